What follows belongs to an exercise in optimizing a design on an open flow for small area and few clock cycles; a production flow would make more cautious choices. At most, simulation tests tie the RTL to the original design; equivalence was not proved. Runs are listed by start time; runs that overlapped did not see each other's results, and the first one shown may already differ from the original design. Some runs may be left out. An edit can pass the tests and still lose a function that they never use. No functional check of the RTL was part of runs 1, 3 to 5, 8, 9 and 14. Power figures rest on the tool's default switching activity, not on a simulated workload.

**flow/design.v**
```verilog
module rtmp_chunk_decoder (
    input  wire        clk,
    input  wire        rst,
    input  wire        in_valid,
    output wire        in_ready,
    input  wire [1:0]  in_kind,
    input  wire [7:0]  in_data,
    output wire        out_valid,
    input  wire        out_ready,
    output wire [2:0]  out_kind,
    output wire [16:0] out_csid,
    output wire [1:0]  out_fmt,
    output wire [31:0] out_ts,
    output wire [23:0] out_len,
    output wire [7:0]  out_type,
    output wire [31:0] out_msid,
    output wire [23:0] out_chunk_len,
    output wire        out_start,
    output wire [7:0]  out_data,
    output wire [7:0]  out_code,
    output wire [2:0]  out_phase,
    output wire        out_partial
);
    localparam NS = 8;                  
    localparam IN_BYTE   = 2'd0;
    localparam IN_EOS    = 2'd1;
    localparam IN_TFAULT = 2'd2;
    localparam IN_HSDONE = 2'd3;
    localparam EV_HDR    = 3'd0;
    localparam EV_DATA   = 3'd1;
    localparam EV_MSG    = 3'd2;
    localparam EV_FAULT  = 3'd3;
    localparam EV_CLOSED = 3'd4;
    localparam M_HS     = 2'd0;
    localparam M_EST    = 2'd1;
    localparam M_FAILED = 2'd2;
    localparam M_CLOSED = 2'd3;
    localparam P_BH0 = 3'd0;
    localparam P_BH1 = 3'd1;
    localparam P_BH2 = 3'd2;
    localparam P_MH  = 3'd3;
    localparam P_EXT = 3'd4;
    localparam P_PAY = 3'd5;
    localparam E_TRANSPORT = 8'd1;
    localparam E_INCOMPLETE = 8'd2;
    localparam E_ORPHAN    = 8'd3;
    localparam E_LENCONF   = 8'd5;
    localparam E_LIMIT     = 8'd6;
    localparam E_SETCHUNK  = 8'd7;
    localparam PD_NONE  = 2'd0;
    localparam PD_MSG   = 2'd1;
    localparam PD_FAULT = 2'd2;
    reg [1:0]  mode;
    reg [2:0]  phase;
    reg [31:0] max_chunk;
    reg [1:0]  fmt;
    reg [5:0]  sel;
    reg [7:0]  bh_lo;
    reg [16:0] csid;
    reg [7:0]  mh [0:10];
    reg [3:0]  mh_n;
    reg [23:0] ext;                     
    reg [2:0]  ext_n;
    reg [23:0] chunk_rem;
    reg [2:0]  idx;                     
    reg [3:0]  count;                   
    reg        t_v    [0:NS-1];
    reg [16:0] t_csid [0:NS-1];
    reg [31:0] t_ts   [0:NS-1];
    reg [23:0] t_len  [0:NS-1];
    reg [7:0]  t_type [0:NS-1];
    reg [31:0] t_msid [0:NS-1];
    reg [23:0] t_rem  [0:NS-1];
    reg [31:0] t_scs  [0:NS-1];         
    reg [2:0]  err_phase;
    reg        o_valid;
    reg [2:0]  o_kind;
    reg [16:0] o_csid;
    reg [1:0]  o_fmt;
    reg [31:0] o_ts;
    reg [23:0] o_len;
    reg [7:0]  o_type;
    reg [31:0] o_msid;
    reg [23:0] o_clen;
    reg        o_start;
    reg [7:0]  o_data;
    reg [7:0]  o_code;
    reg [2:0]  o_phase;
    reg        o_partial;
    reg [1:0]  pend;
    wire can_take = !o_valid || (out_ready && pend == PD_NONE);
    wire kind_ok  = (mode == M_EST) || (mode == M_HS && in_kind != IN_BYTE);
    assign in_ready = can_take && kind_ok;
    wire accept   = in_valid && in_ready;
    wire pop      = o_valid && out_ready;
    wire [7:0] b = in_data;
    reg        bh_done;                 
    reg [16:0] bh_csid;
    wire [1:0] bh_fmt = (phase == P_BH0) ? b[7:6] : fmt;
    always @(*) begin
        bh_done = 1'b0;
        bh_csid = 17'd0;
        case (phase)
            P_BH0: begin
                bh_csid = {11'd0, b[5:0]};
                bh_done = (b[5:0] >= 6'd2);
            end
            P_BH1: begin
                bh_csid = 17'd64 + {9'd0, b};
                bh_done = (sel == 6'd0);
            end
            P_BH2: begin
                bh_csid = 17'd64 + {1'b0, b, bh_lo};
                bh_done = 1'b1;
            end
            default: ;
        endcase
    end
    reg        hit;
    reg [2:0]  hit_idx;
    integer    i;
    always @(*) begin
        hit = 1'b0;
        hit_idx = 3'd0;
        for (i = 0; i < NS; i = i + 1) begin
            if (t_v[i] && t_csid[i] == bh_csid) begin
                hit = 1'b1;
                hit_idx = i[2:0];
            end
        end
    end
    wire bh_orphan  = !hit && bh_fmt != 2'd0;
    wire bh_lenconf = hit && bh_fmt != 2'd3 && t_rem[hit_idx] != 24'd0;
    wire bh_limit   = !hit && bh_fmt == 2'd0 && count >= NS;
    wire [7:0] bh_code = bh_orphan ? E_ORPHAN : bh_lenconf ? E_LENCONF : E_LIMIT;
    wire bh_fault   = bh_orphan || bh_lenconf || bh_limit;
    wire [2:0] bh_idx = hit ? hit_idx : count[2:0];
    reg [3:0] mh_len;
    always @(*) begin
        case (fmt)
            2'd0: mh_len = 4'd11;
            2'd1: mh_len = 4'd7;
            2'd2: mh_len = 4'd3;
            default: mh_len = 4'd0;
        endcase
    end
    reg [7:0] mhx [0:10];
    integer k;
    always @(*) begin
        for (k = 0; k < 11; k = k + 1)
            mhx[k] = (phase == P_MH && {28'd0, mh_n} == k) ? b : mh[k];
    end
    wire        mh_last = (mh_n + 4'd1 == mh_len);
    wire [23:0] t_field = {mhx[0], mhx[1], mhx[2]};
    wire        t_escape = (t_field == 24'hFFFFFF);
    wire        ext_last = (ext_n == 3'd3);
    reg        hc;                      
    reg [31:0] hc_tv;
    reg [2:0]  hc_idx;
    reg [1:0]  hc_fmt;
    always @(*) begin
        hc = 1'b0;
        hc_tv = 32'd0;
        hc_idx = idx;
        hc_fmt = fmt;
        case (phase)
            P_BH0, P_BH1, P_BH2: begin
                hc = bh_done && !bh_fault && bh_fmt == 2'd3;
                hc_idx = hit_idx;
                hc_fmt = 2'd3;
            end
            P_MH: begin
                hc = mh_last && !t_escape;
                hc_tv = {8'd0, t_field};
            end
            P_EXT: begin
                hc = ext_last;
                hc_tv = {ext, b};
            end
            default: ;
        endcase
    end
    wire [31:0] e_ts   = t_ts[hc_idx];
    wire [23:0] e_len  = t_len[hc_idx];
    wire [7:0]  e_type = t_type[hc_idx];
    wire [31:0] e_msid = t_msid[hc_idx];
    wire [23:0] e_rem  = t_rem[hc_idx];
    reg [31:0] n_ts;
    reg [23:0] n_len;
    reg [7:0]  n_type;
    reg [31:0] n_msid;
    always @(*) begin
        n_ts   = e_ts;
        n_len  = e_len;
        n_type = e_type;
        n_msid = e_msid;
        case (hc_fmt)
            2'd0: begin
                n_ts   = hc_tv;
                n_len  = {mhx[3], mhx[4], mhx[5]};
                n_type = mhx[6];
                n_msid = {mhx[10], mhx[9], mhx[8], mhx[7]};
            end
            2'd1: begin
                n_ts   = e_ts + hc_tv;
                n_len  = {mhx[3], mhx[4], mhx[5]};
                n_type = mhx[6];
            end
            2'd2: begin
                n_ts   = e_ts + hc_tv;
            end
            default: ;
        endcase
    end
    wire        hc_start = (e_rem == 24'd0);
    wire [23:0] hc_rem   = hc_start ? n_len : e_rem;
    wire [23:0] hc_clen  = ({8'd0, hc_rem} < max_chunk) ? hc_rem : max_chunk[23:0];
    wire        hc_empty = (hc_clen == 24'd0);
    wire        hc_scs_bad = hc_empty && n_type == 8'd1;
    wire [23:0] p_rem     = t_rem[idx] - 24'd1;
    wire [23:0] p_crem    = chunk_rem - 24'd1;
    wire [31:0] p_scs     = {t_scs[idx][23:0], b};
    wire        p_msgdone = (p_crem == 24'd0) && (p_rem == 24'd0);
    wire        p_is_scs  = (t_type[idx] == 8'd1);
    wire        p_scs_bad = p_is_scs && (t_len[idx] != 24'd4 || p_scs == 32'd0);
    reg partial;
    integer j;
    always @(*) begin
        partial = 1'b0;
        for (j = 0; j < NS; j = j + 1)
            if (t_v[j] && t_rem[j] != 24'd0)
                partial = 1'b1;
    end
    integer n;
    always @(posedge clk) begin
        if (rst) begin
            mode      <= M_HS;
            phase     <= P_BH0;
            max_chunk <= 32'd128;
            fmt       <= 2'd0;
            sel       <= 6'd0;
            bh_lo     <= 8'd0;
            csid      <= 17'd0;
            mh_n      <= 4'd0;
            ext       <= 24'd0;
            ext_n     <= 3'd0;
            chunk_rem <= 24'd0;
            idx       <= 3'd0;
            count     <= 4'd0;
            err_phase <= 3'd0;
            o_valid   <= 1'b0;
            pend      <= PD_NONE;
            for (n = 0; n < 11; n = n + 1)
                mh[n] <= 8'd0;
            for (n = 0; n < NS; n = n + 1)
                t_v[n] <= 1'b0;
        end else begin
            if (pop) begin
                if (pend == PD_MSG) begin
                    o_kind <= EV_MSG;
                    o_csid <= csid;
                    o_ts   <= t_ts[idx];
                    o_len  <= t_len[idx];
                    o_type <= t_type[idx];
                    o_msid <= t_msid[idx];
                    pend   <= PD_NONE;
                end else if (pend == PD_FAULT) begin
                    o_kind  <= EV_FAULT;
                    o_code  <= E_SETCHUNK;
                    o_csid  <= csid;
                    o_fmt   <= fmt;
                    o_phase <= err_phase;
                    pend    <= PD_NONE;
                end else begin
                    o_valid <= 1'b0;
                end
            end
            if (accept) begin
                case (in_kind)
                    IN_HSDONE: begin
                        if (mode == M_HS)
                            mode <= M_EST;
                    end
                    IN_TFAULT: begin
                        mode      <= M_FAILED;
                        err_phase <= phase;
                        o_valid   <= 1'b1;
                        o_kind    <= EV_FAULT;
                        o_code    <= E_TRANSPORT;
                        o_csid    <= csid;
                        o_fmt     <= fmt;
                        o_phase   <= phase;
                    end
                    IN_EOS: begin
                        o_valid <= 1'b1;
                        if (mode == M_HS) begin
                            mode      <= M_CLOSED;
                            o_kind    <= EV_CLOSED;
                            o_partial <= 1'b0;
                        end else if (phase == P_BH0 || phase == P_PAY) begin
                            mode      <= M_CLOSED;
                            o_kind    <= EV_CLOSED;
                            o_partial <= partial;
                        end else begin
                            mode      <= M_FAILED;
                            err_phase <= phase;
                            o_kind    <= EV_FAULT;
                            o_code    <= E_INCOMPLETE;
                            o_csid    <= csid;
                            o_fmt     <= fmt;
                            o_phase   <= phase;
                        end
                    end
                    default: begin  
                        if (phase == P_BH0) begin
                            fmt   <= b[7:6];
                            sel   <= b[5:0];
                            csid  <= 17'd0;
                            mh_n  <= 4'd0;
                            ext_n <= 3'd0;
                            if (!bh_done)
                                phase <= P_BH1;
                        end
                        if (phase == P_BH1 && !bh_done) begin
                            bh_lo <= b;
                            phase <= P_BH2;
                        end
                        if (bh_done) begin
                            csid <= bh_csid;
                            if (bh_fault) begin
                                mode      <= M_FAILED;
                                err_phase <= phase;
                                o_valid   <= 1'b1;
                                o_kind    <= EV_FAULT;
                                o_code    <= bh_code;
                                o_csid    <= bh_csid;
                                o_fmt     <= bh_fmt;
                                o_phase   <= phase;
                            end else begin
                                idx <= bh_idx;
                                if (!hit) begin
                                    t_v[count[2:0]]    <= 1'b1;
                                    t_csid[count[2:0]] <= bh_csid;
                                    t_rem[count[2:0]]  <= 24'd0;
                                    count              <= count + 4'd1;
                                end
                                if (bh_fmt != 2'd3)
                                    phase <= P_MH;
                            end
                        end
                        if (phase == P_MH) begin
                            mh[mh_n] <= b;
                            mh_n     <= mh_n + 4'd1;
                            if (mh_last && t_escape) begin
                                ext_n <= 3'd0;
                                phase <= P_EXT;
                            end
                        end
                        if (phase == P_EXT) begin
                            ext   <= {ext[15:0], b};
                            ext_n <= ext_n + 3'd1;
                        end
                        if (hc) begin
                            t_ts[hc_idx]   <= n_ts;
                            t_len[hc_idx]  <= n_len;
                            t_type[hc_idx] <= n_type;
                            t_msid[hc_idx] <= n_msid;
                            t_rem[hc_idx]  <= hc_rem;
                            chunk_rem      <= hc_clen;
                            o_valid <= 1'b1;
                            o_kind  <= EV_HDR;
                            o_csid  <= (phase == P_MH || phase == P_EXT) ? csid : bh_csid;
                            o_fmt   <= hc_fmt;
                            o_ts    <= n_ts;
                            o_len   <= n_len;
                            o_type  <= n_type;
                            o_msid  <= n_msid;
                            o_clen  <= hc_clen;
                            o_start <= hc_start;
                            if (hc_empty) begin
                                phase <= P_BH0;
                                if (hc_scs_bad) begin
                                    mode      <= M_FAILED;
                                    err_phase <= phase;
                                    pend      <= PD_FAULT;
                                end else begin
                                    pend <= PD_MSG;
                                end
                            end else begin
                                phase <= P_PAY;
                            end
                        end
                        if (phase == P_PAY) begin
                            t_rem[idx] <= p_rem;
                            t_scs[idx] <= p_scs;
                            chunk_rem  <= p_crem;
                            o_valid <= 1'b1;
                            o_kind  <= EV_DATA;
                            o_csid  <= csid;
                            o_data  <= b;
                            if (p_crem == 24'd0)
                                phase <= P_BH0;
                            if (p_msgdone) begin
                                if (p_scs_bad) begin
                                    mode      <= M_FAILED;
                                    err_phase <= phase;
                                    pend      <= PD_FAULT;
                                end else begin
                                    pend <= PD_MSG;
                                    if (p_is_scs)
                                        max_chunk <= p_scs;
                                end
                            end
                        end
                    end
                endcase
            end
        end
    end
    assign out_valid     = o_valid;
    assign out_kind      = o_kind;
    assign out_csid      = o_csid;
    assign out_fmt       = o_fmt;
    assign out_ts        = o_ts;
    assign out_len       = o_len;
    assign out_type      = o_type;
    assign out_msid      = o_msid;
    assign out_chunk_len = o_clen;
    assign out_start     = o_start;
    assign out_data      = o_data;
    assign out_code      = o_code;
    assign out_phase     = o_phase;
    assign out_partial   = o_partial;
endmodule
```
**flow/run.sh**
```bash
#!/bin/bash
# synth_recipe.tcl (not shown) runs the flow's synth.tcl, then flattens the netlist and writes it again
# the make line also repeats each setting of config.mk as NAME=value (left out here)
make -C /OpenROAD-flow-scripts/flow DESIGN_CONFIG=/design/flow/config.mk WORK_HOME=/design/flow/orfs CLKGATE_MAP_FILE= SYNTH_SCRIPT=/design/flow/synth_recipe.tcl finish
```
**flow/config.mk**
```make
export PLATFORM = sky130hd
export DESIGN_NAME = rtmp_chunk_decoder
export DESIGN_NICKNAME = rtmp_chunk_decoder
export VERILOG_FILES = /design/flow/design.v
export SDC_FILE = /design/flow/constraint.sdc
export NUM_CORES = 4
export LEC_CHECK = 0
export CAP_MARGIN = 20
export CORE_MARGIN = 2
export CORE_UTILIZATION = 40
export SLEW_MARGIN = 20
```
**flow/constraint.sdc**
```tcl
create_clock -name core_clock -period 12.0 [get_ports {clk}]
set_input_delay 2.4000 -clock core_clock [delete_from_list [all_inputs] [get_ports {clk}]]
set_output_delay 2.4000 -clock core_clock [all_outputs]
set_load 0.01 [all_outputs]
```
==> run summary, run 1 <==
clk sinks 1688; largest family of logic cells by synthesized area multiplexers; vias in the first global route 56800; Synth Warn # 2; area share of the largest cell type after synthesis 55.8%; Total Wirelength 271 mm; drt pass-1 iters 6; Post-Syn Area per Cell 12.8 um2; Worst Setup Start Kind input port; register bit total from synthesis 1688; Max Cap Violations 0; number of enable flip-flop cells after synthesis 1531; later-pin clock latency in the skew report 0.86 ns; initial antenna violation count 13; synth cell count leaders edfxtp_1 (1531), nand2_1 (783), mux2i_1 (452), nor2_1 (416), a21oi_1 (384); status timing/DRC/antenna clean; post-synthesis adder-cell area fraction 1.16%; total design power 12.3 mW; Yosys cell types 100; Die X 458 um; Clock Skews 0.0550 ns; worst r2r src phase[1]; Syn-to-layout area delta 13.5%; clk root buf clkbuf_16; Rows 166; overall die height 458 um; htree depth 4; Critical Path Sink Type flip-flop; pwr dens 131 mW/mm2; Clk pin slew, worst setup/hold paths 0.06 ns; total negative slack 0 ns; HP Start ext[7]; antenna viol nets, final 0; total grt overflow 0; Peak VDD IR 0.137 mV; Port Buffer Count 178; fmax 88.4 MHz; mux cell area share after synthesis 13.9%; Max transition margin 20.3%; Ports 179; CP required 12.78 ns; most frequent cell after synthesis edfxtp_1; XOR/XNOR share of the synthesized area 1.89%; Final setup viols 0; DRC Markers 0; synthesized cell area 0.0824 mm2; Initial DRC Count 6792; CP max stage delay 0.58 ns; register area share after synthesis 59.6%; post-route insts no fill 9407; hpwl dp 174 mm; simple-gate portion of the synthesized area 10.6%; period utilization 94.3%; Crit path arrival time 12.10 ns; Initial Util 40.2%; die area 0.210 mm2; largest area contributor in the netlist edfxtp_1; Clock Tree Buf Depth 3; Post-Syn Instances 6459; via count 58400; Post-CTS Hold Fix Bufs 0; Cells after DPL 9068; first-pass GRT wire length 392 mm; RSZ-0062 raised after global routing no; Num CTS Buffers 182; Slew Limit Fails 0; critical setup path kind input port to flip-flop; Area contributors post-synth edfxtp_1 (56%), mux4_2 (7.9%), mux2i_1 (5.5%), dfxtp_1 (3.8%), nand2_1 (3.6%); fill count 18200; Post-synth ARST share 0%; wire per inst 28.8 um; CORE AREA 0.205 mm2; Crit. Startpoint in_data[0]; ratio of cells with drive above 1 in the final layout 13.2%; compound-gate portion of the synthesized area 10.0%; Worst-Margin Slew 1.19 ns; routed vias/inst 6.20; Worst path slowest cell or4_1; Final Hold Viols 0; Critical Path Fanout Max 39; largest net degree at the start of global routing 144; CTS tree done; GP Congestion 0.957; HP Class flip-flop to flip-flop; Most used DFF post-synth edfxtp_1; minimum clock period 11.32 ns; Tot GR Track Use 25.2%; Pleak 32.2 nW; Nets 6656
==> per-stage QoR <==
stage          area, um2  hold WS [ns]  utilization [%]  setup WS [ns]
2_1_floorplan      82400         0.431                -         0.0164
3_3_place_gp       87600         0.441             42.8          0.147
3_5_place_dp       87600         0.446             42.8         0.0628
4_1_cts            93500         0.448             45.6          0.925
5_1_grt            93500         0.478             45.7         0.0817
6_report           93500         0.448             45.7          0.682
==> power by group <==
part	switching (mW)	internal (mW)	total, mW
clock network	2.39	3.15	5.54
logic	0.201	0.115	0.316
registers	0.0438	6.39	6.43
total	2.64	9.65	12.3
==> logic make-up (layout without fill, tap and decap cells) <==
kind of cell	after synthesis	count (layout)
AOI/OAI and AO/OA	1287	1287
xor gates and xnor gates	173	173
adders and majority gates	76	76
buffers and inverters	601	858
DFF	1688	1688
muxes	781	781
other	0	3
and+or+nand+nor	1853	1853
==> worst max-delay path: cells and delay by family <==
kind / cells / cell delay (ns)
and+or+nand+nor: 13 / 3.37
buffers and inverters: 6 / 1.55
xor gates and xnor gates: 1 / 0.26
AOI/OAI and AO/OA: 16 / 4.17
adders and majority gates: 1 / 0.26
==> timing repair <==
action / in CTS / in global routing
gates resized for setup: 0 / 1
setup buffers: 0 / 0
endpoints found under the setup margin: 0 / 2
==> sequential cells by signal, indices dropped and copies added (netlist names), 8 cells and up, named ones only <==
signal / flops
csid: 17
ext: 24
o_ts: 32
o_type: 8
t_type: 64
o_data: 8
t_ts: 256
o_clen: 24
o_msid: 32
t_csid: 136
t_rem: 192
t_len: 192
mh: 88
t_scs: 192
t_msid: 256
chunk_rem: 24
o_csid: 17
t_v: 8
max_chunk: 32
o_len: 24
bh_lo: 8
o_code: 8
==> final timing paths <==
| path | end | slack (ns) | depth (start not counted) |
|---|---|---|---|
| max | pend[0] | 0.68 | 37 |
| min reg2reg | ext[15] | 0.45 | 2 |
| max reg2reg | pend[0] | 1.49 | 37 |
| min | ext[15] | 0.45 | 2 |
==> cells in the final DEF, fill, tap and decap left out, types with 85 or more instances in the layout <==
cell type / synthesis / final
a21oi_1: 384 / 379
buf_4: 4 / 165
clkbuf_16: 0 / 186
clkdlybuf4s50_1: 0 / 169
dfxtp_1: 157 / 154
edfxtp_1: 1531 / 1531
inv_1: 157 / 156
mux2i_1: 452 / 452
mux4_2: 288 / 288
nand2_1: 783 / 782
nand3_1: 96 / 96
nor2_1: 416 / 393
nor4_1: 148 / 145
o21ai_0: 246 / 242
o22ai_1: 144 / 144
xnor2_1: 85 / 85
xor2_1: 85 / 85
==> final cells by class <==
class	instances	area [um2]	area share [%]
Multi-Input combinational cell	4170	31200	33.4
Antenna cell	3	7.51	0.00803
Clock inverter	102	896	0.958
Timing Repair Buffer	364	3390	3.62
Inverter	160	611	0.653
Sequential cell	1688	49100	52.5
Tap cell	2688	3360	3.60
Clock buffer	232	4940	5.28
==> layer usage <==
metal | global-route usage (%) | routed length (um)
met4 | 8.69 | 8670
met5 | 0 | 0
met1 | 34.2 | 111000
met3 | 4.09 | 21700
met2 | 41.1 | 129000
==> run 2, diff against run 1 <==
==> flow/design.v (replaced) <==
module rtmp_chunk_decoder (
    input  wire        clk,
    input  wire        rst,
    input  wire        in_valid,
    output wire        in_ready,
    input  wire [1:0]  in_kind,
    input  wire [7:0]  in_data,
    output wire        out_valid,
    input  wire        out_ready,
    output wire [2:0]  out_kind,
    output wire [16:0] out_csid,
    output wire [1:0]  out_fmt,
    output wire [31:0] out_ts,
    output wire [23:0] out_len,
    output wire [7:0]  out_type,
    output wire [31:0] out_msid,
    output wire [23:0] out_chunk_len,
    output wire        out_start,
    output wire [7:0]  out_data,
    output wire [7:0]  out_code,
    output wire [2:0]  out_phase,
    output wire        out_partial
);
    localparam NR = 7;                  
    localparam EW = 137;                
    localparam IN_BYTE   = 2'd0;
    localparam IN_EOS    = 2'd1;
    localparam IN_TFAULT = 2'd2;
    localparam IN_HSDONE = 2'd3;
    localparam EV_HDR    = 3'd0;
    localparam EV_DATA   = 3'd1;
    localparam EV_MSG    = 3'd2;
    localparam EV_FAULT  = 3'd3;
    localparam EV_CLOSED = 3'd4;
    localparam M_HS   = 2'd0;
    localparam M_EST  = 2'd1;
    localparam M_DEAD = 2'd2;
    localparam P_BH0 = 3'd0;
    localparam P_BH1 = 3'd1;
    localparam P_BH2 = 3'd2;
    localparam P_MH  = 3'd3;
    localparam P_EXT = 3'd4;
    localparam P_PAY = 3'd5;
    reg [1:0]  mode;
    reg [2:0]  phase;                   
    reg        look;                    
    reg        cscan;                   
    reg [2:0]  sc;                      
    reg        two;                     
    reg [1:0]  fmt;
    reg [16:0] csid;
    reg [3:0]  mh_n;
    reg        esc;                     
    reg [23:0] dreg;                    
    reg [23:0] crem;                    
    reg [23:0] maxc;                    
    reg [3:0]  count;                   
    reg        c_v;
    reg [16:0] c_csid;
    reg [31:0] c_ts;
    reg [23:0] c_len;
    reg [7:0]  c_type;
    reg [31:0] c_msid;
    reg [23:0] c_rem;                   
    reg [NR-1:0]    rv;
    reg [NR*EW-1:0] ring;
    reg        o_valid;
    reg [2:0]  o_kind;
    reg        pend;                    
    reg [7:0]  o_data;
    reg [2:0]  o_code;
    reg        o_start;
    reg        o_part;
    wire pop      = o_valid && out_ready;
    wire can_take = !o_valid || (out_ready && !pend);
    wire kind_ok  = (mode == M_EST) || (mode == M_HS && in_kind != IN_BYTE);
    assign in_ready = can_take && kind_ok && !look && !cscan;
    wire accept   = in_valid && in_ready;
    wire [7:0] b  = in_data;
    wire [EW-1:0] cur  = {c_csid, c_ts, c_len, c_type, c_msid, c_rem};
    wire [EW-1:0] head = ring[NR*EW-1 -: EW];
    wire          h_v  = rv[NR-1];
    wire [16:0]   h_csid = head[EW-1 -: 17];
    wire [23:0]   h_rem  = head[23:0];
    wire c_hit  = c_v && c_csid == csid;
    wire h_hit  = h_v && h_csid == csid;
    wire swap   = look && !c_hit && sc != 3'd7 && (h_hit || (!h_v && c_v));
    wire        c_busy  = |c_rem;
    wire        len4    = (c_len == 24'd4);
    wire [23:0] rem_eff = len4 ? {21'd0, c_rem[2:0]} : c_rem;
    wire        hc_cont = (fmt == 2'd3) && c_busy;
    wire [23:0] hc_rsel = hc_cont ? rem_eff : c_len;
    wire [23:0] hc_clen = (hc_rsel < maxc) ? hc_rsel : maxc;
    wire        hc_zero = (hc_rsel == 24'd0);
    wire        hc_t1   = (phase == P_MH && fmt == 2'd1) ? (b == 8'd1) : (c_type == 8'd1);
    wire [3:0] mh_last_n = (fmt == 2'd0) ? 4'd10 : (fmt == 2'd1) ? 4'd6 : 4'd2;
    wire       mh_last   = (mh_n == mh_last_n);
    wire [23:0] tsf      = {dreg[15:0], b};
    wire       esc_now   = (mh_n == 4'd2) ? (tsf == 24'hFFFFFF) : esc;
    wire [31:0] ts_add   = {(phase == P_EXT) ? dreg[23:16] : 8'd0, tsf};
    wire [31:0] ts_new   = ((fmt == 2'd0) ? 32'd0 : c_ts) + ts_add;
    wire [23:0] crem_dec = crem - 24'd1;
    wire        cdone    = (crem == 24'd1);
    wire        mdone    = (rem_eff == 24'd1);
    wire [2:0]  r3       = c_rem[2:0];
    wire [23:0] rem_pay  = mdone ? 24'd0 :
                           len4  ? {c_rem[23:20],
                                    (r3 == 3'd2) ? b : c_rem[19:12],
                                    (r3 == 3'd3) ? b : c_rem[11:4],
                                    (r3 == 3'd4) ? (|b) : c_rem[3],
                                    r3 - 3'd1}
                                 : c_rem - 24'd1;
    wire        scs_zero = !c_rem[3] && c_rem[11:4] == 8'd0 && c_rem[19:12] == 8'd0 && b == 8'd0;
    wire        scs_bad  = !len4 || scs_zero;
    wire [23:0] scs_val  = c_rem[3] ? 24'hFFFFFF : {c_rem[11:4], c_rem[19:12], b};
    always @(posedge clk) begin
        ring <= {ring[(NR-1)*EW-1:0], swap ? cur : head};
        if (rst)
            rv <= {NR{1'b0}};
        else
            rv <= {rv[NR-2:0], swap ? c_v : h_v};
    end
    always @(posedge clk) begin
        if (rst) begin
            mode    <= M_HS;
            phase   <= P_BH0;
            look    <= 1'b0;
            cscan   <= 1'b0;
            fmt     <= 2'd0;
            csid    <= 17'd0;
            maxc    <= 24'd128;
            count   <= 4'd0;
            c_v     <= 1'b0;
            o_valid <= 1'b0;
            pend    <= 1'b0;
        end else begin
            if (pop) begin
                if (pend) begin
                    o_kind <= (mode == M_DEAD) ? EV_FAULT : EV_MSG;
                    pend   <= 1'b0;
                end else begin
                    o_valid <= 1'b0;
                end
            end
            if (swap) begin
                c_v    <= h_v;
                {c_csid, c_ts, c_len, c_type, c_msid, c_rem} <= head;
            end
            if (look) begin
                sc <= sc + 3'd1;
                if (c_hit) begin
                    look <= 1'b0;
                    if (fmt != 2'd3 && c_busy) begin
                        mode    <= M_DEAD;
                        o_valid <= 1'b1;
                        o_kind  <= EV_FAULT;
                        o_code  <= 3'd5;
                    end else if (fmt != 2'd3) begin
                        phase <= P_MH;
                        mh_n  <= 4'd0;
                    end
                end else if (sc == 3'd7) begin
                    look <= 1'b0;
                    if (fmt != 2'd0 || count[3]) begin
                        mode    <= M_DEAD;
                        o_valid <= 1'b1;
                        o_kind  <= EV_FAULT;
                        o_code  <= (fmt != 2'd0) ? 3'd3 : 3'd6;
                    end else begin
                        c_v    <= 1'b1;
                        c_csid <= csid;
                        count  <= count + 4'd1;
                        phase  <= P_MH;
                        mh_n   <= 4'd0;
                    end
                end
            end
            if (cscan) begin
                sc <= sc + 3'd1;
                if (h_v && |h_rem)
                    o_part <= 1'b1;
                if (sc == 3'd6) begin
                    cscan   <= 1'b0;
                    mode    <= M_DEAD;
                    o_valid <= 1'b1;
                    o_kind  <= EV_CLOSED;
                end
            end
            if (accept) begin
                case (in_kind)
                    IN_HSDONE: begin
                        if (mode == M_HS)
                            mode <= M_EST;
                    end
                    IN_TFAULT: begin
                        mode    <= M_DEAD;
                        o_valid <= 1'b1;
                        o_kind  <= EV_FAULT;
                        o_code  <= 3'd1;
                    end
                    IN_EOS: begin
                        if (phase == P_BH0 || phase == P_PAY) begin
                            cscan  <= 1'b1;
                            sc     <= 3'd0;
                            o_part <= c_v && c_busy;
                        end else begin
                            mode    <= M_DEAD;
                            o_valid <= 1'b1;
                            o_kind  <= EV_FAULT;
                            o_code  <= 3'd2;
                        end
                    end
                    default: begin  
                        case (phase)
                            P_BH0: begin
                                fmt <= b[7:6];
                                two <= b[0];
                                if (b[5:1] != 5'd0) begin
                                    csid <= {11'd0, b[5:0]};
                                    look <= 1'b1;
                                    sc   <= 3'd0;
                                end else begin
                                    csid  <= 17'd0;
                                    phase <= P_BH1;
                                end
                            end
                            P_BH1: begin
                                dreg[7:0] <= b;
                                if (!two) begin
                                    csid <= 17'd64 + {9'd0, b};
                                    look <= 1'b1;
                                    sc   <= 3'd0;
                                end else begin
                                    phase <= P_BH2;
                                end
                            end
                            P_BH2: begin
                                csid <= 17'd64 + {1'b0, b, dreg[7:0]};
                                look <= 1'b1;
                                sc   <= 3'd0;
                            end
                            P_MH: begin
                                mh_n <= mh_n + 4'd1;
                                case (mh_n)
                                    4'd0, 4'd1: dreg <= {dreg[15:0], b};
                                    4'd2: begin
                                        esc <= esc_now;
                                        if (!esc_now)
                                            c_ts <= ts_new;
                                    end
                                    4'd3: c_len[23:16] <= b;
                                    4'd4: c_len[15:8]  <= b;
                                    4'd5: c_len[7:0]   <= b;
                                    4'd6: c_type       <= b;
                                    4'd7: c_msid[7:0]  <= b;
                                    4'd8: c_msid[15:8] <= b;
                                    4'd9: c_msid[23:16] <= b;
                                    default: c_msid[31:24] <= b;
                                endcase
                                if (mh_last && esc_now) begin
                                    phase <= P_EXT;
                                    mh_n  <= 4'd0;
                                end
                            end
                            P_EXT: begin
                                mh_n <= mh_n + 4'd1;
                                dreg <= {dreg[15:0], b};
                                if (mh_n == 4'd3)
                                    c_ts <= ts_new;
                            end
                            default: begin  
                                crem    <= crem_dec;
                                c_rem   <= rem_pay;
                                o_valid <= 1'b1;
                                o_kind  <= EV_DATA;
                                o_data  <= b;
                                if (mdone && c_type == 8'd1 && scs_bad) begin
                                    mode   <= M_DEAD;
                                    pend   <= 1'b1;
                                    o_code <= 3'd7;
                                end else begin
                                    if (cdone)
                                        phase <= P_BH0;
                                    if (mdone) begin
                                        pend <= 1'b1;
                                        if (c_type == 8'd1)
                                            maxc <= scs_val;
                                    end
                                end
                            end
                        endcase
                    end
                endcase
            end
            if ((look && c_hit && fmt == 2'd3) ||
                (accept && in_kind == IN_BYTE &&
                 ((phase == P_MH && mh_last && !esc_now) || (phase == P_EXT && mh_n == 4'd3)))) begin
                c_rem   <= hc_cont ? c_rem : c_len;
                crem    <= hc_clen;
                o_valid <= 1'b1;
                o_kind  <= EV_HDR;
                o_start <= !hc_cont;
                if (hc_zero) begin
                    pend <= 1'b1;
                    if (hc_t1) begin
                        mode   <= M_DEAD;
                        o_code <= 3'd7;
                    end else begin
                        phase <= P_BH0;
                    end
                end else begin
                    phase <= P_PAY;
                end
            end
        end
    end
    assign out_valid     = o_valid;
    assign out_kind      = o_kind;
    assign out_csid      = csid;
    assign out_fmt       = fmt;
    assign out_ts        = c_ts;
    assign out_len       = c_len;
    assign out_type      = c_type;
    assign out_msid      = c_msid;
    assign out_chunk_len = crem;
    assign out_start     = o_start;
    assign out_data      = o_data;
    assign out_code      = {5'd0, o_code};
    assign out_phase     = phase;
    assign out_partial   = o_part;
endmodule
==> run 2 against run 1 <==
Net effect:
- sequential cell count is 455 lower
- non-clock buffer count is 154 lower
- fmax is 69% higher
- count of clock-buffer cells in the layout is 65 lower
- combinational power is 23% lower
- design area is 51% lower
- synthesized cell count is 51% lower
- critical path depth is 32 lower
- sequential share of layout area is 5.6 points higher
- power is 33% lower
- highest routed layer is now met5
- global-route usage is 7.1 points lower
==> run summary, run 2 <==
status timing/DRC/antenna clean; critical path, cell by cell clkdlybuf4s50_1 > nand2b_1 > a21boi_0 > o31a_1 > clkdlybuf4s50_1; CP dominant cell by count clkdlybuf4s50_1; HP Start ring[364]; Worst Setup Start Kind input port; die area 0.100 mm2 (-52%); Worst path slowest cell clkdlybuf4s50_1; Post-Syn Instances 3152 (-51%); most frequent cell after synthesis dfxtp_1; Slew Limit Fails 0 (unchanged); HP Class flip-flop to flip-flop; GP Congestion 0.918 (-4.1%); reg2reg setup slack 6.74 ns (+5.25 ns); Pleak 17.4 nW (-46%); total design power 8.18 mW (-33%); vias in the first global route 22300 (-61%); R2R cell count 14 (-62%); first-pass GRT wire length 138 mm (-65%); Hold Slack 0.314 ns (-0.134 ns); via count 23600 (-60%); Clock Tree Buf Depth 3 (unchanged); Critical Path Fanout Max 4 (-90%); critical setup path kind input port to primary output; drt pass-1 iters 6 (unchanged); clk root buf clkbuf_16; largest area contributor in the netlist dfxtp_1; Worst Hold Path Cells 0 (-2); Initial DRC Count 1940 (-71%); PostCTS Resize Cnt 0 (unchanged); initial antenna violation count 2 (-11); Post-Syn Area per Cell 12.4 um2 (-2.7%); wire per inst 19.6 um (-32%); Ports 179 (unchanged); fmax 149 MHz (+69%); Top delay family on crit path buffers and inverters; Reg with most FFs ring; worst reg2reg path endpoint crem[20]; CP required 9.60 ns (-3.18 ns); period utilization 55.8% (-38 points); Crit path arrival time 4.30 ns (-7.80 ns); Tot GR Track Use 18.2% (-7.1 points); Peak VDD IR 0.137 mV (about the same); largest net degree at the start of global routing 162 (+13%); CP max stage delay 0.58 ns (about the same); Post-CTS Setup Bufs 0 (unchanged); DRC Markers 0 (unchanged); Area contributors post-synth dfxtp_1 (52%), edfxtp_1 (16%), mux2_2 (4.9%), mux2i_1 (2.9%), nor2_1 (2.7%); later-pin clock latency in the skew report 0.70 ns (-0.16 ns); register area share after synthesis 68.4% (+8.8 points); pwr dens 177 mW/mm2 (+35%); Rows 114 (-31%); register bit total from synthesis 1233 (-27%); synthesized cell area 0.0392 mm2 (-52%); clk sinks 1233 (-27%); overall die height 317 um (-31%); Clk pin slew, worst setup/hold paths 0.06 ns (about the same); total grt overflow 0 (unchanged); CORE AREA 0.0969 mm2 (-53%); Total Wirelength 92.5 mm (-66%); Syn-to-layout area delta 17.7%; Post-CTS Hold Fix Bufs 0 (unchanged); Antenna Diode Count 0 (-3); Worst-Margin Slew 1.01 ns (-0.173 ns); hpwl dp 63.3 mm (-64%); synth cell count leaders dfxtp_1 (1023), nor2_1 (277), edfxtp_1 (210), a21oi_1 (187), mux2_2 (171); Initial Util 40.4% (+0.18 points); worst r2r src c_rem[17]; routed vias/inst 5.01 (-19%); Critical Path Sink Type primary output; total negative slack 0 ns (unchanged); Die X 317 um (-31%); htree depth 3 (-1); Hold Crit Endpoint ring[501]; Yosys cell types 78 (-22%); Max Cap Violations 0 (unchanged); Crit. Startpoint out_ready; Most used DFF post-synth dfxtp_1; ratio of cells with drive above 1 in the final layout 12.8% (-0.44 points); Final Hold Viols 0 (unchanged); Post-synth ARST share 0% (unchanged); Synth Warn # 1 (-1); CTS tree done; Num CTS Buffers 112 (-38%); minimum clock period 6.70 ns (-4.62 ns); Port Buffer Count 173 (-2.8%); most frequent cells in the layout dfxtp_1 (1023), nor2_1 (274), edfxtp_1 (210); largest registers ring x959, c_msid x32, c_ts x32; Max transition margin 32.3% (+12 points); Clock Skews 0.0235 ns (-0.0315 ns); RSZ-0062 raised after global routing no; number of enable flip-flop cells after synthesis 210 (-86%); antenna viol nets, final 0 (unchanged); commonest non-fill, non-tap cell in the layout dfxtp_1; area share of the largest cell type after synthesis 52.3% (-3.5 points); Final setup viols 0 (unchanged); Nets 3419 (-49%); Critical path buffers and inverters 2 (-4); flip-flop count of the largest register after layout 959
==> run 2: changes by cell type after synthesis, moves of 194 or more <==
cell      change
dfxtp_1     +866
nand2_1     -626
mux2i_1     -339
clkbuf_1    -194
mux4_2      -288
edfxtp_1   -1321
a21oi_1     -197
==> run 2: metal layers <==
| metal | vias up | global-route usage (%) | routed length [um] | part of all wire, % |
|---|---|---|---|---|
| li1 | 11400 | - | - | - |
| met1 | 11300 | 25.4 | 42500 | 46 |
| met2 | 747 | 27.1 | 39900 | 43 |
| met3 | 183 | 4.55 | 7170 | 7.8 |
| met4 | 2 | 6.64 | 2910 | 3.1 |
| met5 | - | 0 | 12 | 0.013 |
==> run 2: cell families after synthesis <==
kind of cell | Yosys count | share of synthesized area, %
buf+inv | 225 | 2.28
other cells | 1 | 0.00958
fa+ha+maj | 73 | 2.35
flops | 1233 | 68.4
xor+xnor | 98 | 2.19
simple gates | 732 | 8.91
mux | 285 | 7.85
compound gates | 505 | 8.00
==> run 2: power by group <==
group | internal, mW | switching (mW) | leakage, nW
Clock | 2.03 | 1.57 | 1.91
Combinational | 0.108 | 0.136 | 5.24
Sequential | 4.27 | 0.0655 | 10.3
==> run 2: worst max path at each step <==
stage,end,slack (ns),depth (start not counted)
floorplan,c_rem[10],5.22,3
global placement,c_rem[6],5.29,9
detailed placement,c_rem[10],5.13,10
CTS,in_ready,5.32,5
global route,in_ready,5.17,5
finish,in_ready,5.30,5
==> run 2: metrics by stage <==
step | setup slack [ns] | utilization (%) | std cells | area (um2)
after global placement | 5.29 | 43.6 | 4494 | 42200
after CTS | 5.32 | 47.6 | 4706 | 46100
after floorplan | 5.22 | - | 3156 | 39200
final | 5.30 | 47.6 | 4706 | 46100
after detailed placement | 5.13 | 43.6 | 4494 | 42200
after global routing | 5.17 | 47.6 | 4706 | 46100
==> run 2: layout make-up <==
class                           instances  area [um2]
Clock buffer                          167        3440
Clock inverter                         45         399
Fill cell                            8627       50800
Inverter                               77         294
Multi-Input combinational cell       1698       11600
Sequential cell                      1233       26800
Tap cell                             1276        1600
Timing Repair Buffer                  210        2020
Testbench counts for the RTL of run 2, summed over its fixed seeds: cycles 103,148.
==> run 3, diff against run 2 <==
--- a/flow/design.v
+++ b/flow/design.v
@@ -74,7 +74,8 @@
     wire pop      = o_valid && out_ready;
     wire can_take = !o_valid || (out_ready && !pend);
     wire kind_ok  = (mode == M_EST) || (mode == M_HS && in_kind != IN_BYTE);
-    assign in_ready = can_take && kind_ok && !look && !cscan;
+    wire ovl      = pend && mode != M_DEAD && phase == P_BH0 && in_kind == IN_BYTE && in_data[5:1] != 5'd0;
+    assign in_ready = kind_ok && !look && !cscan && (can_take || (out_ready && ovl));
     wire accept   = in_valid && in_ready;
     wire [7:0] b  = in_data;
     wire [EW-1:0] cur  = {c_csid, c_ts, c_len, c_type, c_msid, c_rem};
@@ -82,9 +83,11 @@
     wire          h_v  = rv[NR-1];
     wire [16:0]   h_csid = head[EW-1 -: 17];
     wire [23:0]   h_rem  = head[23:0];
-    wire c_hit  = c_v && c_csid == csid;
-    wire h_hit  = h_v && h_csid == csid;
-    wire swap   = look && !c_hit && sc != 3'd7 && (h_hit || (!h_v && c_v));
+    wire c_hit  = c_v && c_csid == dreg[16:0];
+    wire h_hit  = h_v && h_csid == dreg[16:0];
+    wire look_go = look && (!o_valid || out_ready);    
+    wire h_busy = |h_rem;
+    wire swap   = look_go && !c_hit && sc != 3'd7 && (h_hit || (!h_v && c_v));
     wire        c_busy  = |c_rem;
     wire        len4    = (c_len == 24'd4);
     wire [23:0] rem_eff = len4 ? {21'd0, c_rem[2:0]} : c_rem;
@@ -146,8 +149,10 @@
                 c_v    <= h_v;
                 {c_csid, c_ts, c_len, c_type, c_msid, c_rem} <= head;
             end
-            if (look) begin
+            if (look_go) begin
                 sc <= sc + 3'd1;
+                if (c_hit || h_hit && fmt != 2'd3 || sc == 3'd7)
+                    csid <= dreg[16:0];
                 if (c_hit) begin
                     look <= 1'b0;
                     if (fmt != 2'd3 && c_busy) begin
@@ -159,6 +164,17 @@
                         phase <= P_MH;
                         mh_n  <= 4'd0;
                     end
+                end else if (h_hit && fmt != 2'd3) begin
+                    look <= 1'b0;
+                    if (h_busy) begin
+                        mode    <= M_DEAD;
+                        o_valid <= 1'b1;
+                        o_kind  <= EV_FAULT;
+                        o_code  <= 3'd5;
+                    end else begin
+                        phase <= P_MH;
+                        mh_n  <= 4'd0;
+                    end
                 end else if (sc == 3'd7) begin
                     look <= 1'b0;
                     if (fmt != 2'd0 || count[3]) begin
@@ -168,7 +184,7 @@
                         o_code  <= (fmt != 2'd0) ? 3'd3 : 3'd6;
                     end else begin
                         c_v    <= 1'b1;
-                        c_csid <= csid;
+                        c_csid <= dreg[16:0];
                         count  <= count + 4'd1;
                         phase  <= P_MH;
                         mh_n   <= 4'd0;
@@ -177,7 +193,7 @@
             end
             if (cscan) begin
                 sc <= sc + 3'd1;
-                if (h_v && |h_rem)
+                if (h_v && h_busy)
                     o_part <= 1'b1;
                 if (sc == 3'd6) begin
                     cscan   <= 1'b0;
@@ -216,7 +232,7 @@
                                 fmt <= b[7:6];
                                 two <= b[0];
                                 if (b[5:1] != 5'd0) begin
-                                    csid <= {11'd0, b[5:0]};
+                                    dreg[16:0] <= {11'd0, b[5:0]};
                                     look <= 1'b1;
                                     sc   <= 3'd0;
                                 end else begin
@@ -225,9 +241,10 @@
                                 end
                             end
                             P_BH1: begin
-                                dreg[7:0] <= b;
+                                if (two)
+                                    dreg[7:0] <= b;
                                 if (!two) begin
-                                    csid <= 17'd64 + {9'd0, b};
+                                    dreg[16:0] <= 17'd64 + {9'd0, b};
                                     look <= 1'b1;
                                     sc   <= 3'd0;
                                 end else begin
@@ -235,7 +252,7 @@
                                 end
                             end
                             P_BH2: begin
-                                csid <= 17'd64 + {1'b0, b, dreg[7:0]};
+                                dreg[16:0] <= 17'd64 + {1'b0, b, dreg[7:0]};
                                 look <= 1'b1;
                                 sc   <= 3'd0;
                             end
@@ -292,7 +309,7 @@
                     end
                 endcase
             end
-            if ((look && c_hit && fmt == 2'd3) ||
+            if ((look_go && c_hit && fmt == 2'd3) ||
                 (accept && in_kind == IN_BYTE &&
                  ((phase == P_MH && mh_last && !esc_now) || (phase == P_EXT && mh_n == 4'd3)))) begin
                 c_rem   <= hc_cont ? c_rem : c_len;
--- a/flow/config.mk
+++ b/flow/config.mk
@@ -5,7 +5,10 @@
 export SDC_FILE = /design/flow/constraint.sdc
 export NUM_CORES = 4
 export LEC_CHECK = 0
+export ABC_AREA = 1
 export CAP_MARGIN = 20
 export CORE_MARGIN = 2
-export CORE_UTILIZATION = 40
+export CORE_UTILIZATION = 55
+export CTS_BUF_LIST = sky130_fd_sc_hd__clkbuf_4 sky130_fd_sc_hd__clkbuf_8
+export CTS_CLUSTER_SIZE = 30
 export SLEW_MARGIN = 20
==> run 3 against run 2 <==
Net effect:
- first-iteration DRC count grew 12%
- worst hold slack worse by 0.034 ns
- global-route usage is 8.8 points higher
- largest cell class unchanged
- combinational power up 36%
- non-clock buffer count down 9
- final cell count rose by 16%
- critical path depth up 2
- register-to-register slack worse by 0.10 ns
- via count increased by 20%
- die area is 24% lower
- fmax decreased by 5.2%
==> run summary, run 3 <==
Num CTS Buffers 182 (+63%); NetSw 1.89 mW (+6.7%); first-pass GRT wire length 155 mm (+13%); critical setup path kind input port to primary output; Port Buffer Count 173 (unchanged); Yosys cell types 61 (-22%); Post-Place Setup Slack 4.90 ns (-0.225 ns); fill count 6081 (-30%); PostCTS Resize Cnt 0 (unchanged); GP Congestion 0.941 (+2.5%); via count 28300 (+20%); vias in the first global route 26700 (+20%); Rows 99 (-13%); Clock Tree Buf Depth 3 (unchanged); wire per inst 18.7 um (-4.7%); status timing/DRC/antenna clean; ratio of cells with drive above 1 in the final layout 8.96% (-3.8 points); drt pass-1 iters 6 (unchanged); die area 0.0759 mm2 (-24%); initial antenna violation count 2 (unchanged); period utilization 58.9% (+3.1 points); Die X 275 um (-13%); Total Wirelength 102 mm (+11%); Initial DRC Count 2170 (+12%); CTS tree done; Worst-Margin Slew 0.993 ns (-0.0206 ns); Peak VDD IR 0.192 mV (+40%); Post-Syn Instances 4107 (+30%); total negative slack 0 ns (unchanged); pwr dens 176 mW/mm2 (-0.79%); CORE AREA 0.0730 mm2 (-25%); synth cell count leaders dfxtp_1 (1023), nand2_1 (782), o21ai_0 (454), inv_1 (430), nor2_1 (266); Post-CTS Hold Fix Bufs 0 (unchanged); critical path, cell by cell clkdlybuf4s50_1 > inv_1 > buf_4 > nand3_1 > nand3_1 > a31oi_2 > clkdlybuf4s50_1; Synth Warn # 1 (unchanged); Tot GR Track Use 26.9% (+8.8 points); Reg with most FFs ring; Sw Ratio 22.8% (+1.1 points); Most used DFF post-synth dfxtp_1; number of enable flip-flop cells after synthesis 210 (unchanged); clk sinks 1233 (unchanged); Final Hold Viols 0 (unchanged); minimum clock period 7.07 ns (+0.371 ns); hpwl dp 69.6 mm (+10%); clk root buf clkbuf_8; routed vias/inst 5.18 (+3.5%); Final Worst Setup Slack 4.93 ns (-0.371 ns); Worst path slowest cell clkdlybuf4s50_1; Cells after DPL 5122 (+14%); Hold Slack 0.280 ns (-0.0339 ns); Clk pin slew, worst setup/hold paths 0.07 ns (about the same); Initial Util 55.6% (+15 points); sequential power share 52.1% (-0.9 points); clock power share 43.9% (about the same); htree depth 4 (+1); area share of the largest cell type after synthesis 50.5% (-1.8 points); Crit path arrival time 4.67 ns (+0.37 ns); Final setup viols 0 (unchanged); Nets 4435 (+30%); most frequent cell after synthesis dfxtp_1; Post-synth ARST share 0% (unchanged); Post-Syn Area per Cell 9.87 um2 (-21%); reg2reg setup slack 6.64 ns (-0.10 ns); Util after Layout 64.6% (+17 points); Max Cap Violations 0 (unchanged); Post-CTS Setup Bufs 0 (unchanged); total grt overflow 0 (unchanged); Worst Setup Start Kind input port; Area contributors post-synth dfxtp_1 (51%), edfxtp_1 (16%), nand2_1 (7.2%), o21ai_0 (5.6%), inv_1 (4.0%); Critical Path Sink Type primary output; register bit total from synthesis 1233 (unchanged); internal power 6.41 mW (about the same); Ports 179 (unchanged); post-route insts no fill 5459 (+16%); Pleak 20.4 nW (+17%); commonest non-fill, non-tap cell in the layout dfxtp_1; Post-DP Area 0.0430 mm2 (+1.7%); most frequent cells in the layout dfxtp_1 (1023), nand2_1 (782), o21ai_0 (454); Critical Path Fanout Max 13 (+9); overall die height 275 um (-13%); Syn-to-layout area delta 16.2%; total design power 8.29 mW (+1.4%); fmax 141 MHz (-5.2%); antenna viol nets, final 0 (unchanged); CP max stage delay 0.76 ns (+0.18 ns); later-pin clock latency in the skew report 0.86 ns (+0.16 ns); Final Cell Area 0.0471 mm2 (+2.2%); Clock Skews 0.0567 ns (+0.0332 ns); Max transition margin 33.6% (+1.3 points); synthesized cell area 0.0405 mm2 (+3.5%); largest net degree at the start of global routing 213 (+31%); CP required 9.60 ns (about the same); largest registers ring x959, c_msid x32, c_ts x32; flip-flop count of the largest register after layout 959 (unchanged); largest area contributor in the netlist dfxtp_1; RSZ-0062 raised after global routing no; Slew Limit Fails 0 (unchanged); register area share after synthesis 66.1% (-2.3 points); HP Class flip-flop to flip-flop; DRC Markers 0 (unchanged); Comb pwr share 4.0% (+1.0 points)
[run 3: changes by cell type after synthesis, sizes merged, moves of 26 or more]
cell / change
and2: -33
buf: +37
clkbuf: -37
inv: +364
mux2: -172
mux2i: -113
nand2: +632
nand3: +147
nand4: +26
nor4: -30
o21ai: +360
or3: -47
xnor2: -45
[run 3: final timing paths]
| kind | from | to | cells after the start |
|---|---|---|---|
| max | in_data[1] | in_ready | 7 |
| min | ring[687] | ring[824] | 0 |
| max reg2reg | c_rem[0] | crem[10] | 19 |
| min reg2reg | ring[687] | ring[824] | 0 |
[run 3: cells by family after synthesis]
family          after synthesis  synth area share (%)
fa+ha+maj                    73                  2.27
xor+xnor                     43                 0.929
compound gates              798                  10.6
simple gates               1365                  14.1
flops                      1233                  66.1
other cells                   1               0.00925
buf+inv                     594                  5.98
[run 3: routing by layer]
metal	vias up	wire (um)	part of all wire, %	global-route usage [%]
li1	14000	-	-	-
met5	-	11	0.011	0
met1	13100	45400	44	35.8
met2	951	46800	46	43.0
met3	261	6050	5.9	5.32
met4	2	4040	3.9	11.3
[run 3: final cells by class]
| class | count | area, um2 | area share (%) |
|---|---|---|---|
| flip-flops and latches | 1233 | 26800 | 56.9 |
| multi-input cells | 2284 | 11400 | 24.1 |
| well taps | 959 | 1200 | 2.55 |
| diodes | 1 | 2.50 | 0.00531 |
| clock inverters | 45 | 567 | 1.20 |
| inverters | 446 | 1690 | 3.58 |
| clock buffers | 290 | 3540 | 7.52 |
| repair buffers | 201 | 1980 | 4.20 |
[run 3: critical path: cells and delay by family]
family          cells  cell delay [ns]
compound gates      1             0.26
buf+inv             4             1.66
simple gates        2             0.35
[run 3: power groups by stage]
stage               logic [mW]  clock network [mW]  registers (mW)
floorplan                0.195                   0            4.39
finish                   0.333                3.64            4.32
detailed placement       0.330                   0            4.41
global placement         0.328                   0            4.41
CTS                      0.332                3.72            4.32
global route             0.370                3.90            4.32
==> run 4, diff against run 3 <==
--- a/flow/design.v
+++ b/flow/design.v
@@ -48,13 +48,11 @@
     reg [2:0]  sc;                      
     reg        two;                     
     reg [1:0]  fmt;
-    reg [16:0] csid;
     reg [3:0]  mh_n;
     reg        esc;                     
     reg [23:0] dreg;                    
     reg [23:0] crem;                    
     reg [23:0] maxc;                    
-    reg [3:0]  count;                   
     reg        c_v;
     reg [16:0] c_csid;
     reg [31:0] c_ts;
@@ -67,7 +65,6 @@
     reg        o_valid;
     reg [2:0]  o_kind;
     reg        pend;                    
-    reg [7:0]  o_data;
     reg [2:0]  o_code;
     reg        o_start;
     reg        o_part;
@@ -130,9 +127,7 @@
             look    <= 1'b0;
             cscan   <= 1'b0;
             fmt     <= 2'd0;
-            csid    <= 17'd0;
             maxc    <= 24'd128;
-            count   <= 4'd0;
             c_v     <= 1'b0;
             o_valid <= 1'b0;
             pend    <= 1'b0;
@@ -151,8 +146,6 @@
             end
             if (look_go) begin
                 sc <= sc + 3'd1;
-                if (c_hit || h_hit && fmt != 2'd3 || sc == 3'd7)
-                    csid <= dreg[16:0];
                 if (c_hit) begin
                     look <= 1'b0;
                     if (fmt != 2'd3 && c_busy) begin
@@ -177,7 +170,7 @@
                     end
                 end else if (sc == 3'd7) begin
                     look <= 1'b0;
-                    if (fmt != 2'd0 || count[3]) begin
+                    if (fmt != 2'd0 || c_v) begin
                         mode    <= M_DEAD;
                         o_valid <= 1'b1;
                         o_kind  <= EV_FAULT;
@@ -185,7 +178,6 @@
                     end else begin
                         c_v    <= 1'b1;
                         c_csid <= dreg[16:0];
-                        count  <= count + 4'd1;
                         phase  <= P_MH;
                         mh_n   <= 4'd0;
                     end
@@ -236,7 +228,6 @@
                                     look <= 1'b1;
                                     sc   <= 3'd0;
                                 end else begin
-                                    csid  <= 17'd0;
                                     phase <= P_BH1;
                                 end
                             end
@@ -290,7 +281,7 @@
                                 c_rem   <= rem_pay;
                                 o_valid <= 1'b1;
                                 o_kind  <= EV_DATA;
-                                o_data  <= b;
+                                dreg[7:0] <= b;
                                 if (mdone && c_type == 8'd1 && scs_bad) begin
                                     mode   <= M_DEAD;
                                     pend   <= 1'b1;
@@ -333,7 +324,10 @@
     end
     assign out_valid     = o_valid;
     assign out_kind      = o_kind;
-    assign out_csid      = csid;
+    wire f_miss = (o_code == 3'd3 || o_code == 3'd6);
+    wire f_zero = ((phase == P_BH1 || phase == P_BH2) && !o_code[2] && o_code != 3'd3) || !c_v;
+    assign out_csid      = (o_kind == EV_FAULT && f_miss) ? dreg[16:0] :
+                           (o_kind == EV_FAULT && f_zero) ? 17'd0 : c_csid;
     assign out_fmt       = fmt;
     assign out_ts        = c_ts;
     assign out_len       = c_len;
@@ -341,7 +335,7 @@
     assign out_msid      = c_msid;
     assign out_chunk_len = crem;
     assign out_start     = o_start;
-    assign out_data      = o_data;
+    assign out_data      = dreg[7:0];
     assign out_code      = {5'd0, o_code};
     assign out_phase     = phase;
     assign out_partial   = o_part;
==> flow/flow/run.sh (new file) <==
#!/bin/bash
# The standard layout, with the port buffers made of the smallest buffer
# cell instead of the one buffer_ports picks by default.
set -euo pipefail
export BUFFER_PORTS_ARGS="-buffer_cell sky130_fd_sc_hd__buf_1"
bash standard.sh > standard_flow.log 2>&1
==> flow/standard.sh (new file) <==
#!/bin/bash
# synth_recipe.tcl (not shown) runs the flow's synth.tcl, then flattens the netlist and writes it again
# the make line also repeats each setting of config.mk as NAME=value (left out here)
make -C /OpenROAD-flow-scripts/flow DESIGN_CONFIG=/design/flow/config.mk WORK_HOME=/design/flow/orfs CLKGATE_MAP_FILE= SYNTH_SCRIPT=/design/flow/synth_recipe.tcl "${@:-finish}"
==> flow/config.mk (replaced) <==
export PLATFORM = sky130hd
export DESIGN_NAME = rtmp_chunk_decoder
export DESIGN_NICKNAME = rtmp_chunk_decoder
export VERILOG_FILES = /design/flow/design.v
export SDC_FILE = /design/flow/constraint.sdc
export NUM_CORES = 4
export LEC_CHECK = 0
export CAP_MARGIN = 20
export CORE_MARGIN = 2
export CORE_UTILIZATION = 40
export CTS_BUF_LIST = sky130_fd_sc_hd__clkbuf_16
export CTS_CLUSTER_DIAMETER = 100
export CTS_CLUSTER_SIZE = 30
export SLEW_MARGIN = 20
removed: flow/run.sh
==> run 4 against run 3 <==
Net effect:
- still clean on timing, DRC and antenna
- worst hold slack gained 0.042 ns
- combinational power is 21% lower
- routed wire length fell by 16%
- count of clock-buffer cells in the layout is 241 lower
- register-to-register slack lost 0.31 ns
- design area fell by 11%
- critical path depth decreased by 2
- via count decreased by 21%
- largest cell class unchanged
==> run summary, run 4 <==
status timing/DRC/antenna clean; fill count 8801 (+45%); total grt overflow 0 (unchanged); Ports 179 (unchanged); Port Buffer Count 173 (unchanged); first-pass GRT wire length 130 mm (-16%); total negative slack 0 ns (unchanged); fmax 150 MHz (+5.9%); CORE AREA 0.0952 mm2 (+30%); PostCTS Resize Cnt 0 (unchanged); Post-Syn Instances 3109 (-24%); Die X 314 um (+14%); reg2reg setup slack 6.33 ns (-0.31 ns); minimum clock period 6.68 ns (-0.391 ns); Clock Skews 0.0297 ns (-0.0270 ns); Area contributors post-synth dfxtp_1 (52%), edfxtp_1 (16%), mux2_2 (4.4%), mux2i_1 (3.9%), nor2_1 (2.5%); Synth Warn # 1 (unchanged); area share of the largest cell type after synthesis 52.1% (+1.5 points); Syn-to-layout area delta 8.53%; hpwl dp 57.7 mm (-17%); Tot GR Track Use 17.1% (-9.8 points); flip-flop count of the largest register after layout 959 (unchanged); Post-CTS Hold Fix Bufs 0 (unchanged); Clock Tree Buf Depth 3 (unchanged); htree depth 2 (-2); largest area contributor in the netlist dfxtp_1; R2R cell count 14 (-5); Most used DFF post-synth dfxtp_1; Num CTS Buffers 47 (-74%); most frequent cells in the layout dfxtp_1 (1002), nor2_1 (252), edfxtp_1 (202); most frequent cell after synthesis dfxtp_1; Max Cap Violations 0 (unchanged); CP required 9.60 ns (about the same); Worst-Margin Slew 1.22 ns (+0.227 ns); die area 0.0988 mm2 (+30%); Post-CTS Setup Bufs 0 (unchanged); pwr dens 154 mW/mm2 (-12%); crit path to in_ready; RSZ-0062 raised after global routing no; largest net degree at the start of global routing 166 (-22%); Critical Path Fanout Max 16 (+3); CTS tree done; Worst Setup Start Kind input port; routed vias/inst 4.96 (-4.3%); Slew Limit Fails 0 (unchanged); worst reg2reg path endpoint crem[0]; overall die height 314 um (+14%); synth cell count leaders dfxtp_1 (1002), nor2_1 (253), edfxtp_1 (202), a21oi_1 (162), nand2_1 (158); Final Hold Viols 0 (unchanged); Pleak 15.8 nW (-23%); clk root buf clkbuf_16; clk sinks 1204 (-2.4%); Peak VDD IR 0.107 mV (-44%); Final setup viols 0 (unchanged); largest registers ring x959, c_msid x32, c_ts x32; wire per inst 19.1 um (+1.8%); synthesized cell area 0.0385 mm2 (-5.0%); Cells after DPL 4418 (-14%); Crit. Startpoint in_data[3]; Reg with most FFs ring; ratio of cells with drive above 1 in the final layout 8.24% (-0.72 points); Initial DRC Count 1704 (-21%); Post-synth ARST share 0% (unchanged); antenna viol nets, final 0 (unchanged); Post-Syn Area per Cell 12.4 um2 (+26%); Initial Util 40.5% (-15 points); Rows 113 (+14%); via count 22300 (-21%); Nets 3288 (-26%); vias in the first global route 20700 (-22%); critical setup path kind input port to primary output; worst r2r src c_len[21]; DRC Markers 0 (unchanged); register area share after synthesis 67.8% (+1.7 points); Max transition margin 18.7% (-15 points); post-route insts no fill 4506 (-17%); drt pass-1 iters 5 (-1); Worst Hold Path Cells 0 (unchanged); Clk pin slew, worst setup/hold paths 0.12 ns (+0.05 ns); Yosys cell types 80 (+31%); Critical Path Sink Type primary output; commonest non-fill, non-tap cell in the layout dfxtp_1; HP Class flip-flop to flip-flop; Crit path arrival time 4.28 ns (-0.39 ns); GP Congestion 0.906 (-3.7%); initial antenna violation count 3 (+1); number of enable flip-flop cells after synthesis 202 (-3.8%); period utilization 55.7% (-3.3 points); register bit total from synthesis 1204 (-2.4%); later-pin clock latency in the skew report 0.68 ns (-0.18 ns); Total Wirelength 85.9 mm (-16%)
## run 4: changes by cell type after synthesis, moves of 140 or more
cell / delta
nand2_1: -624
nand3_1: -140
mux2_2: +150
o21ai_0: -300
inv_1: -360
mux2i_1: +149
## run 4: cell families (layout without fill, tap and decap cells)
family                     after synthesis  count (layout)  synth area share, %
other                                    1               6              0.00974
buffers and inverters                  225             352                 2.41
muxes                                  299             299                 8.26
DFF                                   1204            1204                 67.8
and+or+nand+nor                        696             696                 8.60
AOI/OAI and AO/OA                      508             508                 8.17
xor gates and xnor gates               104             104                 2.36
adders and majority gates               72              72                 2.36
## run 4: critical path, stage by stage
cell       delay (ns)
clkbuf_2         0.39
or4_1            0.68
o2111ai_1        0.32
a31oi_1          0.27
buf_1            0.21
## run 4: power breakdown
part	internal (mW)	total [mW]	leakage (nW)	switching (mW)
logic	0.0914	0.262	4.99	0.171
clock network	0.767	1.98	0.805	1.22
registers	4.15	4.20	10.0	0.0551
total	5.01	6.45	15.8	1.44
## run 4: routing by layer
metal	vias to the layer above	GRT usage, %	part of all wire (%)
li1	11000	-	-
met4	2	5.20	3.0
met5	-	0	0.013
met1	10700	25.4	49
met2	535	24.9	42
met3	134	3.53	6.2
## run 4: stage by stage
stage / util [%] / area (um2) / setup WS, ns / total power, mW / hold WS [ns]
4_1_cts: 43.9 / 41800 / 5.38 / 6.53 / 0.317
6_report: 43.9 / 41800 / 5.32 / 6.45 / 0.322
2_1_floorplan: - / 38500 / 5.01 / 4.44 / 0.310
3_5_place_dp: 42.4 / 40400 / 5.04 / 4.56 / 0.312
5_1_grt: 43.9 / 41800 / 5.23 / 6.69 / 0.323
3_3_place_gp: 42.4 / 40300 / 5.22 / 4.55 / 0.310
## run 4: how the worst min path moves through the flow
stage          slack (ns)        end  startpoint
3_3_place_gp         0.31  ring[922]   ring[785]
5_1_grt              0.32  ring[552]   ring[415]
2_1_floorplan        0.31  ring[137]     ring[0]
3_5_place_dp         0.31  ring[930]   ring[793]
4_1_cts              0.32  ring[552]   ring[415]
6_report             0.32  ring[379]   ring[242]
## run 4: final cells by class
type                            instances  area [um2]  area share [%]
Inverter                               70         268           0.641
Multi-Input combinational cell       1684       11500            27.6
Tap cell                             1265        1580            3.79
Sequential cell                      1204       26100            62.5
Antenna cell                            1        2.50         0.00599
Clock buffer                           49        1230            2.93
Clock inverter                         38         221           0.530
Timing Repair Buffer                  195         850            2.03
==> run 5, diff against run 4 <==
--- a/flow/config.mk
+++ b/flow/config.mk
@@ -8,7 +8,7 @@
 export CAP_MARGIN = 20
 export CORE_MARGIN = 2
 export CORE_UTILIZATION = 40
-export CTS_BUF_LIST = sky130_fd_sc_hd__clkbuf_16
-export CTS_CLUSTER_DIAMETER = 100
-export CTS_CLUSTER_SIZE = 30
+export CTS_BUF_LIST = sky130_fd_sc_hd__clkbuf_8
+export CTS_CLUSTER_DIAMETER = 80
+export CTS_CLUSTER_SIZE = 16
 export SLEW_MARGIN = 20
==> run 5 against run 4 <==
Net effect:
- synthesized cell count unchanged
- final cell count increased by 1.5%
- sequential share of layout area decreased by 0.11 points
- clock skew increased by 0.024 ns
- clock power about the same
- critical endpoint unchanged
==> run summary, run 5 <==
Yosys cell types 80 (unchanged); overall die height 314 um (unchanged); via count 22600 (+1.2%); Die X 314 um (unchanged); Post-Syn Area per Cell 12.4 um2 (unchanged); hpwl dp 57.7 mm (unchanged); minimum clock period 6.69 ns (+0.00591 ns); PostCTS Resize Cnt 0 (unchanged); Post-CTS Hold Fix Bufs 0 (unchanged); Critical Path Fanout Max 16 (unchanged); commonest non-fill, non-tap cell in the layout dfxtp_1; Num CTS Buffers 87 (+85%); period utilization 55.7% (about the same); largest area contributor in the netlist dfxtp_1; CP required 9.60 ns (about the same); register area share after synthesis 67.8% (unchanged); Synth Warn # 1 (unchanged); Final setup viols 0 (unchanged); Most used DFF post-synth dfxtp_1; Util after Layout 44.0% (+0.080 points); clk root buf clkbuf_8; Initial DRC Count 1654 (-2.9%); Port Buffer Count 173 (unchanged); htree depth 3 (+1); GP Congestion 0.906 (unchanged); synth cell count leaders dfxtp_1 (1002), nor2_1 (253), edfxtp_1 (202), a21oi_1 (162), nand2_1 (158); flip-flop count of the largest register after layout 959 (unchanged); Rows 113 (unchanged); Tot GR Track Use 17.3% (+0.24 points); Clk pin slew, worst setup/hold paths 0.10 ns (-0.02 ns); Clock Tree Buf Depth 3 (unchanged); Post-DP Area 0.0404 mm2 (unchanged); critical setup path kind input port to primary output; Syn-to-layout area delta 8.73%; status timing/DRC/antenna clean; Critical Path Sink Type primary output; pwr dens 153 mW/mm2 (-0.61%); first-pass GRT wire length 131 mm (+0.96%); initial antenna violation count 5 (+2); die area 0.0988 mm2 (unchanged); fmax 150 MHz (about the same); HP Class flip-flop to flip-flop; Worst-Margin Slew 1.10 ns (-0.117 ns); Worst Setup Start Kind input port; Post-synth ARST share 0% (unchanged); most frequent cell after synthesis dfxtp_1; Reg with most FFs ring; drt pass-1 iters 5 (unchanged); most frequent cells in the layout dfxtp_1 (1002), nor2_1 (252), edfxtp_1 (202); Total Wirelength 86.9 mm (+1.1%); later-pin clock latency in the skew report 0.76 ns (+0.08 ns); routed vias/inst 4.94 (-0.32%); largest registers ring x959, c_msid x32, c_ts x32; Clock Skews 0.0537 ns (+0.0240 ns); CORE AREA 0.0952 mm2 (unchanged); ratio of cells with drive above 1 in the final layout 9.32% (+1.1 points); wire per inst 19.0 um (-0.38%); Post-CTS Setup Bufs 0 (unchanged); area share of the largest cell type after synthesis 52.1% (unchanged); Ports 179 (unchanged); total grt overflow 0 (unchanged); Initial Util 40.5% (unchanged); Final Cell Area 0.0419 mm2 (+0.18%); number of enable flip-flop cells after synthesis 202 (unchanged); vias in the first global route 21200 (+2.2%); total negative slack 0 ns (unchanged); DRC Markers 0 (unchanged); CTS tree done; RSZ-0062 raised after global routing no; Nets 3328 (+1.2%); register bit total from synthesis 1204 (unchanged); clk sinks 1204 (unchanged); Crit path arrival time 4.29 ns (about the same); Post-Syn Instances 3109 (unchanged); Peak VDD IR 0.101 mV (-5.3%); Max transition margin 26.5% (+7.8 points); synthesized cell area 0.0385 mm2 (unchanged); antenna viol nets, final 0 (unchanged); Max Cap Violations 0 (unchanged); Area contributors post-synth dfxtp_1 (52%), edfxtp_1 (16%), mux2_2 (4.4%), mux2i_1 (3.9%), nor2_1 (2.5%); Final Hold Viols 0 (unchanged); Slew Limit Fails 0 (unchanged); largest net degree at the start of global routing 166 (unchanged); fill count 8821 (+0.23%); Pleak 15.9 nW (+0.94%)
## run 5: where the power goes
group          internal (mW)  leakage (nW)  switching, mW
Clock                  0.698         0.952           1.26
Sequential              4.15          10.0         0.0551
Combinational         0.0914          4.99          0.171
Total                   4.94          15.9           1.48
## run 5: area by class of cell
type,instances,area [um2],share of cell area [%]
flip-flops and latches,1204,26100,62.4
well taps,1265,1580,3.78
clock buffers,88,1210,2.89
repair buffers,195,850,2.03
clock inverters,64,308,0.735
multi-input cells,1684,11500,27.5
inverters,70,268,0.639
diodes,3,7.51,0.0179
## run 5: final timing paths
check                                  to  cells after the start        from  slack (ns)
worst min register to register  ring[625]                      0   ring[488]        0.30
worst max-delay path             in_ready                      5  in_data[3]        5.31
worst min-delay path            ring[625]                      0   ring[488]        0.30
worst max register to register    crem[0]                     14   c_len[21]        6.35
## run 5: critical path: stages
cell and delay, ns:
clkbuf_2 0.39, or4_1 0.68, o2111ai_1 0.32, a31oi_1 0.27, buf_1 0.21
## run 5: kinds of logic (layout without fill, tap and decap cells)
logic type               after synthesis  after routing  share of synthesized area (%)
adder cells (fa/ha/maj)               72             72                           2.36
XOR/XNOR                             104            104                           2.36
flip-flops                          1204           1204                           67.8
other                                  1              8                        0.00974
multiplexers                         299            299                           8.26
AND/OR/NAND/NOR                      696            696                           8.60
AO/OA/AOI/OAI                        508            508                           8.17
buffers and inverters                225            417                           2.41
## run 5: through the flow
stage / setup WS [ns] / instances / power, mW / hold WS (ns)
final: 5.31 / 4573 / 6.42 / 0.303
after global routing: 5.24 / 4572 / 6.69 / 0.322
after CTS: 5.38 / 4570 / 6.51 / 0.309
after detailed placement: 5.04 / 4418 / 4.56 / 0.312
after global placement: 5.22 / 4418 / 4.55 / 0.310
after floorplan: 5.01 / 3113 / 4.44 / 0.310
## run 5: layer usage
metal  part of all wire [%]  track usage [%]  up-vias
met1                     49             25.4    10800
li1                       -                -    11100
met4                    3.0             5.93        2
met3                    6.4             4.03      156
met5                  0.013                0        -
met2                     42             25.0      584
==> run 6, diff against run 5 <==
--- a/flow/design.v
+++ b/flow/design.v
@@ -45,12 +45,10 @@
     reg [2:0]  phase;                   
     reg        look;                    
     reg        cscan;                   
-    reg [2:0]  sc;                      
-    reg        two;                     
     reg [1:0]  fmt;
-    reg [3:0]  mh_n;
-    reg        esc;                     
-    reg [23:0] dreg;                    
+    reg [3:0]  mh_n;                    
+    wire [2:0] sc = mh_n[2:0];
+    reg [23:0] dreg;
     reg [23:0] crem;                    
     reg [23:0] maxc;                    
     reg        c_v;
@@ -66,7 +64,6 @@
     reg [2:0]  o_kind;
     reg        pend;                    
     reg [2:0]  o_code;
-    reg        o_start;
     reg        o_part;
     wire pop      = o_valid && out_ready;
     wire can_take = !o_valid || (out_ready && !pend);
@@ -96,7 +93,7 @@
     wire [3:0] mh_last_n = (fmt == 2'd0) ? 4'd10 : (fmt == 2'd1) ? 4'd6 : 4'd2;
     wire       mh_last   = (mh_n == mh_last_n);
     wire [23:0] tsf      = {dreg[15:0], b};
-    wire       esc_now   = (mh_n == 4'd2) ? (tsf == 24'hFFFFFF) : esc;
+    wire       esc_now   = (mh_n == 4'd2) ? (tsf == 24'hFFFFFF) : dreg[23];
     wire [31:0] ts_add   = {(phase == P_EXT) ? dreg[23:16] : 8'd0, tsf};
     wire [31:0] ts_new   = ((fmt == 2'd0) ? 32'd0 : c_ts) + ts_add;
     wire [23:0] crem_dec = crem - 24'd1;
@@ -145,7 +142,7 @@
                 {c_csid, c_ts, c_len, c_type, c_msid, c_rem} <= head;
             end
             if (look_go) begin
-                sc <= sc + 3'd1;
+                mh_n <= mh_n + 4'd1;
                 if (c_hit) begin
                     look <= 1'b0;
                     if (fmt != 2'd3 && c_busy) begin
@@ -184,7 +181,7 @@
                 end
             end
             if (cscan) begin
-                sc <= sc + 3'd1;
+                mh_n <= mh_n + 4'd1;
                 if (h_v && h_busy)
                     o_part <= 1'b1;
                 if (sc == 3'd6) begin
@@ -209,7 +206,7 @@
                     IN_EOS: begin
                         if (phase == P_BH0 || phase == P_PAY) begin
                             cscan  <= 1'b1;
-                            sc     <= 3'd0;
+                            mh_n   <= 4'd0;
                             o_part <= c_v && c_busy;
                         end else begin
                             mode    <= M_DEAD;
@@ -222,22 +219,22 @@
                         case (phase)
                             P_BH0: begin
                                 fmt <= b[7:6];
-                                two <= b[0];
+                                dreg[8] <= b[0];
                                 if (b[5:1] != 5'd0) begin
                                     dreg[16:0] <= {11'd0, b[5:0]};
                                     look <= 1'b1;
-                                    sc   <= 3'd0;
+                                    mh_n <= 4'd0;
                                 end else begin
                                     phase <= P_BH1;
                                 end
                             end
                             P_BH1: begin
-                                if (two)
+                                if (dreg[8])
                                     dreg[7:0] <= b;
-                                if (!two) begin
+                                if (!dreg[8]) begin
                                     dreg[16:0] <= 17'd64 + {9'd0, b};
                                     look <= 1'b1;
-                                    sc   <= 3'd0;
+                                    mh_n <= 4'd0;
                                 end else begin
                                     phase <= P_BH2;
                                 end
@@ -245,14 +242,14 @@
                             P_BH2: begin
                                 dreg[16:0] <= 17'd64 + {1'b0, b, dreg[7:0]};
                                 look <= 1'b1;
-                                sc   <= 3'd0;
+                                mh_n <= 4'd0;
                             end
                             P_MH: begin
                                 mh_n <= mh_n + 4'd1;
                                 case (mh_n)
                                     4'd0, 4'd1: dreg <= {dreg[15:0], b};
                                     4'd2: begin
-                                        esc <= esc_now;
+                                        dreg[23] <= esc_now;
                                         if (!esc_now)
                                             c_ts <= ts_new;
                                     end
@@ -307,7 +304,7 @@
                 crem    <= hc_clen;
                 o_valid <= 1'b1;
                 o_kind  <= EV_HDR;
-                o_start <= !hc_cont;
+                dreg[23] <= !hc_cont;
                 if (hc_zero) begin
                     pend <= 1'b1;
                     if (hc_t1) begin
@@ -334,7 +331,7 @@
     assign out_type      = c_type;
     assign out_msid      = c_msid;
     assign out_chunk_len = crem;
-    assign out_start     = o_start;
+    assign out_start     = dreg[23];
     assign out_data      = dreg[7:0];
     assign out_code      = {5'd0, o_code};
     assign out_phase     = phase;
--- a/flow/config.mk
+++ b/flow/config.mk
@@ -8,7 +8,7 @@
 export CAP_MARGIN = 20
 export CORE_MARGIN = 2
 export CORE_UTILIZATION = 40
-export CTS_BUF_LIST = sky130_fd_sc_hd__clkbuf_8
+export CTS_BUF_LIST = sky130_fd_sc_hd__clkbuf_16
 export CTS_CLUSTER_DIAMETER = 80
-export CTS_CLUSTER_SIZE = 16
+export CTS_CLUSTER_SIZE = 30
 export SLEW_MARGIN = 20
==> run 6 against run 5 <==
Net effect:
- synthesized cell count shrank 0.71%
- clock skew shrank 0.028 ns
- clock power grew 7%
- sequential share of layout area shrank 0.22 points
- global-route usage grew 0.36 points
- register-to-register slack gained 0.11 ns
- critical endpoint unchanged
==> run summary, run 6 <==
status timing/DRC/antenna clean; hpwl dp 60.5 mm (+4.9%); Final Worst Setup Slack 5.53 ns (+0.214 ns); R2R cell count 18 (+4); Antenna Diode Count 0 (-3); initial antenna violation count 1 (-4); Worst Setup Start Kind input port; Worst-Margin Slew 1.03 ns (-0.0713 ns); Post-Syn Instances 3087 (-0.71%); Clock Tree Buf Depth 3 (unchanged); Post-synth ARST share 0% (unchanged); number of enable flip-flop cells after synthesis 196 (-3.0%); Max transition margin 30.7% (+4.2 points); reg2reg setup slack 6.46 ns (+0.11 ns); later-pin clock latency in the skew report 0.66 ns (-0.10 ns); most frequent cells in the layout dfxtp_1 (1002), nand2_1 (218), nor2_1 (208); CORE AREA 0.0949 mm2 (-0.30%); routed vias/inst 5.02 (+1.7%); Total Wirelength 88.3 mm (+1.6%); period utilization 53.9% (-1.8 points); total design power 6.53 mW (+1.7%); htree depth 2 (-1); Critical Path Sink Type primary output; Reg with most FFs ring; Yosys cell types 84 (+5.0%); DRC Markers 0 (unchanged); GP Congestion 0.886 (-2.2%); worst reg2reg path endpoint crem[0]; overall die height 313 um (-0.42%); critical setup path kind input port to primary output; Initial Util 40.3% (-0.22 points); Slew Limit Fails 0 (unchanged); Most used DFF post-synth dfxtp_1; register bit total from synthesis 1198 (-0.50%); Clock Skews 0.0256 ns (-0.0281 ns); first-pass GRT wire length 133 mm (+1.9%); Syn-to-layout area delta 9.30%; Initial DRC Count 1845 (+12%); minimum clock period 6.47 ns (-0.214 ns); Die X 313 um (-0.42%); Final setup viols 0 (unchanged); Worst Hold Path Cells 0 (unchanged); total grt overflow 0 (unchanged); RSZ-0062 raised after global routing no; synthesized cell area 0.0382 mm2 (-0.85%); Post-CTS Hold Fix Bufs 0 (unchanged); vias in the first global route 21700 (+2.5%); Clk pin slew, worst setup/hold paths 0.10 ns (about the same); Hold Crit Endpoint ring[708]; most frequent cell after synthesis dfxtp_1; Crit path arrival time 4.07 ns (-0.22 ns); worst r2r src c_len[14]; Peak VDD IR 0.124 mV (+23%); clk sinks 1198 (-0.50%); pwr dens 156 mW/mm2 (+2.1%); Final Hold Viols 0 (unchanged); Rows 113 (unchanged); register area share after synthesis 67.9% (+0.11 points); Ports 179 (unchanged); Post-Place Setup Slack 5.52 ns (+0.484 ns); Port Buffer Count 173 (unchanged); PostCTS Resize Cnt 0 (unchanged); largest net degree at the start of global routing 149 (-10%); Area contributors post-synth dfxtp_1 (53%), edfxtp_1 (15%), mux2_2 (4.3%), mux2i_1 (3.4%), ha_1 (2.3%); HP Class flip-flop to flip-flop; synth cell count leaders dfxtp_1 (1002), nand2_1 (218), nor2_1 (210), edfxtp_1 (196), a21oi_1 (148); ratio of cells with drive above 1 in the final layout 8.87% (-0.45 points); commonest non-fill, non-tap cell in the layout dfxtp_1; Pleak 15.6 nW (-2.2%); CP required 9.60 ns (about the same); Num CTS Buffers 50 (-43%); Tot GR Track Use 17.7% (+0.36 points); antenna viol nets, final 0 (unchanged); largest registers ring x959, c_msid x32, c_ts x32; flip-flop count of the largest register after layout 959 (unchanged); via count 22600 (+0.058%); fill count 8786 (-0.40%); largest area contributor in the netlist dfxtp_1; CTS tree done; HP Start ring[571]; clk root buf clkbuf_16; total negative slack 0 ns (unchanged); die area 0.0980 mm2 (-0.84%); wire per inst 19.6 um (+3.2%); area share of the largest cell type after synthesis 52.5% (+0.45 points); Max Cap Violations 0 (unchanged); Synth Warn # 1 (unchanged); Post-Syn Area per Cell 12.4 um2 (-0.14%); drt pass-1 iters 6 (+1); fmax 155 MHz (+3.3%); Nets 3281 (-1.4%); Critical Path Fanout Max 18 (+2); Post-CTS Setup Bufs 0 (unchanged)
run 6: cell types whose count changed after synthesis, sizes merged, moves of 19 or more:
| cell | previous run | this run |
|---|---|---|
| nor2 | 253 | 210 |
| o21ai | 154 | 115 |
| nand3 | 39 | 74 |
| and2 | 36 | 9 |
| o311ai | 1 | 23 |
| mux2i | 149 | 130 |
| nand2 | 158 | 219 |
| buf | 40 | 60 |
| nor2b | 26 | 60 |
| inv | 70 | 49 |
run 6: worst max-delay path, stage by stage:
cell and delay (ns):
clkbuf_2 0.37, or4_1 0.69, o211ai_1 0.23, a21oi_1 0.15
buf_1 0.21
run 6: stage by stage:
stage / std cells / hold slack (ns) / cell area, um2 / util, %
6_report: 4501 / 0.319 / 41700 / 44.0
5_1_grt: 4501 / 0.319 / 41700 / 44.0
4_1_cts: 4500 / 0.322 / 41700 / 44.0
3_5_place_dp: 4409 / 0.312 / 40100 / 42.3
3_3_place_gp: 4409 / 0.310 / 40100 / 42.3
2_1_floorplan: 3091 / 0.310 / 38200 / -
run 6: how the worst max path moves through the flow:
stage / from / endpoint / slack, ns / cells past startpoint
after CTS: in_data[1] / in_ready / 5.53 / 5
after global placement: in_data[1] / in_ready / 5.55 / 5
after global routing: in_data[1] / in_ready / 5.46 / 5
final: in_data[1] / in_ready / 5.53 / 5
after detailed placement: in_data[1] / in_ready / 5.52 / 5
after floorplan: rst / c_rem[10] / 5.15 / 4
run 6: layer usage:
metal	up-vias	global-route usage, %	part of all wire, %	wire, um
met5	-	0	0	0
met4	0	5.90	3.1	2750
met3	156	2.75	5.7	5060
met2	622	27.5	44	39200
met1	10900	25.2	47	41300
li1	10900	-	-	-
run 6: kinds of logic after synthesis:
logic type	Yosys count	share of synthesized area (%)
fa+ha+maj	70	2.31
buf+inv	211	2.31
simple gates	745	9.26
mux	276	7.72
xor+xnor	103	2.36
other cells	1	0.00982
flops	1198	67.9
compound gates	483	8.08
run 6: final cells by class:
cell class | count | area, um2 | share of cell area [%]
inverter | 49 | 189 | 0.453
multi-input combinational | 1682 | 11400 | 27.4
clock inverter | 38 | 272 | 0.650
clock buffer | 53 | 1330 | 3.18
sequential | 1198 | 25900 | 62.2
timing repair buffer | 216 | 988 | 2.37
tap | 1265 | 1580 | 3.79
run 6: power breakdown:
part / internal (mW) / switching (mW) / leakage [nW]
clock: 0.841 / 1.26 / 0.874
combinational: 0.0871 / 0.164 / 4.80
sequential: 4.12 / 0.0557 / 9.92
Testbench counts for the RTL of run 6, summed over its fixed seeds: cycles 102,636.
==> run 7, diff against run 6 <==
--- a/flow/config.mk
+++ b/flow/config.mk
@@ -11,4 +11,5 @@
 export CTS_BUF_LIST = sky130_fd_sc_hd__clkbuf_16
 export CTS_CLUSTER_DIAMETER = 80
 export CTS_CLUSTER_SIZE = 30
+export GPL_TIMING_DRIVEN = 0
 export SLEW_MARGIN = 20
==> run 7 against run 6 <==
Net effect:
- still clean on timing, DRC and antenna
- non-clock buffer count up 121
- design area increased by 1.3%
- worst hold slack lost 0.0026 ns
- core utilization rose by 0.58 points
- routed wire length up 12%
- fmax fell by 3.7%
- sequential power hardly changed
- combinational power up 6%
- clock power rose by 5%
- count of clock-buffer cells in the layout increased by 2
- worst setup slack got worse by 0.25 ns
- global-route usage rose by 2.0 points
- largest power group unchanged
==> run summary, run 7 <==
status timing/DRC/antenna clean; pwr dens 157 mW/mm2 (+0.43%); Total Wirelength 99.0 mm (+12%); Num CTS Buffers 52 (+4.0%); most frequent cell after synthesis dfxtp_1; Most used DFF post-synth dfxtp_1; most frequent cells in the layout dfxtp_1 (1002), nand2_1 (218), nor2_1 (210); overall die height 313 um (unchanged); Post-synth ARST share 0% (unchanged); Antenna Diode Count 0 (unchanged); GP Congestion 0.946 (+6.7%); Critical Path Sink Type flip-flop; Ports 179 (unchanged); Post-CTS Hold Fix Bufs 0 (unchanged); Worst-Margin Slew 1.12 ns (+0.0862 ns); Synth Warn # 1 (unchanged); RSZ-0062 raised after global routing no; later-pin clock latency in the skew report 0.68 ns (+0.02 ns); Post-Syn Instances 3087 (unchanged); Post-CTS Setup Bufs 0 (unchanged); area share of the largest cell type after synthesis 52.5% (unchanged); register area share after synthesis 67.9% (unchanged); initial antenna violation count 10 (+9); CTS tree done; largest area contributor in the netlist dfxtp_1; worst r2r src c_rem[0]; R2R cell count 21 (+3); Initial DRC Count 1944 (+5.4%); largest net degree at the start of global routing 86 (-42%); HP Start ring[713]; Pleak 15.8 nW (+1.5%); PostCTS Resize Cnt 0 (unchanged); number of enable flip-flop cells after synthesis 196 (unchanged); via count 23400 (+3.5%); CP required 12.29 ns (+2.69 ns); total design power 6.65 mW (+1.8%); commonest non-fill, non-tap cell in the layout dfxtp_1; Reg with most FFs ring; Peak VDD IR 0.131 mV (+5.1%); Final setup viols 0 (unchanged); antenna viol nets, final 0 (unchanged); synth cell count leaders dfxtp_1 (1002), nand2_1 (218), nor2_1 (210), edfxtp_1 (196), a21oi_1 (148); Crit. Startpoint in_data[5]; fill count 8805 (+0.22%); DRC Markers 0 (unchanged); Register Area 0.0259 mm2 (unchanged); Crit path arrival time 7.00 ns (+2.93 ns); Clk pin slew, worst setup/hold paths 0.11 ns (about the same); HP Class flip-flop to flip-flop; Util after Layout 44.6% (+0.58 points); minimum clock period 6.72 ns (+0.245 ns); vias in the first global route 22300 (+2.8%); Worst Hold Path Cells 0 (unchanged); Max transition margin 25.5% (-5.2 points); fmax 149 MHz (-3.7%); wire per inst 21.4 um (+9.1%); Clock Skews 0.0308 ns (+0.00523 ns); routed vias/inst 5.06 (+0.69%); largest registers ring x959, c_msid x32, c_ts x32; die area 0.0980 mm2 (unchanged); register bit total from synthesis 1198 (unchanged); drt pass-1 iters 5 (-1); Worst Setup Start Kind input port; Post-Syn Area per Cell 12.4 um2 (unchanged); Syn-to-layout area delta 10.7%; Port Buffer Count 172 (-0.58%); Area contributors post-synth dfxtp_1 (53%), edfxtp_1 (15%), mux2_2 (4.3%), mux2i_1 (3.4%), ha_1 (2.3%); Yosys cell types 84 (unchanged); Clock Tree Buf Depth 3 (unchanged); clk root buf clkbuf_16; hpwl dp 71.6 mm (+18%); flip-flop count of the largest register after layout 959 (unchanged); Final Hold Viols 0 (unchanged); critical setup path kind input port to flip-flop; CORE AREA 0.0949 mm2 (unchanged); Tot GR Track Use 19.7% (+2.0 points); htree depth 2 (unchanged); ratio of cells with drive above 1 in the final layout 8.74% (-0.13 points); first-pass GRT wire length 145 mm (+8.9%); Slew Limit Fails 0 (unchanged); Initial Util 40.3% (unchanged); Max Cap Violations 0 (unchanged); Die X 313 um (unchanged); total negative slack 0 ns (unchanged); synthesized cell area 0.0382 mm2 (unchanged); Rows 113 (unchanged); total grt overflow 0 (unchanged); Nets 3404 (+3.7%); clk sinks 1198 (unchanged); area taken by multi-input logic gates 0.0114 mm2 (-0.31%); Critical Path Fanout Max 8 (-10); period utilization 56.0% (+2.0 points)
run 7: cell families after synthesis:
group           Yosys count  share of synthesized area (%)
xor+xnor                103                           2.36
simple gates            745                           9.26
other cells               1                        0.00982
mux                     276                           7.72
flops                  1198                           67.9
compound gates          483                           8.08
buf+inv                 211                           2.31
fa+ha+maj                70                           2.31
run 7: worst paths after layout:
kind | endpoint | slack, ns
hold / removal | ring[850] | 0.32
setup / recovery | c_rem[18] | 5.28
setup reg to reg | crem[22] | 6.29
hold reg to reg | ring[850] | 0.32
run 7: worst max-delay path, stage by stage:
cell and delay, ns:
buf_1 0.61, inv_1 0.26, nor4b_1 0.97, a41o_1 0.29
nor4_1 0.09, nor3_1 0.91, o21ai_0 0.49, a21oi_1 0.97
run 7: power by group:
part	switching, mW	internal, mW	total (mW)
Clock	1.30	0.905	2.21
Sequential	0.0469	4.12	4.17
Combinational	0.177	0.0903	0.267
run 7: stage by stage:
step	hold WS, ns	cells	area [um2]	worst slack (ns)
6_report	0.316	4628	42300	5.28
5_1_grt	0.307	4628	42300	5.15
4_1_cts	0.315	4628	42300	5.29
3_5_place_dp	0.312	4531	40500	4.58
3_3_place_gp	0.310	4528	40400	1.73
2_1_floorplan	0.310	3091	38200	5.15
run 7: layout make-up:
cell class / instances / share of cell area, %
buffer: 162 / 1.68
multi-input combinational: 1682 / 27.0
clock inverter: 42 / 0.920
tap: 1265 / 3.74
timing repair buffer: 175 / 1.64
sequential: 1198 / 61.3
clock buffer: 55 / 3.25
inverter: 49 / 0.453
run 7: per-layer routing:
metal	global-route usage [%]	routed length, um
met5	0	53
met4	6.12	3020
met3	3.31	5830
met2	31.3	44600
met1	27.5	45600
==> run 8, diff against run 7 <==
--- a/flow/design.v
+++ b/flow/design.v
@@ -87,7 +87,15 @@
     wire [23:0] rem_eff = len4 ? {21'd0, c_rem[2:0]} : c_rem;
     wire        hc_cont = (fmt == 2'd3) && c_busy;
     wire [23:0] hc_rsel = hc_cont ? rem_eff : c_len;
-    wire [23:0] hc_clen = (hc_rsel < maxc) ? hc_rsel : maxc;
+    wire [24:0] hc_lt;
+    assign hc_lt[0] = 1'b0;
+    genvar gc;
+    generate
+        for (gc = 0; gc < 24; gc = gc + 1) begin : g_hc_cmp
+            assign hc_lt[gc+1] = (hc_rsel[gc] ^ maxc[gc]) ? maxc[gc] : hc_lt[gc];
+        end
+    endgenerate
+    wire [23:0] hc_clen = hc_lt[24] ? hc_rsel : maxc;
     wire        hc_zero = (hc_rsel == 24'd0);
     wire        hc_t1   = (phase == P_MH && fmt == 2'd1) ? (b == 8'd1) : (c_type == 8'd1);
     wire [3:0] mh_last_n = (fmt == 2'd0) ? 4'd10 : (fmt == 2'd1) ? 4'd6 : 4'd2;
@@ -95,7 +103,17 @@
     wire [23:0] tsf      = {dreg[15:0], b};
     wire       esc_now   = (mh_n == 4'd2) ? (tsf == 24'hFFFFFF) : dreg[23];
     wire [31:0] ts_add   = {(phase == P_EXT) ? dreg[23:16] : 8'd0, tsf};
-    wire [31:0] ts_new   = ((fmt == 2'd0) ? 32'd0 : c_ts) + ts_add;
+    wire [31:0] ts_base  = (fmt == 2'd0) ? 32'd0 : c_ts;
+    wire [32:0] ts_cy;
+    wire [31:0] ts_new;
+    assign ts_cy[0] = 1'b0;
+    genvar gi;
+    generate
+        for (gi = 0; gi < 32; gi = gi + 1) begin : g_ts_add
+            assign ts_new[gi]  = ts_base[gi] ^ ts_add[gi] ^ ts_cy[gi];
+            assign ts_cy[gi+1] = (ts_base[gi] & ts_add[gi]) | (ts_cy[gi] & (ts_base[gi] ^ ts_add[gi]));
+        end
+    endgenerate
     wire [23:0] crem_dec = crem - 24'd1;
     wire        cdone    = (crem == 24'd1);
     wire        mdone    = (rem_eff == 24'd1);
--- a/flow/config.mk
+++ b/flow/config.mk
@@ -11,5 +11,4 @@
 export CTS_BUF_LIST = sky130_fd_sc_hd__clkbuf_16
 export CTS_CLUSTER_DIAMETER = 80
 export CTS_CLUSTER_SIZE = 30
-export GPL_TIMING_DRIVEN = 0
 export SLEW_MARGIN = 20
==> run 8 against run 7 <==
Net effect:
- the layout now fails its checks (setup timing)
- routed wire length is 11% lower
- worst setup slack got worse by 6.5 ns
- core utilization shrank 0.35 points
- non-clock buffer count fell by 122
- global-route usage decreased by 2.0 points
- power is 2.2% lower
- critical path depth is 28 higher
- clock power fell by 6%
- sequential share of layout area increased by 1.4 points
- synthesized cell count is 2.5% lower
- critical endpoint is now c_ts[31]
- largest cell class unchanged
- largest power group unchanged
- highest routed layer unchanged
==> run summary, run 8 <==
Total Wirelength 88.1 mm (-11%); Syn-to-layout area delta 9.45%; Clock Skews 0.0550 ns (+0.0242 ns); Critical path buffers and inverters 2 (unchanged); Clock Tree Buf Depth 3 (unchanged); Worst Setup Start Kind input port; Clk pin slew, worst setup/hold paths 0.12 ns (about the same); vias in the first global route 20800 (-6.7%); Post-synth ARST share 0% (unchanged); fmax 75.6 MHz (-49%); Post-CTS Hold Fix Bufs 0 (unchanged); DRC Markers 0 (unchanged); routed vias/inst 5.06 (about the same); hpwl dp 60.3 mm (-16%); Final setup viols 5 (+5); Synth Warn # 1 (unchanged); Max transition margin 24.1% (-1.4 points); minimum clock period 13.22 ns (+6.51 ns); overall die height 311 um (-0.54%); HP Class flip-flop to flip-flop; CTS tree done; first-pass GRT wire length 132 mm (-8.9%); commonest non-fill, non-tap cell in the layout dfxtp_1; Hold Slack 0.302 ns (-0.0141 ns); critical setup path kind input port to flip-flop; via count 22300 (-4.8%); Post-Syn Instances 3009 (-2.5%); Num CTS Buffers 50 (-3.8%); htree depth 2 (unchanged); most frequent cells in the layout dfxtp_1 (1002), nand2_1 (206), nor2_1 (197); status failed layout checks; post-route insts no fill 4403 (-4.9%); pwr dens 157 mW/mm2 (about the same); synthesized cell area 0.0378 mm2 (-1.1%); Initial DRC Count 2124 (+9.3%); total negative slack -3.37 ns (-3.37 ns); RSZ-0062 raised after global routing yes; Port Buffer Count 173 (+0.58%); Final Worst Setup Slack -1.22 ns (-6.51 ns); Most used DFF post-synth dfxtp_1; Post-Place Setup Slack -2.03 ns (-6.61 ns); later-pin clock latency in the skew report 0.67 ns (about the same); CORE AREA 0.0935 mm2 (-1.5%); CP required 12.42 ns (+0.13 ns); number of enable flip-flop cells after synthesis 196 (unchanged); Pleak 14.9 nW (-5.7%); Tot GR Track Use 17.7% (-2.0 points); register bit total from synthesis 1198 (unchanged); period utilization 110% (+54 points); Critical Path Fanout Max 2 (-6); drt pass-1 iters 6 (+1); initial antenna violation count 5 (-5); Peak VDD IR 0.127 mV (-3.1%); antenna viol nets, final 0 (unchanged); Cells after DPL 4313 (-4.8%); Max Cap Violations 0 (unchanged); Area contributors post-synth dfxtp_1 (53%), edfxtp_1 (16%), mux2_2 (5.0%), mux2i_1 (2.9%), nand2_1 (2.1%); Yosys cell types 80 (-4.8%); largest area contributor in the netlist dfxtp_1; largest net degree at the start of global routing 145 (+69%); clk root buf clkbuf_16; Top delay family on crit path adder cells; register area share after synthesis 68.7% (+0.74 points); Worst-Margin Slew 1.14 ns (+0.0205 ns); die area 0.0969 mm2 (-1.1%); wire per inst 20.0 um (-6.5%); Slew Limit Fails 0 (unchanged); total grt overflow 0 (unchanged); GP Congestion 0.875 (-7.4%); Reg with most FFs ring; clk sinks 1198 (unchanged); CP max stage delay 0.37 ns (-0.60 ns); largest registers ring x959, c_msid x32, c_ts x32; area share of the largest cell type after synthesis 53.1% (+0.58 points); CP dominant cell by count fa_2; Fail Reasons setup timing; Critical Path Sink Type flip-flop; Worst path slowest cell fa_2; Final Hold Viols 0 (unchanged); Antenna Diode Count 0 (unchanged); total design power 6.50 mW (-2.2%); Post-Syn Area per Cell 12.6 um2 (+1.5%); Ports 179 (unchanged); synth cell count leaders dfxtp_1 (1002), nand2_1 (207), nor2_1 (199), edfxtp_1 (196), mux2_2 (168); Rows 112 (-0.88%); Nets 3172 (-6.8%); Die X 311 um (-0.54%); flip-flop count of the largest register after layout 959 (unchanged); Initial Util 40.4% (+0.16 points); most frequent cell after synthesis dfxtp_1; Crit path arrival time 13.64 ns (+6.64 ns); ratio of cells with drive above 1 in the final layout 11.1% (+2.3 points)
-- run 8: layout make-up --
class	count	area [um2]
clock buffers	51	1280
clock inverters	39	284
fillers	8611	52100
inverters	52	205
multi-input cells	1594	11000
flip-flops and latches	1198	25900
well taps	1254	1570
repair buffers	215	1020
-- run 8: repair_timing --
action,CTS,global route
pin swaps,0,2
cloned,0,0
gates resized for setup,1,7
setup buffers,0,0
endpoints found under the setup margin,5,5
-- run 8: metrics by stage --
| stage | cell area, um2 | util, % |
|---|---|---|
| 4_1_cts | 41300 | 44.2 |
| 3_5_place_dp | 39700 | 42.5 |
| 6_report | 41300 | 44.2 |
| 2_1_floorplan | 37900 | - |
| 3_3_place_gp | 39700 | 42.5 |
| 5_1_grt | 41300 | 44.2 |
-- run 8: report_power, final --
group / leakage (nW) / switching (mW) / total, mW / internal, mW
clock network: 0.842 / 1.26 / 2.07 / 0.812
logic: 4.15 / 0.162 / 0.243 / 0.0815
registers: 9.93 / 0.0589 / 4.19 / 4.13
total: 14.9 / 1.48 / 6.50 / 5.02
-- run 8: cell families (layout without fill, tap and decap cells) --
family                     Yosys count  count (layout)  share of synthesized area (%)
muxes                              279             279                           7.95
other                                1               5                        0.00993
AOI/OAI and AO/OA                  469             469                           7.79
buffers and inverters              221             357                           2.50
DFF                               1198            1198                           68.7
xor gates and xnor gates            79              79                           1.83
adders and majority gates           47              47                           2.15
and+or+nand+nor                    715             715                           9.08
-- run 8: final timing paths --
| check | from | end | slack (ns) | cells past startpoint |
|---|---|---|---|---|
| setup / recovery | in_data[1] | c_ts[31] | -1.22 | 36 |
| hold / removal | ring[764] | ring[901] | 0.30 | 0 |
| setup reg to reg | fmt[1] | c_ts[31] | -0.01 | 38 |
| hold reg to reg | ring[764] | ring[901] | 0.30 | 0 |
-- run 8: metal layers --
metal	vias to the layer above	part of all wire [%]	track usage (%)
li1	10700	-	-
met1	10800	45	24.8
met2	646	45	27.9
met3	147	6.5	3.30
met4	6	2.9	5.28
met5	-	0.039	0
==> run 9, diff against run 8 <==
--- a/flow/design.v
+++ b/flow/design.v
@@ -104,16 +104,27 @@
     wire       esc_now   = (mh_n == 4'd2) ? (tsf == 24'hFFFFFF) : dreg[23];
     wire [31:0] ts_add   = {(phase == P_EXT) ? dreg[23:16] : 8'd0, tsf};
     wire [31:0] ts_base  = (fmt == 2'd0) ? 32'd0 : c_ts;
-    wire [32:0] ts_cy;
+    wire [24:0] ts_cy;
+    wire [8:0]  ts_c0, ts_c1;
+    wire [7:0]  ts_s0, ts_s1;
     wire [31:0] ts_new;
     assign ts_cy[0] = 1'b0;
+    assign ts_c0[0] = 1'b0;
+    assign ts_c1[0] = 1'b1;
     genvar gi;
     generate
-        for (gi = 0; gi < 32; gi = gi + 1) begin : g_ts_add
+        for (gi = 0; gi < 24; gi = gi + 1) begin : g_ts_add
             assign ts_new[gi]  = ts_base[gi] ^ ts_add[gi] ^ ts_cy[gi];
             assign ts_cy[gi+1] = (ts_base[gi] & ts_add[gi]) | (ts_cy[gi] & (ts_base[gi] ^ ts_add[gi]));
         end
+        for (gi = 0; gi < 8; gi = gi + 1) begin : g_ts_top
+            assign ts_s0[gi]   = ts_base[24+gi] ^ ts_add[24+gi] ^ ts_c0[gi];
+            assign ts_c0[gi+1] = (ts_base[24+gi] & ts_add[24+gi]) | (ts_c0[gi] & (ts_base[24+gi] ^ ts_add[24+gi]));
+            assign ts_s1[gi]   = ts_base[24+gi] ^ ts_add[24+gi] ^ ts_c1[gi];
+            assign ts_c1[gi+1] = (ts_base[24+gi] & ts_add[24+gi]) | (ts_c1[gi] & (ts_base[24+gi] ^ ts_add[24+gi]));
+        end
     endgenerate
+    assign ts_new[31:24] = ts_cy[24] ? ts_s1 : ts_s0;
     wire [23:0] crem_dec = crem - 24'd1;
     wire        cdone    = (crem == 24'd1);
     wire        mdone    = (rem_eff == 24'd1);
==> run 9 against run 8 <==
Net effect:
- still fails the layout checks on setup timing
- non-clock buffer count grew 3
- first-iteration DRC count fell by 11%
- clock power about the same
==> run summary, run 9 <==
Fail Reasons setup timing; minimum clock period 12.78 ns (-0.442 ns); Top delay family on crit path adder cells; drt pass-1 iters 6 (unchanged); Post-synth ARST share 0% (unchanged); CP max stage delay 0.39 ns (+0.02 ns); Worst Setup Start Kind input port; GP Congestion 0.884 (+0.94%); register bit total from synthesis 1198 (unchanged); period utilization 106% (-3.7 points); Peak VDD IR 0.112 mV (-12%); Initial DRC Count 1895 (-11%); most frequent cells in the layout dfxtp_1 (1002), nand2_1 (763), nor2_1 (207); Max transition margin 30.8% (+6.7 points); Nets 3479 (+9.7%); Clk pin slew, worst setup/hold paths 0.12 ns (about the same); Area contributors post-synth dfxtp_1 (54%), edfxtp_1 (16%), nand2_1 (7.7%), mux2i_1 (2.6%), nor2_1 (2.1%); area share of the largest cell type after synthesis 53.6% (+0.50 points); Syn-to-layout area delta 9.53% (about the same); vias in the first global route 21200 (+1.8%); antenna viol nets, final 0 (unchanged); later-pin clock latency in the skew report 0.65 ns (-0.02 ns); Critical path buffers and inverters 3 (+1); htree depth 2 (unchanged); Critical Path Sink Type flip-flop; largest registers ring x959, c_msid x32, c_ts x32; Post-Syn Area per Cell 11.2 um2 (-11%); RSZ-0062 raised after global routing yes; HP Class flip-flop to flip-flop; Final Hold Viols 0 (unchanged); Pleak 15.6 nW (+4.5%); Max Cap Violations 0 (unchanged); Clock Skews 0.0449 ns (-0.0101 ns); synthesized cell area 0.0374 mm2 (-0.93%); Tot GR Track Use 18.1% (+0.40 points); Yosys cell types 68 (-15%); Initial Util 40.2% (-0.19 points); Clock Tree Buf Depth 3 (unchanged); M1 GR Usage 27.1% (+2.3 points); CTS tree done; Critical Path Fanout Max 2 (unchanged); die area 0.0960 mm2 (-0.91%); Synth Warn # 1 (unchanged); met3 GRT Util 3.44% (+0.14 points); Port Buffer Count 173 (unchanged); Rows 112 (unchanged); register area share after synthesis 69.3% (+0.64 points); Slew Limit Fails 0 (unchanged); overall die height 310 um (-0.46%); number of enable flip-flop cells after synthesis 196 (unchanged); Die X 310 um (-0.46%); Reg with most FFs ring; Total Wirelength 88.6 mm (+0.50%); commonest non-fill, non-tap cell in the layout dfxtp_1; Ports 179 (unchanged); ratio of cells with drive above 1 in the final layout 5.30% (-5.8 points); largest net degree at the start of global routing 91 (-37%); total negative slack -1.65 ns (+1.73 ns); GRT met2 Usage 26.9% (-1.0 points); critical setup path kind input port to flip-flop; flip-flop count of the largest register after layout 959 (unchanged); Most Crowded Layer GR met1; Worst-Margin Slew 1.04 ns (-0.100 ns); Post-CTS Hold Fix Bufs 0 (unchanged); Util after Layout 44.0% (-0.18 points); total grt overflow 0 (unchanged); via count 23000 (+3.4%); CP required 12.41 ns (about the same); largest area contributor in the netlist dfxtp_1; routed vias/inst 4.89 (-3.4%); pwr dens 159 mW/mm2 (+1.2%); Crit path arrival time 13.19 ns (-0.45 ns); status failed layout checks; first-pass GRT wire length 133 mm (+0.66%); DRC Markers 0 (unchanged); Final setup viols 3 (-2); CORE AREA 0.0930 mm2 (-0.45%); Cells after DPL 4618 (+7.1%); initial antenna violation count 2 (-3); CP dominant cell by count fa_2; clk sinks 1198 (unchanged); Num CTS Buffers 50 (unchanged); wire per inst 18.8 um (-6.1%); most frequent cell after synthesis dfxtp_1; Worst path slowest cell fa_2; Post-Syn Instances 3334 (+11%); Most used DFF post-synth dfxtp_1; fmax 78.2 MHz (+3.5%); post-route insts no fill 4711 (+7.0%); Final Worst Setup Slack -0.780 ns (+0.442 ns); synth cell count leaders dfxtp_1 (1002), nand2_1 (763), nor2_1 (210), edfxtp_1 (196), clkbuf_1 (158); hpwl dp 58.8 mm (-2.4%); clk root buf clkbuf_16
## run 9: final cells by class
class | instances | area, um2
fill | 8806 | 52100
antenna | 1 | 2.50
multi-input combinational | 1898 | 10700
clock buffer | 53 | 1330
clock inverter | 38 | 278
timing repair buffer | 218 | 1000
inverter | 51 | 196
tap | 1254 | 1570
sequential | 1198 | 25900
## run 9: per-layer routing
| metal | vias up | wire length (um) |
|---|---|---|
| li1 | 11300 | - |
| met1 | 11000 | 43300 |
| met2 | 612 | 37500 |
| met3 | 121 | 5660 |
| met4 | 0 | 2040 |
| met5 | - | 0 |
## run 9: power by group
part / internal, mW / switching (mW) / total (mW)
sequential: 4.13 / 0.0612 / 4.19
clock: 0.840 / 1.25 / 2.09
combinational: 0.0821 / 0.161 / 0.243
total: 5.05 / 1.47 / 6.52
## run 9: per-stage QoR
step                total power, mW  hold WS (ns)  worst slack [ns]  area, um2
floorplan                      4.40         0.310            -0.971      37500
global placement               4.52         0.310             -1.51      39400
detailed placement             4.52         0.312             -1.54      39400
CTS                            6.59         0.299            -0.775      41000
global route                   6.76         0.303             -1.04      41000
finish                         6.52         0.307            -0.780      41000
## run 9: path summary, 6_finish.rpt
path                to  slack, ns  cells past startpoint        from
max           c_ts[31]      -0.78                     38  in_data[0]
min          ring[677]       0.31                      0   ring[540]
max reg2reg   c_ts[31]       0.34                     39      fmt[1]
min reg2reg  ring[677]       0.31                      0   ring[540]
## run 9: what timing repair did
item,in CTS,in global routing
resized for setup,3,2
setup buffers,0,1
setup endpoints to repair,3,4
cloned,0,0
endpoints found under the hold margin,0,0
## run 9: cells by family (layout without fill, tap and decap cells)
family                   count (synthesis)  in the layout  synth area share, %
other                                    1              6               0.0100
XOR/XNOR                                84             84                 1.97
buffers and inverters                  242            360                 2.64
AO/OA/AOI/OAI                          457            457                 7.58
adder cells (fa/ha/maj)                 49             49                 2.21
flip-flops                            1198           1198                 69.3
AND/OR/NAND/NOR                       1200           1200                 13.5
multiplexers                           103            103                 2.78
==> run 10, diff against run 9 <==
--- a/flow/design.v
+++ b/flow/design.v
@@ -61,15 +61,20 @@
     reg [NR-1:0]    rv;
     reg [NR*EW-1:0] ring;
     reg        o_valid;
+    reg        o_start;
+    reg        tsh;                     
+    reg        tse;                     
+    reg        tsc;                     
     reg [2:0]  o_kind;
     reg        pend;                    
     reg [2:0]  o_code;
     reg        o_part;
-    wire pop      = o_valid && out_ready;
-    wire can_take = !o_valid || (out_ready && !pend);
+    wire ov       = o_valid && !tsh;    
+    wire pop      = ov && out_ready;
+    wire can_take = !o_valid || (pop && !pend);
     wire kind_ok  = (mode == M_EST) || (mode == M_HS && in_kind != IN_BYTE);
     wire ovl      = pend && mode != M_DEAD && phase == P_BH0 && in_kind == IN_BYTE && in_data[5:1] != 5'd0;
-    assign in_ready = kind_ok && !look && !cscan && (can_take || (out_ready && ovl));
+    assign in_ready = kind_ok && !look && !cscan && (can_take || (pop && ovl));
     wire accept   = in_valid && in_ready;
     wire [7:0] b  = in_data;
     wire [EW-1:0] cur  = {c_csid, c_ts, c_len, c_type, c_msid, c_rem};
@@ -79,7 +84,7 @@
     wire [23:0]   h_rem  = head[23:0];
     wire c_hit  = c_v && c_csid == dreg[16:0];
     wire h_hit  = h_v && h_csid == dreg[16:0];
-    wire look_go = look && (!o_valid || out_ready);    
+    wire look_go = look && (!o_valid || pop);    
     wire h_busy = |h_rem;
     wire swap   = look_go && !c_hit && sc != 3'd7 && (h_hit || (!h_v && c_v));
     wire        c_busy  = |c_rem;
@@ -102,29 +107,24 @@
     wire       mh_last   = (mh_n == mh_last_n);
     wire [23:0] tsf      = {dreg[15:0], b};
     wire       esc_now   = (mh_n == 4'd2) ? (tsf == 24'hFFFFFF) : dreg[23];
-    wire [31:0] ts_add   = {(phase == P_EXT) ? dreg[23:16] : 8'd0, tsf};
-    wire [31:0] ts_base  = (fmt == 2'd0) ? 32'd0 : c_ts;
-    wire [24:0] ts_cy;
-    wire [8:0]  ts_c0, ts_c1;
-    wire [7:0]  ts_s0, ts_s1;
-    wire [31:0] ts_new;
-    assign ts_cy[0] = 1'b0;
-    assign ts_c0[0] = 1'b0;
-    assign ts_c1[0] = 1'b1;
+    wire [31:0] ts_base = (fmt == 2'd0) ? 32'd0 : c_ts;
+    wire [15:0] tsl_b   = {dreg[7:0], b};
+    wire [15:0] tsh_b   = {tse ? dreg[23:16] : 8'd0, dreg[15:8]};
+    wire [16:0] tsl_cy;
+    wire [16:0] tsh_cy;
+    wire [15:0] tsl_new;
+    wire [15:0] tsh_new;
+    assign tsl_cy[0] = 1'b0;
+    assign tsh_cy[0] = tsc;
     genvar gi;
     generate
-        for (gi = 0; gi < 24; gi = gi + 1) begin : g_ts_add
-            assign ts_new[gi]  = ts_base[gi] ^ ts_add[gi] ^ ts_cy[gi];
-            assign ts_cy[gi+1] = (ts_base[gi] & ts_add[gi]) | (ts_cy[gi] & (ts_base[gi] ^ ts_add[gi]));
-        end
-        for (gi = 0; gi < 8; gi = gi + 1) begin : g_ts_top
-            assign ts_s0[gi]   = ts_base[24+gi] ^ ts_add[24+gi] ^ ts_c0[gi];
-            assign ts_c0[gi+1] = (ts_base[24+gi] & ts_add[24+gi]) | (ts_c0[gi] & (ts_base[24+gi] ^ ts_add[24+gi]));
-            assign ts_s1[gi]   = ts_base[24+gi] ^ ts_add[24+gi] ^ ts_c1[gi];
-            assign ts_c1[gi+1] = (ts_base[24+gi] & ts_add[24+gi]) | (ts_c1[gi] & (ts_base[24+gi] ^ ts_add[24+gi]));
+        for (gi = 0; gi < 16; gi = gi + 1) begin : g_ts_add
+            assign tsl_new[gi]  = ts_base[gi] ^ tsl_b[gi] ^ tsl_cy[gi];
+            assign tsl_cy[gi+1] = (ts_base[gi] & tsl_b[gi]) | (tsl_cy[gi] & (ts_base[gi] ^ tsl_b[gi]));
+            assign tsh_new[gi]  = ts_base[16+gi] ^ tsh_b[gi] ^ tsh_cy[gi];
+            assign tsh_cy[gi+1] = (ts_base[16+gi] & tsh_b[gi]) | (tsh_cy[gi] & (ts_base[16+gi] ^ tsh_b[gi]));
         end
     endgenerate
-    assign ts_new[31:24] = ts_cy[24] ? ts_s1 : ts_s0;
     wire [23:0] crem_dec = crem - 24'd1;
     wire        cdone    = (crem == 24'd1);
     wire        mdone    = (rem_eff == 24'd1);
@@ -157,6 +157,7 @@
             c_v     <= 1'b0;
             o_valid <= 1'b0;
             pend    <= 1'b0;
+            tsh     <= 1'b0;
         end else begin
             if (pop) begin
                 if (pend) begin
@@ -166,6 +167,10 @@
                     o_valid <= 1'b0;
                 end
             end
+            if (tsh) begin
+                c_ts[31:16] <= tsh_new;
+                tsh <= 1'b0;
+            end
             if (swap) begin
                 c_v    <= h_v;
                 {c_csid, c_ts, c_len, c_type, c_msid, c_rem} <= head;
@@ -279,8 +284,12 @@
                                     4'd0, 4'd1: dreg <= {dreg[15:0], b};
                                     4'd2: begin
                                         dreg[23] <= esc_now;
-                                        if (!esc_now)
-                                            c_ts <= ts_new;
+                                        if (!esc_now) begin
+                                            c_ts[15:0] <= tsl_new;
+                                            tsc <= tsl_cy[16];
+                                            tse <= 1'b0;
+                                            tsh <= 1'b1;
+                                        end
                                     end
                                     4'd3: c_len[23:16] <= b;
                                     4'd4: c_len[15:8]  <= b;
@@ -298,9 +307,14 @@
                             end
                             P_EXT: begin
                                 mh_n <= mh_n + 4'd1;
-                                dreg <= {dreg[15:0], b};
-                                if (mh_n == 4'd3)
-                                    c_ts <= ts_new;
+                                if (mh_n == 4'd3) begin
+                                    c_ts[15:0] <= tsl_new;
+                                    tsc <= tsl_cy[16];
+                                    tse <= 1'b1;
+                                    tsh <= 1'b1;
+                                end else begin
+                                    dreg <= {dreg[15:0], b};
+                                end
                             end
                             default: begin  
                                 crem    <= crem_dec;
@@ -333,7 +347,7 @@
                 crem    <= hc_clen;
                 o_valid <= 1'b1;
                 o_kind  <= EV_HDR;
-                dreg[23] <= !hc_cont;
+                o_start <= !hc_cont;
                 if (hc_zero) begin
                     pend <= 1'b1;
                     if (hc_t1) begin
@@ -348,7 +362,7 @@
             end
         end
     end
-    assign out_valid     = o_valid;
+    assign out_valid     = ov;
     assign out_kind      = o_kind;
     wire f_miss = (o_code == 3'd3 || o_code == 3'd6);
     wire f_zero = ((phase == P_BH1 || phase == P_BH2) && !o_code[2] && o_code != 3'd3) || !c_v;
@@ -360,7 +374,7 @@
     assign out_type      = c_type;
     assign out_msid      = c_msid;
     assign out_chunk_len = crem;
-    assign out_start     = dreg[23];
+    assign out_start     = o_start;
     assign out_data      = dreg[7:0];
     assign out_code      = {5'd0, o_code};
     assign out_phase     = phase;
==> run 10 against run 9 <==
Net effect:
- now clean on timing, DRC and antenna
- worst setup slack improved by 3.7 ns
- via count rose by 0.80%
- clock skew fell by 0.011 ns
- non-clock buffer count fell by 10
- critical path depth fell by 17
- die area fell by 0.44%
- count of clock-buffer cells in the layout did not move
- fmax rose by 40%
- sequential power barely moved
- critical path type unchanged
==> run summary, run 10 <==
status timing/DRC/antenna clean; CP max stage delay 0.53 ns (+0.14 ns); XOR/XNOR share of the synthesized area 1.88% (-0.085 points); Max Cap Violations 0 (unchanged); Tot GR Track Use 18.6% (+0.49 points); Worst Setup Start Kind input port; crit path to c_ts[15]; CP dominant cell by count fa_1; Clock Tree Buf Depth 3 (unchanged); critical path, cell by cell clkbuf_2 > ha_1 > inv_1 > fa_1 > fa_1 > fa_1 > fa_1 > fa_1 > fa_1 > fa_1 > fa_1 > fa_1 > fa_1 > fa_1 > fa_1 > inv_1 > fa_1 > fa_1 > inv_1 > fa_1 > o22ai_1; simple-gate portion of the synthesized area 13.9% (+0.41 points); Worst-Margin Slew 1.11 ns (+0.0674 ns); number of enable flip-flop cells after synthesis 199 (+1.5%); GP Congestion 0.931 (+5.4%); largest registers ring x959, c_msid x32, c_ts x32; Post-CTS Setup Bufs 0 (unchanged); Slew Limit Fails 0 (unchanged); clk root buf clkbuf_16; largest family of logic cells by synthesized area simple AND/OR/NAND/NOR gates; synth cell count leaders dfxtp_1 (1003), nand2_1 (763), nor2_1 (216), edfxtp_1 (199), clkbuf_1 (138); CORE AREA 0.0919 mm2 (-1.2%); die area 0.0956 mm2 (-0.44%); CTS tree done; Rows 111 (-0.89%); Area contributors post-synth dfxtp_1 (54%), edfxtp_1 (16%), nand2_1 (7.7%), nor2_1 (2.2%), fa_1 (1.6%); compound-gate portion of the synthesized area 7.86% (+0.29 points); RSZ-0062 raised after global routing no; PostCTS Resize Cnt 0 (-3); routed vias/inst 4.97 (+1.6%); fmax 110 MHz (+40%); Yosys cell types 81 (+19%); later-pin clock latency in the skew report 0.66 ns (about the same); hpwl dp 60.9 mm (+3.6%); Worst path slowest cell clkbuf_2; Syn-to-layout area delta 9.03%; Antenna Diode Count 0 (-1); Max transition margin 26.3% (-4.5 points); Critical Path Sink Type flip-flop; Reg with most FFs ring; CP required 12.40 ns (about the same); Synth Warn # 1 (unchanged); Total Wirelength 90.0 mm (+1.6%); total negative slack 0 ns (+1.65 ns); Pleak 15.7 nW (+0.90%); DRC Markers 0 (unchanged); most frequent cell after synthesis dfxtp_1; vias in the first global route 21600 (+2.1%); Num CTS Buffers 50 (unchanged); Crit. Startpoint in_data[0]; Crit path arrival time 9.52 ns (-3.67 ns); Initial Util 40.5% (+0.31 points); reg2reg setup slack 3.69 ns (+3.35 ns); via count 23200 (+0.80%); area share of the largest cell type after synthesis 53.9% (+0.29 points); first-pass GRT wire length 136 mm (+2.4%); largest net degree at the start of global routing 99 (+8.8%); critical setup path kind input port to flip-flop; flip-flop count of the largest register after layout 959 (unchanged); htree depth 2 (unchanged); ratio of cells with drive above 1 in the final layout 4.49% (-0.81 points); Final setup viols 0 (-3); Hold Slack 0.310 ns (+0.00338 ns); initial antenna violation count 0 (-2); Peak VDD IR 0.132 mV (+18%); Post-Syn Instances 3307 (-0.81%); mux cell area share after synthesis 1.17% (-1.6 points); drt pass-1 iters 6 (unchanged); Port Buffer Count 173 (unchanged); pwr dens 160 mW/mm2 (+0.85%); Initial DRC Count 2015 (+6.3%); Post-Syn Area per Cell 11.3 um2 (+0.37%); most frequent cells in the layout dfxtp_1 (1003), nand2_1 (763), nor2_1 (215); worst reg2reg path endpoint c_ts[31]; total grt overflow 0 (unchanged); synthesized cell area 0.0373 mm2 (-0.44%); fill count 8653 (-1.7%); Ports 179 (unchanged); clk sinks 1202 (+0.33%); Critical Path Fanout Max 18 (+16); Post-CTS Hold Fix Bufs 0 (unchanged); largest area contributor in the netlist dfxtp_1; Final Hold Viols 0 (unchanged); Nets 3457 (-0.63%); R2R cell count 20 (-49%); minimum clock period 9.12 ns (-3.66 ns); register bit total from synthesis 1202 (+0.33%); Clock Skews 0.0334 ns (-0.0115 ns); Die X 309 um (-0.22%); HP Class flip-flop to flip-flop; Clk pin slew, worst setup/hold paths 0.11 ns (about the same); period utilization 76.0% (-31 points); Post-synth ARST share 0% (unchanged); post-synthesis adder-cell area fraction 2.43% (+0.21 points); register area share after synthesis 69.9% (+0.60 points); commonest non-fill, non-tap cell in the layout dfxtp_1; overall die height 309 um (-0.22%); antenna viol nets, final 0 (unchanged); wire per inst 19.2 um (+2.4%); worst r2r src fmt[1]; Most used DFF post-synth dfxtp_1
[run 10: changes by cell type after synthesis, moves of 12 or more]
cell	change
or2_2	-12
o21ai_0	+16
o22ai_1	+18
a21boi_0	-18
and2_1	+20
a21oi_1	-54
xnor2_1	-14
mux2i_1	-68
inv_1	+17
clkbuf_1	-20
[run 10: cell type report]
type / instances / area (um2) / share of cell area [%]
Timing Repair Buffer: 208 / 920 / 2.26
Clock buffer: 53 / 1330 / 3.26
Clock inverter: 38 / 282 / 0.693
Tap cell: 1243 / 1560 / 3.83
Multi-Input combinational cell: 1861 / 10200 / 25.2
Inverter: 69 / 262 / 0.644
Sequential cell: 1202 / 26100 / 64.1
[run 10: through the flow]
step	setup slack (ns)	power (mW)	utilization, %	std cells	cell area [um2]
floorplan	3.13	4.40	-	3311	37300
global placement	2.26	4.50	42.4	4583	39000
detailed placement	2.19	4.51	42.4	4583	39000
CTS	2.89	6.58	44.2	4674	40600
global route	2.66	6.75	44.2	4674	40600
finish	2.88	6.52	44.2	4674	40600
[run 10: critical path, delay by kind of cell]
family	cells	cell delay [ns]
adder cells (fa/ha/maj)	16	6.31
buffers and inverters	4	0.73
AO/OA/AOI/OAI	1	0.08
[run 10: worst min path at each step]
stage	cells after the start	from	to	slack [ns]
floorplan	0	ring[0]	ring[137]	0.31
global placement	0	ring[483]	ring[620]	0.31
detailed placement	0	ring[25]	ring[162]	0.31
CTS	0	ring[269]	ring[406]	0.31
global route	0	ring[269]	ring[406]	0.30
finish	0	ring[269]	ring[406]	0.31
[run 10: cell families (layout without fill, tap and decap cells)]
| family | count (synthesis) | count (layout) |
|---|---|---|
| mux | 42 | 42 |
| simple gates | 1225 | 1225 |
| compound gates | 454 | 454 |
| flops | 1202 | 1202 |
| fa+ha+maj | 55 | 55 |
| xor+xnor | 80 | 80 |
| buf+inv | 248 | 368 |
| other cells | 1 | 5 |
[run 10: report_power, final]
group / internal [mW] / switching (mW) / total, mW
clock: 0.841 / 1.26 / 2.10
combinational: 0.0738 / 0.151 / 0.225
sequential: 4.13 / 0.0570 / 4.19
total: 5.05 / 1.47 / 6.52
[run 10: per-layer routing]
metal / routed length [um] / up-vias / part of all wire [%] / GRT usage [%]
met4: 2510 / 0 / 2.8 / 5.11
li1: - / 11200 / - / -
met1: 42200 / 11200 / 47 / 26.9
met5: 0 / - / 0 / 0
met3: 6750 / 146 / 7.5 / 4.05
met2: 38500 / 705 / 43 / 28.1
Testbench counts for the RTL of run 10, summed over its fixed seeds: cycles 102,785.
==> run 11, diff against run 10 <==
--- a/flow/config.mk
+++ b/flow/config.mk
@@ -9,6 +9,6 @@
 export CORE_MARGIN = 2
 export CORE_UTILIZATION = 40
 export CTS_BUF_LIST = sky130_fd_sc_hd__clkbuf_16
-export CTS_CLUSTER_DIAMETER = 80
-export CTS_CLUSTER_SIZE = 30
+export CTS_CLUSTER_DIAMETER = 70
+export CTS_CLUSTER_SIZE = 36
 export SLEW_MARGIN = 20
==> run 11 against run 10 <==
Net effect:
- critical path type unchanged
- design area grew 1.1%
- sequential cell count stayed put
- via count is 0.18% lower
- global-route usage about the same
- register-to-register slack is essentially flat
==> run summary, run 11 <==
critical setup path kind input port to flip-flop; htree depth 2 (unchanged); first-pass GRT wire length 136 mm (+0.19%); Crit path arrival time 9.51 ns (about the same); wire per inst 19.2 um (-0.17%); CORE AREA 0.0919 mm2 (unchanged); clk sinks 1202 (unchanged); Final setup viols 0 (unchanged); status timing/DRC/antenna clean; Clk pin slew, worst setup/hold paths 0.12 ns (about the same); most frequent cell after synthesis dfxtp_1; routed vias/inst 4.95 (-0.42%); flip-flop count of the largest register after layout 959 (unchanged); synthesized cell area 0.0373 mm2 (unchanged); minimum clock period 9.10 ns (-0.0155 ns); via count 23200 (-0.18%); pwr dens 166 mW/mm2 (+3.3%); area share of the largest cell type after synthesis 53.9% (unchanged); largest registers ring x959, c_msid x32, c_ts x32; Max transition margin 26.2% (-0.11 points); drt pass-1 iters 5 (-1); Clock Tree Buf Depth 3 (unchanged); Syn-to-layout area delta 10.3%; clk root buf clkbuf_16; Initial Util 40.5% (unchanged); hpwl dp 60.9 mm (unchanged); die area 0.0956 mm2 (unchanged); period utilization 75.8% (-0.13 points); Ports 179 (unchanged); Rows 111 (unchanged); Critical Path Sink Type flip-flop; later-pin clock latency in the skew report 0.67 ns (about the same); CP required 12.41 ns (about the same); Antenna Diode Count 0 (unchanged); Worst Setup Start Kind input port; Post-Syn Area per Cell 11.3 um2 (unchanged); Post-CTS Hold Fix Bufs 0 (unchanged); Die X 309 um (unchanged); largest area contributor in the netlist dfxtp_1; fmax 110 MHz (+0.17%); total negative slack 0 ns (unchanged); most frequent cells in the layout dfxtp_1 (1003), nand2_1 (763), nor2_1 (215); Nets 3461 (+0.12%); Final Hold Viols 0 (unchanged); Clock Skews 0.0443 ns (+0.0109 ns); number of enable flip-flop cells after synthesis 199 (unchanged); Port Buffer Count 173 (unchanged); Num CTS Buffers 54 (+8.0%); Slew Limit Fails 0 (unchanged); largest net degree at the start of global routing 99 (unchanged); Post-CTS Setup Bufs 0 (unchanged); synth cell count leaders dfxtp_1 (1003), nand2_1 (763), nor2_1 (216), edfxtp_1 (199), clkbuf_1 (138); Total Wirelength 90.0 mm (about the same); Critical Path Fanout Max 18 (unchanged); total design power 6.81 mW (+4.5%); initial antenna violation count 0 (unchanged); HP Class flip-flop to flip-flop; antenna viol nets, final 0 (unchanged); Most used DFF post-synth dfxtp_1; GP Congestion 0.931 (unchanged); Area contributors post-synth dfxtp_1 (54%), edfxtp_1 (16%), nand2_1 (7.7%), nor2_1 (2.2%), fa_1 (1.6%); Post-Syn Instances 3307 (unchanged); Max Cap Violations 0 (unchanged); commonest non-fill, non-tap cell in the layout dfxtp_1; Post-synth ARST share 0% (unchanged); register bit total from synthesis 1202 (unchanged); PostCTS Resize Cnt 0 (unchanged); Yosys cell types 81 (unchanged); Synth Warn # 1 (unchanged); Reg with most FFs ring; register area share after synthesis 69.9% (unchanged); DRC Markers 0 (unchanged); vias in the first global route 21700 (+0.47%); Pleak 15.9 nW (+0.88%); total grt overflow 0 (unchanged); Worst-Margin Slew 1.11 ns (+0.00160 ns); overall die height 309 um (unchanged); ratio of cells with drive above 1 in the final layout 5.26% (+0.77 points); Peak VDD IR 0.137 mV (+3.9%); Initial DRC Count 1986 (-1.4%); Tot GR Track Use 18.6% (+0.026 points); RSZ-0062 raised after global routing no; CTS tree done
==> run 11: cell counts after synthesis <==
Identical to the previous run, type by type.
==> run 11: per-layer routing <==
metal / part of all wire [%] / GRT usage [%] / up-vias
met5: 0 / 0 / -
met4: 2.7 / 5.22 / 0
met3: 7.4 / 4.08 / 130
met2: 43 / 28.2 / 707
met1: 47 / 26.8 / 11200
li1: - / - / 11200
==> run 11: kinds of logic after synthesis <==
kind of cell               after synthesis  synth area share (%)
and+or+nand+nor                       1225                  13.9
DFF                                   1202                  69.9
AOI/OAI and AO/OA                      454                  7.86
buffers and inverters                  248                  2.83
xor gates and xnor gates                80                  1.88
adders and majority gates               55                  2.43
muxes                                   42                  1.17
other                                    1                0.0101
==> run 11: through the flow <==
stage	instance area [um2]	std cells	utilization [%]	hold slack, ns	setup slack [ns]
after global routing	41100	4685	44.7	0.293	2.66
after detailed placement	39000	4583	42.4	0.312	2.19
after global placement	39000	4583	42.4	0.310	2.26
after floorplan	37300	3311	-	0.310	3.13
final	41100	4685	44.7	0.293	2.90
after CTS	41100	4685	44.7	0.294	2.90
==> run 11: where the power goes <==
part           internal [mW]  switching, mW
Clock                  0.970           1.43
Combinational         0.0738          0.151
Sequential              4.14         0.0568
==> run 11: layout make-up <==
| cell class | instances | area, um2 |
|---|---|---|
| Clock inverter | 47 | 694 |
| Inverter | 69 | 262 |
| Multi-Input combinational cell | 1861 | 10200 |
| Tap cell | 1243 | 1560 |
| Clock buffer | 55 | 1380 |
| Fill cell | 8594 | 50900 |
| Timing Repair Buffer | 208 | 920 |
| Sequential cell | 1202 | 26100 |
==> run 11: critical path, stage by stage <==
cell,delay [ns]
clkbuf_2,0.52
ha_1,0.26
inv_1,0.06
fa_1,0.43
fa_1,0.43
fa_1,0.42
fa_1,0.43
fa_1,0.44
fa_1,0.43
fa_1,0.45
fa_1,0.44
fa_1,0.45
fa_1,0.43
fa_1,0.43
fa_1,0.40
inv_1,0.09
fa_1,0.20
fa_1,0.17
inv_1,0.05
fa_1,0.50
o22ai_1,0.08
==> run 11: path summary, 6_finish.rpt <==
path / from / end / slack (ns) / cells after the start
max: in_data[0] / c_ts[15] / 2.90 / 21
min: ring[218] / ring[355] / 0.29 / 0
max reg2reg: fmt[1] / c_ts[31] / 3.69 / 20
min reg2reg: ring[218] / ring[355] / 0.29 / 0
==> run 12, diff against run 11 <==
--- a/flow/config.mk
+++ b/flow/config.mk
@@ -8,7 +8,7 @@
 export CAP_MARGIN = 20
 export CORE_MARGIN = 2
 export CORE_UTILIZATION = 40
-export CTS_BUF_LIST = sky130_fd_sc_hd__clkbuf_16
-export CTS_CLUSTER_DIAMETER = 70
-export CTS_CLUSTER_SIZE = 36
+export CTS_BUF_LIST = sky130_fd_sc_hd__clkbuf_8
+export CTS_CLUSTER_DIAMETER = 60
+export CTS_CLUSTER_SIZE = 20
 export SLEW_MARGIN = 20
==> run 12 against run 11 <==
Net effect:
- still clean on timing, DRC and antenna
- clock power decreased by 12%
- sequential cell count unchanged
- sequential share of layout area increased by 0.52 points
- global-route usage increased by 0.25 points
- synthesized area unchanged
- power decreased by 4.0%
- clock skew increased by 0.016 ns
- largest cell class unchanged
==> run summary, run 12 <==
overall die height 309 um (unchanged); Worst Setup Start Kind input port; hpwl dp 60.9 mm (unchanged); Clk pin slew, worst setup/hold paths 0.12 ns (about the same); clk root buf clkbuf_8; Area contributors post-synth dfxtp_1 (54%), edfxtp_1 (16%), nand2_1 (7.7%), nor2_1 (2.2%), fa_1 (1.6%); Peak VDD IR 0.0707 mV (-48%); drt pass-1 iters 5 (unchanged); Clock Skews 0.0606 ns (+0.0163 ns); period utilization 75.3% (-0.55 points); Cells after DPL 4583 (unchanged); Hold Slack 0.293 ns (+0.0000690 ns); Final Worst Setup Slack 2.97 ns (+0.0663 ns); later-pin clock latency in the skew report 0.77 ns (+0.10 ns); commonest non-fill, non-tap cell in the layout dfxtp_1; most frequent cell after synthesis dfxtp_1; most frequent cells in the layout dfxtp_1 (1003), nand2_1 (763), nor2_1 (215); Crit path arrival time 9.53 ns (+0.02 ns); clk sinks 1202 (unchanged); htree depth 3 (+1); Rows 111 (unchanged); ratio of cells with drive above 1 in the final layout 6.04% (+0.79 points); Synth Warn # 1 (unchanged); Total Wirelength 91.0 mm (+1.1%); wire per inst 19.2 um (about the same); Final Hold Viols 0 (unchanged); routed vias/inst 4.95 (about the same); HP Class flip-flop to flip-flop; Util after Layout 44.3% (-0.37 points); synth cell count leaders dfxtp_1 (1003), nand2_1 (763), nor2_1 (216), edfxtp_1 (199), clkbuf_1 (138); Final Cell Area 0.0408 mm2 (-0.82%); Die X 309 um (unchanged); Clock Tree Buf Depth 3 (unchanged); CORE AREA 0.0919 mm2 (unchanged); Syn-to-layout area delta 9.37%; Initial DRC Count 2135 (+7.5%); antenna viol nets, final 0 (unchanged); initial antenna violation count 1 (+1); flip-flop count of the largest register after layout 959 (unchanged); largest net degree at the start of global routing 99 (unchanged); status timing/DRC/antenna clean; CP required 12.49 ns (+0.08 ns); RSZ-0062 raised after global routing no; total grt overflow 0 (unchanged); Nets 3489 (+0.81%); minimum clock period 9.03 ns (-0.0663 ns); Post-Syn Area per Cell 11.3 um2 (unchanged); largest area contributor in the netlist dfxtp_1; GP Congestion 0.931 (unchanged); Max transition margin 28.4% (+2.2 points); pwr dens 160 mW/mm2 (-3.2%); PostCTS Resize Cnt 0 (unchanged); Num CTS Buffers 82 (+52%); total negative slack 0 ns (unchanged); DRC Markers 0 (unchanged); Port Buffer Count 173 (unchanged); Initial Util 40.5% (unchanged); vias in the first global route 22100 (+1.6%); Critical Path Sink Type flip-flop; via count 23400 (+1.0%); first-pass GRT wire length 137 mm (+0.73%); Worst-Margin Slew 1.07 ns (-0.0333 ns); Post-CTS Setup Bufs 0 (unchanged); Tot GR Track Use 18.9% (+0.25 points); number of enable flip-flop cells after synthesis 199 (unchanged); largest registers ring x959, c_msid x32, c_ts x32; Slew Limit Fails 0 (unchanged); Yosys cell types 81 (unchanged); Post-Syn Instances 3307 (unchanged); critical setup path kind input port to flip-flop; register area share after synthesis 69.9% (unchanged); Post-CTS Hold Fix Bufs 0 (unchanged); Pleak 15.8 nW (-0.22%); Reg with most FFs ring; total design power 6.54 mW (-4.0%); CTS tree done; fill count 8630 (+0.42%); register bit total from synthesis 1202 (unchanged); Post-synth ARST share 0% (unchanged); Max Cap Violations 0 (unchanged); synthesized cell area 0.0373 mm2 (unchanged); die area 0.0956 mm2 (unchanged); Post-DP Area 0.0390 mm2 (unchanged); area share of the largest cell type after synthesis 53.9% (unchanged); fmax 111 MHz (+0.73%); Post-Place Setup Slack 2.19 ns (unchanged); post-route insts no fill 4736 (+1.1%); Ports 179 (unchanged); Most used DFF post-synth dfxtp_1; Critical Path Fanout Max 18 (unchanged); Final setup viols 0 (unchanged)
==> run 12: per-layer routing <==
| metal | track usage, % | up-vias | wire length (um) |
|---|---|---|---|
| met1 | 26.9 | 11200 | 42400 |
| met5 | 0 | - | 0 |
| met4 | 6.38 | 0 | 2520 |
| met2 | 28.2 | 779 | 39100 |
| li1 | - | 11300 | - |
| met3 | 4.30 | 148 | 7020 |
==> run 12: cell families (layout without fill, tap and decap cells) <==
kind of cell	Yosys count	in the layout	synth area share, %
buffers and inverters	248	428	2.83
flip-flops	1202	1202	69.9
AO/OA/AOI/OAI	454	454	7.86
other	1	7	0.0101
AND/OR/NAND/NOR	1225	1225	13.9
multiplexers	42	42	1.17
XOR/XNOR	80	80	1.88
adder cells (fa/ha/maj)	55	55	2.43
==> run 12: layout make-up <==
type,instances,area (um2),share of cell area [%]
flip-flops and latches,1202,26100,63.9
multi-input cells,1861,10200,25.1
well taps,1243,1560,3.82
clock buffers,92,1270,3.11
repair buffers,208,920,2.26
clock inverters,59,463,1.14
inverters,69,262,0.642
diodes,2,5.00,0.0123
==> run 12: final timing paths <==
path / startpoint / end / slack, ns / cells after the start
setup / recovery: in_data[0] / c_ts[15] / 2.97 / 21
hold / removal: ring[269] / ring[406] / 0.29 / 0
setup reg to reg: fmt[1] / c_ts[31] / 3.69 / 20
hold reg to reg: ring[269] / ring[406] / 0.29 / 0
==> run 12: where the power goes <==
group | switching (mW) | internal [mW]
registers | 0.0570 | 4.13
clock network | 1.34 | 0.784
logic | 0.151 | 0.0738
==> run 12: worst max-delay path, stage by stage <==
cell,delay [ns]
clkbuf_2,0.54
ha_1,0.26
inv_1,0.06
fa_1,0.43
fa_1,0.43
fa_1,0.42
fa_1,0.43
fa_1,0.44
fa_1,0.43
fa_1,0.45
fa_1,0.44
fa_1,0.45
fa_1,0.43
fa_1,0.43
fa_1,0.40
inv_1,0.09
fa_1,0.20
fa_1,0.17
inv_1,0.05
fa_1,0.50
o22ai_1,0.08
==> run 13, diff against run 12 <==
--- a/flow/config.mk
+++ b/flow/config.mk
@@ -8,7 +8,7 @@
 export CAP_MARGIN = 20
 export CORE_MARGIN = 2
 export CORE_UTILIZATION = 40
-export CTS_BUF_LIST = sky130_fd_sc_hd__clkbuf_8
+export CTS_BUF_LIST = sky130_fd_sc_hd__clkbuf_16
 export CTS_CLUSTER_DIAMETER = 60
-export CTS_CLUSTER_SIZE = 20
+export CTS_CLUSTER_SIZE = 32
 export SLEW_MARGIN = 20
==> run 13 against run 12 <==
Net effect:
- still clean
- clock power rose by 34%
- sequential power hardly changed
- non-clock buffer count is the same
- count of clock-buffer cells in the layout is 17 lower
- synthesized cell count did not move
- worst setup slack worse by 0.067 ns
- sequential share of layout area shrank 1.5 points
==> run summary, run 13 <==
most frequent cells in the layout dfxtp_1 (1003), nand2_1 (763), nor2_1 (215); via count 23300 (-0.53%); Hold Slack 0.295 ns (+0.00213 ns); htree depth 3 (unchanged); register area share after synthesis 69.9% (unchanged); vias in the first global route 22000 (-0.36%); Area contributors post-synth dfxtp_1 (54%), edfxtp_1 (16%), nand2_1 (7.7%), nor2_1 (2.2%), fa_1 (1.6%); mux cell area share after synthesis 1.17% (unchanged); area share of the largest cell type after synthesis 53.9% (unchanged); Clock Skews 0.0441 ns (-0.0165 ns); Slew Limit Fails 0 (unchanged); synth cell count leaders dfxtp_1 (1003), nand2_1 (763), nor2_1 (216), edfxtp_1 (199), clkbuf_1 (138); critical setup path kind input port to flip-flop; GP Congestion 0.931 (unchanged); commonest non-fill, non-tap cell in the layout dfxtp_1; later-pin clock latency in the skew report 0.68 ns (-0.09 ns); antenna viol nets, final 0 (unchanged); NetSw 1.75 mW (+13%); Worst path slowest cell clkbuf_2; RSZ-0062 raised after global routing no; total grt overflow 0 (unchanged); Yosys cell types 81 (unchanged); CORE AREA 0.0919 mm2 (unchanged); first-pass GRT wire length 137 mm (-0.12%); overall die height 309 um (unchanged); most frequent cell after synthesis dfxtp_1; simple-gate portion of the synthesized area 13.9% (unchanged); flip-flop count of the largest register after layout 959 (unchanged); area taken by multi-input logic gates 0.0102 mm2 (unchanged); HP Class flip-flop to flip-flop; Most used DFF post-synth dfxtp_1; Initial Util 40.5% (unchanged); Antenna Diode Count 0 (-2); XOR/XNOR share of the synthesized area 1.88% (unchanged); CP max stage delay 0.53 ns (about the same); Register Area 0.0261 mm2 (unchanged); clk root buf clkbuf_16; synthesized cell area 0.0373 mm2 (unchanged); CP required 12.41 ns (-0.08 ns); Synth Warn # 1 (unchanged); compound-gate portion of the synthesized area 7.86% (unchanged); Reg with most FFs ring; Worst Setup Start Kind input port; status timing/DRC/antenna clean; period utilization 75.8% (+0.56 points); minimum clock period 9.10 ns (+0.0669 ns); wire per inst 19.2 um (+0.11%); Initial DRC Count 1991 (-6.7%); hpwl dp 60.9 mm (unchanged); Crit path arrival time 9.51 ns (-0.02 ns); internal power 5.50 mW (+10%); Clk pin slew, worst setup/hold paths 0.10 ns (-0.02 ns); Ports 179 (unchanged); Post-CTS Hold Fix Bufs 0 (unchanged); Die X 309 um (unchanged); Sw Ratio 24.2% (+0.52 points); drt pass-1 iters 6 (+1); Clock Tree Buf Depth 3 (unchanged); ratio of cells with drive above 1 in the final layout 6.21% (+0.17 points); Critical Path Sink Type flip-flop; Post-synth ARST share 0% (unchanged); Total Wirelength 90.8 mm (-0.21%); initial antenna violation count 0 (-1); Final Hold Viols 0 (unchanged); Port Buffer Count 173 (unchanged); pwr dens 174 mW/mm2 (+8.4%); largest family of logic cells by synthesized area simple AND/OR/NAND/NOR gates; die area 0.0956 mm2 (unchanged); Post-Place Setup Slack 2.19 ns (unchanged); register bit total from synthesis 1202 (unchanged); largest area contributor in the netlist dfxtp_1; routed vias/inst 4.93 (-0.21%); Comb pwr share 3.1% (-0.3 points); CP dominant cell by count fa_1; Post-Syn Area per Cell 11.3 um2 (unchanged); fmax 110 MHz (-0.73%); post-synthesis adder-cell area fraction 2.43% (unchanged); Syn-to-layout area delta 11.9%; DRC Markers 0 (unchanged); largest registers ring x959, c_msid x32, c_ts x32; Max transition margin 27.6% (-0.80 points); largest net degree at the start of global routing 99 (unchanged); fill count 8555 (-0.87%); Peak VDD IR 0.102 mV (+45%); clk sinks 1202 (unchanged); Max Cap Violations 0 (unchanged); Final Worst Setup Slack 2.90 ns (-0.0669 ns); total negative slack 0 ns (unchanged); CTS tree done; Worst-Margin Slew 1.09 ns (+0.0120 ns); Rows 111 (unchanged); Tot GR Track Use 18.8% (-0.032 points); PostCTS Resize Cnt 0 (unchanged); Post-CTS Setup Bufs 0 (unchanged); sequential power share 57.8% (-6.3 points); Post-Syn Instances 3307 (unchanged); Critical Path Fanout Max 18 (unchanged); Pleak 16.2 nW (+2.1%); number of enable flip-flop cells after synthesis 199 (unchanged); Final setup viols 0 (unchanged); Nets 3481 (-0.23%); clock power share 39.1% (+6.6 points); critical path, cell by cell clkbuf_2 > ha_1 > inv_1 > fa_1 > fa_1 > fa_1 > fa_1 > fa_1 > fa_1 > fa_1 > fa_1 > fa_1 > fa_1 > fa_1 > fa_1 > inv_1 > fa_1 > fa_1 > inv_1 > fa_1 > o22ai_1; Num CTS Buffers 74 (-9.8%)
## run 13: metrics by stage
| stage | utilization [%] | instances | total power, mW | area, um2 |
|---|---|---|---|---|
| after global routing | 45.4 | 4721 | 7.50 | 41700 |
| after CTS | 45.4 | 4721 | 7.32 | 41700 |
| after floorplan | - | 3311 | 4.40 | 37300 |
| final | 45.4 | 4721 | 7.25 | 41700 |
| after detailed placement | 42.4 | 4583 | 4.51 | 39000 |
| after global placement | 42.4 | 4583 | 4.50 | 39000 |
## run 13: power by group through the flow
stage / clock (mW) / combinational (mW) / sequential (mW)
after CTS: 2.91 / 0.225 / 4.19
after detailed placement: 0 / 0.224 / 4.28
after floorplan: 0 / 0.140 / 4.26
after global placement: 0 / 0.221 / 4.28
final: 2.84 / 0.225 / 4.19
after global routing: 3.06 / 0.248 / 4.20
## run 13: path summary, 6_finish.rpt
kind / startpoint / end / slack (ns) / depth (start not counted)
min: ring[645] / ring[782] / 0.30 / 0
min reg2reg: ring[645] / ring[782] / 0.30 / 0
max reg2reg: fmt[1] / c_ts[31] / 3.68 / 20
max: in_data[0] / c_ts[15] / 2.90 / 21
## run 13: logic make-up (layout without fill, tap and decap cells)
kind of cell | count (synthesis) | after routing
AO/OA/AOI/OAI | 454 | 454
adder cells (fa/ha/maj) | 55 | 55
XOR/XNOR | 80 | 80
multiplexers | 42 | 42
AND/OR/NAND/NOR | 1225 | 1225
other | 1 | 5
buffers and inverters | 248 | 415
flip-flops | 1202 | 1202
## run 13: cell type report
class / instances / area share (%)
Sequential cell: 1202 / 62.5
Timing Repair Buffer: 208 / 2.21
Tap cell: 1243 / 3.73
Clock inverter: 63 / 1.95
Inverter: 69 / 0.627
Clock buffer: 75 / 4.50
Multi-Input combinational cell: 1861 / 24.5
## run 13: worst max-delay path, delay by kind of cell
| kind | cells | cell delay [ns] |
|---|---|---|
| fa+ha+maj | 16 | 6.31 |
| buf+inv | 4 | 0.73 |
| compound gates | 1 | 0.08 |
## run 13: metal layers
metal  track usage [%]  up-vias  routed length (um)
li1                  -    11300                   -
met1              26.9    11100               42600
met2              28.4      785               39000
met3              4.23      141                6860
met4              5.99        0                2420
met5                 0        -                   0
==> run 14, diff against run 13 <==
--- a/flow/design.v
+++ b/flow/design.v
@@ -73,7 +73,7 @@
     wire pop      = ov && out_ready;
     wire can_take = !o_valid || (pop && !pend);
     wire kind_ok  = (mode == M_EST) || (mode == M_HS && in_kind != IN_BYTE);
-    wire ovl      = pend && mode != M_DEAD && phase == P_BH0 && in_kind == IN_BYTE && in_data[5:1] != 5'd0;
+    wire ovl      = pend && mode != M_DEAD && phase == P_BH0 && in_kind == IN_BYTE;
     assign in_ready = kind_ok && !look && !cscan && (can_take || (pop && ovl));
     wire accept   = in_valid && in_ready;
     wire [7:0] b  = in_data;
@@ -291,14 +291,9 @@
                                             tsh <= 1'b1;
                                         end
                                     end
-                                    4'd3: c_len[23:16] <= b;
-                                    4'd4: c_len[15:8]  <= b;
-                                    4'd5: c_len[7:0]   <= b;
-                                    4'd6: c_type       <= b;
-                                    4'd7: c_msid[7:0]  <= b;
-                                    4'd8: c_msid[15:8] <= b;
-                                    4'd9: c_msid[23:16] <= b;
-                                    default: c_msid[31:24] <= b;
+                                    4'd3, 4'd4, 4'd5: c_len <= {c_len[15:0], b};     
+                                    4'd6: c_type <= b;
+                                    default: c_msid <= {b, c_msid[31:8]};            
                                 endcase
                                 if (mh_last && esc_now) begin
                                     phase <= P_EXT;
--- a/flow/config.mk
+++ b/flow/config.mk
@@ -9,6 +9,6 @@
 export CORE_MARGIN = 2
 export CORE_UTILIZATION = 40
 export CTS_BUF_LIST = sky130_fd_sc_hd__clkbuf_16
-export CTS_CLUSTER_DIAMETER = 60
-export CTS_CLUSTER_SIZE = 32
+export CTS_CLUSTER_DIAMETER = 80
+export CTS_CLUSTER_SIZE = 30
 export SLEW_MARGIN = 20
==> run 14 against run 13 <==
Net effect:
- highest routed layer is now met5
- die area up 0.67%
- critical path depth increased by 1
- sequential share of layout area is 1.1 points higher
- critical path type unchanged
- still clean
- worst setup slack better by 0.29 ns
- clock power down 26%
==> run summary, run 14 <==
status timing/DRC/antenna clean; Synth Warn # 1 (unchanged); Area contributors post-synth dfxtp_1 (54%), edfxtp_1 (16%), mux2_2 (4.7%), mux2i_1 (3.5%), nand2_1 (1.8%); R2R cell count 21 (+5.0%); Worst-Margin Slew 1.11 ns (+0.0285 ns); Worst Setup Start Kind input port; total grt overflow 0 (unchanged); Critical Path Fanout Max 14 (-4); reg2reg setup slack 3.47 ns (-0.21 ns); Num CTS Buffers 50 (-32%); largest net degree at the start of global routing 169 (+71%); Worst Hold Path Cells 0 (unchanged); synth cell count leaders dfxtp_1 (1003), edfxtp_1 (199), nand2_1 (184), nor2_1 (159), mux2_2 (157); CORE AREA 0.0932 mm2 (+1.4%); Post-CTS Setup Bufs 0 (unchanged); Total Wirelength 82.1 mm (-9.6%); register bit total from synthesis 1202 (unchanged); Antenna Diode Count 0 (unchanged); later-pin clock latency in the skew report 0.66 ns (-0.02 ns); Initial DRC Count 1595 (-20%); HP Class flip-flop to flip-flop; GP Congestion 0.896 (-3.8%); Die X 310 um (+0.34%); initial antenna violation count 2 (+2); Initial Util 40.3% (-0.27 points); Most used DFF post-synth dfxtp_1; Rows 112 (+0.90%); post-route insts no fill 4297 (-9.0%); Post-Syn Instances 2891 (-13%); ratio of cells with drive above 1 in the final layout 10.4% (+4.1 points); vias in the first global route 19700 (-11%); drt pass-1 iters 5 (-1); via count 20900 (-10%); register area share after synthesis 69.5% (-0.47 points); Cells after DPL 4203 (-8.3%); Final setup viols 0 (unchanged); die area 0.0962 mm2 (+0.67%); Final Worst Setup Slack 3.19 ns (+0.293 ns); most frequent cell after synthesis dfxtp_1; Clk pin slew, worst setup/hold paths 0.11 ns (about the same); Slew Limit Fails 0 (unchanged); number of enable flip-flop cells after synthesis 199 (unchanged); total design power 6.49 mW (-11%); Syn-to-layout area delta 9.30%; Post-Place Setup Slack 2.51 ns (+0.326 ns); Crit path arrival time 9.20 ns (-0.31 ns); Reg with most FFs ring; CP required 12.40 ns (about the same); area share of the largest cell type after synthesis 53.5% (-0.36 points); Tot GR Track Use 16.7% (-2.1 points); routed vias/inst 4.87 (-1.4%); Max transition margin 25.7% (-1.9 points); antenna viol nets, final 0 (unchanged); Post-synth ARST share 0% (unchanged); Post-Syn Area per Cell 13.0 um2 (+15%); most frequent cells in the layout dfxtp_1 (1003), edfxtp_1 (199), nand2_1 (184); first-pass GRT wire length 123 mm (-10%); DRC Markers 0 (unchanged); CTS tree done; Ports 179 (unchanged); Hold Crit Endpoint ring[669]; Clock Tree Buf Depth 3 (unchanged); HP Start ring[532]; Peak VDD IR 0.128 mV (+25%); commonest non-fill, non-tap cell in the layout dfxtp_1; worst r2r src fmt[1]; largest area contributor in the netlist dfxtp_1; flip-flop count of the largest register after layout 959 (unchanged); clk root buf clkbuf_16; worst reg2reg path endpoint c_ts[31]; Yosys cell types 82 (+1.2%); Final Hold Viols 0 (unchanged); minimum clock period 8.81 ns (-0.293 ns); PostCTS Resize Cnt 0 (unchanged); Max Cap Violations 0 (unchanged); largest registers ring x959, c_msid x32, c_ts x32; hpwl dp 56.3 mm (-7.6%); pwr dens 158 mW/mm2 (-9.0%); Port Buffer Count 173 (unchanged); period utilization 73.4% (-2.4 points); fmax 114 MHz (+3.3%); synthesized cell area 0.0375 mm2 (+0.68%); critical setup path kind input port to flip-flop; Hold Slack 0.320 ns (+0.0246 ns); htree depth 2 (-1); Pleak 14.9 nW (-8.0%); RSZ-0062 raised after global routing no; overall die height 310 um (+0.34%); clk sinks 1202 (unchanged); Critical Path Sink Type flip-flop; total negative slack 0 ns (unchanged); wire per inst 19.1 um (-0.64%); Clock Skews 0.0420 ns (-0.00208 ns); Nets 3067 (-12%); Post-CTS Hold Fix Bufs 0 (unchanged)
-- run 14: where the power goes --
part	switching, mW	internal, mW
Combinational	0.139	0.0771
Clock	1.26	0.829
Sequential	0.0566	4.13
-- run 14: layer usage --
metal	vias up	track usage [%]	wire length, um	part of all wire (%)
li1	10200	-	-	-
met1	10100	23.9	38700	47
met2	533	26.5	37100	45
met3	94	2.77	4500	5.5
met4	2	4.10	1820	2.2
met5	-	0	16	0.019
-- run 14: how the worst max path moves through the flow --
stage	from	end	slack, ns	cells after the start
6_report	in_data[0]	c_ts[15]	3.19	22
4_1_cts	in_data[0]	c_ts[15]	3.18	22
3_5_place_dp	in_data[0]	c_ts[15]	2.51	22
5_1_grt	in_data[0]	c_ts[15]	2.97	22
3_3_place_gp	in_data[0]	c_ts[15]	2.50	22
2_1_floorplan	in_data[1]	c_ts[15]	2.88	20
-- run 14: final cells by class --
| type | instances | area (um2) |
|---|---|---|
| Clock buffer | 50 | 1250 |
| Clock inverter | 43 | 348 |
| Fill cell | 8594 | 52200 |
| Inverter | 67 | 256 |
| Multi-Input combinational cell | 1470 | 10600 |
| Sequential cell | 1202 | 26100 |
| Tap cell | 1254 | 1570 |
| Timing Repair Buffer | 211 | 952 |
-- run 14: critical path: stages --
cell and delay (ns):
buf_1 0.07, buf_4 0.25, ha_1 0.19, inv_1 0.05, fa_1 0.41, fa_1 0.43
fa_1 0.44, fa_1 0.43, fa_1 0.44, fa_1 0.45, fa_1 0.44, fa_1 0.43
fa_1 0.43, fa_1 0.43, fa_1 0.42, fa_1 0.40, inv_1 0.08, fa_1 0.19
fa_1 0.17, inv_1 0.05, fa_1 0.50, o22ai_1 0.08
-- run 14: logic make-up after synthesis --
| logic type | count (synthesis) | share of synthesized area [%] |
|---|---|---|
| flops | 1202 | 69.5 |
| simple gates | 595 | 7.64 |
| compound gates | 440 | 7.56 |
| mux | 295 | 8.46 |
| buf+inv | 223 | 2.59 |
| xor+xnor | 80 | 1.87 |
| fa+ha+maj | 55 | 2.41 |
| other cells | 1 | 0.0100 |
-- run 14: metrics by stage --
step           instance area (um2)  utilization [%]
6_report                     41000             44.0
2_1_floorplan                37500                -
3_5_place_dp                 39400             42.3
4_1_cts                      41000             44.0
5_1_grt                      41000             44.0
3_3_place_gp                 39400             42.3

-- re-timing with driven ports --
Ports are ideal in the flow. The routed layouts listed here were re-timed in OpenROAD.
Step 1: set_driving_cell puts a clkbuf_16 on clk and a buf_2 on each other input, an assumption about the parent block.
Step 2 adds t to the input delays and takes it off the output delays; t is the mean of the earliest and latest rising clock arrival at the registers after step 1. Input paths then give back, and output paths get back, about the clock's delay inside the block.
a / b / c = ideal ports / drivers / drivers and shift; a / b = the first two.
run | t (ns) | setup slack, ns | clock arrival spread, ns
run 1 | 0.920 | 0.682 / 0.723 / -0.197 | 0.055 / 0.055
run 2 | 0.758 | 5.300 / 5.192 / 4.946 | 0.024 / 0.024
run 3 | 0.895 | 4.929 / 4.907 / 4.907 | 0.057 / 0.057
run 4 | 0.726 | 5.320 / 5.237 / 4.919 | 0.033 / 0.033
run 5 | 0.797 | 5.315 / 5.227 / 4.854 | 0.054 / 0.053
run 6 | 0.714 | 5.528 / 5.457 / 5.455 | 0.030 / 0.030
run 7 | 0.730 | 5.283 / 5.324 / 4.595 | 0.031 / 0.031
run 8 | 0.709 | -1.222 / -1.213 / -1.922 | 0.061 / 0.060
run 9 | 0.700 | -0.780 / -0.777 / -1.476 | 0.050 / 0.051
run 10 | 0.707 | 2.885 / 2.926 / 2.219 | 0.034 / 0.034
run 11 | 0.716 | 2.900 / 2.944 / 2.228 | 0.049 / 0.049
run 12 | 0.797 | 2.967 / 3.006 / 2.209 | 0.066 / 0.066
run 13 | 0.716 | 2.900 / 2.944 / 2.229 | 0.057 / 0.057
run 14 | 0.702 | 3.193 / 3.233 / 2.531 | 0.044 / 0.044
Met with ideal ports but missed after step 2: setup timing in run 1. For run 1, which loses most, drivers alone change the setup slack by +0.041 ns; drivers and shift together by -0.879 ns.
